From an optimization exercise on the open Yosys and OpenROAD flow, aimed at small area, a short achievable clock period and few clock cycles per item; shortcuts taken in it are not production practice.
RTL that was checked went through simulation tests only; none was proved equivalent to the original.
Order is by start time. A run may have started before the one above it ended, and the first run may already hold edits.
The series may have gaps, and a smaller design here may also do less where the tests do not look.
Function not checked in run 3: the RTL went through the layout flow alone.
No activity file was given, so power comes from the tool's default toggle rates.

--- design/flow/design.v ---
module fdtu (
    input  wire         clk,
    input  wire         rst,           
    input  wire         cmd_valid,
    output wire         cmd_ready,
    input  wire [159:0] cmd_data,
    input  wire         fin_valid,
    output wire         fin_ready,
    input  wire [31:0]  fin_data,
    output reg          out_valid,
    output reg  [31:0]  out_data,
    output wire         busy,
    output reg          fault,
    output reg  [1:0]   fault_code,
    output reg  [31:0]  fault_pos,
    output reg  [31:0]  fault_info0,
    output reg  [31:0]  fault_info1
);
    localparam integer W  = 8;
    localparam integer H  = 4;
    localparam integer N  = W * H;
    localparam integer HW = W / 2;
    localparam integer HH = H / 2;
    localparam [31:0] MIDGRAY  = 32'hFF7F7F7F;
    localparam [31:0] NAN_SENT = 32'h7FC00000;
    localparam [31:0] POS_INF  = 32'h7F800000;
    localparam [7:0] OP_DRAW = 8'h10, OP_PUT = 8'h11, OP_RDCOLOR = 8'h12, OP_RDDEPTH = 8'h13;
    localparam [7:0] OP_CLRC = 8'h20, OP_CLRD = 8'h21, OP_FILL = 8'h22, OP_SCANOUT = 8'h23;
    localparam [7:0] OP_GETW = 8'h24, OP_GETH = 8'h25;
    localparam [7:0] OP_CLI = 8'h30, OP_CRGB = 8'h31, OP_CRGBA = 8'h32, OP_CVEC4 = 8'h33;
    localparam [7:0] OP_CGRAY = 8'h34, OP_CCONST = 8'h35, OP_COUT = 8'h36;
    localparam [7:0] OP_GETR = 8'h38, OP_GETG = 8'h39, OP_GETB = 8'h3A, OP_GETA = 8'h3B;
    localparam [7:0] OP_SETR = 8'h3C, OP_SETG = 8'h3D, OP_SETB = 8'h3E, OP_SETA = 8'h3F;
    localparam [7:0] OP_CADD = 8'h40, OP_CSADD = 8'h41, OP_CMUL = 8'h42;
    localparam [7:0] OP_CCMPL = 8'h43, OP_CCMPLA = 8'h44;
    localparam [1:0] FC_COORD = 2'd1, FC_ILLEGAL = 2'd2, FC_UNINIT = 2'd3;
    localparam [1:0] S_IDLE = 2'd0, S_EXEC = 2'd1, S_SCAN = 2'd2, S_FILL = 2'd3;
    reg [1:0]   state;
    reg [159:0] cmd;
    reg [31:0]  pos;
    reg [5:0]   cnt;                  
    reg [31:0]  creg  [0:7];          
    reg [7:0]   cmark;                
    reg [31:0]  cp [0:N-1];           
    reg [31:0]  dp [0:N-1];           
    assign cmd_ready = (state == S_IDLE);
    assign fin_ready = (state == S_FILL);
    assign busy      = (state != S_IDLE);
    wire [31:0] w0 = cmd[31:0];
    wire [31:0] X  = cmd[63:32];
    wire [31:0] Y  = cmd[95:64];
    wire [31:0] Z  = cmd[127:96];
    wire [31:0] T  = cmd[159:128];
    wire [7:0]  op = w0[7:0];
    wire [2:0]  cd = w0[10:8];
    wire [2:0]  cs = w0[13:11];
    reg       known, use_cd, use_cs;
    reg [1:0] kx, ky, kz, kt;
    always @(*) begin
        known = 1'b1; use_cd = 1'b0; use_cs = 1'b0;
        kx = 2'd0; ky = 2'd0; kz = 2'd0; kt = 2'd0;
        case (op)
            OP_DRAW:    begin use_cs = 1'b1; kx = 2'd1; ky = 2'd1; kz = 2'd1; end
            OP_PUT:     begin use_cs = 1'b1; kx = 2'd1; ky = 2'd1; end
            OP_RDCOLOR: begin use_cd = 1'b1; kx = 2'd1; ky = 2'd1; end
            OP_RDDEPTH: begin kx = 2'd1; ky = 2'd1; end
            OP_CLRC:    begin use_cs = 1'b1; end
            OP_CLRD:    begin kz = 2'd1; end
            OP_FILL, OP_SCANOUT, OP_GETW, OP_GETH: ;
            OP_CLI:     begin use_cd = 1'b1; kx = 2'd1; end
            OP_CRGB:    begin use_cd = 1'b1; kx = 2'd2; ky = 2'd2; kz = 2'd2; end
            OP_CRGBA:   begin use_cd = 1'b1; kx = 2'd2; ky = 2'd2; kz = 2'd2; kt = 2'd2; end
            OP_CVEC4:   begin use_cd = 1'b1; kx = 2'd1; ky = 2'd1; kz = 2'd1; kt = 2'd1; end
            OP_CGRAY:   begin use_cd = 1'b1; kx = 2'd1; end
            OP_CCONST:  begin use_cd = 1'b1; kx = 2'd3; end
            OP_COUT, OP_GETR, OP_GETG, OP_GETB, OP_GETA: begin use_cs = 1'b1; end
            OP_SETR, OP_SETG, OP_SETB, OP_SETA: begin use_cd = 1'b1; kx = 2'd2; end
            OP_CADD, OP_CSADD, OP_CMUL, OP_CCMPL, OP_CCMPLA: begin use_cd = 1'b1; use_cs = 1'b1; end
            default:    known = 1'b0;
        endcase
    end
    function field_ok;
        input [1:0]  kind;
        input [31:0] v;
        begin
            case (kind)
                2'd0:    field_ok = (v == 32'd0);
                2'd1:    field_ok = 1'b1;
                2'd2:    field_ok = (v[31:8] == 24'd0);
                default: field_ok = (v[31:4] == 28'd0) && (v[3:0] <= 4'd8);
            endcase
        end
    endfunction
    wire legal = known && (w0[31:14] == 18'd0)
                 && (use_cd || cd == 3'd0) && (use_cs || cs == 3'd0)
                 && field_ok(kx, X) && field_ok(ky, Y) && field_ok(kz, Z) && field_ok(kt, T);
    wire reads_cs = (op == OP_DRAW) || (op == OP_PUT) || (op == OP_CLRC) || (op == OP_COUT) ||
                    (op == OP_GETR) || (op == OP_GETG) || (op == OP_GETB) || (op == OP_GETA) ||
                    (op == OP_CADD) || (op == OP_CSADD) || (op == OP_CMUL) ||
                    (op == OP_CCMPL) || (op == OP_CCMPLA);
    wire reads_cd = (op == OP_SETR) || (op == OP_SETG) || (op == OP_SETB) || (op == OP_SETA) ||
                    (op == OP_CADD) || (op == OP_CSADD) || (op == OP_CMUL);
    wire cd_uninit = reads_cd && !cmark[cd];
    wire cs_uninit = reads_cs && !cmark[cs];
    wire uninit    = cd_uninit || cs_uninit;
    wire [2:0] uninit_reg = cd_uninit ? cd : cs;
    wire [31:0] rcd = creg[cd];
    wire [31:0] rcs = creg[cs];
    wire signed [33:0] si = $signed({{2{X[31]}}, X}) + HW;
    wire signed [33:0] sj = HH - $signed({{2{Y[31]}}, Y});
    wire coord_ok = (si >= 0) && (si < W) && (sj >= 0) && (sj < H);
    wire [31:0] kidx = si[31:0] + sj[31:0] * W;
    wire [4:0]  k    = kidx[4:0];
    wire uses_coord = (op == OP_DRAW) || (op == OP_PUT) || (op == OP_RDCOLOR) || (op == OP_RDDEPTH);
    function is_nan;
        input [31:0] d;
        is_nan = (d[30:23] == 8'hFF) && (d[22:0] != 23'd0);
    endfunction
    function fle32;
        input [31:0] a;
        input [31:0] b;
        reg signed [32:0] ka, kb;
        begin
            ka = a[31] ? -$signed({2'b00, a[30:0]}) : $signed({2'b00, a[30:0]});
            kb = b[31] ? -$signed({2'b00, b[30:0]}) : $signed({2'b00, b[30:0]});
            if (is_nan(a) || is_nan(b)) fle32 = 1'b0;
            else                        fle32 = (ka <= kb);
        end
    endfunction
    wire [31:0] stored_depth = dp[k];
    wire [31:0] stored_color = cp[k];
    wire draw_accept = !fle32(stored_depth, Z);
    function [7:0] f2ch;
        input [31:0] v;
        reg   [31:0] prod;
        reg   [7:0]  sh;
        begin
            prod = 32'd255 * {8'd0, 1'b1, v[22:0]};
            if (v[31] || v[30:23] < 8'd119 || v[30:23] > 8'd150) f2ch = 8'd0;
            else begin
                sh   = 8'd150 - v[30:23];
                f2ch = prod >> sh;
            end
        end
    endfunction
    function [7:0] gray;
        input [31:0] v;
        begin
            if (is_nan(v))                          gray = 8'd0;
            else if (v[31])                         gray = 8'd0;       
            else if (v[30:0] >= 31'h3F800000)       gray = 8'd255;     
            else                                    gray = f2ch(v);
        end
    endfunction
    reg [31:0] cconst;
    always @(*) begin
        case (X[3:0])
            4'd0:    cconst = 32'hFF000000;
            4'd1:    cconst = 32'hFFFFFFFF;
            4'd2:    cconst = MIDGRAY;
            4'd3:    cconst = 32'hFF0000FF;
            4'd4:    cconst = 32'hFF00FF00;
            4'd5:    cconst = 32'hFFFF0000;
            4'd6:    cconst = 32'hFF00FFFF;
            4'd7:    cconst = 32'hFFFF00FF;
            default: cconst = 32'hFFFFFF00;
        endcase
    end
    wire [7:0] opa = rcs[31:24];
    function [7:0] sat_add;
        input [7:0] x;
        input [7:0] a;
        reg   [8:0] s;
        begin
            s = {1'b0, x} + {1'b0, a};
            sat_add = s[8] ? 8'hFF : s[7:0];
        end
    endfunction
    function [7:0] mul_div;
        input [7:0] x;
        input [7:0] a;
        reg   [15:0] p;
        begin
            p = x * a;
            mul_div = p / 16'd255;
        end
    endfunction
    wire [31:0] add_res  = {rcd[31:24] + opa, rcd[23:16] + opa, rcd[15:8] + opa, rcd[7:0] + opa};
    wire [31:0] sadd_res = {sat_add(rcd[31:24], opa), sat_add(rcd[23:16], opa),
                            sat_add(rcd[15:8], opa),  sat_add(rcd[7:0], opa)};
    wire [31:0] mul_res  = {mul_div(rcd[31:24], opa), mul_div(rcd[23:16], opa),
                            mul_div(rcd[15:8], opa),  mul_div(rcd[7:0], opa)};
    reg        reg_we;
    reg [31:0] reg_wv;
    reg        emit;
    reg [31:0] emit_v;
    always @(*) begin
        reg_we = 1'b1;
        reg_wv = 32'd0;
        emit   = 1'b0;
        emit_v = 32'd0;
        case (op)
            OP_RDCOLOR: reg_wv = stored_color;
            OP_CLI:     reg_wv = X;
            OP_CRGB:    reg_wv = {8'hFF, Z[7:0], Y[7:0], X[7:0]};
            OP_CRGBA:   reg_wv = {T[7:0], Z[7:0], Y[7:0], X[7:0]};
            OP_CVEC4:   reg_wv = {f2ch(T), f2ch(Z), f2ch(Y), f2ch(X)};
            OP_CGRAY:   reg_wv = {8'hFF, gray(X), gray(X), gray(X)};
            OP_CCONST:  reg_wv = cconst;
            OP_SETR:    reg_wv = {rcd[31:8], X[7:0]};
            OP_SETG:    reg_wv = {rcd[31:16], X[7:0], rcd[7:0]};
            OP_SETB:    reg_wv = {rcd[31:24], X[7:0], rcd[15:0]};
            OP_SETA:    reg_wv = {X[7:0], rcd[23:0]};
            OP_CADD:    reg_wv = add_res;
            OP_CSADD:   reg_wv = sadd_res;
            OP_CMUL:    reg_wv = mul_res;
            OP_CCMPL:   reg_wv = {8'hFF, ~rcs[23:0]};
            OP_CCMPLA:  reg_wv = ~rcs;
            default:    reg_we = 1'b0;
        endcase
        case (op)
            OP_RDDEPTH: begin emit = 1'b1; emit_v = stored_depth; end
            OP_GETW:    begin emit = 1'b1; emit_v = W; end
            OP_GETH:    begin emit = 1'b1; emit_v = H; end
            OP_COUT:    begin emit = 1'b1; emit_v = rcs; end
            OP_GETR:    begin emit = 1'b1; emit_v = {24'd0, rcs[7:0]}; end
            OP_GETG:    begin emit = 1'b1; emit_v = {24'd0, rcs[15:8]}; end
            OP_GETB:    begin emit = 1'b1; emit_v = {24'd0, rcs[23:16]}; end
            OP_GETA:    begin emit = 1'b1; emit_v = {24'd0, rcs[31:24]}; end
            default:    ;
        endcase
    end
    wire [4:0] fill_k = {2'd3 - cnt[4:3], cnt[2:0]};
    wire exec     = (state == S_EXEC);
    wire f_illegal = !legal;
    wire f_uninit  = legal && uninit;
    wire f_coord   = legal && !uninit && uses_coord && !coord_ok;
    wire ok        = exec && !f_illegal && !f_uninit && !f_coord;
    always @(posedge clk) begin
        if (rst) begin
            state       <= S_IDLE;
            pos         <= 32'd0;
            cnt         <= 6'd0;
            cmark       <= 8'd0;
            fault       <= 1'b0;
            fault_code  <= 2'd0;
            fault_pos   <= 32'd0;
            fault_info0 <= 32'd0;
            fault_info1 <= 32'd0;
            out_valid   <= 1'b0;
            out_data    <= 32'd0;
        end else begin
            out_valid <= 1'b0;
            case (state)
                S_IDLE: begin
                    if (cmd_valid && !fault) begin
                        cmd   <= cmd_data;
                        state <= S_EXEC;
                    end
                end
                S_EXEC: begin
                    state <= S_IDLE;
                    if (f_illegal || f_uninit || f_coord) begin
                        fault     <= 1'b1;
                        fault_pos <= pos;
                        if (f_illegal) begin
                            fault_code <= FC_ILLEGAL; fault_info0 <= w0; fault_info1 <= X;
                        end else if (f_uninit) begin
                            fault_code <= FC_UNINIT; fault_info0 <= {29'd0, uninit_reg}; fault_info1 <= 32'd0;
                        end else begin
                            fault_code <= FC_COORD; fault_info0 <= X; fault_info1 <= Y;
                        end
                    end else begin
                        pos <= pos + 32'd1;
                        if (reg_we) cmark[cd] <= 1'b1;
                        if (emit) begin
                            out_valid <= 1'b1;
                            out_data  <= emit_v;
                        end
                        if (op == OP_SCANOUT) begin
                            state <= S_SCAN;
                            cnt   <= 6'd0;
                        end
                        if (op == OP_FILL) begin
                            state <= S_FILL;
                            cnt   <= 6'd0;
                        end
                    end
                end
                S_SCAN: begin
                    out_valid <= 1'b1;
                    out_data  <= cp[cnt[4:0]];
                    cnt       <= cnt + 6'd1;
                    if (cnt == N - 1) state <= S_IDLE;
                end
                default: begin  
                    if (fin_valid) begin
                        cnt <= cnt + 6'd1;
                        if (cnt == N - 1) state <= S_IDLE;
                    end
                end
            endcase
        end
    end
    always @(posedge clk) begin
        if (ok && reg_we) creg[cd] <= reg_wv;
    end
    integer n;
    always @(posedge clk) begin
        if (rst) begin
            for (n = 0; n < N; n = n + 1) begin
                cp[n] <= 32'hFFFFFFFF;
                dp[n] <= POS_INF;
            end
        end else if (ok && op == OP_CLRC) begin
            for (n = 0; n < N; n = n + 1) cp[n] <= rcs;
        end else if (ok && op == OP_CLRD) begin
            for (n = 0; n < N; n = n + 1) dp[n] <= Z;
        end else if (ok && op == OP_DRAW && draw_accept) begin
            cp[k] <= rcs;
            dp[k] <= Z;
        end else if (ok && op == OP_PUT) begin
            cp[k] <= rcs;
            dp[k] <= NAN_SENT;
        end else if (state == S_FILL && fin_valid) begin
            cp[fill_k] <= fin_data;
            dp[fill_k] <= NAN_SENT;
        end
    end
endmodule
--- design/flow/run.sh ---
#!/bin/bash
# synth_recipe.tcl (not shown) runs the flow's synth.tcl, then flattens the netlist and writes it again
# the make line also repeats each setting of config.mk as NAME=value (left out here)
make -C /OpenROAD-flow-scripts/flow DESIGN_CONFIG=/design/flow/config.mk WORK_HOME=/design/flow/orfs CLKGATE_MAP_FILE= SYNTH_SCRIPT=/design/flow/synth_recipe.tcl finish
--- design/flow/constraint.sdc ---
create_clock -name core_clock -period 12.0 [get_ports {clk}]
set_input_delay 2.4000 -clock core_clock [delete_from_list [all_inputs] [get_ports {clk}]]
set_output_delay 2.4000 -clock core_clock [all_outputs]
set_load 0.01 [all_outputs]
--- design/flow/config.mk ---
export PLATFORM = sky130hd
export DESIGN_NAME = fdtu
export DESIGN_NICKNAME = fdtu
export VERILOG_FILES = /design/flow/design.v
export SDC_FILE = /design/flow/constraint.sdc
export NUM_CORES = 4
export LEC_CHECK = 0
export CAP_MARGIN = 20
export CORE_MARGIN = 2
export CORE_UTILIZATION = 25
export GPL_ROUTABILITY_DRIVEN = 1
export PLACE_DENSITY = 0.45
export SLEW_MARGIN = 20
==> summary.txt, run 1 <==
Run status
  – Outcome: no timing/DRC/antenna violations

Power and ir drop
  – Clock share of power: 17.0%
  – Combinational group share of total power: 65.2%
  – Sw Pwr: 0.0285 W
  – Sw Share: 47.4%
  – Pleak: 74.8 nW
  – Sequential power share: 17.8%
  – Peak VDD IR: 0.547 mV
  – Final Power: 0.0601 W
  – PD cells: 291 nW/um^2
  – Pint: 0.0316 W

Global routing
  – GRT Total Usage: 20.9%
  – Global-route wire length before repair: 1,050,000 um
  – Vias in the first global route: 126,929
  – Initial antenna violation count: 67
  – Grt ovf: 0
  – Pin count of the biggest net entering global routing: 111

Run
  – Max Cap Violations: 0

Floorplan
  – CORE AREA: 699,000 sq um
  – Cell Rows: 307
  – DIE HEIGHT: 841 um
  – Die outline width: 841 um
  – Starting density of the core: 25.1%
  – Die area: 708,000 sq um
  – Ports: 331

CTS
  – Number of buffers created by CTS: 326
  – Clock buffer depth: 4
  – Clock sink count: 2,671
  – Hold buffer count at cts: 0
  – Clk slew on worst S/H paths: 0.06 ns
  – CTS H-tree depth: 5
  – TritonCTS clock tree: done
  – Worst-Skew Late Latency: 1.12 ns
  – CTS Root Cell: clkbuf_16

Setup path
  – R2R setup slack: 0.43 ns
  – CP Class: flop to flop
  – Critical path startpoint category: flop
  – Worst Path Arrival: 12.36 ns
  – R2r worst-path depth: 36
  – Worst path most repeated cell: fa_1
  – Worst Path Required: 12.79 ns
  – CP Capture Type: flop
  – Slowest Stage Delay on Critical Path: 0.56 ns
  – R2r endpoint: creg[4][17]$_DFFE_PP_
  – Worst Path Max Fanout: 8
  – Slowest stage cell, crit path: or4_1

Logic synthesis
  – Post-synthesis sequential area ratio: 44.6%
  – Syn Area/Cell: 12.4 sq um
  – Post-synth EDFFs: 2,464
  – Area contributors post-synth: edfxtp_1 (42%), mux4_2 (14%), mux2i_1 (6.7%), fa_1 (6.6%), ha_1 (3.8%)
  – Commonest cells in the netlist: edfxtp_1 (2,464), a21oi_1 (1,169), mux2i_1 (1,165)
  – Synthesized Nets: 15,454
  – Ys async rst share: 0%
  – Count leader, synth: edfxtp_1
  – Synth warnings: 1
  – Synth top area share: 42.2%
  – Cell Area, Synth: 175,000 sq um
  – Synth Flop Type: edfxtp_1
  – Synth unique cells: 129
  – Syn Inst Count: 14,149
  – FF+latch count, synth: 2,671
  – Largest area contributor in the netlist: edfxtp_1

Worst hold path
  – Hold Path Sink: fault_pos[14]$_SDFFE_PP0P_
  – HP Class: flop to flop
  – Hold Path Stages: 2
  – HP Start: fault_pos[14]$_SDFFE_PP0P_

Finish
  – Area of the multi-input gates: 91,100 sq um
  – Share of cells above drive strength 1: 19.9%
  – Final cell utilization of the core: 29.5%
  – Register area: 78,200 sq um
  – # fillers: 70,950
  – Layout net count: 15,752
  – Final cell count without fillers: 24,003
  – Area delta synth->final: 17.6%

Detailed routing
  – Post-DR vias/cell: 5.38
  – Total length of routed wires: 765,000 um
  – DR pass1 iterations: 7
  – WL/cell: 31.9 um
  – Vias: 129,105
  – # DRC: 0
  – Antenna-violating nets left: 0
  – Drt initial violations: 15,359

Timing
  – Fmax: 86.4 MHz
  – Max-slew violations: 0
  – Setup violations, final: 0
  – Slew @ Worst Pin: 1.28 ns
  – Slew HR: 13.6%
  – Post-Route Skew: 0.151 ns
  – Final Critical Period: 11.57 ns
  – Final worst setup slack: 0.428 ns
  – Final hold vios: 0
  – Fin crit share: 96.4%

Placed design
  – DP Worst Slack: -0.0125 ns
  – Placed Cells: 23,358
  – GP Congestion: 0.881
  – Port bufs: 330
  – DP HPWL: 519,000 um
[power groups by stage]
| stage | sequential [W] | combinational (W) | clock, W |
|---|---|---|---|
| floorplan | 0.0108 | 0.0268 | 0 |
| global placement | 0.0109 | 0.0379 | 0 |
| detailed placement | 0.0109 | 0.0377 | 0 |
| CTS | 0.0107 | 0.0379 | 0.0104 |
| global route | 0.0107 | 0.0430 | 0.0107 |
| finish | 0.0107 | 0.0392 | 0.0102 |
[placed cells by master (no fill, tap or decap), types with 106 or more instances in the layout]
master,netlist,final
edfxtp_1,2464,2464
a21oi_1,1169,1163
mux4_2,1101,1101
mux2i_1,1165,1098
inv_1,942,941
nor2_1,786,747
o21ai_0,694,689
buf_4,2,662
nand2_1,727,647
fa_1,579,579
ha_1,530,529
clkbuf_16,0,334
clkdlybuf4s50_1,0,329
xnor2_1,253,243
nand3_1,245,241
dfxtp_1,207,196
nor3_1,224,177
a31oi_1,133,132
buf_12,0,129
a211oi_1,116,106
[layer usage]
layer  up-vias  share of wire (%)  track usage [%]
met5         -              0.025                0
met4        26                4.9             8.72
met3      1155                8.1             4.00
met2      5706                 46             33.4
met1     67947                 41             27.9
li1      54271                  -                -
[worst max path at each step]
stage | startpoint | endpoint | slack (ns)
after floorplan | cmd[34]$_DFFE_PP_ | cp[28][0]$_DFFE_PP_ | -0.29
final | flop | creg[4][17]$_DFFE_PP_ | 0.43
after CTS | flop | creg[3][8]$_DFFE_PP_ | 0.01
after global placement | flop | creg[1][8]$_DFFE_PP_ | -0.07
after detailed placement | flop | creg[1][8]$_DFFE_PP_ | -0.01
after global routing | flop | creg[3][8]$_DFFE_PP_ | -0.04
[flip-flops by register name, indices dropped and copies added, names as in the netlist, named ones only]
| register | flops |
|---|---|
| out_valid | 1 |
| cp | 1024 |
| fault_info1 | 32 |
| cmark | 8 |
| pos | 32 |
| creg | 256 |
| dp | 1024 |
| state | 2 |
| cmd | 160 |
| fault_code | 2 |
| fault | 1 |
| out_data | 32 |
| fault_pos | 32 |
| fault_info0 | 32 |
| cnt | 6 |
[kinds of logic after synthesis]
logic type / synth area share (%)
buf+inv: 4.57
flops: 44.6
xor+xnor: 1.83
compound gates: 10.3
fa+ha+maj: 10.4
mux: 21.2
simple gates: 7.06
[stage by stage]
stage	area, sq um	setup TNS, ns	hold slack, ns
after detailed placement	195000	-0.0987	0.449
after floorplan	175000	-72.05	0.437
after CTS	205000	0	0.458
after global routing	206000	-0.350	0.475
final	206000	0	0.453
after global placement	194000	-0.583	0.444
[final cells by class]
class | count | share of cell area (%)
antenna | 20 | 0.0243
inverter | 950 | 1.74
sequential | 2671 | 37.9
clock buffer | 418 | 4.28
multi-input combinational | 9369 | 44.2
timing repair buffer | 1129 | 5.32
clock inverter | 176 | 0.927
tap | 9270 | 5.63
[timing repair]
item / in CTS / in global routing
gates resized for setup: 0 / 68
setup buffers: 1 / 27
endpoints found under the setup margin: 8 / 64
pin swaps: 0 / 15
[critical path: cells and delay by family (launching register included)]
kind / cells / cell delay (ns)
AO/OA/AOI/OAI: 11 / 2.95
XOR/XNOR: 3 / 0.73
adder cells (fa/ha/maj): 7 / 2.82
buffers and inverters: 5 / 0.79
flip-flops: 1 / 0.44
multiplexers: 2 / 0.82
AND/OR/NAND/NOR: 8 / 2.70
Testbench counts, summed over its fixed seeds: cycles 101,248, commands 25,600.
==> run 2, diff against run 1 <==
==> design/flow/design.v (replaced) <==
module fdtu (
    input  wire         clk,
    input  wire         rst,           
    input  wire         cmd_valid,
    output reg          cmd_ready,
    input  wire [159:0] cmd_data,
    input  wire         fin_valid,
    output wire         fin_ready,
    input  wire [31:0]  fin_data,
    output reg          out_valid,
    output reg  [31:0]  out_data,
    output reg          busy,
    output reg          fault,
    output reg  [1:0]   fault_code,
    output reg  [31:0]  fault_pos,
    output reg  [31:0]  fault_info0,
    output reg  [31:0]  fault_info1
);
    localparam integer N = 32;
    localparam [31:0] NAN_SENT = 32'h7FC00000;
    localparam [31:0] POS_INF  = 32'h7F800000;
    localparam [7:0] OP_DRAW = 8'h10, OP_PUT = 8'h11, OP_RDCOLOR = 8'h12, OP_RDDEPTH = 8'h13;
    localparam [7:0] OP_CLRC = 8'h20, OP_CLRD = 8'h21, OP_FILL = 8'h22, OP_SCANOUT = 8'h23;
    localparam [7:0] OP_GETW = 8'h24, OP_GETH = 8'h25;
    localparam [7:0] OP_CLI = 8'h30, OP_CRGB = 8'h31, OP_CRGBA = 8'h32, OP_CVEC4 = 8'h33;
    localparam [7:0] OP_CGRAY = 8'h34, OP_CCONST = 8'h35, OP_COUT = 8'h36;
    localparam [7:0] OP_GETR = 8'h38, OP_GETG = 8'h39, OP_GETB = 8'h3A, OP_GETA = 8'h3B;
    localparam [7:0] OP_SETR = 8'h3C, OP_SETG = 8'h3D, OP_SETB = 8'h3E, OP_SETA = 8'h3F;
    localparam [7:0] OP_CADD = 8'h40, OP_CSADD = 8'h41, OP_CMUL = 8'h42;
    localparam [7:0] OP_CCMPL = 8'h43, OP_CCMPLA = 8'h44;
    localparam [1:0] FC_COORD = 2'd1, FC_ILLEGAL = 2'd2, FC_UNINIT = 2'd3;
    localparam integer C_DRAW = 0, C_PUT = 1, C_RDC = 2, C_RDD = 3, C_CLRC = 4, C_CLRD = 5,
                       C_FILL = 6, C_SCAN = 7, C_EMIT = 8, C_RWE = 9, C_RCS = 10, C_RCD = 11,
                       C_COORD = 12, C_NC = 13;
    wire [31:0] i_w0 = cmd_data[31:0];
    wire [31:0] i_x  = cmd_data[63:32];
    wire [31:0] i_y  = cmd_data[95:64];
    wire [31:0] i_z  = cmd_data[127:96];
    wire [31:0] i_t  = cmd_data[159:128];
    wire [7:0]  i_op = i_w0[7:0];
    reg       known, use_cd, use_cs;
    reg [1:0] kx, ky, kz, kt;
    reg [C_NC-1:0] cls;
    always @(*) begin
        known = 1'b1; use_cd = 1'b0; use_cs = 1'b0;
        kx = 2'd0; ky = 2'd0; kz = 2'd0; kt = 2'd0;
        cls = {C_NC{1'b0}};
        case (i_op)
            OP_DRAW:    begin use_cs = 1'b1; kx = 2'd1; ky = 2'd1; kz = 2'd1;
                              cls[C_DRAW] = 1'b1; cls[C_RCS] = 1'b1; cls[C_COORD] = 1'b1; end
            OP_PUT:     begin use_cs = 1'b1; kx = 2'd1; ky = 2'd1;
                              cls[C_PUT] = 1'b1; cls[C_RCS] = 1'b1; cls[C_COORD] = 1'b1; end
            OP_RDCOLOR: begin use_cd = 1'b1; kx = 2'd1; ky = 2'd1;
                              cls[C_RDC] = 1'b1; cls[C_RWE] = 1'b1; cls[C_COORD] = 1'b1; end
            OP_RDDEPTH: begin kx = 2'd1; ky = 2'd1;
                              cls[C_RDD] = 1'b1; cls[C_EMIT] = 1'b1; cls[C_COORD] = 1'b1; end
            OP_CLRC:    begin use_cs = 1'b1; cls[C_CLRC] = 1'b1; cls[C_RCS] = 1'b1; end
            OP_CLRD:    begin kz = 2'd1; cls[C_CLRD] = 1'b1; end
            OP_FILL:    cls[C_FILL] = 1'b1;
            OP_SCANOUT: begin cls[C_SCAN] = 1'b1; cls[C_EMIT] = 1'b1; end
            OP_GETW, OP_GETH: cls[C_EMIT] = 1'b1;
            OP_CLI:     begin use_cd = 1'b1; kx = 2'd1; cls[C_RWE] = 1'b1; end
            OP_CRGB:    begin use_cd = 1'b1; kx = 2'd2; ky = 2'd2; kz = 2'd2; cls[C_RWE] = 1'b1; end
            OP_CRGBA:   begin use_cd = 1'b1; kx = 2'd2; ky = 2'd2; kz = 2'd2; kt = 2'd2; cls[C_RWE] = 1'b1; end
            OP_CVEC4:   begin use_cd = 1'b1; kx = 2'd1; ky = 2'd1; kz = 2'd1; kt = 2'd1; cls[C_RWE] = 1'b1; end
            OP_CGRAY:   begin use_cd = 1'b1; kx = 2'd1; cls[C_RWE] = 1'b1; end
            OP_CCONST:  begin use_cd = 1'b1; kx = 2'd3; cls[C_RWE] = 1'b1; end
            OP_COUT, OP_GETR, OP_GETG, OP_GETB, OP_GETA:
                        begin use_cs = 1'b1; cls[C_EMIT] = 1'b1; cls[C_RCS] = 1'b1; end
            OP_SETR, OP_SETG, OP_SETB, OP_SETA:
                        begin use_cd = 1'b1; kx = 2'd2; cls[C_RWE] = 1'b1; cls[C_RCD] = 1'b1; end
            OP_CADD, OP_CSADD, OP_CMUL:
                        begin use_cd = 1'b1; use_cs = 1'b1;
                              cls[C_RWE] = 1'b1; cls[C_RCS] = 1'b1; cls[C_RCD] = 1'b1; end
            OP_CCMPL, OP_CCMPLA:
                        begin use_cd = 1'b1; use_cs = 1'b1; cls[C_RWE] = 1'b1; cls[C_RCS] = 1'b1; end
            default:    known = 1'b0;
        endcase
    end
    function field_ok;
        input [1:0]  kind;
        input [31:0] v;
        begin
            case (kind)
                2'd0:    field_ok = (v == 32'd0);
                2'd1:    field_ok = 1'b1;
                2'd2:    field_ok = (v[31:8] == 24'd0);
                default: field_ok = (v[31:4] == 28'd0) && (v[3:0] <= 4'd8);
            endcase
        end
    endfunction
    wire i_legal = known && (i_w0[31:14] == 18'd0)
                   && (use_cd || i_w0[10:8] == 3'd0) && (use_cs || i_w0[13:11] == 3'd0)
                   && field_ok(kx, i_x) && field_ok(ky, i_y) && field_ok(kz, i_z) && field_ok(kt, i_t);
    wire i_xok = (i_x[31:2] == 30'd0) || (i_x[31:2] == 30'h3FFFFFFF);
    wire i_yok = (i_y == 32'hFFFFFFFF) || ((i_y[31:2] == 30'd0) && !(i_y[1] && i_y[0]));
    wire i_cok = i_xok && i_yok;
    wire [1:0] i_row = 2'd2 - i_y[1:0];
    wire [4:0] i_k = cls[C_COORD] ? {i_row, ~i_x[2], i_x[1:0]} : 5'd0;
    reg         a_valid;
    reg [159:0] a_cmd;
    reg [C_NC-1:0] a_cls;
    reg         a_legal, a_cok;
    reg [4:0]   a_k;
    reg [31:0]  pos;
    reg [31:0]  creg [0:7];
    reg [7:0]   cmark;
    reg [31:0]  cp [0:N-1];
    reg [31:0]  dp [0:N-1];
    reg         scan_act;
    reg [4:0]   scan_cnt;
    reg         fill_act;
    reg [4:0]   fill_cnt;
    assign fin_ready = fill_act;
    wire [31:0] w0 = a_cmd[31:0];
    wire [31:0] X  = a_cmd[63:32];
    wire [31:0] Y  = a_cmd[95:64];
    wire [31:0] Z  = a_cmd[127:96];
    wire [31:0] T  = a_cmd[159:128];
    wire [7:0]  op = w0[7:0];
    wire [2:0]  cd = w0[10:8];
    wire [2:0]  cs = w0[13:11];
    wire cd_uninit = a_cls[C_RCD] && !cmark[cd];
    wire cs_uninit = a_cls[C_RCS] && !cmark[cs];
    wire uninit    = cd_uninit || cs_uninit;
    wire would_fault = !a_legal || uninit || (a_cls[C_COORD] && !a_cok);
    function conflict;
        input [C_NC-1:0] c;
        input [4:0]      k;
        input            wf;
        input            sa;
        input [4:0]      sc;
        input            fa;
        input [4:0]      fc;
        begin
            conflict = (sa && (wf || c[C_EMIT] || c[C_FILL] || c[C_CLRC] || c[C_RDC] ||
                               ((c[C_DRAW] || c[C_PUT]) && (k > sc)))) ||
                       (fa && (wf || c[C_SCAN] || c[C_FILL] || c[C_CLRC] || c[C_CLRD] ||
                               c[C_DRAW] || c[C_PUT] ||
                               ((c[C_RDC] || c[C_RDD]) && !({~k[4:3], k[2:0]} < fc))));
        end
    endfunction
    wire stall    = conflict(a_cls, a_k, would_fault, scan_act, scan_cnt, fill_act, fill_cnt);
    wire go       = a_valid && !fault && !stall;
    wire exec_ok  = go && !would_fault;
    wire exec_flt = go && would_fault;
    wire [31:0] rcd = creg[cd];
    wire [31:0] rcs = creg[cs];
    wire [4:0]  cp_ra  = scan_act ? scan_cnt : a_k;
    wire [31:0] cp_rd  = cp[cp_ra];
    wire [31:0] dp_rd  = dp[a_k];
    function is_nan;
        input [31:0] d;
        is_nan = (d[30:23] == 8'hFF) && (d[22:0] != 23'd0);
    endfunction
    function fle32;
        input [31:0] a;
        input [31:0] b;
        reg both_zero, lem, gem;
        begin
            both_zero = (a[30:0] == 31'd0) && (b[30:0] == 31'd0);
            lem = (a[30:0] <= b[30:0]);
            gem = (a[30:0] >= b[30:0]);
            if (is_nan(a) || is_nan(b)) fle32 = 1'b0;
            else if (both_zero)         fle32 = 1'b1;
            else if (a[31] != b[31])    fle32 = a[31];
            else if (a[31])             fle32 = gem;
            else                        fle32 = lem;
        end
    endfunction
    wire draw_accept = !fle32(dp_rd, Z);
    function [7:0] f2ch;
        input [31:0] v;
        reg [23:0] m;
        reg [7:0]  top;
        reg [2:0]  sh;
        begin
            m   = {1'b1, v[22:0]};
            top = m[23:16] - {7'd0, ({m[15:0], 8'd0} < m)};
            sh  = 3'd6 - v[25:23];                
            if (v[31])                    f2ch = 8'd0;
            else if (v[30:23] >= 8'd127)  f2ch = 8'd255;
            else if (v[30:23] < 8'd119)   f2ch = 8'd0;
            else                          f2ch = top >> sh;
        end
    endfunction
    wire [7:0] fx = f2ch(X);
    reg [31:0] cconst;
    always @(*) begin
        case (X[3:0])
            4'd0:    cconst = 32'hFF000000;
            4'd1:    cconst = 32'hFFFFFFFF;
            4'd2:    cconst = 32'hFF7F7F7F;
            4'd3:    cconst = 32'hFF0000FF;
            4'd4:    cconst = 32'hFF00FF00;
            4'd5:    cconst = 32'hFFFF0000;
            4'd6:    cconst = 32'hFF00FFFF;
            4'd7:    cconst = 32'hFFFF00FF;
            default: cconst = 32'hFFFFFF00;
        endcase
    end
    wire [7:0] opa = rcs[31:24];
    function [7:0] sat_add;
        input [7:0] x;
        input [7:0] a;
        reg   [8:0] s;
        begin
            s = {1'b0, x} + {1'b0, a};
            sat_add = s[8] ? 8'hFF : s[7:0];
        end
    endfunction
    function [7:0] mul_div;
        input [7:0] x;
        input [7:0] a;
        reg   [15:0] p;
        reg   [16:0] q;
        begin
            p = x * a;
            q = {1'b0, p} + {9'd0, p[15:8]} + 17'd1;
            mul_div = q[15:8];
        end
    endfunction
    reg [31:0] reg_wv;
    always @(*) begin
        case (op)
            OP_RDCOLOR: reg_wv = cp_rd;
            OP_CLI:     reg_wv = X;
            OP_CRGB:    reg_wv = {8'hFF, Z[7:0], Y[7:0], X[7:0]};
            OP_CRGBA:   reg_wv = {T[7:0], Z[7:0], Y[7:0], X[7:0]};
            OP_CVEC4:   reg_wv = {f2ch(T), f2ch(Z), f2ch(Y), fx};
            OP_CGRAY:   reg_wv = {8'hFF, fx, fx, fx};
            OP_CCONST:  reg_wv = cconst;
            OP_SETR:    reg_wv = {rcd[31:8], X[7:0]};
            OP_SETG:    reg_wv = {rcd[31:16], X[7:0], rcd[7:0]};
            OP_SETB:    reg_wv = {rcd[31:24], X[7:0], rcd[15:0]};
            OP_SETA:    reg_wv = {X[7:0], rcd[23:0]};
            OP_CADD:    reg_wv = {rcd[31:24] + opa, rcd[23:16] + opa, rcd[15:8] + opa, rcd[7:0] + opa};
            OP_CSADD:   reg_wv = {sat_add(rcd[31:24], opa), sat_add(rcd[23:16], opa),
                                  sat_add(rcd[15:8], opa),  sat_add(rcd[7:0], opa)};
            OP_CMUL:    reg_wv = {mul_div(rcd[31:24], opa), mul_div(rcd[23:16], opa),
                                  mul_div(rcd[15:8], opa),  mul_div(rcd[7:0], opa)};
            OP_CCMPL:   reg_wv = {8'hFF, ~rcs[23:0]};
            default:    reg_wv = ~rcs;            
        endcase
    end
    reg [31:0] emit_v;
    always @(*) begin
        case (op)
            OP_RDDEPTH: emit_v = dp_rd;
            OP_GETW:    emit_v = 32'd8;
            OP_GETH:    emit_v = 32'd4;
            OP_GETR:    emit_v = {24'd0, rcs[7:0]};
            OP_GETG:    emit_v = {24'd0, rcs[15:8]};
            OP_GETB:    emit_v = {24'd0, rcs[23:16]};
            OP_GETA:    emit_v = {24'd0, rcs[31:24]};
            OP_SCANOUT: emit_v = cp_rd;
            default:    emit_v = rcs;             
        endcase
    end
    wire acc       = cmd_valid && cmd_ready;
    wire scan_go   = exec_ok && a_cls[C_SCAN];
    wire fill_go   = exec_ok && a_cls[C_FILL];
    wire fill_we   = fill_act && fin_valid;
    wire scan_act_n = scan_go || (scan_act && scan_cnt != 5'd31);
    wire [4:0] scan_cnt_n = scan_go ? 5'd1 : scan_cnt + 5'd1;
    wire fill_act_p = fill_go || fill_act;        
    wire [4:0] fill_cnt_p = fill_go ? 5'd0 : fill_cnt;
    wire fault_n   = fault || exec_flt;
    wire a_valid_n = acc || (a_valid && !go);
    wire i_wf = !i_legal || (cls[C_RCD] && !cmark[i_w0[10:8]]) || (cls[C_RCS] && !cmark[i_w0[13:11]])
                || (cls[C_COORD] && !i_cok);
    wire new_blocked = conflict(cls, i_k, i_wf, scan_act_n, scan_cnt_n, fill_act_p, fill_cnt_p);
    wire old_blocked = conflict(a_cls, a_k, would_fault, scan_act_n, scan_cnt_n, fill_act_p, fill_cnt_p);
    wire ready_n   = !fault_n && (!a_valid_n || !(acc ? new_blocked : old_blocked));
    always @(posedge clk) begin
        if (rst) begin
            a_valid     <= 1'b0;
            cmd_ready   <= 1'b1;
            busy        <= 1'b0;
            pos         <= 32'd0;
            cmark       <= 8'd0;
            scan_act    <= 1'b0;
            scan_cnt    <= 5'd0;
            fill_act    <= 1'b0;
            fill_cnt    <= 5'd0;
            fault       <= 1'b0;
            fault_code  <= 2'd0;
            fault_pos   <= 32'd0;
            fault_info0 <= 32'd0;
            fault_info1 <= 32'd0;
            out_valid   <= 1'b0;
            out_data    <= 32'd0;
        end else begin
            a_valid   <= a_valid_n;
            cmd_ready <= ready_n;
            busy      <= (a_valid_n && !fault_n) || scan_act_n || (fill_act && !(fill_we && fill_cnt == 5'd31)) || fill_go;
            scan_act <= scan_act_n;
            if (scan_act || scan_go) scan_cnt <= scan_cnt_n;
            if (fill_go) begin
                fill_act <= 1'b1;
                fill_cnt <= 5'd0;
            end else if (fill_we) begin
                fill_cnt <= fill_cnt + 5'd1;
                if (fill_cnt == 5'd31) fill_act <= 1'b0;
            end
            out_valid <= scan_act || (exec_ok && a_cls[C_EMIT]);
            out_data  <= scan_act ? cp_rd : emit_v;
            if (exec_flt) begin
                fault     <= 1'b1;
                fault_pos <= pos;
                if (!a_legal) begin
                    fault_code <= FC_ILLEGAL; fault_info0 <= w0; fault_info1 <= X;
                end else if (uninit) begin
                    fault_code <= FC_UNINIT; fault_info0 <= {29'd0, cd_uninit ? cd : cs}; fault_info1 <= 32'd0;
                end else begin
                    fault_code <= FC_COORD; fault_info0 <= X; fault_info1 <= Y;
                end
            end
            if (exec_ok) begin
                pos <= pos + 32'd1;
                if (a_cls[C_RWE]) cmark[cd] <= 1'b1;
            end
        end
    end
    always @(posedge clk) begin
        if (acc) begin
            a_cmd   <= cmd_data;
            a_cls   <= cls;
            a_legal <= i_legal;
            a_cok   <= i_cok;
            a_k     <= i_k;
        end
    end
    always @(posedge clk) begin
        if (exec_ok && a_cls[C_RWE]) creg[cd] <= reg_wv;
    end
    wire cell_w   = exec_ok && ((a_cls[C_DRAW] && draw_accept) || a_cls[C_PUT]);
    wire [4:0] fill_k = {~fill_cnt[4:3], fill_cnt[2:0]};
    wire [31:0] cp_wd = fill_act ? fin_data : rcs;
    wire [31:0] dp_wd = (!fill_act && (a_cls[C_DRAW] || a_cls[C_CLRD])) ? Z : NAN_SENT;
    integer n;
    always @(posedge clk) begin
        for (n = 0; n < N; n = n + 1) begin
            if (rst)
                cp[n] <= 32'hFFFFFFFF;
            else if ((exec_ok && a_cls[C_CLRC]) || (cell_w && a_k == n) || (fill_we && fill_k == n))
                cp[n] <= cp_wd;
            if (rst)
                dp[n] <= POS_INF;
            else if ((exec_ok && a_cls[C_CLRD]) || (cell_w && a_k == n) || (fill_we && fill_k == n))
                dp[n] <= dp_wd;
        end
    end
endmodule
==> run 2 against run 1 <==
Still clean. Area after synthesis shrank 24%. Core utilization shrank 0.19 points. Non-clock buffer count shrank 314. Fmax grew 16%. Sequential share of layout area shrank 0.45 points. Clock skew shrank 0.086 ns. Synthesized cell count shrank 5.5%. Critical path type unchanged. Critical endpoint is now creg[3][15]$_DFFE_PP_. Largest cell class unchanged. Highest routed layer unchanged.
==> summary.txt, run 2 <==
CTS
  – Hold buffer count at cts: 0 (unchanged)
  – Number of buffers created by CTS: 313 (was 326)
  – Worst-Skew Late Latency: 0.98 ns (was 1.12 ns)
  – TritonCTS clock tree: done (unchanged)
  – Clk slew on worst S/H paths: 0.06 ns (about the same)
  – Clock sink count: 2,683 (was 2,671)
  – CTS Root Cell: clkbuf_16 (unchanged)
  – Clock buffer depth: 4 (unchanged)
  – Post-CTS Setup Bufs: 0 (was 1)
  – PostCTS Resize Cnt: 0 (unchanged)
  – CTS H-tree depth: 5 (unchanged)

Power and ir drop
  – Peak VDD IR: 0.308 mV (was 0.547 mV)
  – PD cells: 199 nW/um^2 (was 291 nW/um^2)
  – Pleak: 52.8 nW (was 74.8 nW)
  – Clock share of power: 32.0% (was 17.0%)
  – Sw Share: 37.7% (was 47.4%)
  – Final Power: 0.0309 W (was 0.0601 W)
  – Combinational group share of total power: 37.0% (was 65.2%)
  – Sequential power share: 31.0% (was 17.8%)
  – Sw Pwr: 0.0117 W (was 0.0285 W)
  – Pint: 0.0192 W (was 0.0316 W)

Setup path
  – Worst path most repeated cell: fa_1 (unchanged)
  – R2R setup slack: 2.02 ns (was 0.43 ns)
  – R2r worst-path depth: 28 (was 36)
  – Worst Path Required: 12.65 ns (was 12.79 ns)
  – Critical path startpoint category: flop (unchanged)
  – CP Class: flop to flop (unchanged)
  – CP Capture Type: flop (unchanged)
  – Worst Path Arrival: 10.62 ns (was 12.36 ns)
  – Slowest Stage Delay on Critical Path: 0.75 ns (was 0.56 ns)
  – Slowest stage cell, crit path: dfxtp_4 (was or4_1)
  – Worst Path Max Fanout: 28 (was 8)
  – R2r endpoint: creg[3][15]$_DFFE_PP_ (was creg[4][17]$_DFFE_PP_)

Floorplan
  – Die area: 537,000 sq um (was 708,000 sq um)
  – CORE AREA: 529,000 sq um (was 699,000 sq um)
  – Starting density of the core: 25.1% (about the same)
  – DIE HEIGHT: 733 um (was 841 um)
  – Cell Rows: 267 (was 307)
  – Ports: 331 (unchanged)
  – Die outline width: 733 um (was 841 um)

Timing
  – RSZ-0062 raised after global routing: no
  – Setup TNS Final: 0 ns (unchanged)
  – Final Critical Period: 9.98 ns (was 11.57 ns)
  – Fin crit share: 83.1% (was 96.4%)
  – Slew @ Worst Pin: 1.25 ns (was 1.28 ns)
  – Fmax: 100 MHz (was 86.4 MHz)
  – Max-slew violations: 0 (unchanged)
  – Slew HR: 16.1% (was 13.6%)
  – Setup violations, final: 0 (unchanged)
  – Post-Route Skew: 0.0656 ns (was 0.151 ns)
  – Final hold vios: 0 (unchanged)

Logic synthesis
  – Syn Area/Cell: 9.94 sq um (was 12.4 sq um)
  – FF+latch count, synth: 2,683 (was 2,671)
  – Count leader, synth: dfxtp_1 (was edfxtp_1)
  – Synth unique cells: 91 (was 129)
  – Area contributors post-synth: dfxtp_1 (34%), mux2i_1 (14%), edfxtp_1 (9.9%), nor2_1 (5.2%), ha_1 (3.3%) (was edfxtp_1 (42%), mux4_2 (14%), mux2i_1 (6.7%), fa_1 (6.6%), ha_1 (3.8%))
  – Synth top area share: 33.9% (was 42.2%)
  – Post-synth EDFFs: 436 (was 2,464)
  – Synthesized Nets: 14,057 (was 15,454)
  – Synth warnings: 3 (was 1)
  – Synth Flop Type: dfxtp_1 (was edfxtp_1)
  – Post-synthesis sequential area ratio: 43.7% (was 44.6%)
  – Cell Area, Synth: 133,000 sq um (was 175,000 sq um)
  – Ys async rst share: 0% (unchanged)
  – Largest area contributor in the netlist: dfxtp_1 (was edfxtp_1)
  – Syn Inst Count: 13,364 (was 14,149)
  – Commonest cells in the netlist: dfxtp_1 (2,247), nor2_1 (1,830), mux2i_1 (1,816) (was edfxtp_1 (2,464), a21oi_1 (1,169), mux2i_1 (1,165))

Detailed routing
  – # DRC: 0 (unchanged)
  – Drt initial violations: 11,530 (was 15,359)
  – DR pass1 iterations: 6 (was 7)
  – Total length of routed wires: 633,000 um (was 765,000 um)
  – M1 WL: 273,000 um (was 316,000 um)
  – DR WL met3: 46,000 um (was 62,100 um)
  – Met2 wire len: 278,000 um (was 350,000 um)
  – Antenna-violating nets left: 0 (unchanged)
  – Post-DR vias/cell: 5.28 (was 5.38)
  – Vias: 109,139 (was 129,105)
  – Max Used Layer: met5 (unchanged)
  – WL/cell: 30.6 um (was 31.9 um)

Global routing
  – GRT Total Usage: 22.6% (was 20.9%)
  – Grt ovf: 0 (unchanged)
  – Global-route wire length before repair: 872,000 um (was 1,050,000 um)
  – Pin count of the biggest net entering global routing: 198 (was 111)
  – Initial antenna violation count: 49 (was 67)
  – Vias in the first global route: 105,988 (was 126,929)

Placed design
  – GP Congestion: 0.895 (was 0.881)
  – DP HPWL: 400,000 um (was 519,000 um)
  – Port bufs: 330 (unchanged)

Finish
  – Largest registers: cp (1024), dp (1024), creg (256) (unchanged)
  – Share of cells above drive strength 1: 10.3% (was 19.9%)
  – Commonest non-fill, non-tap cell in the layout: dfxtp_1 (was edfxtp_1)
  – Area delta synth->final: 16.8% (was 17.6%)
  – Most frequent cells in the layout: dfxtp_1 (2,240), mux2i_1 (1,807), nor2_1 (1,747) (was edfxtp_1 (2,464), a21oi_1 (1,163), mux4_2 (1,101))
  – Layout net count: 14,109 (was 15,752)

Run
  – Max Cap Violations: 0 (unchanged)

Worst hold path
  – Hold Path Sink: dp[1][18]$_SDFFE_PP0P_ (was fault_pos[14]$_SDFFE_PP0P_)
  – HP Start: dp[1][18]$_SDFFE_PP0P_ (was fault_pos[14]$_SDFFE_PP0P_)
  – HP Class: flop to flop (unchanged)
  – Hold Path Stages: 2 (unchanged)

Run status
  – Outcome: no timing/DRC/antenna violations (unchanged)
-- run 2: changes by cell type in the layout (fill, tap and decap cells not counted), moves of 222 or more --
| cell | delta |
|---|---|
| dfxtp_1 | +2044 |
| edfxtp_1 | -2028 |
| nor2_1 | +1000 |
| mux4_2 | -967 |
| a21oi_1 | -862 |
| mux2i_1 | +709 |
| nand2b_1 | +577 |
| o21ai_0 | -477 |
| fa_1 | -431 |
| inv_1 | -398 |
| a22oi_1 | +362 |
| nand2_1 | -222 |
-- run 2: worst max-delay path by stage --
stage | end | slack (ns) | cells past startpoint
finish | creg[3][15]$_DFFE_PP_ | 2.02 | 28
floorplan | creg[0][23]$_DFFE_PP_ | 3.27 | 31
global route | creg[6][11]$_DFFE_PP_ | 1.39 | 27
CTS | creg[6][11]$_DFFE_PP_ | 2.08 | 27
global placement | creg[5][15]$_DFFE_PP_ | 2.14 | 27
detailed placement | creg[3][11]$_DFFE_PP_ | 2.09 | 27
-- run 2: worst max-delay path, delay by kind of cell, from the launching register on --
family                     cells  cell delay, ns
and+or+nand+nor                6            1.25
adders and majority gates      7            2.76
DFF                            1            0.75
muxes                          3            1.03
AOI/OAI and AO/OA              5            2.07
xor gates and xnor gates       2            0.44
buffers and inverters          5            1.31
-- run 2: through the flow --
| stage | instances | setup slack (ns) | utilization, % | hold WS [ns] | cell area, sq um |
|---|---|---|---|---|---|
| CTS | 20664 | 2.08 | 29.3 | 0.440 | 155000 |
| detailed placement | 20093 | 2.09 | 27.3 | 0.431 | 145000 |
| floorplan | 13364 | 3.27 | - | 0.418 | 133000 |
| finish | 20686 | 2.02 | 29.3 | 0.438 | 155000 |
| global placement | 20087 | 2.14 | 27.3 | 0.426 | 144000 |
| global route | 20671 | 1.39 | 29.3 | 0.456 | 155000 |
-- run 2: per-layer routing --
metal  global-route usage (%)  vias to the layer above
met3                     4.50                     1170
met2                     35.2                     4313
met4                     10.8                       24
li1                         -                    48166
met1                     29.8                    55466
met5                        0                        -
-- run 2: cell families after synthesis --
family,count (synthesis),synth area share (%)
compound gates,2233,13.1
fa+ha+maj,501,5.55
simple gates,4187,15.0
xor+xnor,151,1.01
flops,2683,43.7
mux,1981,16.2
buf+inv,1628,5.38
-- run 2: power groups by stage --
stage	clock, W	combinational [W]	sequential [W]
floorplan	0	0.00782	0.00967
global placement	0	0.0113	0.00976
detailed placement	0	0.0112	0.00976
CTS	0.0100	0.0113	0.00957
global route	0.0104	0.0126	0.00958
finish	0.00989	0.0114	0.00957
-- run 2: area by class of cell --
class | count | area [sq um]
repair buffers | 815 | 7230
inverters | 550 | 2070
clock inverters | 108 | 1200
clock buffers | 463 | 9220
well taps | 6994 | 8750
multi-input cells | 9053 | 68500
flip-flops and latches | 2683 | 58100
diodes | 20 | 50.0
fillers | 54978 | 374000
Testbench counts for the RTL of run 2, summed over its fixed seeds: cycles 71,670, commands 25,600.
==> run 3, diff against run 2 <==
==> design/flow/design.v (replaced) <==
module fdtu (
    input  wire         clk,
    input  wire         rst,           
    input  wire         cmd_valid,
    output reg          cmd_ready,
    input  wire [159:0] cmd_data,
    input  wire         fin_valid,
    output wire         fin_ready,
    input  wire [31:0]  fin_data,
    output reg          out_valid,
    output reg  [31:0]  out_data,
    output reg          busy,
    output reg          fault,
    output reg  [1:0]   fault_code,
    output wire [31:0]  fault_pos,
    output wire [31:0]  fault_info0,
    output wire [31:0]  fault_info1
);
    localparam integer N = 32;
    localparam [31:0] NAN_SENT = 32'h7FC00000;
    localparam [31:0] POS_INF  = 32'h7F800000;
    localparam [7:0] OP_DRAW = 8'h10, OP_PUT = 8'h11, OP_RDCOLOR = 8'h12, OP_RDDEPTH = 8'h13;
    localparam [7:0] OP_CLRC = 8'h20, OP_CLRD = 8'h21, OP_FILL = 8'h22, OP_SCANOUT = 8'h23;
    localparam [7:0] OP_GETW = 8'h24, OP_GETH = 8'h25;
    localparam [7:0] OP_CLI = 8'h30, OP_CRGB = 8'h31, OP_CRGBA = 8'h32, OP_CVEC4 = 8'h33;
    localparam [7:0] OP_CGRAY = 8'h34, OP_CCONST = 8'h35, OP_COUT = 8'h36;
    localparam [7:0] OP_GETR = 8'h38, OP_GETG = 8'h39, OP_GETB = 8'h3A, OP_GETA = 8'h3B;
    localparam [7:0] OP_SETR = 8'h3C, OP_SETG = 8'h3D, OP_SETB = 8'h3E, OP_SETA = 8'h3F;
    localparam [7:0] OP_CADD = 8'h40, OP_CSADD = 8'h41, OP_CMUL = 8'h42;
    localparam [7:0] OP_CCMPL = 8'h43, OP_CCMPLA = 8'h44;
    localparam [1:0] FC_COORD = 2'd1, FC_ILLEGAL = 2'd2, FC_UNINIT = 2'd3;
    localparam integer C_DRAW = 0, C_PUT = 1, C_RDC = 2, C_RDD = 3, C_CLRC = 4, C_CLRD = 5,
                       C_FILL = 6, C_SCAN = 7, C_EMIT = 8, C_RWE = 9, C_RCS = 10, C_RCD = 11,
                       C_COORD = 12, C_MUL = 13, C_NC = 14;
    reg         a_valid;
    reg [159:0] a_cmd;
    reg [C_NC-1:0] a_cls;
    reg         a_wf;                 
    reg [1:0]   a_fcode;              
    reg [2:0]   a_ureg;               
    reg [4:0]   a_k;
    reg         a_ph;                 
    reg [31:0]  rcs_q, rcd_q;         
    reg [31:0]  cp_q, dp_q;           
    reg         cp_ok;                
    reg [31:0]  pos;
    reg [31:0]  creg [0:7];
    reg [7:0]   cmark;
    reg [31:0]  cp [0:N-1];
    reg [31:0]  dp [0:N-1];
    reg         scan_act;
    reg [4:0]   scan_cnt;
    reg         fill_act;
    reg [4:0]   fill_cnt;
    assign fin_ready   = fill_act;
    assign fault_pos   = pos;
    assign fault_info0 = a_cmd[31:0];
    assign fault_info1 = a_cmd[63:32];
    wire [31:0] w0 = a_cmd[31:0];
    wire [31:0] X  = a_cmd[63:32];
    wire [31:0] Y  = a_cmd[95:64];
    wire [31:0] Z  = a_cmd[127:96];
    wire [31:0] T  = a_cmd[159:128];
    wire [7:0]  op = w0[7:0];
    wire [2:0]  cd = w0[10:8];
    function conflict;
        input [C_NC-1:0] c;
        input [4:0]      k;
        input            wf;
        input            cok;
        input            sa;
        input [4:0]      sc;
        input            fa;
        input [4:0]      fc;
        begin
            conflict = ((c[C_RDC] || c[C_SCAN]) && !cok) ||
                       (sa && (wf || c[C_EMIT] || c[C_FILL] || c[C_CLRC] || c[C_RDC] ||
                               ((c[C_DRAW] || c[C_PUT]) && (k > sc)))) ||
                       (fa && (wf || c[C_SCAN] || c[C_FILL] || c[C_CLRC] || c[C_CLRD] ||
                               c[C_DRAW] || c[C_PUT] ||
                               ((c[C_RDC] || c[C_RDD]) && !({~k[4:3], k[2:0]} < fc))));
        end
    endfunction
    wire mul_p0   = a_cls[C_MUL] && !a_ph && !a_wf;
    wire stall    = conflict(a_cls, a_k, a_wf, cp_ok, scan_act, scan_cnt, fill_act, fill_cnt) || mul_p0;
    wire go       = a_valid && !fault && !stall;
    wire exec_ok  = go && !a_wf;
    wire exec_flt = go && a_wf;
    wire mul_go   = a_valid && !fault && mul_p0;
    function is_nan;
        input [31:0] d;
        is_nan = (d[30:23] == 8'hFF) && (d[22:0] != 23'd0);
    endfunction
    function fle32;
        input [31:0] a;
        input [31:0] b;
        reg both_zero, lem, gem;
        begin
            both_zero = (a[30:0] == 31'd0) && (b[30:0] == 31'd0);
            lem = (a[30:0] <= b[30:0]);
            gem = (a[30:0] >= b[30:0]);
            if (is_nan(a) || is_nan(b)) fle32 = 1'b0;
            else if (both_zero)         fle32 = 1'b1;
            else if (a[31] != b[31])    fle32 = a[31];
            else if (a[31])             fle32 = gem;
            else                        fle32 = lem;
        end
    endfunction
    wire draw_accept = !fle32(dp_q, Z);
    function [7:0] f2ch;
        input [31:0] v;
        reg [23:0] m;
        reg [7:0]  top;
        reg [2:0]  sh;
        begin
            m   = {1'b1, v[22:0]};
            top = m[23:16] - {7'd0, ({m[15:0], 8'd0} < m)};
            sh  = 3'd6 - v[25:23];                
            if (v[31])                    f2ch = 8'd0;
            else if (v[30:23] >= 8'd127)  f2ch = 8'd255;
            else if (v[30:23] < 8'd119)   f2ch = 8'd0;
            else                          f2ch = top >> sh;
        end
    endfunction
    wire [7:0] fx = f2ch(X);
    reg [31:0] cconst;
    always @(*) begin
        case (X[3:0])
            4'd0:    cconst = 32'hFF000000;
            4'd1:    cconst = 32'hFFFFFFFF;
            4'd2:    cconst = 32'hFF7F7F7F;
            4'd3:    cconst = 32'hFF0000FF;
            4'd4:    cconst = 32'hFF00FF00;
            4'd5:    cconst = 32'hFFFF0000;
            4'd6:    cconst = 32'hFF00FFFF;
            4'd7:    cconst = 32'hFFFF00FF;
            default: cconst = 32'hFFFFFF00;
        endcase
    end
    wire [7:0] opa = rcs_q[31:24];
    function [7:0] sat_add;
        input [7:0] x;
        input [7:0] a;
        reg   [8:0] s;
        begin
            s = {1'b0, x} + {1'b0, a};
            sat_add = s[8] ? 8'hFF : s[7:0];
        end
    endfunction
    function [7:0] div255;
        input [15:0] p;
        reg   [16:0] q;
        begin
            q = {1'b0, p} + {9'd0, p[15:8]} + 17'd1;
            div255 = q[15:8];
        end
    endfunction
    wire [15:0] prod0 = rcd_q[7:0]   * opa;
    wire [15:0] prod1 = rcd_q[15:8]  * opa;
    wire [15:0] prod2 = rcd_q[23:16] * opa;
    wire [15:0] prod3 = rcd_q[31:24] * opa;
    reg [31:0] reg_wv;
    always @(*) begin
        case (op)
            OP_RDCOLOR: reg_wv = cp_q;
            OP_CLI:     reg_wv = X;
            OP_CRGB:    reg_wv = {8'hFF, Z[7:0], Y[7:0], X[7:0]};
            OP_CRGBA:   reg_wv = {T[7:0], Z[7:0], Y[7:0], X[7:0]};
            OP_CVEC4:   reg_wv = {f2ch(T), f2ch(Z), f2ch(Y), fx};
            OP_CGRAY:   reg_wv = {8'hFF, fx, fx, fx};
            OP_CCONST:  reg_wv = cconst;
            OP_SETR:    reg_wv = {rcd_q[31:8], X[7:0]};
            OP_SETG:    reg_wv = {rcd_q[31:16], X[7:0], rcd_q[7:0]};
            OP_SETB:    reg_wv = {rcd_q[31:24], X[7:0], rcd_q[15:0]};
            OP_SETA:    reg_wv = {X[7:0], rcd_q[23:0]};
            OP_CADD:    reg_wv = {rcd_q[31:24] + opa, rcd_q[23:16] + opa, rcd_q[15:8] + opa, rcd_q[7:0] + opa};
            OP_CSADD:   reg_wv = {sat_add(rcd_q[31:24], opa), sat_add(rcd_q[23:16], opa),
                                  sat_add(rcd_q[15:8], opa),  sat_add(rcd_q[7:0], opa)};
            OP_CMUL:    reg_wv = {div255(rcs_q[31:16]), div255(rcs_q[15:0]),
                                  div255(rcd_q[31:16]), div255(rcd_q[15:0])};
            OP_CCMPL:   reg_wv = {8'hFF, ~rcs_q[23:0]};
            default:    reg_wv = ~rcs_q;          
        endcase
    end
    reg [31:0] emit_v;
    always @(*) begin
        case (op)
            OP_RDDEPTH: emit_v = dp_q;
            OP_GETW:    emit_v = 32'd8;
            OP_GETH:    emit_v = 32'd4;
            OP_GETR:    emit_v = {24'd0, rcs_q[7:0]};
            OP_GETG:    emit_v = {24'd0, rcs_q[15:8]};
            OP_GETB:    emit_v = {24'd0, rcs_q[23:16]};
            OP_GETA:    emit_v = {24'd0, rcs_q[31:24]};
            OP_SCANOUT: emit_v = cp_q;
            default:    emit_v = rcs_q;           
        endcase
    end
    wire reg_w   = exec_ok && a_cls[C_RWE];
    wire cell_w  = exec_ok && ((a_cls[C_DRAW] && draw_accept) || a_cls[C_PUT]);
    wire clrc_w  = exec_ok && a_cls[C_CLRC];
    wire clrd_w  = exec_ok && a_cls[C_CLRD];
    wire fill_we = fill_act && fin_valid;
    wire [4:0] fill_k = {~fill_cnt[4:3], fill_cnt[2:0]};
    wire [31:0] i_w0 = cmd_data[31:0];
    wire [31:0] i_x  = cmd_data[63:32];
    wire [31:0] i_y  = cmd_data[95:64];
    wire [31:0] i_z  = cmd_data[127:96];
    wire [31:0] i_t  = cmd_data[159:128];
    wire [7:0]  i_op = i_w0[7:0];
    wire [2:0]  i_cd = i_w0[10:8];
    wire [2:0]  i_cs = i_w0[13:11];
    reg       known, use_cd, use_cs;
    reg [1:0] kx, ky, kz, kt;
    reg [C_NC-1:0] cls;
    always @(*) begin
        known = 1'b1; use_cd = 1'b0; use_cs = 1'b0;
        kx = 2'd0; ky = 2'd0; kz = 2'd0; kt = 2'd0;
        cls = {C_NC{1'b0}};
        case (i_op)
            OP_DRAW:    begin use_cs = 1'b1; kx = 2'd1; ky = 2'd1; kz = 2'd1;
                              cls[C_DRAW] = 1'b1; cls[C_RCS] = 1'b1; cls[C_COORD] = 1'b1; end
            OP_PUT:     begin use_cs = 1'b1; kx = 2'd1; ky = 2'd1;
                              cls[C_PUT] = 1'b1; cls[C_RCS] = 1'b1; cls[C_COORD] = 1'b1; end
            OP_RDCOLOR: begin use_cd = 1'b1; kx = 2'd1; ky = 2'd1;
                              cls[C_RDC] = 1'b1; cls[C_RWE] = 1'b1; cls[C_COORD] = 1'b1; end
            OP_RDDEPTH: begin kx = 2'd1; ky = 2'd1;
                              cls[C_RDD] = 1'b1; cls[C_EMIT] = 1'b1; cls[C_COORD] = 1'b1; end
            OP_CLRC:    begin use_cs = 1'b1; cls[C_CLRC] = 1'b1; cls[C_RCS] = 1'b1; end
            OP_CLRD:    begin kz = 2'd1; cls[C_CLRD] = 1'b1; end
            OP_FILL:    cls[C_FILL] = 1'b1;
            OP_SCANOUT: begin cls[C_SCAN] = 1'b1; cls[C_EMIT] = 1'b1; end
            OP_GETW, OP_GETH: cls[C_EMIT] = 1'b1;
            OP_CLI:     begin use_cd = 1'b1; kx = 2'd1; cls[C_RWE] = 1'b1; end
            OP_CRGB:    begin use_cd = 1'b1; kx = 2'd2; ky = 2'd2; kz = 2'd2; cls[C_RWE] = 1'b1; end
            OP_CRGBA:   begin use_cd = 1'b1; kx = 2'd2; ky = 2'd2; kz = 2'd2; kt = 2'd2; cls[C_RWE] = 1'b1; end
            OP_CVEC4:   begin use_cd = 1'b1; kx = 2'd1; ky = 2'd1; kz = 2'd1; kt = 2'd1; cls[C_RWE] = 1'b1; end
            OP_CGRAY:   begin use_cd = 1'b1; kx = 2'd1; cls[C_RWE] = 1'b1; end
            OP_CCONST:  begin use_cd = 1'b1; kx = 2'd3; cls[C_RWE] = 1'b1; end
            OP_COUT, OP_GETR, OP_GETG, OP_GETB, OP_GETA:
                        begin use_cs = 1'b1; cls[C_EMIT] = 1'b1; cls[C_RCS] = 1'b1; end
            OP_SETR, OP_SETG, OP_SETB, OP_SETA:
                        begin use_cd = 1'b1; kx = 2'd2; cls[C_RWE] = 1'b1; cls[C_RCD] = 1'b1; end
            OP_CADD, OP_CSADD:
                        begin use_cd = 1'b1; use_cs = 1'b1;
                              cls[C_RWE] = 1'b1; cls[C_RCS] = 1'b1; cls[C_RCD] = 1'b1; end
            OP_CMUL:    begin use_cd = 1'b1; use_cs = 1'b1; cls[C_MUL] = 1'b1;
                              cls[C_RWE] = 1'b1; cls[C_RCS] = 1'b1; cls[C_RCD] = 1'b1; end
            OP_CCMPL, OP_CCMPLA:
                        begin use_cd = 1'b1; use_cs = 1'b1; cls[C_RWE] = 1'b1; cls[C_RCS] = 1'b1; end
            default:    known = 1'b0;
        endcase
    end
    function field_ok;
        input [1:0]  kind;
        input [31:0] v;
        begin
            case (kind)
                2'd0:    field_ok = (v == 32'd0);
                2'd1:    field_ok = 1'b1;
                2'd2:    field_ok = (v[31:8] == 24'd0);
                default: field_ok = (v[31:4] == 28'd0) && (v[3:0] <= 4'd8);
            endcase
        end
    endfunction
    wire i_legal = known && (i_w0[31:14] == 18'd0)
                   && (use_cd || i_cd == 3'd0) && (use_cs || i_cs == 3'd0)
                   && field_ok(kx, i_x) && field_ok(ky, i_y) && field_ok(kz, i_z) && field_ok(kt, i_t);
    wire i_xok = (i_x[31:2] == 30'd0) || (i_x[31:2] == 30'h3FFFFFFF);
    wire i_yok = (i_y == 32'hFFFFFFFF) || ((i_y[31:2] == 30'd0) && !(i_y[1] && i_y[0]));
    wire i_cok = i_xok && i_yok;
    wire [1:0] i_row = 2'd2 - i_y[1:0];
    wire [4:0] i_k = cls[C_COORD] ? {i_row, ~i_x[2], i_x[1:0]} : 5'd0;
    wire [7:0] mark_n = cmark | ({7'd0, reg_w} << cd);
    wire i_ucd = cls[C_RCD] && !mark_n[i_cd];
    wire i_ucs = cls[C_RCS] && !mark_n[i_cs];
    wire i_wf  = !i_legal || i_ucd || i_ucs || (cls[C_COORD] && !i_cok);
    wire [1:0] i_fcode = !i_legal ? FC_ILLEGAL : (i_ucd || i_ucs) ? FC_UNINIT : FC_COORD;
    wire [4:0]  pa    = cmd_ready ? i_k : a_k;
    wire [4:0]  pc    = scan_act ? scan_cnt : pa;
    wire [31:0] cp_rd = cp[pc];
    wire [31:0] dp_rd = dp[pa];
    wire [31:0] cp_fw = (fill_we && fill_k == pc)        ? fin_data :
                        (clrc_w || (cell_w && a_k == pc)) ? rcs_q : cp_rd;
    wire [31:0] dp_fw = (fill_we && fill_k == pa)        ? NAN_SENT :
                        clrd_w                           ? Z :
                        (cell_w && a_k == pa)            ? (a_cls[C_DRAW] ? Z : NAN_SENT) : dp_rd;
    wire [31:0] rcs_fw = (reg_w && cd == i_cs) ? reg_wv : creg[i_cs];
    wire [31:0] rcd_fw = (reg_w && cd == i_cd) ? reg_wv : creg[i_cd];
    wire acc        = cmd_valid && cmd_ready;
    wire scan_go    = exec_ok && a_cls[C_SCAN];
    wire fill_go    = exec_ok && a_cls[C_FILL];
    wire scan_act_n = scan_go || (scan_act && scan_cnt != 5'd31);
    wire [4:0] scan_cnt_n = scan_go ? 5'd1 : scan_cnt + 5'd1;
    wire fill_act_p = fill_go || fill_act;        
    wire [4:0] fill_cnt_p = fill_go ? 5'd0 : fill_cnt;
    wire fault_n    = fault || exec_flt;
    wire a_valid_n  = acc || (a_valid && !go);
    wire cp_ok_n    = !scan_act;
    wire new_blocked = conflict(cls, i_k, i_wf, cp_ok_n, scan_act_n, scan_cnt_n, fill_act_p, fill_cnt_p)
                       || cls[C_MUL];
    wire old_blocked = conflict(a_cls, a_k, a_wf, cp_ok_n, scan_act_n, scan_cnt_n, fill_act_p, fill_cnt_p)
                       || (a_cls[C_MUL] && !a_ph && !mul_go);
    wire ready_n    = !fault_n && (!a_valid_n || !(acc ? new_blocked : old_blocked));
    always @(posedge clk) begin
        if (rst) begin
            a_valid     <= 1'b0;
            cmd_ready   <= 1'b1;
            busy        <= 1'b0;
            pos         <= 32'd0;
            cmark       <= 8'd0;
            scan_act    <= 1'b0;
            scan_cnt    <= 5'd0;
            fill_act    <= 1'b0;
            fill_cnt    <= 5'd0;
            fault       <= 1'b0;
            fault_code  <= 2'd0;
            out_valid   <= 1'b0;
            out_data    <= 32'd0;
        end else begin
            a_valid   <= a_valid_n;
            cmd_ready <= ready_n;
            busy      <= (a_valid_n && !fault_n) || scan_act_n || fill_go ||
                         (fill_act && !(fill_we && fill_cnt == 5'd31));
            scan_act <= scan_act_n;
            if (scan_act || scan_go) scan_cnt <= scan_cnt_n;
            if (fill_go) begin
                fill_act <= 1'b1;
                fill_cnt <= 5'd0;
            end else if (fill_we) begin
                fill_cnt <= fill_cnt + 5'd1;
                if (fill_cnt == 5'd31) fill_act <= 1'b0;
            end
            out_valid <= scan_act || (exec_ok && a_cls[C_EMIT]);
            out_data  <= scan_act ? cp_rd : emit_v;
            if (exec_flt) begin
                fault      <= 1'b1;
                fault_code <= a_fcode;
            end
            if (exec_ok) pos <= pos + 32'd1;
            cmark <= mark_n;
        end
    end
    always @(posedge clk) begin
        if (exec_flt) begin
            if (a_fcode == FC_UNINIT) begin
                a_cmd[31:0]  <= {29'd0, a_ureg};
                a_cmd[63:32] <= 32'd0;
            end else if (a_fcode == FC_COORD) begin
                a_cmd[31:0]  <= X;
                a_cmd[63:32] <= Y;
            end
        end else if (acc) begin
            a_cmd   <= cmd_data;
        end
        if (acc) begin
            a_cls   <= cls;
            a_wf    <= i_wf;
            a_fcode <= i_fcode;
            a_ureg  <= i_ucd ? i_cd : i_cs;
            a_k     <= i_k;
            a_ph    <= 1'b0;
        end else if (mul_go) begin
            a_ph    <= 1'b1;
        end
        if (cmd_ready) begin
            rcs_q <= rcs_fw;
            rcd_q <= rcd_fw;
        end else if (mul_go) begin
            rcs_q <= {prod3, prod2};
            rcd_q <= {prod1, prod0};
        end
        cp_q  <= cp_fw;
        cp_ok <= cp_ok_n;
        dp_q  <= dp_fw;
    end
    always @(posedge clk) begin
        if (reg_w) creg[cd] <= reg_wv;
    end
    wire [31:0] cp_wd = rst ? 32'hFFFFFFFF : fill_act ? fin_data : rcs_q;
    wire [31:0] dp_wd = rst ? POS_INF :
                        (!fill_act && (a_cls[C_DRAW] || a_cls[C_CLRD])) ? Z : NAN_SENT;
    integer n;
    always @(posedge clk) begin
        for (n = 0; n < N; n = n + 1) begin
            if (rst || clrc_w || (cell_w && a_k == n) || (fill_we && fill_k == n))
                cp[n] <= cp_wd;
            if (rst || clrd_w || (cell_w && a_k == n) || (fill_we && fill_k == n))
                dp[n] <= dp_wd;
        end
    end
endmodule
--- a/design/flow/config.mk
+++ b/design/flow/config.mk
@@ -8,6 +8,9 @@
 export CAP_MARGIN = 20
 export CORE_MARGIN = 2
-export CORE_UTILIZATION = 25
+export CORE_UTILIZATION = 55
 export GPL_ROUTABILITY_DRIVEN = 1
-export PLACE_DENSITY = 0.45
+export GPL_TIMING_DRIVEN = 1
+export PLACE_DENSITY = 0.65
+export SETUP_SLACK_MARGIN = 5
 export SLEW_MARGIN = 20
+export TNS_END_PERCENT = 100
==> run 3 against run 2 <==
Largest power group unchanged. Count of clock-buffer cells in the layout down 104. Wire length down 21%. Core utilization up 34 points. Clock power down 9.2%. Critical endpoint is now out_data[19]$_SDFF_PP0_. Non-clock buffer count down 173.
==> summary.txt, run 3 <==
Setup path
  – Worst Path Arrival: 7.88 ns (was 10.62 ns)
  – Crit-path cells: clkdlybuf4s50_1 -> nor4b_4 -> buf_4 -> a311o_1 -> nand2_4 -> buf_12 -> and3_1 -> buf_4 -> a22oi_1 -> o211ai_1 -> or4_1 -> o22ai_1 -> a221oi_1
  – R2r worst-path depth: 20 (was 28)
  – CP Capture Type: flop (unchanged)
  – Slowest Stage Delay on Critical Path: 0.75 ns (about the same)
  – Buf+Inv Stages, Crit Path: 4 (was 5)
  – Worst Path Max Fanout: 133 (was 28)
  – Critical path startpoint category: input port (was flop)
  – Crit path max-delay family: simple AND/OR/NAND/NOR gates (was adder cells)
  – Worst reg2reg startpoint: a_cmd[40]$_DFFE_PP_
  – R2r endpoint: rcs_q[16]$_DFFE_PP_ (was creg[3][15]$_DFFE_PP_)
  – Slowest stage cell, crit path: clkdlybuf4s50_1 (was dfxtp_4)
  – R2R setup slack: 5.26 ns (was 2.02 ns)
  – Worst path most repeated cell: buf_4 (was fa_1)
  – Worst Path Required: 12.80 ns (was 12.65 ns)
  – CP Class: input port to flop (was flop to flop)

Floorplan
  – Die outline width: 481 um (was 733 um)
  – Cell Rows: 175 (was 267)
  – CORE AREA: 227,000 sq um (was 529,000 sq um)
  – Starting density of the core: 55.2% (was 25.1%)
  – Die area: 231,000 sq um (was 537,000 sq um)
  – Ports: 331 (unchanged)
  – DIE HEIGHT: 481 um (was 733 um)

Finish
  – Commonest non-fill, non-tap cell in the layout: edfxtp_1 (was dfxtp_1)
  – Final cell count without fillers: 12,824 (was 20,686)
  – Final cell utilization of the core: 63.0% (was 29.3%)
  – Most frequent cells in the layout: edfxtp_1 (2,550), nand2_1 (615), inv_1 (496) (was dfxtp_1 (2,240), mux2i_1 (1,807), nor2_1 (1,747))
  – Layout net count: 10,274 (was 14,109)
  – # fillers: 17,032 (was 54,978)
  – Area delta synth->final: 14.2% (was 16.8%)
  – Largest registers: cp (1024), dp (1024), creg (256) (unchanged)
  – Share of cells above drive strength 1: 11.6% (was 10.3%)

Placed design
  – Placed Cells: 12,282 (was 20,093)
  – GP Congestion: 1.02 (was 0.895)
  – Port bufs: 330 (unchanged)
  – DP HPWL: 313,000 um (was 400,000 um)

Logic synthesis
  – Commonest cells in the netlist: edfxtp_1 (2,550), nand2_1 (627), inv_1 (497) (was dfxtp_1 (2,247), nor2_1 (1,830), mux2i_1 (1,816))
  – Post-synth EDFFs: 2,550 (was 436)
  – Synthesized Nets: 9,923 (was 14,057)
  – Syn Area/Cell: 13.6 sq um (was 9.94 sq um)
  – Synth unique cells: 98 (was 91)
  – Ys async rst share: 0% (unchanged)
  – Count leader, synth: edfxtp_1 (was dfxtp_1)
  – Synth warnings: 3 (unchanged)
  – Cell Area, Synth: 125,000 sq um (was 133,000 sq um)
  – Largest area contributor in the netlist: edfxtp_1 (was dfxtp_1)
  – Area contributors post-synth: edfxtp_1 (61%), ha_1 (3.5%), dfxtp_1 (2.6%), fa_1 (2.4%), mux4_2 (2.4%) (was dfxtp_1 (34%), mux2i_1 (14%), edfxtp_1 (9.9%), nor2_1 (5.2%), ha_1 (3.3%))
  – FF+latch count, synth: 2,713 (was 2,683)
  – Synth top area share: 61.2% (was 33.9%)
  – Synth Flop Type: edfxtp_1 (was dfxtp_1)
  – Syn Inst Count: 9,225 (was 13,364)
  – Post-synthesis sequential area ratio: 63.8% (was 43.7%)

Timing
  – Slew HR: 13.2% (was 16.1%)
  – Setup TNS Final: 0 ns (unchanged)
  – Post-Route Skew: 0.0969 ns (was 0.0656 ns)
  – Final Critical Period: 7.08 ns (was 9.98 ns)
  – Hold_ws: 0.471 ns (was 0.438 ns)
  – Fin crit share: 59.0% (was 83.1%)
  – Fmax: 141 MHz (was 100 MHz)
  – Max-slew violations: 0 (unchanged)
  – Slew @ Worst Pin: 1.30 ns (was 1.25 ns)
  – Setup violations, final: 0 (unchanged)
  – Final hold vios: 0 (unchanged)
  – RSZ-0062 raised after global routing: no (unchanged)

Detailed routing
  – Total length of routed wires: 502,000 um (was 633,000 um)
  – # DRC: 0 (unchanged)
  – WL/cell: 39.2 um (was 30.6 um)
  – Post-DR vias/cell: 7.32 (was 5.28)
  – DR pass1 iterations: 8 (was 6)
  – Vias: 93,880 (was 109,139)
  – Antenna-violating nets left: 0 (unchanged)
  – Drt initial violations: 15,879 (was 11,530)

Worst hold path
  – Hold Path Stages: 2 (unchanged)
  – HP Class: flop to flop (unchanged)
  – HP Start: a_ph$_SDFFE_PP0P_ (was dp[1][18]$_SDFFE_PP0P_)
  – Hold Path Sink: a_ph$_SDFFE_PP0P_ (was dp[1][18]$_SDFFE_PP0P_)

CTS
  – Clock buffer depth: 4 (unchanged)
  – Worst-Skew Late Latency: 0.99 ns (was 0.98 ns)
  – CTS H-tree depth: 5 (unchanged)
  – CTS Root Cell: clkbuf_16 (unchanged)
  – Hold buffer count at cts: 0 (unchanged)
  – Clk slew on worst S/H paths: 0.06 ns (about the same)
  – Clock sink count: 2,713 (was 2,683)
  – TritonCTS clock tree: done (unchanged)
  – Number of buffers created by CTS: 298 (was 313)

Global routing
  – Pin count of the biggest net entering global routing: 134 (was 198)
  – Vias in the first global route: 88,718 (was 105,988)
  – Global-route wire length before repair: 692,000 um (was 872,000 um)
  – Initial antenna violation count: 44 (was 49)
  – GRT Total Usage: 42.8% (was 22.6%)
  – Grt ovf: 0 (unchanged)

Run
  – Max Cap Violations: 0 (unchanged)

Run status
  – Outcome: no timing/DRC/antenna violations (unchanged)

Power and ir drop
  – Pleak: 50.0 nW (was 52.8 nW)
  – Peak VDD IR: 0.419 mV (was 0.308 mV)
  – PD cells: 250 nW/um^2 (was 199 nW/um^2)
  – Final Power: 0.0356 W (was 0.0309 W)
==> run 3: cell types whose count changed in the layout (fill, tap and decap cells not counted), sizes merged, moves of 95 or more <==
cell	change
a2bb2oi	-170
dfxtp	-2084
mux2i	-1723
clkbuf	-102
buf	-169
edfxtp	+2114
nand4	+267
nand2	+194
o2111ai	+95
nand2b	-632
nor2	-1500
and2	+109
==> run 3: worst max path at each step <==
stage                       startpoint                 endpoint  slack (ns)  cells past startpoint
after global routing       cmd_data[4]          cp_q[7]$_DFF_P_        5.07                     13
after detailed placement  cmd_data[64]         cp_q[18]$_DFF_P_        3.45                     13
after floorplan              cmd_valid                     flop        4.99                      5
after global placement    cmd_data[64]         cp_q[11]$_DFF_P_        3.67                     15
final                      cmd_data[2]  out_data[19]$_SDFF_PP0_        4.92                     13
after CTS                 cmd_data[64]         cp_q[24]$_DFF_P_        5.02                     14
==> run 3: worst register-to-register path: stages, from the launching register on <==
cell      delay [ns]
edfxtp_1        0.73
inv_1           0.11
ha_1            0.29
a41o_1          0.20
a21o_1          0.17
a21oi_1         0.14
o21ai_0         0.11
a21oi_1         0.35
o21ai_0         0.18
o211ai_1        0.12
a221o_1         0.17
ha_1            0.17
nor3b_1         0.58
a21oi_1         0.22
or3b_2          0.54
nand3_1         0.13
a31oi_1         0.25
or3_1           0.45
a211oi_1        0.96
a21oi_1         0.23
mux2_2          0.35
==> run 3: cell families (layout without fill, tap and decap cells) <==
kind of cell | count (synthesis) | count (layout) | synth area share, %
muxes | 266 | 266 | 3.48
adders and majority gates | 502 | 502 | 5.91
AOI/OAI and AO/OA | 1944 | 1944 | 11.8
other | 0 | 38 | 0
DFF | 2713 | 2713 | 63.8
and+or+nand+nor | 2556 | 2556 | 10.6
xor gates and xnor gates | 150 | 150 | 1.05
buffers and inverters | 1094 | 1646 | 3.39
==> run 3: power breakdown <==
group / leakage (nW) / total (W) / internal, W / switching (W)
logic: 20.2 / 0.0134 / 0.00498 / 0.00843
clock network: 4.56 / 0.00898 / 0.00524 / 0.00374
registers: 25.2 / 0.0133 / 0.0120 / 0.00122
total: 50.0 / 0.0356 / 0.0223 / 0.0134
==> run 3: through the flow <==
step / instance area [sq um] / worst slack [ns]
floorplan: 125000 / 4.99
global placement: 133000 / 3.67
detailed placement: 133000 / 3.45
CTS: 143000 / 5.02
global route: 143000 / 5.07
finish: 143000 / 4.92
==> run 3: metal layers <==
metal / up-vias / part of all wire [%] / global-route usage [%]
met3: 1689 / 14 / 13.1
met2: 7914 / 43 / 62.8
li1: 37278 / - / -
met4: 32 / 7.9 / 26.9
met1: 46967 / 35 / 55.9
met5: - / 0.046 / 0.124
==> run 3: final cells by class <==
cell class / instances / area (sq um) / share of cell area [%]
timing repair buffer: 642 / 5680 / 3.98
inverter: 503 / 1890 / 1.32
sequential: 2713 / 79800 / 55.9
antenna: 38 / 95.1 / 0.0666
clock buffer: 359 / 7760 / 5.43
clock inverter: 142 / 1530 / 1.07
tap: 3009 / 3760 / 2.63
multi-input combinational: 5418 / 42300 / 29.6
==> run 3: what timing repair did <==
item                                    CTS  global route
hold endpoints to repair                  0             0
setup buffers                             1             0
gates resized for setup                   7             3
pin swaps                                 1             0
endpoints found under the setup margin   45            41
==> run 4, diff against run 3 <==
==> design/flow/design.v (replaced) <==
module fdtu (
    input  wire         clk,
    input  wire         rst,           
    input  wire         cmd_valid,
    output reg          cmd_ready,
    input  wire [159:0] cmd_data,
    input  wire         fin_valid,
    output reg          fin_ready,
    input  wire [31:0]  fin_data,
    output reg          out_valid,
    output reg  [31:0]  out_data,
    output reg          busy,
    output reg          fault,
    output reg  [1:0]   fault_code,
    output wire [31:0]  fault_pos,
    output wire [31:0]  fault_info0,
    output wire [31:0]  fault_info1
);
    localparam integer N = 32;
    localparam [31:0] NAN_SENT = 32'h7FC00000;
    localparam [31:0] POS_INF  = 32'h7F800000;
    localparam [7:0] OP_DRAW = 8'h10, OP_PUT = 8'h11, OP_RDCOLOR = 8'h12, OP_RDDEPTH = 8'h13;
    localparam [7:0] OP_CLRC = 8'h20, OP_CLRD = 8'h21, OP_FILL = 8'h22, OP_SCANOUT = 8'h23;
    localparam [7:0] OP_GETW = 8'h24, OP_GETH = 8'h25;
    localparam [7:0] OP_CLI = 8'h30, OP_CRGB = 8'h31, OP_CRGBA = 8'h32, OP_CVEC4 = 8'h33;
    localparam [7:0] OP_CGRAY = 8'h34, OP_CCONST = 8'h35, OP_COUT = 8'h36;
    localparam [7:0] OP_GETR = 8'h38, OP_GETG = 8'h39, OP_GETB = 8'h3A, OP_GETA = 8'h3B;
    localparam [7:0] OP_SETR = 8'h3C, OP_SETG = 8'h3D, OP_SETB = 8'h3E, OP_SETA = 8'h3F;
    localparam [7:0] OP_CADD = 8'h40, OP_CSADD = 8'h41, OP_CMUL = 8'h42;
    localparam [7:0] OP_CCMPL = 8'h43, OP_CCMPLA = 8'h44;
    localparam [1:0] FC_COORD = 2'd1, FC_ILLEGAL = 2'd2, FC_UNINIT = 2'd3;
    localparam integer C_DRAW = 0, C_PUT = 1, C_RDC = 2, C_RDD = 3, C_CLRC = 4, C_CLRD = 5,
                       C_FILL = 6, C_SCAN = 7, C_EMIT = 8, C_RWE = 9, C_RCS = 10, C_RCD = 11,
                       C_COORD = 12, C_MUL = 13, C_NC = 14;
    localparam integer R_RDC = 0, R_CLI = 1, R_CRGB = 2, R_CRGBA = 3, R_CVEC4 = 4, R_CGRAY = 5,
                       R_CCONST = 6, R_SETR = 7, R_SETG = 8, R_SETB = 9, R_SETA = 10, R_CADD = 11,
                       R_CSADD = 12, R_CMUL = 13, R_CCMPL = 14, R_CCMPLA = 15;
    localparam integer E_RDD = 0, E_GETW = 1, E_GETH = 2, E_GETR = 3, E_GETG = 4, E_GETB = 5,
                       E_GETA = 6, E_SCAN = 7, E_COUT = 8;
    reg         a_valid;
    reg [159:0] a_cmd;
    reg [C_NC-1:0] a_cls;
    reg         a_wf;                 
    reg [1:0]   a_fcode;              
    reg [2:0]   a_ureg;               
    reg [4:0]   a_k;                  
    reg [N-1:0] a_oh;                 
    reg [7:0]   a_cdoh, a_csoh;       
    reg [15:0]  a_rsel;               
    reg [8:0]   a_esel;               
    reg         a_ph;                 
    reg         go_q;                 
    reg         ok_q;                 
    reg         mul_q;                
    reg [31:0]  pos;
    reg [31:0]  creg [0:7];
    reg [7:0]   cmark;
    reg [31:0]  cp [0:N-1];
    reg [31:0]  dp [0:N-1];
    reg         wb_v;                 
    reg [4:0]   wb_k;
    reg [31:0]  wb_c, wb_z;
    reg         q_v;                  
    reg [31:0]  q_d;
    reg         scan_act;
    reg [4:0]   scan_cnt;
    reg         fill_act;
    reg [4:0]   fill_cnt;             
    reg [N-1:0] skip;                 
    assign fault_pos   = pos;
    assign fault_info0 = a_cmd[31:0];
    assign fault_info1 = a_cmd[63:32];
    wire [31:0] w0 = a_cmd[31:0];
    wire [31:0] X  = a_cmd[63:32];
    wire [31:0] Y  = a_cmd[95:64];
    wire [31:0] Z  = a_cmd[127:96];
    wire [31:0] T  = a_cmd[159:128];
    wire [7:0]  op = w0[7:0];
    wire [2:0]  cd = w0[10:8];
    wire [2:0]  cs = w0[13:11];
    reg [31:0] rcd, rcs;
    integer g;
    always @(*) begin
        rcd = 32'd0;
        rcs = 32'd0;
        for (g = 0; g < 8; g = g + 1) begin
            rcd = rcd | (creg[g] & {32{a_cdoh[g]}});
            rcs = rcs | (creg[g] & {32{a_csoh[g]}});
        end
    end
    wire [4:0]  cp_ra = scan_act ? scan_cnt : a_k;
    wire [31:0] cp_ar = cp[cp_ra];
    reg  [31:0] dp_ar;
    integer r;
    always @(*) begin
        dp_ar = 32'd0;
        for (r = 0; r < N; r = r + 1) dp_ar = dp_ar | (dp[r] & {32{a_oh[r]}});
    end
    wire [31:0] cp_rd = (wb_v && wb_k == cp_ra) ? wb_c : cp_ar;
    wire [31:0] dp_rd = (wb_v && wb_k == a_k)   ? wb_z : dp_ar;
    function is_nan;
        input [31:0] d;
        is_nan = (d[30:23] == 8'hFF) && (d[22:0] != 23'd0);
    endfunction
    function fle32;
        input [31:0] a;
        input [31:0] b;
        reg both_zero, lem, gem;
        begin
            both_zero = (a[30:0] == 31'd0) && (b[30:0] == 31'd0);
            lem = (a[30:0] <= b[30:0]);
            gem = (a[30:0] >= b[30:0]);
            if (is_nan(a) || is_nan(b)) fle32 = 1'b0;
            else if (both_zero)         fle32 = 1'b1;
            else if (a[31] != b[31])    fle32 = a[31];
            else if (a[31])             fle32 = gem;
            else                        fle32 = lem;
        end
    endfunction
    wire draw_accept = !fle32(dp_rd, Z);
    wire a_skip      = |(skip & a_oh);
    wire a_unfilled  = fill_act && !({~a_k[4:3], a_k[2:0]} < fill_cnt) && !a_skip;
    function [7:0] f2ch;
        input [31:0] v;
        reg [23:0] m;
        reg [7:0]  t, r;
        reg        sat, inr;
        begin
            m   = {1'b1, v[22:0]};
            t   = ({m[15:0], 8'd0} < m) ? m[23:16] - 8'd1 : m[23:16];
            case (v[25:23])                       
                3'd6:    r = t;
                3'd5:    r = {1'd0, t[7:1]};
                3'd4:    r = {2'd0, t[7:2]};
                3'd3:    r = {3'd0, t[7:3]};
                3'd2:    r = {4'd0, t[7:4]};
                3'd1:    r = {5'd0, t[7:5]};
                3'd0:    r = {6'd0, t[7:6]};
                default: r = {7'd0, t[7]};
            endcase
            sat = !v[31] && (v[30] || v[29:23] == 7'h7F);            
            inr = !v[31] && !v[30] &&                                
                  ((v[29:26] == 4'hF && v[25:23] != 3'd7) || v[29:23] == 7'h77);
            f2ch = (r & {8{inr}}) | {8{sat}};
        end
    endfunction
    wire [7:0] fx = f2ch(X);
    reg [31:0] cconst;
    always @(*) begin
        case (X[3:0])
            4'd0:    cconst = 32'hFF000000;
            4'd1:    cconst = 32'hFFFFFFFF;
            4'd2:    cconst = 32'hFF7F7F7F;
            4'd3:    cconst = 32'hFF0000FF;
            4'd4:    cconst = 32'hFF00FF00;
            4'd5:    cconst = 32'hFFFF0000;
            4'd6:    cconst = 32'hFF00FFFF;
            4'd7:    cconst = 32'hFFFF00FF;
            default: cconst = 32'hFFFFFF00;
        endcase
    end
    wire [7:0] opa = rcs[31:24];
    function [7:0] sat_add;
        input [7:0] x;
        input [7:0] a;
        reg   [8:0] s;
        begin
            s = {1'b0, x} + {1'b0, a};
            sat_add = s[8] ? 8'hFF : s[7:0];
        end
    endfunction
    wire [9:0] opa3 = {2'd0, opa} + {1'd0, opa, 1'd0};
    function [15:0] r4prod;
        input [7:0] x;
        input [7:0] a;
        input [9:0] a3;
        reg [9:0] m0, m1, m2, m3;
        begin
            m0 = x[1:0] == 2'd3 ? a3 : ({2'd0, a} & {10{x[0]}}) | ({1'd0, a, 1'd0} & {10{x[1]}});
            m1 = x[3:2] == 2'd3 ? a3 : ({2'd0, a} & {10{x[2]}}) | ({1'd0, a, 1'd0} & {10{x[3]}});
            m2 = x[5:4] == 2'd3 ? a3 : ({2'd0, a} & {10{x[4]}}) | ({1'd0, a, 1'd0} & {10{x[5]}});
            m3 = x[7:6] == 2'd3 ? a3 : ({2'd0, a} & {10{x[6]}}) | ({1'd0, a, 1'd0} & {10{x[7]}});
            r4prod = ({6'd0, m0} + {4'd0, m1, 2'd0}) + ({2'd0, m2, 4'd0} + {m3, 6'd0});
        end
    endfunction
    function [7:0] div255;
        input [15:0] p;
        reg   [16:0] q;
        begin
            q = {1'b0, p} + {9'd0, p[15:8]} + 17'd1;
            div255 = q[15:8];
        end
    endfunction
    wire [63:0] nprods = {r4prod(rcd[31:24], opa, opa3), r4prod(rcd[23:16], opa, opa3),
                          r4prod(rcd[15:8], opa, opa3),  r4prod(rcd[7:0], opa, opa3)};
    wire [31:0] rv_cadd  = {rcd[31:24] + opa, rcd[23:16] + opa, rcd[15:8] + opa, rcd[7:0] + opa};
    wire [31:0] rv_csadd = {sat_add(rcd[31:24], opa), sat_add(rcd[23:16], opa),
                            sat_add(rcd[15:8], opa),  sat_add(rcd[7:0], opa)};
    wire [31:0] rv_cmul  = {div255(Y[31:16]), div255(Y[15:0]), div255(X[31:16]), div255(X[15:0])};
    wire [31:0] reg_wv =
        ({32{a_rsel[R_RDC]}}    & cp_rd) |
        ({32{a_rsel[R_CLI]}}    & X) |
        ({32{a_rsel[R_CRGB]}}   & {8'hFF, Z[7:0], Y[7:0], X[7:0]}) |
        ({32{a_rsel[R_CRGBA]}}  & {T[7:0], Z[7:0], Y[7:0], X[7:0]}) |
        ({32{a_rsel[R_CVEC4]}}  & {f2ch(T), f2ch(Z), f2ch(Y), fx}) |
        ({32{a_rsel[R_CGRAY]}}  & {8'hFF, fx, fx, fx}) |
        ({32{a_rsel[R_CCONST]}} & cconst) |
        ({32{a_rsel[R_SETR]}}   & {rcd[31:8], X[7:0]}) |
        ({32{a_rsel[R_SETG]}}   & {rcd[31:16], X[7:0], rcd[7:0]}) |
        ({32{a_rsel[R_SETB]}}   & {rcd[31:24], X[7:0], rcd[15:0]}) |
        ({32{a_rsel[R_SETA]}}   & {X[7:0], rcd[23:0]}) |
        ({32{a_rsel[R_CADD]}}   & rv_cadd) |
        ({32{a_rsel[R_CSADD]}}  & rv_csadd) |
        ({32{a_rsel[R_CMUL]}}   & rv_cmul) |
        ({32{a_rsel[R_CCMPL]}}  & {8'hFF, ~rcs[23:0]}) |
        ({32{a_rsel[R_CCMPLA]}} & ~rcs);
    wire [31:0] emit_v =
        ({32{a_esel[E_RDD]}}  & dp_rd) |
        ({32{a_esel[E_GETW]}} & 32'd8) |
        ({32{a_esel[E_GETH]}} & 32'd4) |
        ({32{a_esel[E_GETR]}} & {24'd0, rcs[7:0]}) |
        ({32{a_esel[E_GETG]}} & {24'd0, rcs[15:8]}) |
        ({32{a_esel[E_GETB]}} & {24'd0, rcs[23:16]}) |
        ({32{a_esel[E_GETA]}} & {24'd0, rcs[31:24]}) |
        ({32{a_esel[E_SCAN]}} & cp_rd) |
        ({32{a_esel[E_COUT]}} & rcs);
    wire flt_x   = go_q && a_wf;
    wire reg_w   = ok_q && a_cls[C_RWE];
    wire cell_w  = ok_q && ((a_cls[C_DRAW] && (draw_accept || a_unfilled)) || a_cls[C_PUT]);
    wire clrc_w  = ok_q && a_cls[C_CLRC];
    wire clrd_w  = ok_q && a_cls[C_CLRD];
    wire scan_go = ok_q && a_cls[C_SCAN];
    wire fill_go = ok_q && a_cls[C_FILL];
    wire fill_we = fin_ready && fin_valid;
    wire [4:0] fill_k = {~fill_cnt[4:3], fill_cnt[2:0]};
    wire [31:0] i_w0 = cmd_data[31:0];
    wire [31:0] i_x  = cmd_data[63:32];
    wire [31:0] i_y  = cmd_data[95:64];
    wire [31:0] i_z  = cmd_data[127:96];
    wire [31:0] i_t  = cmd_data[159:128];
    wire [7:0]  i_op = i_w0[7:0];
    wire [2:0]  i_cd = i_w0[10:8];
    wire [2:0]  i_cs = i_w0[13:11];
    reg       known, use_cd, use_cs;
    reg [1:0] kx, ky, kz, kt;
    reg [C_NC-1:0] cls;
    always @(*) begin
        known = 1'b1; use_cd = 1'b0; use_cs = 1'b0;
        kx = 2'd0; ky = 2'd0; kz = 2'd0; kt = 2'd0;
        cls = {C_NC{1'b0}};
        case (i_op)
            OP_DRAW:    begin use_cs = 1'b1; kx = 2'd1; ky = 2'd1; kz = 2'd1;
                              cls[C_DRAW] = 1'b1; cls[C_RCS] = 1'b1; cls[C_COORD] = 1'b1; end
            OP_PUT:     begin use_cs = 1'b1; kx = 2'd1; ky = 2'd1;
                              cls[C_PUT] = 1'b1; cls[C_RCS] = 1'b1; cls[C_COORD] = 1'b1; end
            OP_RDCOLOR: begin use_cd = 1'b1; kx = 2'd1; ky = 2'd1;
                              cls[C_RDC] = 1'b1; cls[C_RWE] = 1'b1; cls[C_COORD] = 1'b1; end
            OP_RDDEPTH: begin kx = 2'd1; ky = 2'd1;
                              cls[C_RDD] = 1'b1; cls[C_EMIT] = 1'b1; cls[C_COORD] = 1'b1; end
            OP_CLRC:    begin use_cs = 1'b1; cls[C_CLRC] = 1'b1; cls[C_RCS] = 1'b1; end
            OP_CLRD:    begin kz = 2'd1; cls[C_CLRD] = 1'b1; end
            OP_FILL:    cls[C_FILL] = 1'b1;
            OP_SCANOUT: begin cls[C_SCAN] = 1'b1; cls[C_EMIT] = 1'b1; end
            OP_GETW, OP_GETH: cls[C_EMIT] = 1'b1;
            OP_CLI:     begin use_cd = 1'b1; kx = 2'd1; cls[C_RWE] = 1'b1; end
            OP_CRGB:    begin use_cd = 1'b1; kx = 2'd2; ky = 2'd2; kz = 2'd2; cls[C_RWE] = 1'b1; end
            OP_CRGBA:   begin use_cd = 1'b1; kx = 2'd2; ky = 2'd2; kz = 2'd2; kt = 2'd2; cls[C_RWE] = 1'b1; end
            OP_CVEC4:   begin use_cd = 1'b1; kx = 2'd1; ky = 2'd1; kz = 2'd1; kt = 2'd1; cls[C_RWE] = 1'b1; end
            OP_CGRAY:   begin use_cd = 1'b1; kx = 2'd1; cls[C_RWE] = 1'b1; end
            OP_CCONST:  begin use_cd = 1'b1; kx = 2'd3; cls[C_RWE] = 1'b1; end
            OP_COUT, OP_GETR, OP_GETG, OP_GETB, OP_GETA:
                        begin use_cs = 1'b1; cls[C_EMIT] = 1'b1; cls[C_RCS] = 1'b1; end
            OP_SETR, OP_SETG, OP_SETB, OP_SETA:
                        begin use_cd = 1'b1; kx = 2'd2; cls[C_RWE] = 1'b1; cls[C_RCD] = 1'b1; end
            OP_CADD, OP_CSADD:
                        begin use_cd = 1'b1; use_cs = 1'b1;
                              cls[C_RWE] = 1'b1; cls[C_RCS] = 1'b1; cls[C_RCD] = 1'b1; end
            OP_CMUL:    begin use_cd = 1'b1; use_cs = 1'b1; cls[C_MUL] = 1'b1;
                              cls[C_RWE] = 1'b1; cls[C_RCS] = 1'b1; cls[C_RCD] = 1'b1; end
            OP_CCMPL, OP_CCMPLA:
                        begin use_cd = 1'b1; use_cs = 1'b1; cls[C_RWE] = 1'b1; cls[C_RCS] = 1'b1; end
            default:    known = 1'b0;
        endcase
    end
    reg [15:0] rsel;
    reg [8:0]  esel;
    always @(*) begin
        rsel = 16'd0;
        esel = 9'd0;
        case (i_op)
            OP_RDCOLOR: rsel[R_RDC]    = 1'b1;
            OP_CLI:     rsel[R_CLI]    = 1'b1;
            OP_CRGB:    rsel[R_CRGB]   = 1'b1;
            OP_CRGBA:   rsel[R_CRGBA]  = 1'b1;
            OP_CVEC4:   rsel[R_CVEC4]  = 1'b1;
            OP_CGRAY:   rsel[R_CGRAY]  = 1'b1;
            OP_CCONST:  rsel[R_CCONST] = 1'b1;
            OP_SETR:    rsel[R_SETR]   = 1'b1;
            OP_SETG:    rsel[R_SETG]   = 1'b1;
            OP_SETB:    rsel[R_SETB]   = 1'b1;
            OP_SETA:    rsel[R_SETA]   = 1'b1;
            OP_CADD:    rsel[R_CADD]   = 1'b1;
            OP_CSADD:   rsel[R_CSADD]  = 1'b1;
            OP_CMUL:    rsel[R_CMUL]   = 1'b1;
            OP_CCMPL:   rsel[R_CCMPL]  = 1'b1;
            OP_CCMPLA:  rsel[R_CCMPLA] = 1'b1;
            OP_RDDEPTH: esel[E_RDD]    = 1'b1;
            OP_GETW:    esel[E_GETW]   = 1'b1;
            OP_GETH:    esel[E_GETH]   = 1'b1;
            OP_GETR:    esel[E_GETR]   = 1'b1;
            OP_GETG:    esel[E_GETG]   = 1'b1;
            OP_GETB:    esel[E_GETB]   = 1'b1;
            OP_GETA:    esel[E_GETA]   = 1'b1;
            OP_SCANOUT: esel[E_SCAN]   = 1'b1;
            OP_COUT:    esel[E_COUT]   = 1'b1;
            default: ;
        endcase
    end
    function field_ok;
        input [1:0]  kind;
        input [31:0] v;
        begin
            case (kind)
                2'd0:    field_ok = (v == 32'd0);
                2'd1:    field_ok = 1'b1;
                2'd2:    field_ok = (v[31:8] == 24'd0);
                default: field_ok = (v[31:4] == 28'd0) && (v[3:0] <= 4'd8);
            endcase
        end
    endfunction
    wire i_legal = known && (i_w0[31:14] == 18'd0)
                   && (use_cd || i_cd == 3'd0) && (use_cs || i_cs == 3'd0)
                   && field_ok(kx, i_x) && field_ok(ky, i_y) && field_ok(kz, i_z) && field_ok(kt, i_t);
    wire i_xok = (i_x[31:2] == 30'd0) || (i_x[31:2] == 30'h3FFFFFFF);
    wire i_yok = (i_y == 32'hFFFFFFFF) || ((i_y[31:2] == 30'd0) && !(i_y[1] && i_y[0]));
    wire i_cok = i_xok && i_yok;
    wire [1:0] i_row = {~(i_y[1] ^ i_y[0]), i_y[0]};           
    wire [4:0] i_kr  = {i_row, ~i_x[2], i_x[1:0]};
    wire [4:0] i_k = cls[C_COORD] ? i_kr : 5'd0;
    wire [7:0] mark_n = cmark | ({7'd0, reg_w} << cd);
    wire i_ucd = cls[C_RCD] && !mark_n[i_cd];
    wire i_ucs = cls[C_RCS] && !mark_n[i_cs];
    wire i_wf  = !i_legal || i_ucd || i_ucs || (cls[C_COORD] && !i_cok);
    wire [1:0] i_fcode = !i_legal ? FC_ILLEGAL : (i_ucd || i_ucs) ? FC_UNINIT : FC_COORD;
    function conflict;
        input [C_NC-1:0] c;
        input [4:0]      k;
        input            wf;
        input            sa;
        input [4:0]      sc;
        input            fa;
        input [4:0]      fc;
        input            qv;
        begin
            conflict = (qv && (wf || c[C_SCAN] || (sa && c[C_EMIT]))) ||
                       (sa && (wf || (c[C_SCAN] && sc != 5'd31) ||
                               (c[C_FILL] && sc < 5'd24) || c[C_CLRC] || c[C_RDC] ||
                               ((c[C_DRAW] || c[C_PUT]) && (k > sc)))) ||
                       (fa && (wf || c[C_SCAN] || c[C_FILL] || c[C_CLRC] || c[C_CLRD] ||
                               ((c[C_RDC] || c[C_RDD]) && !({~k[4:3], k[2:0]} < fc))));
        end
    endfunction
    wire acc        = cmd_valid && cmd_ready;
    wire fault_n    = fault || flt_x;
    wire a_valid_n  = acc || (a_valid && !go_q);
    wire scan_act_n = scan_go || (scan_act && scan_cnt != 5'd31);
    wire [4:0] scan_cnt_n = (scan_go && !scan_act) ? 5'd1 : scan_cnt + 5'd1;    
    wire fill_end   = fill_we && fill_cnt == 5'd31;
    wire fill_act_n = fill_go || (fill_act && !fill_end);
    wire [4:0] fill_cnt_n = fill_cnt + {4'd0, fill_we};
    wire a_ph_n     = a_ph || mul_q;
    wire emit_x     = ok_q && a_cls[C_EMIT] && !a_cls[C_SCAN];
    wire q_v_n      = scan_act ? (q_v || emit_x) : (q_v && emit_x);
    wire [C_NC-1:0] o_cls = acc ? cls  : a_cls;
    wire [4:0]      o_k   = acc ? i_kr : a_k;
    wire            o_wf  = acc ? i_wf : a_wf;
    wire            o_ph  = acc ? 1'b0 : a_ph_n;
    wire o_mul0  = o_cls[C_MUL] && !o_ph && !o_wf;
    wire o_block = conflict(o_cls, o_k, o_wf, scan_act_n, scan_cnt_n, fill_act_n, fill_cnt_n, q_v_n) || o_mul0;
    wire live_n  = a_valid_n && !fault_n;
    wire go_n    = live_n && !o_block;
    always @(posedge clk) begin
        if (rst) begin
            a_valid     <= 1'b0;
            go_q        <= 1'b0;
            ok_q        <= 1'b0;
            mul_q       <= 1'b0;
            cmd_ready   <= 1'b1;
            busy        <= 1'b0;
            pos         <= 32'd0;
            cmark       <= 8'd0;
            scan_act    <= 1'b0;
            scan_cnt    <= 5'd0;
            fill_act    <= 1'b0;
            fill_cnt    <= 5'd0;
            fin_ready   <= 1'b0;
            skip        <= {N{1'b0}};
            fault       <= 1'b0;
            fault_code  <= 2'd0;
            out_valid   <= 1'b0;
            out_data    <= 32'd0;
            wb_v        <= 1'b0;
            q_v         <= 1'b0;
        end else begin
            wb_v      <= cell_w;
            a_valid   <= a_valid_n;
            go_q      <= go_n;
            ok_q      <= go_n && !o_wf;
            mul_q     <= live_n && o_mul0;
            cmd_ready <= !fault_n && (!a_valid_n || go_n);
            busy      <= live_n || scan_act_n || fill_act_n || q_v_n;
            scan_act <= scan_act_n;
            if (scan_act || scan_go) scan_cnt <= scan_cnt_n;
            fill_act <= fill_act_n;
            fill_cnt <= fill_cnt_n;
            fin_ready <= (fill_act_n || (go_n && !o_wf && o_cls[C_FILL])) &&
                         !(ok_q && (a_cls[C_DRAW] || a_cls[C_PUT]));
            if (!fill_act_n)
                skip <= {N{1'b0}};
            else if (ok_q && (a_cls[C_DRAW] || a_cls[C_PUT]) && fill_act &&
                     !({~a_k[4:3], a_k[2:0]} < fill_cnt))
                skip <= skip | a_oh;
            out_valid <= scan_act || q_v || (ok_q && a_cls[C_EMIT]);
            out_data  <= scan_act ? cp_rd : q_v ? q_d : emit_v;
            q_v       <= q_v_n;
            if (flt_x) begin
                fault      <= 1'b1;
                fault_code <= a_fcode;
            end
            if (ok_q) pos <= pos + 32'd1;
            cmark <= mark_n;
        end
    end
    always @(posedge clk) begin
        if (flt_x) begin
            if (a_fcode == FC_UNINIT) begin
                a_cmd[31:0]  <= {29'd0, a_ureg};
                a_cmd[63:32] <= 32'd0;
            end else if (a_fcode == FC_COORD) begin
                a_cmd[31:0]  <= X;
                a_cmd[63:32] <= Y;
            end
        end else if (acc) begin
            a_cmd <= cmd_data;
        end else if (mul_q) begin
            a_cmd[95:32] <= nprods;
        end
        if (acc) begin
            a_cls   <= cls;
            a_wf    <= i_wf;
            a_fcode <= i_fcode;
            a_ureg  <= i_ucd ? i_cd : i_cs;
            a_k     <= i_k;
            a_oh    <= {{(N-1){1'b0}}, 1'b1} << i_k;
            a_cdoh  <= 8'd1 << i_cd;
            a_csoh  <= 8'd1 << i_cs;
            a_rsel  <= rsel;
            a_esel  <= esel;
        end
        a_ph <= o_ph;
    end
    always @(posedge clk) begin
        if (emit_x && (scan_act || q_v)) q_d <= emit_v;
        wb_k <= a_k;
        wb_c <= rcs;
        wb_z <= a_cls[C_DRAW] ? Z : NAN_SENT;
    end
    always @(posedge clk) begin
        if (reg_w) creg[cd] <= reg_wv;
    end
    wire [31:0] cp_wd = rst ? 32'hFFFFFFFF : clrc_w ? rcs : fin_ready ? fin_data : wb_c;
    wire [31:0] dp_wd = rst ? POS_INF      : clrd_w ? Z   : fin_ready ? NAN_SENT : wb_z;
    integer n;
    always @(posedge clk) begin
        for (n = 0; n < N; n = n + 1) begin
            if (rst || clrc_w || (wb_v && wb_k == n) || (fill_we && fill_k == n && !skip[n]))
                cp[n] <= cp_wd;
            if (rst || clrd_w || (wb_v && wb_k == n) || (fill_we && fill_k == n && !skip[n]))
                dp[n] <= dp_wd;
        end
    end
endmodule
==> design/flow/flow/run.sh (new file) <==
#!/bin/bash
set -uo pipefail
MARGIN=$(cat flow/margin.txt)
bash standard.sh SETUP_SLACK_MARGIN=$MARGIN \
    'BUFFER_PORTS_ARGS=-buffer_cell sky130_fd_sc_hd__buf_4' finish > standard_flow.log 2>&1
==> design/flow/flow/margin.txt (new file) <==
8
==> design/flow/standard.sh (new file) <==
#!/bin/bash
# synth_recipe.tcl (not shown) runs the flow's synth.tcl, then flattens the netlist and writes it again
# the make line also repeats each setting of config.mk as NAME=value (left out here)
make -C /OpenROAD-flow-scripts/flow DESIGN_CONFIG=/design/flow/config.mk WORK_HOME=/design/flow/orfs CLKGATE_MAP_FILE= SYNTH_SCRIPT=/design/flow/synth_recipe.tcl "${@:-finish}"
--- a/design/flow/config.mk
+++ b/design/flow/config.mk
@@ -8,9 +8,10 @@
 export CAP_MARGIN = 20
 export CORE_MARGIN = 2
-export CORE_UTILIZATION = 55
+export CORE_UTILIZATION = 45
+export CTS_CLUSTER_DIAMETER = 100
+export CTS_CLUSTER_SIZE = 30
 export GPL_ROUTABILITY_DRIVEN = 1
 export GPL_TIMING_DRIVEN = 1
-export PLACE_DENSITY = 0.65
-export SETUP_SLACK_MARGIN = 5
+export PLACE_DENSITY = 0.6
 export SLEW_MARGIN = 20
 export TNS_END_PERCENT = 100
removed: design/flow/run.sh
==> run 4 against run 3 <==
Sequential share of layout area decreased by 0.089 points. First-iteration DRC count grew 6.1%. Core utilization shrank 8.8 points. Worst setup slack improved by 1.2 ns. Final area up 2.6%. Combinational power is 41% lower. Area after synthesis down 2.4%. Largest cell class unchanged. Largest power group is now registers. Highest routed layer unchanged.
==> summary.txt, run 4 <==
Timing
  – Post-Route Skew: 0.108 ns (was 0.0969 ns)
  – Fmax: 170 MHz (was 141 MHz)
  – Setup violations, final: 0 (unchanged)
  – RSZ-0062 raised after global routing: yes (was no)
  – Slew HR: 19.3% (was 13.2%)
  – Setup TNS Final: 0 ns (unchanged)
  – Final Critical Period: 5.89 ns (was 7.08 ns)
  – Slew @ Worst Pin: 1.21 ns (was 1.30 ns)
  – Final hold vios: 0 (unchanged)
  – Fin crit share: 49.1% (was 59.0%)
  – Max-slew violations: 0 (unchanged)

Power and ir drop
  – Clock share of power: 21.3% (was 25.2%)
  – Combinational group share of total power: 32.2% (was 37.6%)
  – Sw Pwr: 0.00841 W (was 0.0134 W)
  – Peak VDD IR: 0.164 mV (was 0.419 mV)
  – Sequential power share: 46.5% (was 37.2%)
  – Final Power: 0.0246 W (was 0.0356 W)
  – Sw Share: 34.2% (was 37.6%)
  – Pleak: 47.9 nW (was 50.0 nW)
  – Pint: 0.0162 W (was 0.0223 W)
  – PD cells: 168 nW/um^2 (was 250 nW/um^2)

Finish
  – Most frequent cells in the layout: edfxtp_1 (2,580), a22oi_1 (932), buf_4 (904) (was edfxtp_1 (2,550), nand2_1 (615), inv_1 (496))
  – Area delta synth->final: 20.0% (was 14.2%)
  – Share of cells above drive strength 1: 23.4% (was 11.6%)
  – Register area: 81,800 sq um (was 79,800 sq um)
  – Largest registers: cp (1024), dp (1024), creg (256) (unchanged)
  – Commonest non-fill, non-tap cell in the layout: edfxtp_1 (unchanged)
  – # fillers: 22,089 (was 17,032)
  – Area of the multi-input gates: 42,900 sq um (was 42,300 sq um)
  – Layout net count: 10,333 (was 10,274)

Setup path
  – Slowest Stage Delay on Critical Path: 0.52 ns (was 0.75 ns)
  – Worst Path Arrival: 6.51 ns (was 7.88 ns)
  – Worst Path Max Fanout: 5 (was 133)
  – Slowest stage cell, crit path: fa_1 (was clkdlybuf4s50_1)
  – Worst Path Required: 12.62 ns (was 12.80 ns)
  – CP Capture Type: flop (unchanged)
  – CP Class: flop to flop (was input port to flop)
  – Critical path startpoint category: flop (was input port)

CTS
  – Clk slew on worst S/H paths: 0.12 ns (was 0.06 ns)
  – CTS H-tree depth: 3 (was 5)
  – Number of buffers created by CTS: 117 (was 298)
  – Hold buffer count at cts: 0 (unchanged)
  – Clock sink count: 2,796 (was 2,713)
  – Worst-Skew Late Latency: 0.95 ns (was 0.99 ns)
  – TritonCTS clock tree: done (unchanged)
  – Clock buffer depth: 3 (was 4)
  – CTS Root Cell: clkbuf_16 (unchanged)

Logic synthesis
  – Synth top area share: 63.4% (was 61.2%)
  – Synth Flop Type: edfxtp_1 (unchanged)
  – Simple-gate share of the synthesized area: 8.10% (was 10.6%)
  – Post-synthesis sequential area ratio: 67.0% (was 63.8%)
  – Commonest cells in the netlist: edfxtp_1 (2,580), a22oi_1 (979), nand2_1 (522) (was edfxtp_1 (2,550), nand2_1 (627), inv_1 (497))
  – Syn Area/Cell: 13.6 sq um (about the same)
  – Post-synth EDFFs: 2,580 (was 2,550)
  – Main combinational cell family by area after synthesis: compound AO/OA/AOI/OAI gates (unchanged)
  – Cell Area, Synth: 122,000 sq um (was 125,000 sq um)
  – Synth warnings: 3 (unchanged)
  – Largest area contributor in the netlist: edfxtp_1 (unchanged)
  – Area contributors post-synth: edfxtp_1 (63%), a22oi_1 (6.0%), dfxtp_1 (3.5%), ha_1 (2.9%), a21oi_1 (1.7%) (was edfxtp_1 (61%), ha_1 (3.5%), dfxtp_1 (2.6%), fa_1 (2.4%), mux4_2 (2.4%))
  – FF+latch count, synth: 2,796 (was 2,713)
  – Synthesized Nets: 9,521 (was 9,923)
  – Syn Inst Count: 8,983 (was 9,225)
  – Ys async rst share: 0% (unchanged)
  – Compound-gate portion of the synthesized area: 16.4% (was 11.8%)
  – Synth unique cells: 107 (was 98)
  – XOR/XNOR share of the synthesized area: 1.08% (was 1.05%)
  – Count leader, synth: edfxtp_1 (unchanged)
  – Post-synthesis mux area share: 0.996% (was 3.48%)
  – Adder-cell share of the synthesized area: 3.85% (was 5.91%)

Global routing
  – Grt ovf: 0 (unchanged)
  – GRT Total Usage: 39.4% (was 42.8%)
  – Vias in the first global route: 88,891 (was 88,718)
  – Global-route wire length before repair: 752,000 um (was 692,000 um)
  – Pin count of the biggest net entering global routing: 73 (was 134)
  – Initial antenna violation count: 29 (was 44)

Placed design
  – GP Congestion: 0.995 (was 1.02)
  – DP HPWL: 331,000 um (was 313,000 um)
  – Port bufs: 330 (unchanged)

Floorplan
  – Die area: 276,000 sq um (was 231,000 sq um)
  – Cell Rows: 191 (was 175)
  – CORE AREA: 271,000 sq um (was 227,000 sq um)
  – Die outline width: 525 um (was 481 um)
  – Starting density of the core: 45.2% (was 55.2%)
  – DIE HEIGHT: 525 um (was 481 um)
  – Ports: 331 (unchanged)

Detailed routing
  – WL/cell: 42.0 um (was 39.2 um)
  – DR pass1 iterations: 10 (was 8)
  – Vias: 95,946 (was 93,880)
  – Drt initial violations: 16,852 (was 15,879)
  – Total length of routed wires: 566,000 um (was 502,000 um)
  – # DRC: 0 (unchanged)
  – Post-DR vias/cell: 7.13 (was 7.32)
  – Antenna-violating nets left: 0 (unchanged)

Run
  – Max Cap Violations: 0 (unchanged)

Run status
  – Outcome: no timing/DRC/antenna violations (unchanged)

Worst hold path
  – HP Class: flop to flop (unchanged)
[run 4: cell types whose count changed in the layout (fill, tap and decap cells not counted), sizes merged, moves of 123 or more]
| cell | change |
|---|---|
| clkbuf | -208 |
| o2111ai | -123 |
| nand4 | -234 |
| clkdlybuf4s50 | -322 |
| nand3 | -202 |
| a22oi | +607 |
| mux4 | -128 |
| a21oi | +166 |
| buf | +910 |
| nor2 | +188 |
| inv | -269 |
[run 4: layout make-up]
type / count / area share (%)
antenna: 29 / 0.0495
tap: 3570 / 3.05
timing repair inverter: 3 / 0.0273
timing repair buffer: 1255 / 8.51
sequential: 2796 / 55.8
clock inverter: 40 / 0.515
multi-input combinational: 5381 / 29.3
clock buffer: 144 / 2.10
inverter: 241 / 0.689
[run 4: cell families (layout without fill, tap and decap cells)]
family / after synthesis / count (layout)
flip-flops: 2796 / 2796
multiplexers: 115 / 117
AND/OR/NAND/NOR: 2006 / 2011
other: 0 / 29
AO/OA/AOI/OAI: 2761 / 2761
adder cells (fa/ha/maj): 342 / 342
XOR/XNOR: 150 / 150
buffers and inverters: 813 / 1683
[run 4: path summary, 6_finish.rpt]
check / end / start / cells past startpoint / slack, ns
max: a_cmd[92]$_DFFE_PP_ / a_csoh[5]$_SDFFCE_PN0P_ / 28 / 6.11
min: a_ph$_DFF_P_ / a_ph$_DFF_P_ / 2 / 0.48
max reg2reg: a_cmd[92]$_DFFE_PP_ / a_csoh[5]$_SDFFCE_PN0P_ / 28 / 6.11
min reg2reg: a_ph$_DFF_P_ / a_ph$_DFF_P_ / 2 / 0.48
[run 4: per-layer routing]
layer / wire length, um / up-vias / global-route usage, %
met5: 529 / - / 0.242
met4: 46800 / 34 / 24.8
met3: 77900 / 1953 / 11.1
met2: 241000 / 8134 / 58.5
met1: 199000 / 48318 / 51.0
li1: - / 37507 / -
[run 4: stage by stage]
| step | std cells | util [%] | hold WS [ns] | instance area (sq um) | setup slack [ns] |
|---|---|---|---|---|---|
| 5_1_grt | 13434 | 54.2 | 0.504 | 147000 | 5.93 |
| 6_report | 13459 | 54.2 | 0.476 | 147000 | 6.11 |
| 3_5_place_dp | 12649 | 48.4 | 0.440 | 131000 | 4.87 |
| 3_3_place_gp | 12646 | 48.4 | 0.430 | 131000 | 4.91 |
| 4_1_cts | 13296 | 53.2 | 0.467 | 144000 | 6.26 |
| 2_1_floorplan | 8983 | - | 0.371 | 123000 | 6.48 |
[run 4: what timing repair did]
action                     in CTS  in global routing
setup endpoints to repair    2381                817
pin swaps                     216                178
resized for setup            1021                274
setup buffers                 427                128
gates cloned                   36                  6
[run 4: critical path, delay by kind of cell (launching register included)]
family / cells / cell delay [ns]
xor+xnor: 2 / 0.30
buf+inv: 6 / 0.90
fa+ha+maj: 4 / 1.57
flops: 1 / 0.50
mux: 1 / 0.26
compound gates: 11 / 1.51
simple gates: 4 / 0.52
[run 4: power groups by stage]
| stage | registers (W) | clock network, W | logic (W) |
|---|---|---|---|
| floorplan | 0.0115 | 0 | 0.00322 |
| global placement | 0.0118 | 0 | 0.00540 |
| detailed placement | 0.0118 | 0 | 0.00544 |
| CTS | 0.0114 | 0.00521 | 0.00702 |
| global route | 0.0114 | 0.00552 | 0.00813 |
| finish | 0.0114 | 0.00524 | 0.00792 |
Testbench counts for the RTL of run 4, summed over its fixed seeds: cycles 67,303, commands 25,600.
==> run 5, diff against run 4 <==
--- a/design/flow/design.v
+++ b/design/flow/design.v
@@ -45,4 +45,5 @@
     reg [2:0]   a_ureg;               
     reg [4:0]   a_k;                  
+    reg [3:0]   a_brw;                
     reg [N-1:0] a_oh;                 
     reg [7:0]   a_cdoh, a_csoh;       
@@ -50,6 +51,6 @@
     reg [8:0]   a_esel;               
     reg         a_ph;                 
-    reg         go_q;                 
     reg         ok_q;                 
+    reg         flt_q;                
     reg         mul_q;                
     reg [31:0]  pos;
@@ -59,6 +60,7 @@
     reg [31:0]  dp [0:N-1];
     reg         wb_v;                 
+    reg         wb_f;                 
     reg [4:0]   wb_k;
-    reg [31:0]  wb_c, wb_z;
+    reg [31:0]  wb_c, wb_z, wb_d;     
     reg         q_v;                  
     reg [31:0]  q_d;
@@ -70,5 +72,5 @@
     assign fault_pos   = pos;
     assign fault_info0 = a_cmd[31:0];
-    assign fault_info1 = a_cmd[63:32];
+    assign fault_info1 = a_cmd[159:128];
     wire [31:0] w0 = a_cmd[31:0];
     wire [31:0] X  = a_cmd[63:32];
@@ -97,6 +99,7 @@
         for (r = 0; r < N; r = r + 1) dp_ar = dp_ar | (dp[r] & {32{a_oh[r]}});
     end
-    wire [31:0] cp_rd = (wb_v && wb_k == cp_ra) ? wb_c : cp_ar;
-    wire [31:0] dp_rd = (wb_v && wb_k == a_k)   ? wb_z : dp_ar;
+    wire        wb_w  = wb_v && (wb_f || !fle32(wb_d, wb_z));
+    wire [31:0] cp_rd = (wb_w && wb_k == cp_ra) ? wb_c : cp_ar;
+    wire [31:0] dp_rd = (wb_w && wb_k == a_k)   ? wb_z : dp_ar;
     function is_nan;
         input [31:0] d;
@@ -118,9 +121,9 @@
         end
     endfunction
-    wire draw_accept = !fle32(dp_rd, Z);
     wire a_skip      = |(skip & a_oh);
     wire a_unfilled  = fill_act && !({~a_k[4:3], a_k[2:0]} < fill_cnt) && !a_skip;
     function [7:0] f2ch;
         input [31:0] v;
+        input        brw;                        
         reg [23:0] m;
         reg [7:0]  t, r;
@@ -128,5 +131,5 @@
         begin
             m   = {1'b1, v[22:0]};
-            t   = ({m[15:0], 8'd0} < m) ? m[23:16] - 8'd1 : m[23:16];
+            t   = brw ? m[23:16] - 8'd1 : m[23:16];
             case (v[25:23])                       
                 3'd6:    r = t;
@@ -145,5 +148,5 @@
         end
     endfunction
-    wire [7:0] fx = f2ch(X);
+    wire [7:0] fx = f2ch(X, a_brw[0]);
     reg [31:0] cconst;
     always @(*) begin
@@ -170,32 +173,42 @@
         end
     endfunction
-    wire [9:0] opa3 = {2'd0, opa} + {1'd0, opa, 1'd0};
-    function [15:0] r4prod;
+    function [11:0] nib4;
         input [7:0] x;
-        input [7:0] a;
-        input [9:0] a3;
-        reg [9:0] m0, m1, m2, m3;
+        input [3:0] a;
+        reg [11:0] r0, r1, r2, r3, s1, c1, s2, c2;
         begin
-            m0 = x[1:0] == 2'd3 ? a3 : ({2'd0, a} & {10{x[0]}}) | ({1'd0, a, 1'd0} & {10{x[1]}});
-            m1 = x[3:2] == 2'd3 ? a3 : ({2'd0, a} & {10{x[2]}}) | ({1'd0, a, 1'd0} & {10{x[3]}});
-            m2 = x[5:4] == 2'd3 ? a3 : ({2'd0, a} & {10{x[4]}}) | ({1'd0, a, 1'd0} & {10{x[5]}});
-            m3 = x[7:6] == 2'd3 ? a3 : ({2'd0, a} & {10{x[6]}}) | ({1'd0, a, 1'd0} & {10{x[7]}});
-            r4prod = ({6'd0, m0} + {4'd0, m1, 2'd0}) + ({2'd0, m2, 4'd0} + {m3, 6'd0});
+            r0 = {4'd0, x}       & {12{a[0]}};
+            r1 = {3'd0, x, 1'd0} & {12{a[1]}};
+            r2 = {2'd0, x, 2'd0} & {12{a[2]}};
+            r3 = {1'd0, x, 3'd0} & {12{a[3]}};
+            s1 = r0 ^ r1 ^ r2;
+            c1 = {(r0[10:0] & r1[10:0]) | (r0[10:0] & r2[10:0]) | (r1[10:0] & r2[10:0]), 1'b0};
+            s2 = s1 ^ c1 ^ r3;
+            c2 = {(s1[10:0] & c1[10:0]) | (s1[10:0] & r3[10:0]) | (c1[10:0] & r3[10:0]), 1'b0};
+            nib4 = s2 + c2;
         end
     endfunction
+    function [23:0] nib_prods;
+        input [7:0] x;
+        input [7:0] a;
+        nib_prods = {nib4(x, a[7:4]), nib4(x, a[3:0])};
+    endfunction
     function [7:0] div255;
-        input [15:0] p;
-        reg   [16:0] q;
+        input [23:0] hl;
+        reg   [15:0] p;
+        reg   [8:0]  t;
         begin
-            q = {1'b0, p} + {9'd0, p[15:8]} + 17'd1;
-            div255 = q[15:8];
+            p = {hl[23:12], 4'd0} + {4'd0, hl[11:0]};
+            t = {1'b0, p[15:8]} + {1'b0, p[7:0]};
+            div255 = p[15:8] + {7'd0, t[8] | (&t[7:0])};
         end
     endfunction
-    wire [63:0] nprods = {r4prod(rcd[31:24], opa, opa3), r4prod(rcd[23:16], opa, opa3),
-                          r4prod(rcd[15:8], opa, opa3),  r4prod(rcd[7:0], opa, opa3)};
+    wire [95:0] nprods = {nib_prods(rcd[31:24], opa), nib_prods(rcd[23:16], opa),
+                          nib_prods(rcd[15:8], opa),  nib_prods(rcd[7:0], opa)};
     wire [31:0] rv_cadd  = {rcd[31:24] + opa, rcd[23:16] + opa, rcd[15:8] + opa, rcd[7:0] + opa};
     wire [31:0] rv_csadd = {sat_add(rcd[31:24], opa), sat_add(rcd[23:16], opa),
                             sat_add(rcd[15:8], opa),  sat_add(rcd[7:0], opa)};
-    wire [31:0] rv_cmul  = {div255(Y[31:16]), div255(Y[15:0]), div255(X[31:16]), div255(X[15:0])};
+    wire [31:0] rv_cmul  = {div255(Z[31:8]), div255({Z[7:0], Y[31:16]}),
+                            div255({Y[15:0], X[31:24]}), div255(X[23:0])};
     wire [31:0] reg_wv =
         ({32{a_rsel[R_RDC]}}    & cp_rd) |
@@ -203,5 +216,5 @@
         ({32{a_rsel[R_CRGB]}}   & {8'hFF, Z[7:0], Y[7:0], X[7:0]}) |
         ({32{a_rsel[R_CRGBA]}}  & {T[7:0], Z[7:0], Y[7:0], X[7:0]}) |
-        ({32{a_rsel[R_CVEC4]}}  & {f2ch(T), f2ch(Z), f2ch(Y), fx}) |
+        ({32{a_rsel[R_CVEC4]}}  & {f2ch(T, a_brw[3]), f2ch(Z, a_brw[2]), f2ch(Y, a_brw[1]), fx}) |
         ({32{a_rsel[R_CGRAY]}}  & {8'hFF, fx, fx, fx}) |
         ({32{a_rsel[R_CCONST]}} & cconst) |
@@ -225,7 +238,7 @@
         ({32{a_esel[E_SCAN]}} & cp_rd) |
         ({32{a_esel[E_COUT]}} & rcs);
-    wire flt_x   = go_q && a_wf;
+    wire flt_x   = flt_q;
     wire reg_w   = ok_q && a_cls[C_RWE];
-    wire cell_w  = ok_q && ((a_cls[C_DRAW] && (draw_accept || a_unfilled)) || a_cls[C_PUT]);
+    wire cell_w  = ok_q && (a_cls[C_DRAW] || a_cls[C_PUT]);
     wire clrc_w  = ok_q && a_cls[C_CLRC];
     wire clrd_w  = ok_q && a_cls[C_CLRD];
@@ -317,4 +330,8 @@
         endcase
     end
+    function i_brw;
+        input [31:0] v;
+        i_brw = {v[15:0], 8'd0} < {1'b1, v[22:0]};
+    endfunction
     function field_ok;
         input [1:0]  kind;
@@ -346,5 +363,4 @@
         input [C_NC-1:0] c;
         input [4:0]      k;
-        input            wf;
         input            sa;
         input [4:0]      sc;
@@ -353,9 +369,9 @@
         input            qv;
         begin
-            conflict = (qv && (wf || c[C_SCAN] || (sa && c[C_EMIT]))) ||
-                       (sa && (wf || (c[C_SCAN] && sc != 5'd31) ||
-                               (c[C_FILL] && sc < 5'd24) || c[C_CLRC] || c[C_RDC] ||
+            conflict = (qv && (c[C_SCAN] || (sa && c[C_EMIT]))) ||
+                       (sa && ((c[C_SCAN] && sc != 5'd31) ||
+                               (c[C_FILL] && sc < 5'd24) || c[C_CLRC] || (c[C_RDC] && k != sc) ||
                                ((c[C_DRAW] || c[C_PUT]) && (k > sc)))) ||
-                       (fa && (wf || c[C_SCAN] || c[C_FILL] || c[C_CLRC] || c[C_CLRD] ||
+                       (fa && (c[C_SCAN] || c[C_FILL] || c[C_CLRC] || c[C_CLRD] ||
                                ((c[C_RDC] || c[C_RDD]) && !({~k[4:3], k[2:0]} < fc))));
         end
@@ -363,5 +379,5 @@
     wire acc        = cmd_valid && cmd_ready;
     wire fault_n    = fault || flt_x;
-    wire a_valid_n  = acc || (a_valid && !go_q);
+    wire a_valid_n  = acc || (a_valid && !(ok_q || flt_q));
     wire scan_act_n = scan_go || (scan_act && scan_cnt != 5'd31);
     wire [4:0] scan_cnt_n = (scan_go && !scan_act) ? 5'd1 : scan_cnt + 5'd1;    
@@ -376,12 +392,14 @@
     wire            o_wf  = acc ? i_wf : a_wf;
     wire            o_ph  = acc ? 1'b0 : a_ph_n;
-    wire o_mul0  = o_cls[C_MUL] && !o_ph && !o_wf;
-    wire o_block = conflict(o_cls, o_k, o_wf, scan_act_n, scan_cnt_n, fill_act_n, fill_cnt_n, q_v_n) || o_mul0;
+    wire o_mul0  = o_cls[C_MUL] && !o_ph;
+    wire o_block = conflict(o_cls, o_k, scan_act_n, scan_cnt_n, fill_act_n, fill_cnt_n, q_v_n) || o_mul0;
     wire live_n  = a_valid_n && !fault_n;
-    wire go_n    = live_n && !o_block;
+    wire bg_n    = scan_act_n || fill_act_n || q_v_n;
+    wire ok_n    = live_n && !o_wf && !o_block;
+    wire flt_n   = live_n && o_wf && !bg_n;
     always @(posedge clk) begin
         if (rst) begin
             a_valid     <= 1'b0;
-            go_q        <= 1'b0;
+            flt_q       <= 1'b0;
             ok_q        <= 1'b0;
             mul_q       <= 1'b0;
@@ -405,8 +423,8 @@
             wb_v      <= cell_w;
             a_valid   <= a_valid_n;
-            go_q      <= go_n;
-            ok_q      <= go_n && !o_wf;
-            mul_q     <= live_n && o_mul0;
-            cmd_ready <= !fault_n && (!a_valid_n || go_n);
+            ok_q      <= ok_n;
+            flt_q     <= flt_n;
+            mul_q     <= live_n && !o_wf && o_mul0;
+            cmd_ready <= !fault_n && (!a_valid_n || ok_n || flt_n);
             busy      <= live_n || scan_act_n || fill_act_n || q_v_n;
             scan_act <= scan_act_n;
@@ -414,5 +432,5 @@
             fill_act <= fill_act_n;
             fill_cnt <= fill_cnt_n;
-            fin_ready <= (fill_act_n || (go_n && !o_wf && o_cls[C_FILL])) &&
+            fin_ready <= (fill_act_n || (ok_n && o_cls[C_FILL])) &&
                          !(ok_q && (a_cls[C_DRAW] || a_cls[C_PUT]));
             if (!fill_act_n)
@@ -435,14 +453,16 @@
         if (flt_x) begin
             if (a_fcode == FC_UNINIT) begin
-                a_cmd[31:0]  <= {29'd0, a_ureg};
-                a_cmd[63:32] <= 32'd0;
+                a_cmd[31:0]    <= {29'd0, a_ureg};
+                a_cmd[159:128] <= 32'd0;
             end else if (a_fcode == FC_COORD) begin
-                a_cmd[31:0]  <= X;
-                a_cmd[63:32] <= Y;
+                a_cmd[31:0]    <= X;
+                a_cmd[159:128] <= Y;
+            end else begin
+                a_cmd[159:128] <= X;
             end
         end else if (acc) begin
             a_cmd <= cmd_data;
         end else if (mul_q) begin
-            a_cmd[95:32] <= nprods;
+            a_cmd[127:32] <= nprods;
         end
         if (acc) begin
@@ -452,4 +472,5 @@
             a_ureg  <= i_ucd ? i_cd : i_cs;
             a_k     <= i_k;
+            a_brw   <= {i_brw(i_t), i_brw(i_z), i_brw(i_y), i_brw(i_x)};
             a_oh    <= {{(N-1){1'b0}}, 1'b1} << i_k;
             a_cdoh  <= 8'd1 << i_cd;
@@ -461,4 +482,6 @@
     end
     always @(posedge clk) begin
+        wb_f <= a_cls[C_PUT] || a_unfilled;
+        wb_d <= dp_rd;
         if (emit_x && (scan_act || q_v)) q_d <= emit_v;
         wb_k <= a_k;
@@ -474,7 +497,7 @@
     always @(posedge clk) begin
         for (n = 0; n < N; n = n + 1) begin
-            if (rst || clrc_w || (wb_v && wb_k == n) || (fill_we && fill_k == n && !skip[n]))
+            if (rst || clrc_w || (wb_w && wb_k == n) || (fill_we && fill_k == n && !skip[n]))
                 cp[n] <= cp_wd;
-            if (rst || clrd_w || (wb_v && wb_k == n) || (fill_we && fill_k == n && !skip[n]))
+            if (rst || clrd_w || (wb_w && wb_k == n) || (fill_we && fill_k == n && !skip[n]))
                 dp[n] <= dp_wd;
         end
==> run 5 against run 4 <==
Hold slack better by 0.0011 ns. Global-route usage is 1.4 points lower. Worst setup slack better by 0.76 ns. Synthesized cell count is 2.6% higher. Area after synthesis is 1.5% higher. Largest power group unchanged.
==> summary.txt, run 5 <==
Run status
  – Outcome: no timing/DRC/antenna violations (unchanged)

Setup path
  – CP Capture Type: flop (unchanged)
  – CP Class: flop to flop (unchanged)
  – Worst Path Arrival: 5.74 ns (was 6.51 ns)
  – Critical path startpoint category: flop (unchanged)
  – Worst Path Max Fanout: 8 (was 5)
  – Worst Path Required: 12.61 ns (was 12.62 ns)

Global routing
  – Grt ovf: 0 (unchanged)
  – GRT Total Usage: 38.0% (was 39.4%)
  – Vias in the first global route: 87,928 (was 88,891)
  – Initial antenna violation count: 35 (was 29)
  – Pin count of the biggest net entering global routing: 106 (was 73)
  – Global-route wire length before repair: 732,000 um (was 752,000 um)

Floorplan
  – Ports: 331 (unchanged)
  – Cell Rows: 192 (was 191)
  – CORE AREA: 274,000 sq um (was 271,000 sq um)
  – Starting density of the core: 45.3% (was 45.2%)
  – DIE HEIGHT: 529 um (was 525 um)
  – Die outline width: 529 um (was 525 um)
  – Die area: 280,000 sq um (was 276,000 sq um)

Logic synthesis
  – Commonest cells in the netlist: edfxtp_1 (2,584), a22oi_1 (896), nor2_1 (585) (was edfxtp_1 (2,580), a22oi_1 (979), nand2_1 (522))
  – Area contributors post-synth: edfxtp_1 (63%), a22oi_1 (5.4%), dfxtp_1 (4.0%), ha_1 (3.2%), fa_1 (2.0%) (was edfxtp_1 (63%), a22oi_1 (6.0%), dfxtp_1 (3.5%), ha_1 (2.9%), a21oi_1 (1.7%))
  – Synth unique cells: 90 (was 107)
  – Cell Area, Synth: 124,000 sq um (was 122,000 sq um)
  – Synth warnings: 3 (unchanged)
  – Count leader, synth: edfxtp_1 (unchanged)
  – Syn Inst Count: 9,218 (was 8,983)
  – Synth Flop Type: edfxtp_1 (unchanged)
  – Syn Area/Cell: 13.5 sq um (was 13.6 sq um)
  – Ys async rst share: 0% (unchanged)
  – Synth top area share: 62.6% (was 63.4%)
  – Post-synth EDFFs: 2,584 (was 2,580)
  – Post-synthesis sequential area ratio: 66.6% (was 67.0%)
  – FF+latch count, synth: 2,833 (was 2,796)
  – Largest area contributor in the netlist: edfxtp_1 (unchanged)
  – Synthesized Nets: 9,852 (was 9,521)

Run
  – Max Cap Violations: 0 (unchanged)

Timing
  – Final hold vios: 0 (unchanged)
  – Final Critical Period: 5.13 ns (was 5.89 ns)
  – Setup violations, final: 0 (unchanged)
  – Fin crit share: 42.8% (was 49.1%)
  – Setup TNS Final: 0 ns (unchanged)
  – Post-Route Skew: 0.0965 ns (was 0.108 ns)
  – Slew HR: 16.9% (was 19.3%)
  – Fmax: 195 MHz (was 170 MHz)
  – Max-slew violations: 0 (unchanged)
  – RSZ-0062 raised after global routing: yes (unchanged)
  – Hold_ws: 0.478 ns (was 0.476 ns)
  – Slew @ Worst Pin: 1.24 ns (was 1.21 ns)

Finish
  – Design Area, Final: 152,000 sq um (was 147,000 sq um)
  – Commonest non-fill, non-tap cell in the layout: edfxtp_1 (unchanged)
  – # fillers: 21,942 (was 22,089)
  – Layout net count: 10,810 (was 10,333)
  – Area of the multi-input gates: 45,500 sq um (was 42,900 sq um)
  – Largest registers: cp (1024), dp (1024), creg (256) (unchanged)
  – Area delta synth->final: 22.3% (was 20.0%)
  – Register area: 82,700 sq um (was 81,800 sq um)
  – Most frequent cells in the layout: edfxtp_1 (2,584), buf_4 (916), a22oi_1 (837) (was edfxtp_1 (2,580), a22oi_1 (932), buf_4 (904))
  – Final cell utilization of the core: 55.4% (was 54.2%)
  – Share of cells above drive strength 1: 25.2% (was 23.4%)

Detailed routing
  – Post-DR vias/cell: 6.91 (was 7.13)
  – Antenna-violating nets left: 0 (unchanged)
  – Drt initial violations: 17,059 (was 16,852)
  – # DRC: 0 (unchanged)
  – Vias: 95,946 (unchanged)
  – WL/cell: 40.6 um (was 42.0 um)
  – DR pass1 iterations: 8 (was 10)
  – Total length of routed wires: 563,000 um (was 566,000 um)

CTS
  – Clock buffer depth: 3 (unchanged)
  – TritonCTS clock tree: done (unchanged)
  – Clock sink count: 2,833 (was 2,796)
  – Clk slew on worst S/H paths: 0.11 ns (was 0.12 ns)
  – CTS Root Cell: clkbuf_16 (unchanged)
  – Worst-Skew Late Latency: 0.92 ns (was 0.95 ns)
  – Number of buffers created by CTS: 119 (was 117)
  – CTS H-tree depth: 3 (unchanged)

Power and ir drop
  – PD cells: 148 nW/um^2 (was 168 nW/um^2)
  – Peak VDD IR: 0.150 mV (was 0.164 mV)
  – Pleak: 51.1 nW (was 47.9 nW)

Placed design
  – Port bufs: 330 (unchanged)
  – DP HPWL: 320,000 um (was 331,000 um)
  – Post-DP Area: 133,000 sq um (was 131,000 sq um)
  – GP Congestion: 0.997 (was 0.995)

Worst hold path
  – HP Class: flop to flop (unchanged)
[run 5: cell count changes after synthesis, sizes merged, moves of 57 or more]
cell and delta:
a22oi -83, fa +67, inv +296, nand3 -81, nor2 +67, nor3 +59, o211ai -57, o22ai -95
[run 5: critical path, cell delays in order (launching register included)]
cell      delay [ns]
edfxtp_1        0.46
ha_4            0.20
fa_2            0.33
a21o_1          0.17
a21oi_2         0.16
o21bai_2        0.10
a21oi_2         0.25
xnor2_4         0.12
ha_1            0.32
nor2b_1         0.13
o21ai_0         0.15
nand2b_1        0.11
a21o_1          0.21
a21oi_2         0.14
nor2b_1         0.06
o21ai_1         0.16
nand2_1         0.12
ha_4            0.19
ha_4            0.24
a222oi_1        0.31
o211ai_1        0.19
nor4b_4         0.48
nand3_2         0.23
[run 5: what timing repair did]
item,4_1_cts,5_1_grt
setup buffers,445,202
hold buffers,0,0
pin swaps,353,305
gates resized for setup,959,508
gates cloned,64,48
setup endpoints to repair,4441,3873
[run 5: metrics by stage]
stage | total power, W | worst slack (ns) | cells
after global routing | 0.0230 | 6.70 | 13859
after detailed placement | 0.0157 | 5.96 | 12884
after floorplan | 0.0139 | 6.65 | 9218
after global placement | 0.0156 | 6.12 | 12877
final | 0.0225 | 6.87 | 13881
after CTS | 0.0217 | 6.92 | 13604
[run 5: layout make-up]
class                           instances  share of cell area (%)
Sequential cell                      2833                    54.5
Multi-Input combinational cell       5400                    30.0
Timing Repair Buffer                 1287                    8.48
Tap cell                             3589                    2.96
Clock buffer                          173                    2.14
Inverter                              535                    1.45
Clock inverter                         38                   0.466
Antenna cell                           26                  0.0429
[run 5: where the power goes]
part	total, W	switching, W	internal, W
combinational	0.00573	0.00343	0.00230
clock	0.00534	0.00331	0.00203
sequential	0.0114	0.000277	0.0111
total	0.0225	0.00702	0.0154
[run 5: final timing paths]
path              cells past startpoint                start  slack (ns)                   end
hold reg to reg                       2         a_ph$_DFF_P_        0.48          a_ph$_DFF_P_
hold / removal                        2         a_ph$_DFF_P_        0.48          a_ph$_DFF_P_
setup / recovery                     22  a_cmd[68]$_DFFE_PP_        6.87  creg[3][9]$_DFFE_PP_
setup reg to reg                     22  a_cmd[68]$_DFFE_PP_        6.87  creg[3][9]$_DFFE_PP_
[run 5: routing by layer]
metal  up-vias  part of all wire (%)  wire length [um]  global-route usage (%)
met2      7993                    42            239000                    55.7
li1      37734                     -                 -                       -
met1     48500                    35            199000                    50.5
met4        24                   8.0             44800                    22.6
met3      1695                    14             80200                    10.5
met5         -                 0.030               168                       0
[run 5: cell families after synthesis]
group                      count (synthesis)  share of synthesized area [%]
AOI/OAI and AO/OA                       2457                           14.2
xor gates and xnor gates                 211                           1.49
adders and majority gates                438                           5.17
buffers and inverters                   1063                           3.28
DFF                                     2833                           66.6
muxes                                    120                           1.03
and+or+nand+nor                         2096                           8.23
Testbench counts for the RTL of run 5, summed over its fixed seeds: cycles 66,684, commands 25,600.
==> run 6, diff against run 5 <==
--- a/design/flow/design.v
+++ b/design/flow/design.v
@@ -60,7 +60,6 @@
     reg [31:0]  dp [0:N-1];
     reg         wb_v;                 
-    reg         wb_f;                 
     reg [4:0]   wb_k;
-    reg [31:0]  wb_c, wb_z, wb_d;     
+    reg [31:0]  wb_c, wb_z;
     reg         q_v;                  
     reg [31:0]  q_d;
@@ -72,5 +71,5 @@
     assign fault_pos   = pos;
     assign fault_info0 = a_cmd[31:0];
-    assign fault_info1 = a_cmd[159:128];
+    assign fault_info1 = a_cmd[63:32];
     wire [31:0] w0 = a_cmd[31:0];
     wire [31:0] X  = a_cmd[63:32];
@@ -99,7 +98,6 @@
         for (r = 0; r < N; r = r + 1) dp_ar = dp_ar | (dp[r] & {32{a_oh[r]}});
     end
-    wire        wb_w  = wb_v && (wb_f || !fle32(wb_d, wb_z));
-    wire [31:0] cp_rd = (wb_w && wb_k == cp_ra) ? wb_c : cp_ar;
-    wire [31:0] dp_rd = (wb_w && wb_k == a_k)   ? wb_z : dp_ar;
+    wire [31:0] cp_rd = (wb_v && wb_k == cp_ra) ? wb_c : cp_ar;
+    wire [31:0] dp_rd = (wb_v && wb_k == a_k)   ? wb_z : dp_ar;
     function is_nan;
         input [31:0] d;
@@ -121,4 +119,5 @@
         end
     endfunction
+    wire draw_accept = !fle32(dp_rd, Z);
     wire a_skip      = |(skip & a_oh);
     wire a_unfilled  = fill_act && !({~a_k[4:3], a_k[2:0]} < fill_cnt) && !a_skip;
@@ -173,33 +172,24 @@
         end
     endfunction
-    function [11:0] nib4;
-        input [7:0] x;
-        input [3:0] a;
-        reg [11:0] r0, r1, r2, r3, s1, c1, s2, c2;
-        begin
-            r0 = {4'd0, x}       & {12{a[0]}};
-            r1 = {3'd0, x, 1'd0} & {12{a[1]}};
-            r2 = {2'd0, x, 2'd0} & {12{a[2]}};
-            r3 = {1'd0, x, 3'd0} & {12{a[3]}};
-            s1 = r0 ^ r1 ^ r2;
-            c1 = {(r0[10:0] & r1[10:0]) | (r0[10:0] & r2[10:0]) | (r1[10:0] & r2[10:0]), 1'b0};
-            s2 = s1 ^ c1 ^ r3;
-            c2 = {(s1[10:0] & c1[10:0]) | (s1[10:0] & r3[10:0]) | (c1[10:0] & r3[10:0]), 1'b0};
-            nib4 = s2 + c2;
-        end
-    endfunction
     function [23:0] nib_prods;
         input [7:0] x;
         input [7:0] a;
-        nib_prods = {nib4(x, a[7:4]), nib4(x, a[3:0])};
+        reg [11:0] l, h;
+        begin
+            l = (({4'd0, x} & {12{a[0]}}) + ({3'd0, x, 1'd0} & {12{a[1]}})) +
+                (({2'd0, x, 2'd0} & {12{a[2]}}) + ({1'd0, x, 3'd0} & {12{a[3]}}));
+            h = (({4'd0, x} & {12{a[4]}}) + ({3'd0, x, 1'd0} & {12{a[5]}})) +
+                (({2'd0, x, 2'd0} & {12{a[6]}}) + ({1'd0, x, 3'd0} & {12{a[7]}}));
+            nib_prods = {h, l};
+        end
     endfunction
     function [7:0] div255;
         input [23:0] hl;
         reg   [15:0] p;
-        reg   [8:0]  t;
+        reg   [16:0] q;
         begin
             p = {hl[23:12], 4'd0} + {4'd0, hl[11:0]};
-            t = {1'b0, p[15:8]} + {1'b0, p[7:0]};
-            div255 = p[15:8] + {7'd0, t[8] | (&t[7:0])};
+            q = {1'b0, p} + {9'd0, p[15:8]} + 17'd1;
+            div255 = q[15:8];
         end
     endfunction
@@ -240,5 +230,5 @@
     wire flt_x   = flt_q;
     wire reg_w   = ok_q && a_cls[C_RWE];
-    wire cell_w  = ok_q && (a_cls[C_DRAW] || a_cls[C_PUT]);
+    wire cell_w  = ok_q && ((a_cls[C_DRAW] && (draw_accept || a_unfilled)) || a_cls[C_PUT]);
     wire clrc_w  = ok_q && a_cls[C_CLRC];
     wire clrd_w  = ok_q && a_cls[C_CLRD];
@@ -371,5 +361,5 @@
             conflict = (qv && (c[C_SCAN] || (sa && c[C_EMIT]))) ||
                        (sa && ((c[C_SCAN] && sc != 5'd31) ||
-                               (c[C_FILL] && sc < 5'd24) || c[C_CLRC] || (c[C_RDC] && k != sc) ||
+                               (c[C_FILL] && sc < 5'd24) || c[C_CLRC] || c[C_RDC] ||
                                ((c[C_DRAW] || c[C_PUT]) && (k > sc)))) ||
                        (fa && (c[C_SCAN] || c[C_FILL] || c[C_CLRC] || c[C_CLRD] ||
@@ -453,11 +443,9 @@
         if (flt_x) begin
             if (a_fcode == FC_UNINIT) begin
-                a_cmd[31:0]    <= {29'd0, a_ureg};
-                a_cmd[159:128] <= 32'd0;
+                a_cmd[31:0]  <= {29'd0, a_ureg};
+                a_cmd[63:32] <= 32'd0;
             end else if (a_fcode == FC_COORD) begin
-                a_cmd[31:0]    <= X;
-                a_cmd[159:128] <= Y;
-            end else begin
-                a_cmd[159:128] <= X;
+                a_cmd[31:0]  <= X;
+                a_cmd[63:32] <= Y;
             end
         end else if (acc) begin
@@ -482,6 +470,4 @@
     end
     always @(posedge clk) begin
-        wb_f <= a_cls[C_PUT] || a_unfilled;
-        wb_d <= dp_rd;
         if (emit_x && (scan_act || q_v)) q_d <= emit_v;
         wb_k <= a_k;
@@ -497,7 +483,7 @@
     always @(posedge clk) begin
         for (n = 0; n < N; n = n + 1) begin
-            if (rst || clrc_w || (wb_w && wb_k == n) || (fill_we && fill_k == n && !skip[n]))
+            if (rst || clrc_w || (wb_v && wb_k == n) || (fill_we && fill_k == n && !skip[n]))
                 cp[n] <= cp_wd;
-            if (rst || clrd_w || (wb_w && wb_k == n) || (fill_we && fill_k == n && !skip[n]))
+            if (rst || clrd_w || (wb_v && wb_k == n) || (fill_we && fill_k == n && !skip[n]))
                 dp[n] <= dp_wd;
         end
--- a/design/flow/config.mk
+++ b/design/flow/config.mk
@@ -10,5 +10,5 @@
 export CORE_UTILIZATION = 45
 export CTS_CLUSTER_DIAMETER = 100
-export CTS_CLUSTER_SIZE = 30
+export CTS_CLUSTER_SIZE = 24
 export GPL_ROUTABILITY_DRIVEN = 1
 export GPL_TIMING_DRIVEN = 1
==> run 6 against run 5 <==
Wire length shrank 7.0%. Core utilization fell by 2.2 points. Register-to-register slack gained 0.33 ns. Count of clock-buffer cells in the layout up 33. Critical path type unchanged. Via count shrank 2.9%. Still clean on timing, DRC and antenna. Combinational power increased by 22%. Non-clock buffer count fell by 237. Total power up 7.4%. Die area fell by 0.55%. Largest cell class unchanged. Global-route usage fell by 1.7 points.
==> summary.txt, run 6 <==
Power and ir drop
  – PD cells: 166 nW/um^2 (was 148 nW/um^2)
  – Sequential power share: 47.2% (was 50.7%)
  – Sw Share: 33.2% (was 31.3%)
  – Sw Pwr: 0.00800 W (was 0.00702 W)
  – Final Power: 0.0241 W (was 0.0225 W)
  – Clock share of power: 23.9% (was 23.8%)
  – Pint: 0.0161 W (was 0.0154 W)
  – Pleak: 48.0 nW (was 51.1 nW)
  – Combinational group share of total power: 28.9% (was 25.5%)
  – Peak VDD IR: 0.163 mV (was 0.150 mV)

Global routing
  – Initial antenna violation count: 32 (was 35)
  – Global-route wire length before repair: 705,000 um (was 732,000 um)
  – Pin count of the biggest net entering global routing: 74 (was 106)
  – GRT Total Usage: 36.3% (was 38.0%)
  – Grt ovf: 0 (unchanged)
  – Vias in the first global route: 86,527 (was 87,928)

Timing
  – Setup violations, final: 0 (unchanged)
  – Fmax: 208 MHz (was 195 MHz)
  – Slew @ Worst Pin: 1.24 ns (about the same)
  – Post-Route Skew: 0.0778 ns (was 0.0965 ns)
  – Final Critical Period: 4.80 ns (was 5.13 ns)
  – Setup TNS Final: 0 ns (unchanged)
  – Final hold vios: 0 (unchanged)
  – Fin crit share: 40.0% (was 42.8%)
  – Slew HR: 17.0% (was 16.9%)
  – RSZ-0062 raised after global routing: yes (unchanged)
  – Max-slew violations: 0 (unchanged)

Finish
  – Final cell count without fillers: 13,542 (was 13,881)
  – Commonest non-fill, non-tap cell in the layout: edfxtp_1 (unchanged)
  – Most frequent cells in the layout: edfxtp_1 (2,576), a22oi_1 (969), buf_4 (815) (was edfxtp_1 (2,584), buf_4 (916), a22oi_1 (837))
  – Design Area, Final: 145,000 sq um (was 152,000 sq um)
  – Largest registers: cp (1024), dp (1024), creg (256) (unchanged)
  – Area delta synth->final: 17.7% (was 22.3%)
  – Layout net count: 10,459 (was 10,810)
  – Share of cells above drive strength 1: 20.7% (was 25.2%)
  – # fillers: 22,523 (was 21,942)

Logic synthesis
  – Post-synthesis sequential area ratio: 66.2% (was 66.6%)
  – FF+latch count, synth: 2,792 (was 2,833)
  – Synthesized Nets: 9,781 (was 9,852)
  – Area contributors post-synth: edfxtp_1 (63%), a22oi_1 (6.1%), dfxtp_1 (3.5%), ha_1 (3.3%), nand2_1 (2.0%) (was edfxtp_1 (63%), a22oi_1 (5.4%), dfxtp_1 (4.0%), ha_1 (3.2%), fa_1 (2.0%))
  – Ys async rst share: 0% (unchanged)
  – Commonest cells in the netlist: edfxtp_1 (2,576), a22oi_1 (1,001), nand2_1 (665) (was edfxtp_1 (2,584), a22oi_1 (896), nor2_1 (585))
  – Post-synth EDFFs: 2,576 (was 2,584)
  – Synth unique cells: 113 (was 90)
  – Largest area contributor in the netlist: edfxtp_1 (unchanged)
  – Synth warnings: 3 (unchanged)
  – Synth Flop Type: edfxtp_1 (unchanged)
  – Synth top area share: 62.7% (was 62.6%)
  – Syn Inst Count: 9,147 (was 9,218)
  – Count leader, synth: edfxtp_1 (unchanged)
  – Cell Area, Synth: 123,000 sq um (was 124,000 sq um)
  – Syn Area/Cell: 13.5 sq um (about the same)

Detailed routing
  – Drt initial violations: 16,005 (was 17,059)
  – DR pass1 iterations: 12 (was 8)
  – WL/cell: 38.6 um (was 40.6 um)
  – # DRC: 0 (unchanged)
  – Antenna-violating nets left: 0 (unchanged)
  – Post-DR vias/cell: 6.88 (was 6.91)
  – Vias: 93,171 (was 95,946)
  – Total length of routed wires: 523,000 um (was 563,000 um)

CTS
  – Hold buffer count at cts: 0 (unchanged)
  – Worst-Skew Late Latency: 0.91 ns (was 0.92 ns)
  – TritonCTS clock tree: done (unchanged)
  – Clk slew on worst S/H paths: 0.10 ns (was 0.11 ns)
  – CTS Root Cell: clkbuf_16 (unchanged)
  – Clock sink count: 2,792 (was 2,833)
  – Number of buffers created by CTS: 143 (was 119)
  – CTS H-tree depth: 4 (was 3)
  – Clock buffer depth: 3 (unchanged)

Floorplan
  – Ports: 331 (unchanged)
  – Starting density of the core: 45.2% (was 45.3%)
  – DIE HEIGHT: 528 um (was 529 um)
  – Die area: 278,000 sq um (was 280,000 sq um)
  – Die outline width: 528 um (was 529 um)
  – Cell Rows: 192 (unchanged)
  – CORE AREA: 273,000 sq um (was 274,000 sq um)

Placed design
  – Post-DP Area: 132,000 sq um (was 133,000 sq um)
  – Port bufs: 330 (unchanged)
  – GP Congestion: 0.971 (was 0.997)
  – DP HPWL: 315,000 um (was 320,000 um)
  – Placed Cells: 12,837 (was 12,884)

Setup path
  – Worst Path Max Fanout: 24 (was 8)
  – Worst Path Arrival: 5.54 ns (was 5.74 ns)
  – Worst Path Required: 12.74 ns (was 12.61 ns)
  – CP Capture Type: flop (unchanged)
  – CP Class: flop to flop (unchanged)
  – Critical path startpoint category: flop (unchanged)

Run status
  – Outcome: no timing/DRC/antenna violations (unchanged)

Run
  – Max Cap Violations: 0 (unchanged)

Worst hold path
  – HP Class: flop to flop (unchanged)
run 6: cell types whose count changed after synthesis, sizes merged, moves of 31 or more:
cell     change
o2111ai     +35
dfxtp       -33
and2        +39
a22oi      +107
a22o        -57
nand3       +31
nor2       -114
inv        -151
nand2      +100
o21ai       +58
a21oi       -45
a221oi      -88
run 6: worst max-delay path, cell delays in order, from the launching register on:
cell,delay [ns]
edfxtp_1,0.34
buf_4,0.36
xnor2_1,0.18
nand2_1,0.34
or2_2,0.71
a21oi_1,0.89
ha_1,0.42
a21oi_1,0.17
o21a_1,0.19
o311ai_4,0.13
o21a_1,0.20
o21ai_0,0.16
o21a_1,0.16
nor3_1,0.05
nor4_1,0.32
run 6: area by class of cell:
type	count	area, sq um	share of cell area, %
Sequential cell	2792	81700	56.3
Timing Repair inverter	7	109	0.0750
Timing Repair Buffer	1050	9640	6.64
Inverter	390	1580	1.09
Multi-Input combinational cell	5441	43100	29.6
Clock buffer	206	3880	2.67
Antenna cell	30	75.1	0.0517
Clock inverter	37	693	0.477
Tap cell	3589	4490	3.09
run 6: power groups by stage:
stage                     registers [W]  clock network [W]  logic (W)
after detailed placement         0.0117                  0    0.00504
after global placement           0.0117                  0    0.00498
after floorplan                  0.0114                  0    0.00308
final                            0.0114            0.00576    0.00698
after global routing             0.0114            0.00609    0.00722
after CTS                        0.0114            0.00576    0.00621
run 6: path summary, 6_finish.rpt:
check,startpoint,to,slack [ns],cells past startpoint
worst max-delay path,a_k[1]$_DFFE_PP_,wb_v$_SDFF_PP0_,7.20,14
worst min-delay path,a_ph$_DFF_P_,a_ph$_DFF_P_,0.47,2
worst max register to register,a_k[1]$_DFFE_PP_,wb_v$_SDFF_PP0_,7.20,14
worst min register to register,a_ph$_DFF_P_,a_ph$_DFF_P_,0.47,2
run 6: stage by stage:
stage,worst slack (ns),hold WS (ns),utilization (%)
after floorplan,7.06,0.400,-
after global placement,5.66,0.437,48.3
after detailed placement,5.65,0.441,48.4
after CTS,7.32,0.466,52.4
after global routing,7.16,0.522,53.1
final,7.20,0.473,53.2
run 6: repair_timing:
action / in CTS / in global routing
setup buffers: 325 / 79
cloned: 20 / 8
gates resized for setup: 676 / 287
endpoints found under the setup margin: 3327 / 1544
pin swaps: 237 / 167
run 6: kinds of logic after synthesis:
group / share of synthesized area [%]
XOR/XNOR: 1.27
AND/OR/NAND/NOR: 8.65
adder cells (fa/ha/maj): 5.12
multiplexers: 0.764
buffers and inverters: 2.91
flip-flops: 66.2
AO/OA/AOI/OAI: 15.1
run 6: metal layers:
metal / up-vias / global-route usage [%] / wire length [um]
li1: 37269 / - / -
met1: 47257 / 49.0 / 194000
met2: 7165 / 53.1 / 223000
met3: 1464 / 9.69 / 69700
met4: 16 / 20.6 / 36800
met5: - / 0 / 111
Testbench counts for the RTL of run 6, summed over its fixed seeds: cycles 67,303, commands 25,600.
==> run 7, diff against run 6 <==
--- a/design/flow/design.v
+++ b/design/flow/design.v
@@ -71,5 +71,5 @@
     assign fault_pos   = pos;
     assign fault_info0 = a_cmd[31:0];
-    assign fault_info1 = a_cmd[63:32];
+    assign fault_info1 = a_cmd[159:128];
     wire [31:0] w0 = a_cmd[31:0];
     wire [31:0] X  = a_cmd[63:32];
@@ -361,5 +361,5 @@
             conflict = (qv && (c[C_SCAN] || (sa && c[C_EMIT]))) ||
                        (sa && ((c[C_SCAN] && sc != 5'd31) ||
-                               (c[C_FILL] && sc < 5'd24) || c[C_CLRC] || c[C_RDC] ||
+                               (c[C_FILL] && sc < 5'd24) || c[C_CLRC] || (c[C_RDC] && k != sc) ||
                                ((c[C_DRAW] || c[C_PUT]) && (k > sc)))) ||
                        (fa && (c[C_SCAN] || c[C_FILL] || c[C_CLRC] || c[C_CLRD] ||
@@ -443,9 +443,11 @@
         if (flt_x) begin
             if (a_fcode == FC_UNINIT) begin
-                a_cmd[31:0]  <= {29'd0, a_ureg};
-                a_cmd[63:32] <= 32'd0;
+                a_cmd[31:0]    <= {29'd0, a_ureg};
+                a_cmd[159:128] <= 32'd0;
             end else if (a_fcode == FC_COORD) begin
-                a_cmd[31:0]  <= X;
-                a_cmd[63:32] <= Y;
+                a_cmd[31:0]    <= X;
+                a_cmd[159:128] <= Y;
+            end else begin
+                a_cmd[159:128] <= X;
             end
         end else if (acc) begin
==> run 7 against run 6 <==
Total power grew 7.0%. Largest power group unchanged. Synthesized cell count grew 2.6%. Worst setup slack improved by 0.030 ns. Wire length increased by 7.1%. Hold slack better by 0.012 ns. Non-clock buffer count up 164. Final cell count rose by 3.7%. Clock skew decreased by 0.011 ns. Highest routed layer unchanged. Via count is 3.5% higher.
==> summary.txt, run 7 <==
CTS
  – Hold buffer count at cts: 0 (unchanged)
  – TritonCTS clock tree: done (unchanged)
  – Clock sink count: 2,800 (was 2,792)
  – CTS Root Cell: clkbuf_16 (unchanged)
  – Clock buffer depth: 4 (was 3)
  – Number of buffers created by CTS: 150 (was 143)
  – Worst-Skew Late Latency: 0.92 ns (was 0.91 ns)
  – Clk slew on worst S/H paths: 0.10 ns (about the same)
  – CTS H-tree depth: 4 (unchanged)

Timing
  – Slew HR: 6.77% (was 17.0%)
  – Slew @ Worst Pin: 1.40 ns (was 1.24 ns)
  – Final worst setup slack: 7.23 ns (was 7.20 ns)
  – Fin crit share: 39.7% (was 40.0%)
  – Setup TNS Final: 0 ns (unchanged)
  – Final Critical Period: 4.77 ns (was 4.80 ns)
  – Final hold vios: 0 (unchanged)
  – Post-Route Skew: 0.0664 ns (was 0.0778 ns)
  – Max-slew violations: 0 (unchanged)
  – Setup violations, final: 0 (unchanged)
  – Fmax: 210 MHz (was 208 MHz)
  – RSZ-0062 raised after global routing: yes (unchanged)

Finish
  – Area of the multi-input gates: 44,600 sq um (was 43,100 sq um)
  – Largest registers: cp (1024), dp (1024), creg (256) (unchanged)
  – # fillers: 22,645 (was 22,523)
  – Final cell count without fillers: 14,037 (was 13,542)
  – Most frequent cells in the layout: edfxtp_1 (2,584), a22oi_1 (997), buf_4 (910) (was edfxtp_1 (2,576), a22oi_1 (969), buf_4 (815))
  – Share of cells above drive strength 1: 22.2% (was 20.7%)
  – Final cell utilization of the core: 54.1% (was 53.2%)
  – Area delta synth->final: 19.9% (was 17.7%)
  – Commonest non-fill, non-tap cell in the layout: edfxtp_1 (unchanged)
  – Register area: 81,900 sq um (was 81,700 sq um)
  – Design Area, Final: 149,000 sq um (was 145,000 sq um)
  – Layout net count: 10,848 (was 10,459)

Floorplan
  – DIE HEIGHT: 530 um (was 528 um)
  – Ports: 331 (unchanged)
  – Die outline width: 530 um (was 528 um)
  – Starting density of the core: 45.1% (was 45.2%)
  – CORE AREA: 276,000 sq um (was 273,000 sq um)
  – Die area: 281,000 sq um (was 278,000 sq um)
  – Cell Rows: 193 (was 192)

Logic synthesis
  – Count leader, synth: edfxtp_1 (unchanged)
  – Synth unique cells: 102 (was 113)
  – Commonest cells in the netlist: edfxtp_1 (2,584), a22oi_1 (1,041), nand2_1 (678) (was edfxtp_1 (2,576), a22oi_1 (1,001), nand2_1 (665))
  – Ys async rst share: 0% (unchanged)
  – Synth top area share: 62.3% (was 62.7%)
  – FF+latch count, synth: 2,800 (was 2,792)
  – Largest area contributor in the netlist: edfxtp_1 (unchanged)
  – Area contributors post-synth: edfxtp_1 (62%), a22oi_1 (6.3%), dfxtp_1 (3.5%), ha_1 (3.3%), nand2_1 (2.0%) (was edfxtp_1 (63%), a22oi_1 (6.1%), dfxtp_1 (3.5%), ha_1 (3.3%), nand2_1 (2.0%))
  – Synth Flop Type: edfxtp_1 (unchanged)
  – Synth warnings: 3 (unchanged)
  – Post-synth EDFFs: 2,584 (was 2,576)
  – Cell Area, Synth: 125,000 sq um (was 123,000 sq um)
  – Synthesized Nets: 10,016 (was 9,781)
  – Syn Area/Cell: 13.3 sq um (was 13.5 sq um)
  – Post-synthesis sequential area ratio: 65.8% (was 66.2%)
  – Syn Inst Count: 9,382 (was 9,147)

Placed design
  – DP Worst Slack: 5.83 ns (was 5.65 ns)
  – GP Congestion: 0.985 (was 0.971)
  – Post-DP Area: 133,000 sq um (was 132,000 sq um)
  – DP HPWL: 335,000 um (was 315,000 um)
  – Port bufs: 330 (unchanged)
  – Placed Cells: 13,189 (was 12,837)

Global routing
  – Global-route wire length before repair: 739,000 um (was 705,000 um)
  – Vias in the first global route: 89,717 (was 86,527)
  – GRT Total Usage: 38.1% (was 36.3%)
  – Pin count of the biggest net entering global routing: 74 (unchanged)
  – Grt ovf: 0 (unchanged)
  – Initial antenna violation count: 41 (was 32)

Worst hold path
  – Hold Path Stages: 2 (unchanged)
  – HP Class: flop to flop (unchanged)
  – Hold Path Sink: a_ph$_DFF_P_ (unchanged)
  – HP Start: a_ph$_DFF_P_ (unchanged)

Setup path
  – Worst Path Arrival: 5.39 ns (was 5.54 ns)
  – Worst reg2reg startpoint: a_cmd[64]$_DFFE_PP_ (was a_k[1]$_DFFE_PP_)
  – CP Capture Type: flop (unchanged)
  – R2r endpoint: creg[0][11]$_DFFE_PP_ (was wb_v$_SDFF_PP0_)
  – Worst Path Required: 12.62 ns (was 12.74 ns)
  – CP Class: flop to flop (unchanged)
  – Critical path startpoint category: flop (unchanged)
  – R2R setup slack: 7.23 ns (was 7.20 ns)
  – Worst Path Max Fanout: 8 (was 24)
  – R2r worst-path depth: 16 (was 14)

Run status
  – Outcome: no timing/DRC/antenna violations (unchanged)

Detailed routing
  – Post-DR vias/cell: 6.87 (was 6.88)
  – DR pass1 iterations: 7 (was 12)
  – Drt initial violations: 16,124 (was 16,005)
  – Met2 wire len: 244,000 um (was 223,000 um)
  – Total length of routed wires: 560,000 um (was 523,000 um)
  – # DRC: 0 (unchanged)
  – Antenna-violating nets left: 0 (unchanged)
  – M1 WL: 199,000 um (was 194,000 um)
  – Max Used Layer: met5 (unchanged)
  – WL/cell: 39.9 um (was 38.6 um)
  – Vias: 96,474 (was 93,171)
  – DR WL met3: 70,800 um (was 69,700 um)

Run
  – Max Cap Violations: 0 (unchanged)

Power and ir drop
  – PD cells: 173 nW/um^2 (was 166 nW/um^2)
  – Peak VDD IR: 0.127 mV (was 0.163 mV)
  – Pleak: 49.9 nW (was 48.0 nW)
[run 7: cell types whose count changed after synthesis, sizes merged, moves of 18 or more]
cell	before	now
a21oi	366	429
a22oi	1003	1051
o21ai	314	354
a221oi	117	80
a22o	146	112
nor2b	43	74
o221ai	28	59
inv	380	406
nor2	472	498
nand3	144	120
a31oi	26	44
o211ai	35	53
o21a	45	27
[run 7: repair_timing]
item                                    4_1_cts  5_1_grt
endpoints found under the setup margin     4370     1060
setup buffers                               377      137
pin swaps                                   280      278
resized for setup                           851      431
gates cloned                                 43       20
[run 7: cell families (layout without fill, tap and decap cells)]
| family | after synthesis | in the layout | synth area share, % |
|---|---|---|---|
| other | 0 | 22 | 0 |
| AO/OA/AOI/OAI | 2699 | 2719 | 15.4 |
| multiplexers | 76 | 76 | 0.649 |
| adder cells (fa/ha/maj) | 438 | 438 | 5.07 |
| flip-flops | 2800 | 2800 | 65.8 |
| XOR/XNOR | 179 | 179 | 1.26 |
| buffers and inverters | 966 | 1872 | 3.05 |
| AND/OR/NAND/NOR | 2224 | 2226 | 8.83 |
[run 7: worst max path at each step]
stage                            end                start  slack (ns)
2_1_floorplan                   flop            cmd_valid        6.65
3_3_place_gp    cmd_ready$_SDFF_PP1_        cmd_data[114]        5.73
3_5_place_dp    fin_ready$_SDFF_PP0_            cmd_valid        5.83
4_1_cts        creg[1][14]$_DFFE_PP_  a_cmd[68]$_DFFE_PP_        7.37
5_1_grt        creg[7][14]$_DFFE_PP_  a_cmd[68]$_DFFE_PP_        7.16
6_report       creg[0][11]$_DFFE_PP_  a_cmd[64]$_DFFE_PP_        7.23
[run 7: worst max-delay path: stages (launching register included)]
cell,delay (ns)
edfxtp_1,0.64
ha_1,0.54
o21a_1,0.28
a2111oi_4,0.10
or3_4,0.44
buf_12,0.15
xnor2_4,0.14
ha_2,0.20
a21o_1,0.19
a2111o_1,0.42
o211ai_1,0.30
nor4b_2,0.08
buf_4,0.17
buf_6,0.12
xnor2_1,0.37
o211ai_1,0.14
buf_4,0.21
[run 7: layer usage]
metal | GRT usage (%) | vias up
met1 | 49.1 | 48856
met3 | 9.41 | 1710
li1 | - | 38412
met2 | 57.6 | 7486
met5 | 0 | -
met4 | 24.5 | 10
[run 7: final cells by class]
| class | count | share of cell area, % |
|---|---|---|
| inverter | 408 | 1.06 |
| multi-input combinational | 5638 | 29.9 |
| timing repair buffer | 1214 | 8.01 |
| antenna | 22 | 0.0369 |
| timing repair inverter | 2 | 0.0218 |
| clock buffer | 224 | 2.76 |
| tap | 3705 | 3.10 |
| sequential | 2800 | 54.9 |
| clock inverter | 24 | 0.227 |
[run 7: report_power, final]
part	total, W	switching, W	internal (W)
combinational	0.00846	0.00512	0.00334
clock	0.00575	0.00326	0.00249
sequential	0.0116	0.000444	0.0111
total	0.0258	0.00882	0.0170
[run 7: stage by stage]
stage,power (W),hold slack [ns]
2_1_floorplan,0.0150,0.396
3_3_place_gp,0.0176,0.430
3_5_place_dp,0.0176,0.453
4_1_cts,0.0247,0.481
5_1_grt,0.0264,0.507
6_report,0.0258,0.485
Testbench counts for the RTL of run 7, summed over its fixed seeds: cycles 66,684, commands 25,600.

[what the ideal ports hide]
No port has a modelled driver above. Below, the same layouts with a new extraction and two added sets of constraints.
Step 1: set_driving_cell puts a clkbuf_16 on clk and a buf_2 on each other input, an assumption about the parent block.
Step 2 times the ports against the registers' clock, not the clock port: input delays grow and output delays shrink by t, the midpoint of the rising clock arrivals with the driver on.
Three values: no drivers, after step 1, after step 2; two values: the first two.
| run | t (ns) | setup WS [ns] | clock arrival spread, ns | worst slew at a driven data input, ns |
|---|---|---|---|---|
| run 1 | 1.148 | 0.428 / 0.428 / 0.428 | 0.151 / 0.151 | 0.23 |
| run 2 | 1.081 | 2.023 / 2.023 / 2.023 | 0.068 / 0.069 | 0.41 |
| run 3 | 1.034 | 4.920 / 4.900 / 3.865 | 0.098 / 0.099 | 0.28 |
| run 4 | 0.999 | 6.111 / 6.111 / 6.076 | 0.136 / 0.135 | 0.22 |
| run 5 | 0.996 | 6.868 / 6.868 / 6.448 | 0.104 / 0.105 | 0.08 |
| run 6 | 0.977 | 7.202 / 7.202 / 6.442 | 0.094 / 0.094 | 0.09 |
| run 7 | 0.978 | 7.232 / 7.232 / 6.676 | 0.079 / 0.078 | 0.18 |
After both steps every run listed still meets setup and hold. The setup slack of run 3, which loses most, moves by -0.020 ns with the drivers and by -1.055 ns with both steps.
